This design comes from an exercise in tuning for small area, a short achievable clock period and few clock cycles per item on the open sky130 flow, not from production work. RTL that was checked went through simulation tests only; none was proved equivalent to the original. Order is by start time. A run may have started before the one above it ended, and the first run may already hold edits. Some runs may be left out. An edit can pass the tests and still lose a function that they never use. Function not checked in runs 3 and 4: the RTL went through the layout flow alone. No activity file was given, so power comes from the tool's default toggle rates.

===== run.sh =====
#!/bin/bash
# synth_recipe.tcl (not shown) runs the flow's synth.tcl, then flattens the netlist and writes it again
# the make line also repeats each setting of config.mk as NAME=value (left out here)
make -C /OpenROAD-flow-scripts/flow DESIGN_CONFIG=/design/flow/config.mk WORK_HOME=/design/flow/orfs CLKGATE_MAP_FILE= SYNTH_SCRIPT=/design/flow/synth_recipe.tcl finish

===== config.mk =====
export PLATFORM = sky130hd
export DESIGN_NAME = crsf_framer
export DESIGN_NICKNAME = crsf_framer
export VERILOG_FILES = /design/flow/design.v
export SDC_FILE = /design/flow/constraint.sdc
export NUM_CORES = 4
export LEC_CHECK = 0
export CAP_MARGIN = 20
export CORE_MARGIN = 2
export CORE_UTILIZATION = 40
export SLEW_MARGIN = 20

===== constraint.sdc =====
create_clock -name core_clock -period 8.0 [get_ports {clk}]
set_input_delay 1.6000 -clock core_clock [delete_from_list [all_inputs] [get_ports {clk}]]
set_output_delay 1.6000 -clock core_clock [all_outputs]
set_load 0.01 [all_outputs]

===== design.v =====
module crsf_framer (
    input  wire       clk,
    input  wire       rst,         
    input  wire       in_valid,
    input  wire [7:0] in_data,
    output wire       in_ready,
    output wire       out_valid,
    output wire [7:0] out_data,
    output wire       out_last,
    input  wire       out_ready
);
    localparam DEPTH   = 64;       
    localparam LEN_MIN = 2;
    localparam LEN_MAX = 62;
    localparam [2:0] S_EVAL  = 3'd0,
                     S_WAIT  = 3'd1,
                     S_CRC   = 3'd2,
                     S_CHECK = 3'd3,
                     S_EMIT  = 3'd4;
    function automatic [7:0] crc8_step(input [7:0] r, input [7:0] d);
        integer k;
        reg [7:0] c;
        begin
            c = r ^ d;
            for (k = 0; k < 8; k = k + 1)
                c = c[7] ? ((c << 1) ^ 8'hD5) : (c << 1);
            crc8_step = c;
        end
    endfunction
    function automatic is_sync(input [7:0] b);
        is_sync = (b == 8'hC8) || (b == 8'hEA) || (b == 8'hEC) || (b == 8'hEE);
    endfunction
    reg [7:0] buf_q [0:DEPTH-1];
    reg [6:0] cnt;                 
    reg [2:0] state;
    reg [5:0] idx;                 
    reg [7:0] crc;
    reg [6:0] remain;              
    wire [7:0] b0     = buf_q[0];
    wire [7:0] len    = buf_q[1];
    wire       sync0  = is_sync(b0);
    wire       len_ok = (len >= LEN_MIN) && (len <= LEN_MAX);
    wire [6:0] flen   = {1'b0, len[5:0]} + 7'd2;    
    wire [7:0] rx_crc = buf_q[len[5:0] + 6'd1];
    wire load  = (state == S_WAIT) && in_valid;
    reg  shift;
    always @(*) begin
        shift = 1'b0;
        case (state)
            S_EVAL:  shift = (cnt != 7'd0) && (!sync0 || ((cnt != 7'd1) && !len_ok));
            S_CHECK: shift = (crc != rx_crc);
            S_EMIT:  shift = out_ready;
            default: shift = 1'b0;
        endcase
    end
    integer i;
    always @(posedge clk) begin
        if (shift) begin
            for (i = 0; i < DEPTH - 1; i = i + 1)
                buf_q[i] <= buf_q[i + 1];
        end else if (load) begin
            buf_q[cnt[5:0]] <= in_data;
        end
    end
    always @(posedge clk) begin
        if (rst) begin
            cnt    <= 7'd0;
            state  <= S_EVAL;
            idx    <= 6'd0;
            crc    <= 8'h00;
            remain <= 7'd0;
        end else begin
            if (shift)
                cnt <= cnt - 7'd1;
            else if (load)
                cnt <= cnt + 7'd1;
            case (state)
                S_EVAL: begin
                    if (cnt == 7'd0)
                        state <= S_WAIT;
                    else if (!sync0)
                        state <= S_EVAL;
                    else if (cnt == 7'd1)
                        state <= S_WAIT;
                    else if (!len_ok)
                        state <= S_EVAL;
                    else if (cnt < flen)
                        state <= S_WAIT;
                    else begin
                        crc   <= 8'h00;
                        idx   <= 6'd2;
                        state <= S_CRC;
                    end
                end
                S_WAIT: begin
                    if (in_valid)
                        state <= S_EVAL;
                end
                S_CRC: begin
                    crc <= crc8_step(crc, buf_q[idx]);
                    idx <= idx + 6'd1;
                    if (idx == len[5:0])
                        state <= S_CHECK;
                end
                S_CHECK: begin
                    if (crc == rx_crc) begin
                        remain <= flen;
                        state  <= S_EMIT;
                    end else begin
                        state  <= S_EVAL;
                    end
                end
                S_EMIT: begin
                    if (out_ready) begin
                        remain <= remain - 7'd1;
                        if (remain == 7'd1)
                            state <= S_EVAL;
                    end
                end
                default: state <= S_EVAL;
            endcase
        end
    end
    assign in_ready  = (state == S_WAIT);
    assign out_valid = (state == S_EMIT);
    assign out_data  = b0;
    assign out_last  = (state == S_EMIT) && (remain == 7'd1);
endmodule

==> results of run 1 <==
## kinds of logic (layout without fill, tap and decap cells)
| logic type | Yosys count | in the layout | synth area share [%] |
|---|---|---|---|
| AOI/OAI and AO/OA | 139 | 139 | 2.920 |
| xor gates and xnor gates | 53 | 53 | 1.481 |
| adders and majority gates | 15 | 15 | 0.5711 |
| buffers and inverters | 196 | 186 | 2.734 |
| DFF | 549 | 549 | 49.04 |
| muxes | 850 | 850 | 39.08 |
| and+or+nand+nor | 306 | 306 | 4.177 |
## metal layers
metal	routed length, um	vias up	global-route usage, %
met1	43620	11202	35.32
li1	-	8455	-
met2	46490	1207	36.82
met4	3485	6	7.494
met5	35	-	0
met3	10620	172	5.583
## final timing paths
check,from,end,slack (ns),cells after the start
worst max-delay path,buf_q[1][2],buf_q[6][4],1.68,12
worst min-delay path,remain[6],remain[6],0.49,2
worst max register to register,buf_q[1][2],buf_q[6][4],1.68,12
worst min register to register,remain[6],remain[6],0.49,2
## area by class of cell
class                   instances  area (um^2)  share of cell area, %
flip-flops and latches        549        16130                  44.94
multi-input cells            1363        15890                  44.28
clock buffers                  73         1572                  4.379
well taps                    1070         1339                  3.730
repair buffers                 58        490.5                  1.367
clock inverters                36        396.6                  1.105
inverters                      19        71.32                 0.1987
## worst max-delay path, cell delays in order (launching register included)
cell,delay [ns]
edfxtp_1,0.78
ha_1,0.46
and3b_1,0.37
or2_1,0.49
mux4_2,0.60
o2111ai_1,0.31
o41ai_1,0.16
xor2_1,0.16
nor4_1,0.52
a21oi_1,0.26
nor2_4,0.78
buf_4,0.48
o21ai_0,0.51
## report_power, final
group	switching (W)	internal [W]	total, W
Combinational	0.00200	0.00199	0.00399
Sequential	0.00105	0.00484	0.00589
Clock	0.00119	0.00167	0.00286
## registers in the layout, indices dropped and copies added (netlist names), named ones only
name,count
crc,8
buf_q,512
remain,7
cnt,7
idx,6
state,3
## synth_stat cells, types with 7 or more instances
library cell | number | share of area (%)
o2bb2ai_1 | 7 | 0.19
and3_1 | 11 | 0.21
xor2_1 | 23 | 0.61
mux2i_1 | 33 | 1.0
edfxtp_1 | 512 | 47
nor2_1 | 78 | 0.89
buf_1 | 18 | 0.21
mux4_2 | 294 | 20
a21oi_1 | 17 | 0.26
a22o_1 | 7 | 0.19
o221ai_1 | 11 | 0.29
dfxtp_1 | 37 | 2.3
mux2_2 | 522 | 18
clkbuf_1 | 101 | 1.2
nand3_1 | 12 | 0.18
nand2_1 | 136 | 1.6
buf_2 | 37 | 0.56
a31oi_1 | 8 | 0.15
o21ai_0 | 44 | 0.67
buf_6 | 10 | 0.34
nor3_1 | 19 | 0.29
xnor2_1 | 27 | 0.72
buf_4 | 11 | 0.25
inv_1 | 17 | 0.19
ha_1 | 15 | 0.57
## per-stage QoR
| step | setup slack [ns] | utilization (%) | instances |
|---|---|---|---|
| 4_1_cts | 1.750 | 43.92 | 3168 |
| 3_5_place_dp | 1.793 | 41.51 | 3059 |
| 5_1_grt | 1.480 | 43.92 | 3168 |
| 2_1_floorplan | 3.141 | - | 2108 |
| 3_3_place_gp | 1.904 | 41.51 | 3059 |
| 6_report | 1.676 | 43.92 | 3168 |
==> summary.log, run 1 <==
[status] run status complete, no violations
[clocking] clock sink count 549
[route] detailed-route DRC error count 0
[timing] transition time at the pin with the least slew margin 1.147 ns
[floorplan] top-level port count 23
[floorplan] row cnt 105
[timing] maximum frequency from static timing analysis 0.1581 GHz
[timing] setup total negative slack 0 ns
[timing] count of pins over their slew limit 0
[finish] Non-Filler Cell Area, Final 35890 um^2
[synth] number of cells produced by synthesis 2108
[global_route] via count of the first global-routing pass 20594
[clocking] Hold Buf Count CTS 0
[synth] number of enable-type register cells in the synthesized netlist 512
[floorplan] starting density of the core 40.21%
[global_route] global-route usage over all layers 24.48%
[timing] part of the cycle the worst path needs 79.05%
[global_route] global-route congestion overflow total 0
[clocking] CTS tree built
[route] first drt pass iteration count 7
[floorplan] DIE HEIGHT 290.6 um
[global_route] maximum number of pins on one net before global-route repair 75
[clocking] number of buffers inserted to repair setup after CTS 0
[global_route] global-route wire length before repair 151900 um
[worst_setup_path] Critical Path Sink Type register
[clocking] Clock Tree Buf Depth 3
[worst_setup_path] required time worst endpoint 8.22 ns
[finish] most frequent standard cell in the layout excluding fill and tap cells mux2_2
[timing] Fin. Hold Viols 0
[finish] Nets 2078
[floorplan] area of the die 84460 um^2
[clocking] clock input transition at the sequential cells of the worst setup and hold paths 0.06 ns
[worst_setup_path] data arrival time of the worst path 6.54 ns
[power] leak pwr 11.30 nW
[floorplan] die extent in x 290.6 um
[clocking] clock latency reported for the late side of the worst-skew pair 0.64 ns
[power] overall power of the completed layout 0.01275 W
[clocking] deepest level of the CTS H-tree 2
[clocking] post-cts sizing count 0
[clocking] Num CTS Buffers 60
[power] power density over cell area 355.3 nW/um^2
[worst_hold_path] min-delay worst type register to register
[synth] Async S/R FF share, synth 0%
[worst_setup_path] maximum fanout along the worst path 33
[power] maximum vdd ir drop 0.1804 mV
[synth] nets in the synthesized netlist 2135
[route] via density per instance 6.642
[timing] Rel. slew slack 22.70%
[synth] Synth Flop Type edfxtp_1
[flow_run] Maximum Capacitance Violations 0
[synth] synthesized cell area 32860 um^2
[worst_setup_path] type of the worst setup path register to register
[route] Avg WL per Cell 32.91 um
[synth] Seq cells post-synth 549
[timing] unrepaired setup endpoints after global routing false
[timing] # setup viols final 0
[synth] unique cell type count in the Yosys netlist 67
[finish] antenna cells 0
[finish] count of filler cells inserted in the layout 7205
[placement] area after detailed placement 33920 um^2
[route] antenna violation net count after detailed routing 0
[synth] Yosys Warn Count 1
[worst_setup_path] Setup crit start kind register
[timing] worst hold margin 0.4891 ns
[finish] layout overhead on the synthesized area 9.218%
[synth] post-synthesis sequential area ratio 49.04%
[global_route] antenna violations before repair 6
[finish] share of post-route cells with drive strength above 1 46.00%
[floorplan] core outline area 81720 um^2
[finish] commonest cells after routing, fill and taps aside mux2_2 (522), edfxtp_1 (512), mux4_2 (294)
[timing] clk_skew 0.02642 ns
[route] Iteration-0 DRC Markers 2626
[route] total number of vias 21042
[clocking] clock root buffer master clkbuf_16
[synth] post-synthesis area per instance 15.59 um^2
[placement] dpl hpwl 71890 um
[placement] Routability Congestion 0.9390
[route] DRT Wirelength 104200 um
[timing] final critical delay including setup and external delays 6.324 ns
[placement] Port Buffer Count 22
Testbench counts, summed over its fixed seeds: cycles 126,435, bytes 32,000.
==> inputs of run 2 (changes only) <==
==> design.v (replaced) <==
module crsf_framer (
    input  wire       clk,
    input  wire       rst,         
    input  wire       in_valid,
    input  wire [7:0] in_data,
    output wire       in_ready,
    output wire       out_valid,
    output wire [7:0] out_data,
    output wire       out_last,
    input  wire       out_ready
);
    localparam [1:0] M_SEEK  = 2'd0,    
                     M_HSYNC = 2'd1,    
                     M_CAND  = 2'd2;    
    function automatic [7:0] crc8_step(input [7:0] r, input [7:0] d);
        integer k;
        reg [7:0] c;
        begin
            c = r ^ d;
            for (k = 0; k < 8; k = k + 1)
                c = c[7] ? ((c << 1) ^ 8'hD5) : (c << 1);
            crc8_step = c;
        end
    endfunction
    function automatic is_sync(input [7:0] b);
        is_sync = (b == 8'hC8) || (b == 8'hEA) || (b == 8'hEC) || (b == 8'hEE);
    endfunction
    function automatic len_ok(input [7:0] b);
        len_ok = (b[7:6] == 2'b00) && (b[5:1] != 5'd0) && (b[5:0] != 6'd63);
    endfunction
    reg [7:0] mem [0:63];
    reg  [7:0] ir;
    reg        ir_v;
    reg        in_rdy;
    reg  [6:0] wr;
    always @(posedge clk)
        ir <= in_data;
    always @(posedge clk)
        if (ir_v)
            mem[wr[5:0]] <= ir;
    reg  [6:0] ra;                 
    reg  [6:0] rp;                 
    reg  [7:0] rd;
    reg        rd_v;
    wire       ra_live = (ra == wr);
    wire       avail   = !ra_live || ir_v;
    always @(posedge clk) begin
        rd <= ra_live ? ir : mem[ra[5:0]];
        rp <= ra;
    end
    reg  [1:0] mode;
    reg  [6:0] s;                  
    reg  [5:0] k;                  
    reg  [7:0] crc;
    reg  [6:0] nxt;                
    reg        nxt_v;
    reg        psync;              
    wire       sy  = is_sync(rd);
    wire       lv  = len_ok(rd);
    wire [7:0] crc_n = crc8_step(crc, rd);
    wire       last  = (k == 6'd0);
    wire       pass  = (crc == rd);
    localparam QD = 3;
    reg  [6:0] q0, q1, q2;         
    reg  [1:0] qn;
    wire       qfull = (qn == 2'd3);
    wire       chk     = rd_v && (mode == M_CAND) && last;
    wire       commit  = chk && pass && !qfull;
    wire       stall   = chk && pass && qfull;
    wire       rewind  = chk && !pass && nxt_v;
    wire       flush   = stall || rewind;
    wire [6:0] flush_to = stall ? rp : (nxt + 7'd1);
    always @(posedge clk) begin
        if (rst) begin
            ra   <= 7'd0;
            rd_v <= 1'b0;
        end else if (flush) begin
            ra   <= flush_to;
            rd_v <= 1'b0;
        end else begin
            ra   <= ra + {6'd0, avail};
            rd_v <= avail;
        end
    end
    always @(posedge clk) begin
        if (rst) begin
            mode  <= M_SEEK;
            nxt_v <= 1'b0;
        end else if (rd_v) begin
            case (mode)
                M_SEEK: begin
                    if (sy) begin
                        mode <= M_HSYNC;
                        s    <= rp;
                    end
                end
                M_HSYNC: begin
                    if (lv) begin
                        mode  <= M_CAND;
                        k     <= rd[5:0] - 6'd1;
                        crc   <= 8'h00;
                        nxt_v <= 1'b0;
                        psync <= 1'b0;
                    end else if (sy) begin
                        s    <= rp;
                    end else begin
                        mode <= M_SEEK;
                    end
                end
                default: begin
                    if (!last) begin
                        crc   <= crc_n;
                        k     <= k - 6'd1;
                        psync <= sy;
                        if (psync && lv && !nxt_v) begin
                            nxt   <= rp - 7'd1;
                            nxt_v <= 1'b1;
                        end
                    end else if (pass) begin
                        if (!qfull)
                            mode <= M_SEEK;
                    end else if (nxt_v) begin
                        mode <= M_HSYNC;
                        s    <= nxt;
                    end else if (psync && lv) begin
                        s     <= rp - 7'd1;
                        k     <= rd[5:0] - 6'd1;
                        crc   <= 8'h00;
                        nxt_v <= 1'b0;
                        psync <= 1'b0;
                    end else if (sy) begin
                        mode <= M_HSYNC;
                        s    <= rp;
                    end else begin
                        mode <= M_SEEK;
                    end
                end
            endcase
        end
    end
    reg  [7:0] od;
    reg        ol;
    reg        ov;
    reg        e_act;
    reg  [6:0] e;                  
    reg  [1:0] eph;                
    reg  [5:0] rem;                
    wire       load   = !ov || out_ready;
    wire [7:0] eb     = mem[e[5:0]];
    wire       e_last = (eph == 2'd2) && (rem == 6'd1);
    wire       pop    = qn != 2'd0 && (!e_act || (load && e_last));
    always @(posedge clk)
        if (load && e_act) begin
            od <= eb;
            ol <= e_last;
        end
    always @(posedge clk) begin
        if (rst) begin
            ov    <= 1'b0;
            e_act <= 1'b0;
            qn    <= 2'd0;
        end else begin
            if (load)
                ov <= e_act;
            if (pop) begin
                e     <= q0;
                eph   <= 2'd0;
                e_act <= 1'b1;
            end else if (e_act && load) begin
                e <= e + 7'd1;
                if (eph == 2'd0) begin
                    eph <= 2'd1;
                end else if (eph == 2'd1) begin
                    eph <= 2'd2;
                    rem <= eb[5:0];
                end else begin
                    rem <= rem - 6'd1;
                    if (rem == 6'd1)
                        e_act <= 1'b0;
                end
            end
            if (pop) begin
                q0 <= (qn == 2'd1) ? s : q1;
                q1 <= (qn == 2'd2) ? s : q2;
                q2 <= s;
            end else begin
                if (qn == 2'd0) q0 <= s;
                if (qn == 2'd1) q1 <= s;
                if (qn == 2'd2) q2 <= s;
            end
            qn <= qn + {1'b0, commit} - {1'b0, pop};
        end
    end
    wire [6:0] front = e_act ? e : (qn != 2'd0) ? q0 : (mode == M_SEEK) ? rp : s;
    wire [6:0] used  = wr - front;
    always @(posedge clk) begin
        if (rst) begin
            wr     <= 7'd0;
            ir_v   <= 1'b0;
            in_rdy <= 1'b1;
        end else begin
            wr     <= wr + {6'd0, ir_v};
            ir_v   <= in_valid && in_rdy;
            in_rdy <= ({1'b0, used} + {7'd0, ir_v} + {7'd0, in_rdy}) <= 8'd63;
        end
    end
    assign in_ready  = in_rdy;
    assign out_valid = ov;
    assign out_data  = od;
    assign out_last  = ol;
endmodule
==> run 2 against run 1 <==
Via count decreased by 20%. Sequential power decreased by 26%. Utilization increased by 1.0 points. Largest power group unchanged.
==> summary.log, run 2 <==
[timing] transition time at the pin with the least slew margin 1.150 ns
[placement] area after detailed placement 31790 um^2
[power] internal power consumption 0.007793 W
[worst_setup_path] cells along the critical path clkdlybuf4s50_1 > nor2b_1 > o41ai_4 > o21ai_2 > inv_2 > ha_1 > inv_1 > ha_1 > xnor2_1 > xnor2_1 > nor2_1
[clocking] CTS tree built
[timing] clk_skew 0.03699 ns
[status] run status complete, no violations
[power] Switching Power 0.003860 W
[worst_setup_path] required time worst endpoint 8.51 ns
[clocking] Num CTS Buffers 73
[finish] layout overhead on the synthesized area 11.41%
[placement] Port Buffer Count 22
[synth] area fraction of the dominant cell type after synthesis 57.55%
[clocking] deepest level of the CTS H-tree 3
[route] detailed-route DRC error count 0
[timing] maximum frequency from static timing analysis 0.2478 GHz
[synth] Synth Flop Type edfxtp_1
[route] DRT Wirelength 79710 um
[finish] number of flip-flops under the largest register name 512
[flow_run] Maximum Capacitance Violations 0
[synth] Yosys Warn Count 1
[worst_hold_path] min-delay worst type register to register
[global_route] maximum number of pins on one net before global-route repair 72
[worst_setup_path] number of cells on the worst reg-to-reg path 7
[floorplan] top-level port count 23
[synth] post-synthesis sequential area ratio 61.02%
[clocking] clock input transition at the sequential cells of the worst setup and hold paths 0.06 ns
[worst_setup_path] type of the worst setup path primary input to register
[worst_setup_path] Critical Path Sink Type register
[power] Logic pwr share 35.2%
[synth] post-synthesis area per instance 17.81 um^2
[worst_setup_path] CP max-delay cell o41ai_4
[finish] Non-Filler Cell Area, Final 34070 um^2
[worst_setup_path] capturing element of the worst setup path qn[1]
[clocking] clock root buffer master clkbuf_16
[timing] worst hold margin 0.4296 ns
[global_route] global-route usage over all layers 20.54%
[global_route] global-route congestion overflow total 0
[timing] final critical delay including setup and external delays 4.036 ns
[timing] setup ws final 3.964 ns
[worst_setup_path] CP bufs+invs 3
[clocking] post-cts sizing count 0
[worst_setup_path] Critical R2R Launch ra[1]
[synth] nets in the synthesized netlist 1754
[synth] library cell occupying the most area in the post-synthesis netlist edfxtp_1
[worst_setup_path] worst reg2reg path endpoint rd[2]
[power] portion of total power attributed to the clock network 27.4%
[worst_setup_path] reg2reg setup slack 4.04 ns
[finish] commonest cells after routing, fill and taps aside edfxtp_1 (586), mux4_2 (310), nor2_1 (126)
[synth] unique cell type count in the Yosys netlist 68
[worst_setup_path] launching instance or port of the critical path out_ready
[route] Iteration-0 DRC Markers 1623
[worst_setup_path] critical path depth in cells 11
[timing] count of pins over their slew limit 0
[synth] number of enable-type register cells in the synthesized netlist 586
[synth] leading post-synthesis cells by instance count edfxtp_1 (586), mux4_2 (310), nor2_1 (131), clkbuf_1 (57), dfxtp_1 (53)
[timing] Fin. Hold Viols 0
[clocking] clock sink count 639
[route] antenna violation net count after detailed routing 0
[worst_setup_path] Setup crit start kind primary input
[clocking] Clock Tree Buf Depth 3
[finish] share of post-route cells with drive strength above 1 28.33%
[timing] Rel. slew slack 23.05%
[power] leak pwr 10.53 nW
[power] power density over cell area 342.1 nW/um^2
[route] Avg WL per Cell 28.82 um
[clocking] Hold Buf Count CTS 0
[worst_setup_path] delay contributed by the slowest stage of the critical path 0.63 ns
[placement] pre-CTS setup slack 3.053 ns
[clocking] number of buffers inserted to repair setup after CTS 0
[floorplan] area of the die 78670 um^2
[worst_setup_path] Worst path top cell family by delay buffers and inverters
[placement] dpl hpwl 50340 um
[route] via density per instance 6.067
[global_route] global-route wire length before repair 116800 um
[power] maximum vdd ir drop 0.1774 mV
[synth] Seq cells post-synth 639
[floorplan] starting density of the core 40.33%
[timing] setup total negative slack 0 ns
[timing] part of the cycle the worst path needs 50.45%
[power] proportion of total power due to net switching 33.12%
[global_route] via count of the first global-routing pass 17104
[power] share of total power in sequential cells 37.4%
[synth] top-count cell post-synth edfxtp_1
[timing] unrepaired setup endpoints after global routing false
[clocking] clock latency reported for the late side of the worst-skew pair 0.63 ns
[floorplan] core outline area 75820 um^2
[worst_hold_path] cell depth of the worst min-delay path 0
[floorplan] die extent in x 280.5 um
[route] first drt pass iteration count 5
[floorplan] row cnt 101
[placement] Routability Congestion 0.8237
[finish] Layout Utilization 44.93%
[synth] synthesized cell area 30580 um^2
[route] total number of vias 16781
[synth] number of cells produced by synthesis 1717
[global_route] antenna violations before repair 2
[finish] most frequent standard cell in the layout excluding fill and tap cells edfxtp_1
[worst_setup_path] data arrival time of the worst path 4.54 ns
[timing] # setup viols final 0
[synth] Async S/R FF share, synth 0%
[floorplan] DIE HEIGHT 280.5 um
[worst_setup_path] maximum fanout along the worst path 30
[synth] leading cell types by total area after synthesis edfxtp_1 (58%), mux4_2 (23%), dfxtp_1 (3.5%), mux2i_1 (1.7%), nor2_1 (1.6%)
[finish] Nets 1767
run 2: kinds of logic after synthesis:
logic type      after synthesis  share of synthesized area (%)
compound gates              159                          3.495
xor+xnor                     72                          2.107
fa+ha+maj                    25                          1.072
buf+inv                     137                          2.026
flops                       639                          61.02
mux                         390                          25.72
simple gates                295                          4.559
run 2: per-stage QoR:
| stage | std cells | power, W |
|---|---|---|
| after floorplan | 1717 | 0.007312 |
| after global routing | 2764 | 0.01217 |
| after detailed placement | 2632 | 0.008532 |
| after global placement | 2630 | 0.008504 |
| after CTS | 2763 | 0.01174 |
| final | 2766 | 0.01165 |
run 2: layout make-up:
class,count,area [um^2]
clock buffer,96,1966
antenna,2,5.005
fill,6482,41760
tap,978,1224
sequential,639,18690
inverter,23,86.33
timing repair buffer,52,474.2
multi-input combinational,941,11330
clock inverter,35,287.8
run 2: worst reg2reg max path: stages, from the launching register on:
cell	delay [ns]
dfxtp_4	0.89
buf_4	0.85
mux4_2	0.48
mux4_2	0.55
mux2i_1	0.44
nor2_1	0.08
nor3_1	0.36
a21oi_1	0.14
run 2: power groups by stage:
stage | Combinational [W] | Sequential, W | Clock (W)
floorplan | 0.00318 | 0.00413 | 0
global placement | 0.00407 | 0.00443 | 0
detailed placement | 0.00409 | 0.00444 | 0
CTS | 0.00412 | 0.00437 | 0.00325
global route | 0.00439 | 0.00441 | 0.00337
finish | 0.00410 | 0.00436 | 0.00319
run 2: worst min path at each step:
stage	slack (ns)	from	to
after floorplan	0.33	ra[2]	rp[2]
after global placement	0.43	ra[6]	rp[6]
after detailed placement	0.43	ra[6]	rp[6]
after CTS	0.45	ra[6]	rp[6]
after global routing	0.44	ra[6]	rp[6]
final	0.43	ra[6]	rp[6]
run 2: layer usage:
metal	track usage [%]	vias up	part of all wire [%]
li1	-	7165	-
met1	28.00	8783	41
met2	32.27	726	47
met3	5.279	105	8.6
met4	6.760	2	2.7
met5	0	-	0.015
Testbench counts for the RTL of run 2, summed over its fixed seeds: cycles 33,555, bytes 32,000.
==> inputs of run 3 (changes only) <==
--- a/design.v
+++ b/design.v
@@ -43,9 +43,11 @@
     reg  [7:0] rd;
     reg        rd_v;
     wire       ra_live = (ra == wr);
-    wire       avail   = !ra_live || ir_v;
-    always @(posedge clk) begin
-        rd <= ra_live ? ir : mem[ra[5:0]];
+    wire       grant_r;
+    wire [7:0] pdat;               
+    wire       avail   = ra_live ? ir_v : grant_r;
+    always @(posedge clk) begin
+        rd <= ra_live ? ir : pdat;
         rp <= ra;
     end
     reg  [1:0] mode;
@@ -60,7 +62,6 @@
     wire [7:0] crc_n = crc8_step(crc, rd);
     wire       last  = (k == 6'd0);
     wire       pass  = (crc == rd);
-    localparam QD = 3;
     reg  [6:0] q0, q1, q2;         
     reg  [1:0] qn;
     wire       qfull = (qn == 2'd3);
@@ -138,41 +139,60 @@
             endcase
         end
     end
-    reg  [7:0] od;
-    reg        ol;
-    reg        ov;
+    reg  [7:0] od, sd;             
+    reg        ol, sl;
+    reg        ov, sv;
     reg        e_act;
     reg  [6:0] e;                  
     reg  [1:0] eph;                
     reg  [5:0] rem;                
-    wire       load   = !ov || out_ready;
-    wire [7:0] eb     = mem[e[5:0]];
-    wire       e_last = (eph == 2'd2) && (rem == 6'd1);
-    wire       pop    = qn != 2'd0 && (!e_act || (load && e_last));
-    always @(posedge clk)
-        if (load && e_act) begin
-            od <= eb;
-            ol <= e_last;
-        end
+    assign     grant_r = !ra_live && !qfull;
+    wire       issue   = e_act && !sv && !grant_r;
+    assign     pdat    = mem[grant_r ? ra[5:0] : e[5:0]];
+    wire       e_last  = (eph == 2'd2) && (rem == 6'd1);
+    wire       pop     = qn != 2'd0 && (!e_act || (issue && e_last));
+    always @(posedge clk) begin
+        if (sv) begin
+            if (out_ready) begin
+                od <= sd;
+                ol <= sl;
+            end
+        end else if (!ov || out_ready) begin
+            if (issue) begin
+                od <= pdat;
+                ol <= e_last;
+            end
+        end else if (issue) begin
+            sd <= pdat;
+            sl <= e_last;
+        end
+    end
     always @(posedge clk) begin
         if (rst) begin
             ov    <= 1'b0;
+            sv    <= 1'b0;
             e_act <= 1'b0;
             qn    <= 2'd0;
         end else begin
-            if (load)
-                ov <= e_act;
+            if (sv) begin
+                if (out_ready)
+                    sv <= 1'b0;
+            end else if (!ov || out_ready) begin
+                ov <= issue;
+            end else if (issue) begin
+                sv <= 1'b1;
+            end
             if (pop) begin
                 e     <= q0;
                 eph   <= 2'd0;
                 e_act <= 1'b1;
-            end else if (e_act && load) begin
+            end else if (issue) begin
                 e <= e + 7'd1;
                 if (eph == 2'd0) begin
                     eph <= 2'd1;
                 end else if (eph == 2'd1) begin
                     eph <= 2'd2;
-                    rem <= eb[5:0];
+                    rem <= pdat[5:0];
                 end else begin
                     rem <= rem - 6'd1;
                     if (rem == 6'd1)
--- a/config.mk
+++ b/config.mk
@@ -5,7 +5,9 @@
 export SDC_FILE = /design/flow/constraint.sdc
 export NUM_CORES = 4
 export LEC_CHECK = 0
+export ABC_CLOCK_PERIOD_IN_PS = 3000
 export CAP_MARGIN = 20
 export CORE_MARGIN = 2
 export CORE_UTILIZATION = 40
+export SETUP_SLACK_MARGIN = 5
 export SLEW_MARGIN = 20
==> run 3 against run 2 <==
Final cell count up 12%. Maximum frequency grew 18%. Clock skew down 0.014 ns. Flip-flop and latch count rose by 4. Non-clock buffer count up 62. Critical path depth is 4 higher. Still clean.
==> summary.log, run 3 <==
[synth] area fraction of the dominant cell type after synthesis 65.95%
[power] power density over cell area 436.5 nW/um^2
[route] DRT Wirelength 79010 um
[synth] Seq cells post-synth 643
[power] proportion of total power due to net switching 40.18%
[timing] setup total negative slack 0 ns
[status] run status complete, no violations
[timing] setup ws final 4.592 ns
[timing] worst hold margin 0.4196 ns
[synth] library cell occupying the most area in the post-synthesis netlist edfxtp_1
[timing] count of pins over their slew limit 0
[timing] clk_skew 0.02281 ns
[finish] Nets 2215
[synth] post-synthesis area per instance 12.83 um^2
[timing] Rel. slew slack 20.25%
[floorplan] starting density of the core 40.34%
[timing] # setup viols final 0
[route] via density per instance 5.907
[clocking] Clock Tree Buf Depth 3
[clocking] clock latency reported for the late side of the worst-skew pair 0.61 ns
[clocking] deepest level of the CTS H-tree 3
[placement] pre-CTS setup slack 2.760 ns
[finish] most frequent standard cell in the layout excluding fill and tap cells edfxtp_1
[synth] synthesized cell area 27090 um^2
[placement] Inst Count DP 2902
[worst_setup_path] maximum fanout along the worst path 8
[global_route] maximum number of pins on one net before global-route repair 67
[route] total number of vias 18334
[floorplan] DIE HEIGHT 264.3 um
[power] overall power of the completed layout 0.01421 W
[flow_run] Maximum Capacitance Violations 0
[synth] post-synthesis sequential area ratio 69.50%
[timing] unrepaired setup endpoints after global routing true
[worst_setup_path] number of cells on the worst reg-to-reg path 15
[power] Logic pwr share 49.0%
[route] detailed-route DRC error count 0
[worst_setup_path] Critical R2R Launch wr[0]
[finish] layout overhead on the synthesized area 20.14%
[synth] unique cell type count in the Yosys netlist 55
[worst_setup_path] launching instance or port of the critical path wr[0]
[worst_setup_path] Setup crit start kind register
[finish] share of post-route cells with drive strength above 1 18.29%
[synth] Async S/R FF share, synth 0%
[global_route] antenna violations before repair 0
[worst_setup_path] reg2reg setup slack 4.59 ns
[synth] number of cells produced by synthesis 2111
[route] antenna violation net count after detailed routing 0
[worst_setup_path] capturing element of the worst setup path od[6]
[timing] part of the cycle the worst path needs 42.60%
[finish] commonest cells after routing, fill and taps aside edfxtp_1 (595), nand2_1 (415), a21oi_1 (129)
[route] Avg WL per Cell 25.45 um
[clocking] Num CTS Buffers 69
[finish] antenna cells 0
[clocking] clock input transition at the sequential cells of the worst setup and hold paths 0.06 ns
[worst_setup_path] Critical Path Sink Type register
[synth] nets in the synthesized netlist 2147
[finish] number of flip-flops under the largest register name 512
[synth] leading post-synthesis cells by instance count edfxtp_1 (595), nand2_1 (421), a21oi_1 (161), nor2_1 (130), a32oi_1 (81)
[timing] final critical delay including setup and external delays 3.408 ns
[placement] Routability Congestion 0.8244
[worst_hold_path] min-delay worst type register to register
[power] leak pwr 10.88 nW
[power] Switching Power 0.005708 W
[floorplan] core outline area 67160 um^2
[global_route] global-route congestion overflow total 0
[clocking] clock sink count 643
[timing] transition time at the pin with the least slew margin 1.190 ns
[route] first drt pass iteration count 5
[worst_setup_path] worst reg2reg path endpoint od[6]
[global_route] global-route usage over all layers 22.10%
[global_route] global-route wire length before repair 115100 um
[finish] count of filler cells inserted in the layout 5630
[synth] Synth Flop Type edfxtp_1
[synth] leading cell types by total area after synthesis edfxtp_1 (66%), nand2_1 (5.8%), dfxtp_1 (3.5%), a21oi_1 (3.0%), a32oi_1 (2.6%)
[global_route] via count of the first global-routing pass 17596
[synth] number of enable-type register cells in the synthesized netlist 595
[power] internal power consumption 0.008500 W
[floorplan] die extent in x 264.3 um
[worst_setup_path] data arrival time of the worst path 3.75 ns
[clocking] CTS tree built
[placement] Port Buffer Count 22
[route] Iteration-0 DRC Markers 2163
[worst_setup_path] type of the worst setup path register to register
[floorplan] row cnt 95
[floorplan] top-level port count 23
[placement] dpl hpwl 41220 um
[floorplan] area of the die 69830 um^2
[finish] Layout Cells excl Fill 3104
[timing] Fin. Hold Viols 0
[synth] top-count cell post-synth edfxtp_1
[worst_hold_path] cell depth of the worst min-delay path 0
[clocking] clock root buffer master clkbuf_16
[power] share of total power in sequential cells 29.5%
[worst_setup_path] required time worst endpoint 8.34 ns
[power] portion of total power attributed to the clock network 21.5%
[timing] maximum frequency from static timing analysis 0.2934 GHz
[power] maximum vdd ir drop 0.2936 mV
[synth] Yosys Warn Count 1
==> run 3: changes by cell type after synthesis, moves of 18 or more <==
cell,previous run,this run
mux4_2,310,0
nand3_1,24,78
o21ai_0,26,44
a21oi_1,38,161
nand2_1,47,421
a32oi_1,0,81
a31oi_1,5,38
==> run 3: cell type report <==
class	instances	area, um^2	share of cell area [%]
Sequential cell	643	18880	58.01
Multi-Input combinational cell	1329	8823	27.11
Clock buffer	86	1864	5.728
Timing Repair Buffer	114	1530	4.701
Tap cell	873	1092	3.356
Clock inverter	37	270.3	0.8304
Inverter	21	82.58	0.2537
Timing Repair inverter	1	5.005	0.01538
==> run 3: metrics by stage <==
stage,area [um^2],util (%)
3_5_place_dp,28180,41.95
5_1_grt,32550,48.46
2_1_floorplan,27120,-
4_1_cts,31940,47.57
3_3_place_gp,28170,41.95
6_report,32550,48.46
==> run 3: kinds of logic (layout without fill, tap and decap cells) <==
group	Yosys count	in the layout	share of synthesized area, %
DFF	643	643	69.50
AOI/OAI and AO/OA	408	408	9.703
xor gates and xnor gates	75	75	2.425
and+or+nand+nor	717	717	11.10
adders and majority gates	24	24	1.136
muxes	94	105	3.741
buffers and inverters	150	259	2.402
==> run 3: metal layers <==
metal  share of wire [%]  track usage (%)
met3                 8.3            3.943
met2                  47            35.07
met4                 3.8            8.553
met5                   0                0
met1                  41            30.33
==> run 3: worst max-delay path, stage by stage, from the launching register on <==
cell       delay (ns)
dfxtp_4          0.36
xor2_4           0.19
nor4_4           0.32
a22o_4           0.19
buf_12           0.12
mux2i_4          0.27
buf_6            0.20
buf_12           0.13
buf_16           0.15
buf_12           0.11
mux2i_1          0.17
a32oi_1          0.10
a21oi_2          0.28
a2111oi_4        0.07
a21o_1           0.23
mux2_2           0.27
==> run 3: power by group through the flow <==
stage	registers [W]	clock network [W]	logic, W
2_1_floorplan	0.00417	0	0.00331
3_3_place_gp	0.00425	0	0.00465
3_5_place_dp	0.00425	0	0.00472
4_1_cts	0.00420	0.00310	0.00641
5_1_grt	0.00421	0.00324	0.00732
6_report	0.00419	0.00306	0.00696
==> run 3: worst min-delay path by stage <==
stage               start  endpoint  slack [ns]
finish              ra[5]     rp[5]        0.42
global route        ra[5]     rp[5]        0.42
CTS                 ra[3]     rp[3]        0.43
detailed placement  ra[6]     rp[6]        0.42
global placement    ra[6]     rp[6]        0.41
floorplan           ra[1]     rp[1]        0.35
==> run 3: what timing repair did <==
action,in CTS,in global routing
gates resized for setup,197,72
cloned,25,4
setup buffers,35,15
pin swaps,47,48
setup endpoints to repair,149,114
hold buffers,0,0
==> inputs of run 4 (changes only) <==
--- a/config.mk
+++ b/config.mk
@@ -5,9 +5,7 @@
 export SDC_FILE = /design/flow/constraint.sdc
 export NUM_CORES = 4
 export LEC_CHECK = 0
-export ABC_CLOCK_PERIOD_IN_PS = 3000
 export CAP_MARGIN = 20
 export CORE_MARGIN = 2
 export CORE_UTILIZATION = 40
-export SETUP_SLACK_MARGIN = 5
 export SLEW_MARGIN = 20
==> run 4 against run 3 <==
Highest routed layer unchanged. Sequential share of layout area rose by 4.2 points. Synthesized area did not move. Clock power fell by 2%. Clock-buffer cell count rose by 3. Register-to-register slack got worse by 1.9 ns. Still clean on timing, DRC and antenna. Sequential power barely moved. Die area did not move. Largest power group unchanged. Synthesized cell count did not move. First-iteration DRC count fell by 13%.
==> summary.log, run 4 <==
[finish] layout overhead on the synthesized area 11.76%
[floorplan] area of the die 69830 um^2
[synth] Yosys Warn Count 1
[timing] count of pins over their slew limit 0
[status] run status complete, no violations
[synth] leading cell types by total area after synthesis edfxtp_1 (66%), nand2_1 (5.8%), dfxtp_1 (3.5%), a21oi_1 (3.0%), a32oi_1 (2.6%)
[placement] Routability Congestion 0.8436
[worst_hold_path] Worst Hold Endpoint rp[6]
[route] first drt pass iteration count 6
[power] maximum vdd ir drop 0.2787 mV
[placement] Port Buffer Count 22
[floorplan] starting density of the core 40.34%
[clocking] clock input transition at the sequential cells of the worst setup and hold paths 0.06 ns
[worst_setup_path] Critical Path Sink Type register
[floorplan] die extent in x 264.3 um
[finish] number of flip-flops under the largest register name 512
[timing] worst hold margin 0.4320 ns
[synth] nets in the synthesized netlist 2147
[placement] pre-CTS setup slack 2.884 ns
[finish] commonest cells after routing, fill and taps aside edfxtp_1 (595), nand2_1 (421), a21oi_1 (161)
[clocking] Num CTS Buffers 67
[power] power density over cell area 395.1 nW/um^2
[synth] synthesized cell area 27090 um^2
[synth] top-count cell post-synth edfxtp_1
[placement] dpl hpwl 42760 um
[route] Max Used Layer met4
[floorplan] DIE HEIGHT 264.3 um
[timing] part of the cycle the worst path needs 65.87%
[synth] post-synthesis sequential area ratio 69.50%
[synth] Synth Flop Type edfxtp_1
[worst_setup_path] Critical R2R Launch wr[0]
[clocking] Hold Buf Count CTS 0
[clocking] deepest level of the CTS H-tree 3
[timing] unrepaired setup endpoints after global routing false
[worst_hold_path] hold path startpoint ra[6]
[floorplan] row cnt 95
[worst_setup_path] type of the worst setup path register to register
[clocking] clock sink count 643
[route] Avg WL per Cell 23.13 um
[worst_setup_path] maximum fanout along the worst path 51
[route] total number of vias 17329
[timing] Rel. slew slack 22.66%
[synth] Async S/R FF share, synth 0%
[timing] setup total negative slack 0 ns
[route] detailed-route DRC error count 0
[global_route] global-route usage over all layers 20.09%
[synth] unique cell type count in the Yosys netlist 55
[timing] transition time at the pin with the least slew margin 1.128 ns
[clocking] Clock Tree Buf Depth 3
[flow_run] Maximum Capacitance Violations 0
[clocking] CTS tree built
[floorplan] core outline area 67160 um^2
[global_route] global-route congestion overflow total 0
[timing] maximum frequency from static timing analysis 0.1898 GHz
[synth] post-synthesis area per instance 12.83 um^2
[worst_setup_path] Setup crit start kind register
[global_route] maximum number of pins on one net before global-route repair 125
[route] Iteration-0 DRC Markers 1876
[finish] Nets 2146
[clocking] clock latency reported for the late side of the worst-skew pair 0.61 ns
[worst_setup_path] data arrival time of the worst path 5.74 ns
[global_route] global-route wire length before repair 106800 um
[global_route] via count of the first global-routing pass 16901
[worst_hold_path] cell depth of the worst min-delay path 0
[timing] final critical delay including setup and external delays 5.269 ns
[global_route] antenna violations before repair 0
[route] via density per instance 5.710
[finish] share of post-route cells with drive strength above 1 8.973%
[timing] setup ws final 2.731 ns
[synth] area fraction of the dominant cell type after synthesis 65.95%
[worst_setup_path] reg2reg setup slack 2.73 ns
[timing] Fin. Hold Viols 0
[route] Met2 Wirelength 33360 um
[synth] library cell occupying the most area in the post-synthesis netlist edfxtp_1
[timing] # setup viols final 0
[route] met1 layer wirelength in the final routing 30590 um
[route] met3 WL 4693 um
[synth] number of cells produced by synthesis 2111
[route] antenna violation net count after detailed routing 0
[worst_setup_path] worst reg2reg path endpoint od[2]
[timing] clk_skew 0.02173 ns
[route] DRT Wirelength 70190 um
[clocking] number of buffers inserted to repair setup after CTS 0
[synth] leading post-synthesis cells by instance count edfxtp_1 (595), nand2_1 (421), a21oi_1 (161), nor2_1 (130), a32oi_1 (81)
[clocking] clock root buffer master clkbuf_16
[power] leak pwr 10.02 nW
[finish] most frequent standard cell in the layout excluding fill and tap cells edfxtp_1
[worst_setup_path] number of cells on the worst reg-to-reg path 12
[worst_setup_path] required time worst endpoint 8.47 ns
[worst_hold_path] min-delay worst type register to register
[floorplan] top-level port count 23
[finish] antenna cells 0
[synth] number of enable-type register cells in the synthesized netlist 595
[clocking] post-cts sizing count 0
[synth] Seq cells post-synth 643
==> run 4: final cells by class <==
| class | count | area [um^2] |
|---|---|---|
| Tap cell | 873 | 1092 |
| Clock buffer | 89 | 1810 |
| Inverter | 21 | 78.83 |
| Clock inverter | 32 | 252.7 |
| Sequential cell | 643 | 18840 |
| Multi-Input combinational cell | 1318 | 7707 |
| Fill cell | 5943 | 36880 |
| Timing Repair Buffer | 59 | 498.0 |
==> run 4: worst max-delay path, cell delays in order, from the launching register on <==
cell,delay [ns]
dfxtp_1,0.86
xor2_1,0.17
nor4_2,0.24
a22o_1,0.17
buf_4,0.33
mux2i_4,0.88
buf_4,0.66
a21oi_1,0.09
a221oi_1,0.27
o21ai_0,0.23
a2111oi_0,0.77
a21o_1,0.26
mux2_2,0.18
==> run 4: power by group <==
part	internal, W	switching (W)
combinational	0.00162	0.00318
sequential	0.00399	0.000188
clock	0.00170	0.00129
total	0.00731	0.00466
==> run 4: per-stage QoR <==
step,power [W],utilization (%),cells,area [um^2]
floorplan,0.007485,-,2111,27090
global placement,0.008944,42.00,2914,28200
detailed placement,0.009013,42.00,2914,28210
CTS,0.01200,45.07,3035,30270
global route,0.01259,45.08,3035,30280
finish,0.01196,45.08,3035,30280
==> run 4: logic make-up (layout without fill, tap and decap cells) <==
family	count (synthesis)	after routing	share of synthesized area (%)
and+or+nand+nor	717	717	11.10
buffers and inverters	150	201	2.402
xor gates and xnor gates	75	75	2.425
adders and majority gates	24	24	1.136
muxes	94	94	3.741
AOI/OAI and AO/OA	408	408	9.703
DFF	643	643	69.50
==> run 4: routing by layer <==
metal | global-route usage [%] | vias up
met5 | 0 | -
met2 | 32.30 | 633
met3 | 3.225 | 105
met1 | 28.17 | 8732
met4 | 5.912 | 0
li1 | - | 7859
==> run 4: worst max path at each step <==
stage | end | depth (start not counted) | from
CTS | od[2] | 12 | wr[0]
detailed placement | od[2] | 12 | wr[0]
global placement | od[4] | 13 | wr[0]
global route | od[2] | 12 | wr[0]
floorplan | crc[0] | 4 | rst
finish | od[2] | 12 | wr[0]
==> inputs of run 5 (changes only) <==
--- a/design.v
+++ b/design.v
@@ -42,7 +42,7 @@
     reg  [6:0] rp;                 
     reg  [7:0] rd;
     reg        rd_v;
-    wire       ra_live = (ra == wr);
+    reg        ra_live;            
     wire       grant_r;
     wire [7:0] pdat;               
     wire       avail   = ra_live ? ir_v : grant_r;
@@ -64,7 +64,7 @@
     wire       pass  = (crc == rd);
     reg  [6:0] q0, q1, q2;         
     reg  [1:0] qn;
-    wire       qfull = (qn == 2'd3);
+    reg        qfull;              
     wire       chk     = rd_v && (mode == M_CAND) && last;
     wire       commit  = chk && pass && !qfull;
     wire       stall   = chk && pass && qfull;
@@ -73,14 +73,18 @@
     wire [6:0] flush_to = stall ? rp : (nxt + 7'd1);
     always @(posedge clk) begin
         if (rst) begin
-            ra   <= 7'd0;
-            rd_v <= 1'b0;
+            ra      <= 7'd0;
+            rd_v    <= 1'b0;
+            ra_live <= 1'b1;
         end else if (flush) begin
-            ra   <= flush_to;
-            rd_v <= 1'b0;
+            ra      <= flush_to;
+            rd_v    <= 1'b0;
+            ra_live <= 1'b0;
         end else begin
-            ra   <= ra + {6'd0, avail};
-            rd_v <= avail;
+            ra      <= ra + {6'd0, avail};
+            rd_v    <= avail;
+            if (!ra_live)
+                ra_live <= grant_r && !ir_v && (ra + 7'd1 == wr);
         end
     end
     always @(posedge clk) begin
@@ -173,6 +177,7 @@
             sv    <= 1'b0;
             e_act <= 1'b0;
             qn    <= 2'd0;
+            qfull <= 1'b0;
         end else begin
             if (sv) begin
                 if (out_ready)
@@ -208,7 +213,8 @@
                 if (qn == 2'd1) q1 <= s;
                 if (qn == 2'd2) q2 <= s;
             end
-            qn <= qn + {1'b0, commit} - {1'b0, pop};
+            qn    <= qn + {1'b0, commit} - {1'b0, pop};
+            qfull <= (qn + {1'b0, commit} - {1'b0, pop}) == 2'd3;
         end
     end
     wire [6:0] front = e_act ? e : (qn != 2'd0) ? q0 : (mode == M_SEEK) ? rp : s;
--- a/config.mk
+++ b/config.mk
@@ -5,7 +5,9 @@
 export SDC_FILE = /design/flow/constraint.sdc
 export NUM_CORES = 4
 export LEC_CHECK = 0
+export ABC_CLOCK_PERIOD_IN_PS = 3000
 export CAP_MARGIN = 20
 export CORE_MARGIN = 2
 export CORE_UTILIZATION = 40
+export SETUP_SLACK_MARGIN = 5
 export SLEW_MARGIN = 20
==> run 5 against run 4 <==
Still clean. Worst hold slack got worse by 0.020 ns. Clock power increased by 4%. Cell area up 8.2%. Die area increased by 4.7%. Utilization increased by 1.6 points. Global-route usage is 1.1 points higher. Maximum frequency increased by 74%. Register-to-register slack better by 2.2 ns. Synthesized cell count is 1.9% higher. First-iteration DRC count is 23% higher. Worst setup slack improved by 2.2 ns. Flip-flop and latch count increased by 2. Largest power group is now registers. Highest routed layer unchanged.
==> summary.log, run 5 <==
[timing] transition time at the pin with the least slew margin 1.157 ns
[synth] leading post-synthesis cells by instance count edfxtp_1 (595), nor2_1 (174), nand2_1 (158), o21ai_0 (132), a21oi_1 (130)
[finish] most frequent standard cell in the layout excluding fill and tap cells edfxtp_1
[finish] Nets 2248
[timing] clk_skew 0.02469 ns
[route] DRT Wirelength 80810 um
[route] Iteration-0 DRC Markers 2306
[global_route] global-route usage over all layers 21.20%
[synth] unique cell type count in the Yosys netlist 89
[timing] Rel. slew slack 22.20%
[worst_setup_path] data arrival time of the worst path 3.59 ns
[clocking] CTS tree built
[synth] Async S/R FF share, synth 0%
[clocking] Num CTS Buffers 71
[timing] part of the cycle the worst path needs 37.95%
[route] antenna violation net count after detailed routing 0
[finish] area taken by multi-input logic gates 9067 um^2
[floorplan] die extent in x 270.4 um
[synth] nets in the synthesized netlist 2189
[synth] library cell occupying the most area in the post-synthesis netlist edfxtp_1
[clocking] Hold Buf Count CTS 0
[synth] combinational family with the most area after synthesis compound AO/OA/AOI/OAI gates
[timing] maximum frequency from static timing analysis 0.3294 GHz
[placement] Routability Congestion 0.8304
[status] run status complete, no violations
[synth] multiplexer share of the synthesized area 5.489%
[synth] Adder-Cell Fraction of Synth Area 1.199%
[worst_setup_path] required time worst endpoint 8.56 ns
[clocking] clock root buffer master clkbuf_16
[worst_setup_path] Critical Path Sink Type register
[worst_setup_path] reg2reg setup slack 4.96 ns
[synth] Synth Flop Type edfxtp_1
[synth] area share of and/or/nand/nor cells after synthesis 10.18%
[placement] Port Buffer Count 22
[flow_run] Maximum Capacitance Violations 0
[global_route] global-route wire length before repair 118000 um
[clocking] clock input transition at the sequential cells of the worst setup and hold paths 0.06 ns
[worst_hold_path] Worst Hold Endpoint rp[6]
[global_route] via count of the first global-routing pass 18260
[synth] leading cell types by total area after synthesis edfxtp_1 (63%), mux2i_1 (4.3%), dfxtp_1 (3.5%), o21ai_0 (2.3%), nor2_1 (2.3%)
[timing] unrepaired setup endpoints after global routing true
[timing] # setup viols final 0
[power] leak pwr 10.87 nW
[synth] post-synthesis area per instance 13.19 um^2
[synth] Yosys Warn Count 1
[route] via density per instance 5.869
[route] Avg WL per Cell 25.22 um
[route] detailed-route DRC error count 0
[floorplan] starting density of the core 40.45%
[floorplan] DIE HEIGHT 270.4 um
[worst_setup_path] Setup crit start kind register
[floorplan] area of the die 73090 um^2
[synth] XOR/XNOR share of the synthesized area 2.377%
[clocking] clock latency reported for the late side of the worst-skew pair 0.62 ns
[floorplan] row cnt 97
[floorplan] top-level port count 23
[timing] count of pins over their slew limit 0
[worst_hold_path] hold path startpoint ra[6]
[finish] share of post-route cells with drive strength above 1 14.80%
[finish] layout overhead on the synthesized area 15.47%
[floorplan] core outline area 70150 um^2
[synth] area fraction of the dominant cell type after synthesis 62.96%
[worst_hold_path] min-delay worst type register to register
[power] maximum vdd ir drop 0.1471 mV
[placement] dpl hpwl 45910 um
[worst_setup_path] Critical R2R Launch k[0]
[synth] number of cells produced by synthesis 2151
[synth] top-count cell post-synth edfxtp_1
[synth] post-synthesis sequential area ratio 66.49%
[global_route] global-route congestion overflow total 0
[finish] antenna cells 0
[clocking] deepest level of the CTS H-tree 3
[worst_setup_path] worst reg2reg path endpoint qfull
[clocking] clock sink count 645
[timing] Fin. Hold Viols 0
[worst_hold_path] cell depth of the worst min-delay path 0
[synth] Seq cells post-synth 645
[worst_setup_path] type of the worst setup path register to register
[synth] number of enable-type register cells in the synthesized netlist 595
[timing] final critical delay including setup and external delays 3.036 ns
[global_route] maximum number of pins on one net before global-route repair 66
[worst_setup_path] maximum fanout along the worst path 3
[timing] setup total negative slack 0 ns
[worst_setup_path] number of cells on the worst reg-to-reg path 13
[clocking] Clock Tree Buf Depth 3
[power] power density over cell area 306.3 nW/um^2
[finish] count of filler cells inserted in the layout 6201
[timing] worst hold margin 0.4124 ns
[synth] synthesized cell area 28380 um^2
[finish] commonest cells after routing, fill and taps aside edfxtp_1 (595), nor2_1 (169), nand2_1 (155)
[route] first drt pass iteration count 6
[finish] register cell area after layout 18910 um^2
[finish] number of flip-flops under the largest register name 512
[route] total number of vias 18805
[global_route] antenna violations before repair 1
[synth] synthesized-area fraction occupied by ao, oa, aoi and oai cells 10.90%
[run 5: cell count changes after synthesis, moves of 27 or more]
cell and delta:
mux2i_1 +73, nor2_1 +44, a32oi_1 -62, buf_4 +27, a21oi_1 -31, nand2_1 -263, nor3_1 +56, o21ai_0 +88
[run 5: worst max-delay path, stage by stage, from the launching register on]
cell and delay, ns:
edfxtp_1 0.41, inv_2 0.10, ha_4 0.13, or3b_4 0.39, or3_4 0.37, nor4_4 0.21
nand4_1 0.22, ha_1 0.36, inv_2 0.04, ha_4 0.15, xor2_2 0.15, xnor2_1 0.12
nor2_1 0.15, and2_4 0.17
[run 5: kinds of logic (layout without fill, tap and decap cells)]
group | after synthesis | after routing
compound gates | 480 | 482
xor+xnor | 77 | 77
fa+ha+maj | 26 | 26
buf+inv | 168 | 273
flops | 645 | 645
mux | 148 | 148
simple gates | 607 | 613
[run 5: routing by layer]
| layer | GRT usage (%) | part of all wire, % |
|---|---|---|
| met5 | 0 | 0 |
| met4 | 7.081 | 3.3 |
| met3 | 3.645 | 9.0 |
| met2 | 33.71 | 47 |
| met1 | 29.49 | 41 |
[run 5: area by class of cell]
class                      count  share of cell area, %
multi-input combinational   1346                  27.67
clock inverter                39                 0.9622
timing repair inverter         1                0.01527
clock buffer                  88                  5.708
sequential                   645                  57.71
tap                          940                  3.589
inverter                      29                 0.3551
timing repair buffer         116                  3.990
[run 5: what timing repair did]
item / in CTS / in global routing
pin swaps: 15 / 25
setup buffers: 34 / 17
gates resized for setup: 103 / 48
gates cloned: 11 / 9
setup endpoints to repair: 137 / 99
[run 5: how the worst max path moves through the flow]
stage | from | to | slack [ns] | depth (start not counted)
finish | k[0] | qfull | 4.96 | 13
floorplan | rst | crc[0] | 4.99 | 4
global placement | ra_live | qfull | 3.40 | 13
global route | k[0] | qfull | 4.82 | 13
detailed placement | ra_live | od[1] | 3.25 | 8
CTS | k[0] | qfull | 4.89 | 13
[run 5: report_power, final]
part | total [W] | switching [W] | leakage, nW | internal [W]
Sequential | 0.00403 | 0.000158 | 5.79 | 0.00388
Clock | 0.00312 | 0.00137 | 1.08 | 0.00175
Combinational | 0.00288 | 0.00179 | 4.00 | 0.00109
Total | 0.0100 | 0.00332 | 10.9 | 0.00671
[run 5: metrics by stage]
step	cell area, um^2	cells	worst slack (ns)	utilization [%]	total power (W)
3_3_place_gp	29250	3006	3.402	41.70	0.006466
3_5_place_dp	29260	3006	3.255	41.70	0.006502
4_1_cts	32250	3178	4.885	45.97	0.009821
6_report	32770	3204	4.964	46.71	0.01004
5_1_grt	32770	3204	4.815	46.71	0.01041
2_1_floorplan	28420	2151	4.991	-	0.005749
Testbench counts for the RTL of run 5, summed over its fixed seeds: cycles 33,742, bytes 32,000.
==> inputs of run 6 (changes only) <==
--- a/config.mk
+++ b/config.mk
@@ -5,9 +5,9 @@
 export SDC_FILE = /design/flow/constraint.sdc
 export NUM_CORES = 4
 export LEC_CHECK = 0
-export ABC_CLOCK_PERIOD_IN_PS = 3000
+export ABC_CLOCK_PERIOD_IN_PS = 2000
 export CAP_MARGIN = 20
 export CORE_MARGIN = 2
-export CORE_UTILIZATION = 40
+export CORE_UTILIZATION = 60
 export SETUP_SLACK_MARGIN = 5
 export SLEW_MARGIN = 20
==> run 6 against run 5 <==
Critical endpoint is now od[6]. Power fell by 1.1%. Combinational power shrank 1%. Clock power shrank 3%. Largest cell class unchanged. Critical path type unchanged. Global-route usage grew 11 points. Largest power group unchanged. Worst setup slack better by 0.029 ns.
==> summary.log, run 6 <==
[worst_setup_path] type of the worst setup path register to register
[placement] Routability Congestion 0.8674
[floorplan] starting density of the core 60.82%
[timing] unrepaired setup endpoints after global routing true
[timing] clk_skew 0.03015 ns
[worst_setup_path] maximum fanout along the worst path 22
[clocking] clock root buffer master clkbuf_16
[route] first drt pass iteration count 17
[synth] post-synthesis sequential area ratio 66.49%
[synth] area share of and/or/nand/nor cells after synthesis 10.18%
[route] antenna violation net count after detailed routing 0
[timing] worst hold margin 0.3933 ns
[synth] post-synthesis area per instance 13.19 um^2
[synth] Seq cells post-synth 645
[worst_hold_path] Worst Hold Endpoint rp[6]
[finish] Nets 2243
[synth] number of cells produced by synthesis 2151
[route] total number of vias 18973
[synth] XOR/XNOR share of the synthesized area 2.377%
[worst_hold_path] hold path startpoint ra[6]
[synth] area fraction of the dominant cell type after synthesis 62.96%
[floorplan] area of the die 49050 um^2
[synth] unique cell type count in the Yosys netlist 89
[worst_hold_path] min-delay worst type register to register
[worst_setup_path] Critical R2R Launch ra_live
[clocking] deepest level of the CTS H-tree 3
[finish] number of flip-flops under the largest register name 512
[worst_setup_path] Setup crit start kind register
[power] Logic pwr share 28.6%
[power] portion of total power attributed to the clock network 30.6%
[global_route] antenna violations before repair 0
[global_route] global-route congestion overflow total 0
[worst_setup_path] CP max-delay cell dfxtp_4
[worst_setup_path] reg2reg setup slack 4.99 ns
[synth] combinational family with the most area after synthesis compound AO/OA/AOI/OAI gates
[floorplan] row cnt 79
[global_route] global-route usage over all layers 31.81%
[global_route] maximum number of pins on one net before global-route repair 69
[synth] leading post-synthesis cells by instance count edfxtp_1 (595), nor2_1 (174), nand2_1 (158), o21ai_0 (132), a21oi_1 (130)
[power] leak pwr 10.82 nW
[floorplan] die extent in x 221.5 um
[timing] setup total negative slack 0 ns
[clocking] clock latency reported for the late side of the worst-skew pair 0.63 ns
[floorplan] DIE HEIGHT 221.5 um
[clocking] Hold Buf Count CTS 0
[timing] final critical delay including setup and external delays 3.007 ns
[worst_setup_path] delay contributed by the slowest stage of the critical path 0.42 ns
[finish] count of filler cells inserted in the layout 3283
[placement] Port Buffer Count 22
[global_route] grt peak-use layer met2
[synth] nets in the synthesized netlist 2189
[timing] # setup viols final 0
[route] detailed-route DRC error count 0
[power] Switching Power 0.003223 W
[finish] commonest cells after routing, fill and taps aside edfxtp_1 (595), nor2_1 (169), nand2_1 (155)
[timing] maximum frequency from static timing analysis 0.3326 GHz
[synth] synthesized-area fraction occupied by ao, oa, aoi and oai cells 10.90%
[flow_run] Maximum Capacitance Violations 0
[synth] Async S/R FF share, synth 0%
[power] share of total power in sequential cells 40.8%
[clocking] Num CTS Buffers 69
[worst_setup_path] cells along the critical path buf_6 > o21ai_4 > buf_4 > clkbuf_16 > a21oi_1 > o21ai_0 > a41oi_1 > nor4_2 > nand2_1 > a31oi_1
[worst_hold_path] cell depth of the worst min-delay path 0
[floorplan] top-level port count 23
[global_route] met3 Usage GRT 6.148%
[route] DRT Wirelength 79530 um
[power] proportion of total power due to net switching 32.49%
[synth] number of enable-type register cells in the synthesized netlist 595
[worst_setup_path] required time worst endpoint 8.45 ns
[floorplan] core outline area 46650 um^2
[worst_setup_path] data arrival time of the worst path 3.45 ns
[power] power density over cell area 308.2 nW/um^2
[finish] most frequent standard cell in the layout excluding fill and tap cells edfxtp_1
[synth] multiplexer share of the synthesized area 5.489%
[power] maximum vdd ir drop 0.2323 mV
[finish] share of post-route cells with drive strength above 1 13.88%
[finish] Non-Filler Cell Area, Final 32190 um^2
[timing] Rel. slew slack 19.18%
[global_route] met2 routing resource usage after global routing 49.83%
[route] via density per instance 6.629
[global_route] global-route wire length before repair 115600 um
[synth] synthesized cell area 28380 um^2
[clocking] Clock Tree Buf Depth 3
[clocking] clock input transition at the sequential cells of the worst setup and hold paths 0.06 ns
[route] Iteration-0 DRC Markers 2424
[clocking] clock sink count 645
[synth] Yosys Warn Count 1
[timing] Fin. Hold Viols 0
[global_route] global-route track usage on met1 44.40%
[power] overall power of the completed layout 0.009922 W
[clocking] CTS tree built
[synth] Synth Flop Type edfxtp_1
[finish] Layout Utilization 68.99%
[synth] leading cell types by total area after synthesis edfxtp_1 (63%), mux2i_1 (4.3%), dfxtp_1 (3.5%), o21ai_0 (2.3%), nor2_1 (2.3%)
[finish] register cell area after layout 18910 um^2
[route] Avg WL per Cell 27.79 um
[power] internal power consumption 0.006699 W
[worst_setup_path] number of cells on the worst reg-to-reg path 10
[finish] area taken by multi-input logic gates 8989 um^2
[synth] top-count cell post-synth edfxtp_1
[placement] dpl hpwl 45530 um
[global_route] via count of the first global-routing pass 18011
[timing] part of the cycle the worst path needs 37.58%
[synth] Adder-Cell Fraction of Synth Area 1.199%
[timing] transition time at the pin with the least slew margin 1.202 ns
[placement] area after detailed placement 28860 um^2
[worst_setup_path] Critical Path Sink Type register
[timing] count of pins over their slew limit 0
[status] run status complete, no violations
[synth] library cell occupying the most area in the post-synthesis netlist edfxtp_1
[finish] layout overhead on the synthesized area 13.43%
[finish] antenna cells 0
[worst_setup_path] worst reg2reg path endpoint od[6]
## run 6: stage by stage
stage / instances / worst slack [ns]
floorplan: 2151 / 4.991
global route: 2862 / 4.889
detailed placement: 2673 / 3.479
finish: 2862 / 4.993
CTS: 2827 / 4.928
global placement: 2673 / 3.558
## run 6: worst max-delay path by stage
stage	end	slack, ns	cells after the start	start
2_1_floorplan	crc[0]	4.99	4	rst
3_3_place_gp	od[3]	3.56	7	ra_live
3_5_place_dp	rem[3]	3.48	7	ra_live
4_1_cts	qfull	4.93	13	qfull
5_1_grt	qfull	4.89	13	k[1]
6_report	od[6]	4.99	10	ra_live
## run 6: cell type report
cell class / count / share of cell area, %
flip-flops and latches: 645 / 58.74
multi-input cells: 1342 / 27.93
clock buffers: 90 / 5.768
repair buffers: 118 / 4.074
well taps: 607 / 2.359
clock inverters: 31 / 0.7696
inverters: 29 / 0.3615
## run 6: kinds of logic (layout without fill, tap and decap cells)
logic type,Yosys count,count (layout)
XOR/XNOR,77,77
multiplexers,148,148
AO/OA/AOI/OAI,480,482
flip-flops,645,645
adder cells (fa/ha/maj),26,26
AND/OR/NAND/NOR,607,609
buffers and inverters,168,268
## run 6: worst max-delay path, delay by kind of cell, from the launching register on
kind                   cells  cell delay, ns
and+or+nand+nor            2            0.62
buffers and inverters      3            0.62
AOI/OAI and AO/OA          5            1.17
DFF                        1            0.42
## run 6: layer usage
metal | routed length, um | share of wire [%] | vias to the layer above
li1 | - | - | 8315
met1 | 31420 | 40 | 9379
met2 | 36820 | 46 | 1059
met3 | 7974 | 10 | 220
met4 | 3321 | 4.2 | 0
met5 | 0 | 0 | -
## run 6: repair_timing
action                     4_1_cts  5_1_grt
setup buffers                   23       31
resized for setup               95       35
cloned                          10        4
pin swaps                       17       15
setup endpoints to repair      128       59
## run 6: power groups by stage
stage	Clock [W]	Combinational (W)	Sequential [W]
floorplan	0	0.00172	0.00403
global placement	0	0.00232	0.00412
detailed placement	0	0.00236	0.00412
CTS	0.00305	0.00260	0.00406
global route	0.00319	0.00301	0.00405
finish	0.00303	0.00284	0.00405
==> inputs of run 7 (changes only) <==
--- a/design.v
+++ b/design.v
@@ -71,20 +71,18 @@
     wire       rewind  = chk && !pass && nxt_v;
     wire       flush   = stall || rewind;
     wire [6:0] flush_to = stall ? rp : (nxt + 7'd1);
+    wire [6:0] ra_nx   = flush ? flush_to : ra + {6'd0, avail};
+    wire       live_nx = flush ? 1'b0 :
+                         ra_live ? 1'b1 : (grant_r && !ir_v && (ra + 7'd1 == wr));
     always @(posedge clk) begin
         if (rst) begin
             ra      <= 7'd0;
             rd_v    <= 1'b0;
             ra_live <= 1'b1;
-        end else if (flush) begin
-            ra      <= flush_to;
-            rd_v    <= 1'b0;
-            ra_live <= 1'b0;
-        end else begin
-            ra      <= ra + {6'd0, avail};
-            rd_v    <= avail;
-            if (!ra_live)
-                ra_live <= grant_r && !ir_v && (ra + 7'd1 == wr);
+        end else begin
+            ra      <= ra_nx;
+            rd_v    <= avail && !flush;
+            ra_live <= live_nx;
         end
     end
     always @(posedge clk) begin
@@ -150,11 +148,26 @@
     reg  [6:0] e;                  
     reg  [1:0] eph;                
     reg  [5:0] rem;                
-    assign     grant_r = !ra_live && !qfull;
+    reg        gr;                 
+    reg  [5:0] pa;                 
+    assign     grant_r = gr;
     wire       issue   = e_act && !sv && !grant_r;
-    assign     pdat    = mem[grant_r ? ra[5:0] : e[5:0]];
+    assign     pdat    = mem[pa];
     wire       e_last  = (eph == 2'd2) && (rem == 6'd1);
     wire       pop     = qn != 2'd0 && (!e_act || (issue && e_last));
+    wire [6:0] e_nx    = pop ? q0 : issue ? e + 7'd1 : e;
+    wire [1:0] qn_nx   = qn + {1'b0, commit} - {1'b0, pop};
+    wire       qfull_nx = (qn_nx == 2'd3);
+    wire       gr_nx   = !live_nx && !qfull_nx;
+    always @(posedge clk) begin
+        if (rst) begin
+            gr <= 1'b0;
+            pa <= 6'd0;
+        end else begin
+            gr <= gr_nx;
+            pa <= gr_nx ? ra_nx[5:0] : e_nx[5:0];
+        end
+    end
     always @(posedge clk) begin
         if (sv) begin
             if (out_ready) begin
@@ -187,12 +200,11 @@
             end else if (issue) begin
                 sv <= 1'b1;
             end
+            e <= e_nx;
             if (pop) begin
-                e     <= q0;
                 eph   <= 2'd0;
                 e_act <= 1'b1;
             end else if (issue) begin
-                e <= e + 7'd1;
                 if (eph == 2'd0) begin
                     eph <= 2'd1;
                 end else if (eph == 2'd1) begin
@@ -213,8 +225,8 @@
                 if (qn == 2'd1) q1 <= s;
                 if (qn == 2'd2) q2 <= s;
             end
-            qn    <= qn + {1'b0, commit} - {1'b0, pop};
-            qfull <= (qn + {1'b0, commit} - {1'b0, pop}) == 2'd3;
+            qn    <= qn_nx;
+            qfull <= qfull_nx;
         end
     end
     wire [6:0] front = e_act ? e : (qn != 2'd0) ? q0 : (mode == M_SEEK) ? rp : s;
--- a/config.mk
+++ b/config.mk
@@ -5,9 +5,9 @@
 export SDC_FILE = /design/flow/constraint.sdc
 export NUM_CORES = 4
 export LEC_CHECK = 0
-export ABC_CLOCK_PERIOD_IN_PS = 2000
+export ABC_CLOCK_PERIOD_IN_PS = 3000
 export CAP_MARGIN = 20
 export CORE_MARGIN = 2
-export CORE_UTILIZATION = 60
+export CORE_UTILIZATION = 40
 export SETUP_SLACK_MARGIN = 5
 export SLEW_MARGIN = 20
==> run 7 against run 6 <==
Global-route usage down 13 points. Worst hold slack better by 0.011 ns. Utilization down 23 points. Register-to-register slack worse by 0.16 ns. First-iteration DRC count down 44%. Clock power up 2%. Flip-flop and latch count up 7. Worst setup slack worse by 0.16 ns. Critical path depth up 4. Combinational power down 7.7%. Wire length down 18%. Critical path type unchanged.
==> summary.log, run 7 <==
[synth] post-synthesis sequential area ratio 68.99%
[synth] leading post-synthesis cells by instance count edfxtp_1 (595), nor2_1 (149), mux4_2 (122), nand2_1 (77), mux2i_1 (63)
[route] detailed-route DRC error count 0
[finish] most frequent standard cell in the layout excluding fill and tap cells edfxtp_1
[clocking] clock root buffer master clkbuf_16
[clocking] clock latency reported for the late side of the worst-skew pair 0.61 ns
[floorplan] top-level port count 23
[placement] dpl hpwl 38800 um
[floorplan] area of the die 71000 um^2
[floorplan] die extent in x 266.5 um
[timing] maximum frequency from static timing analysis 0.3155 GHz
[synth] unique cell type count in the Yosys netlist 82
[synth] library cell occupying the most area in the post-synthesis netlist edfxtp_1
[worst_setup_path] number of cells on the worst reg-to-reg path 14
[power] Switching Power 0.002977 W
[clocking] clock sink count 652
[worst_setup_path] delay contributed by the slowest stage of the critical path 0.44 ns
[clocking] CTS tree built
[route] Avg WL per Cell 24.52 um
[global_route] antenna violations before repair 0
[power] internal power consumption 0.006881 W
[clocking] Num CTS Buffers 69
[worst_setup_path] type of the worst setup path register to register
[power] overall power of the completed layout 0.009857 W
[synth] number of cells produced by synthesis 1656
[placement] Routability Congestion 0.8495
[synth] Seq cells post-synth 652
[clocking] Clock Tree Buf Depth 3
[worst_setup_path] cells along the critical path or3_4 > o41ai_4 > o21ai_2 > clkinv_4 > ha_4 > inv_4 > ha_4 > xor2_4 > xnor2_4 > nor2b_2 > nor2_2 > a22oi_4 > mux2_4 > nor2_2
[route] DRT Wirelength 65090 um
[synth] synthesized cell area 27550 um^2
[route] Iteration-0 DRC Markers 1368
[synth] area fraction of the dominant cell type after synthesis 64.85%
[worst_setup_path] critical path depth in cells 14
[worst_setup_path] data arrival time of the worst path 3.71 ns
[placement] area after detailed placement 28530 um^2
[global_route] global-route wire length before repair 97660 um
[route] first drt pass iteration count 5
[worst_hold_path] min-delay worst type register to register
[floorplan] DIE HEIGHT 266.5 um
[worst_hold_path] cell depth of the worst min-delay path 0
[synth] top-count cell post-synth edfxtp_1
[synth] Async S/R FF share, synth 0%
[finish] antenna cells 0
[power] Logic pwr share 26.6%
[floorplan] starting density of the core 40.31%
[timing] setup total negative slack 0 ns
[timing] # setup viols final 0
[route] via density per instance 5.628
[finish] layout overhead on the synthesized area 13.61%
[timing] part of the cycle the worst path needs 39.62%
[timing] setup ws final 4.831 ns
[power] leak pwr 10.07 nW
[finish] commonest cells after routing, fill and taps aside edfxtp_1 (595), nor2_1 (142), mux4_2 (122)
[worst_setup_path] Critical Path Sink Type register
[synth] Synth Flop Type edfxtp_1
[finish] Nets 1756
[power] portion of total power attributed to the clock network 31.4%
[route] antenna violation net count after detailed routing 0
[placement] pre-CTS setup slack 3.751 ns
[global_route] global-route usage over all layers 18.65%
[global_route] maximum number of pins on one net before global-route repair 66
[power] share of total power in sequential cells 42.0%
[floorplan] core outline area 68350 um^2
[timing] Fin. Hold Viols 0
[power] power density over cell area 314.9 nW/um^2
[route] total number of vias 14942
[worst_setup_path] Worst path top cell family by delay compound AO/OA/AOI/OAI gates
[timing] unrepaired setup endpoints after global routing true
[clocking] deepest level of the CTS H-tree 3
[timing] Rel. slew slack 27.31%
[synth] Yosys Warn Count 1
[global_route] via count of the first global-routing pass 15056
[clocking] clock input transition at the sequential cells of the worst setup and hold paths 0.06 ns
[global_route] global-route congestion overflow total 0
[clocking] Hold Buf Count CTS 0
[finish] share of post-route cells with drive strength above 1 21.43%
[worst_setup_path] CP max-delay cell or3_4
[finish] Non-Filler Cell Area, Final 31300 um^2
[worst_setup_path] required time worst endpoint 8.54 ns
[floorplan] row cnt 96
[synth] nets in the synthesized netlist 1694
[timing] clk_skew 0.02513 ns
[synth] leading cell types by total area after synthesis edfxtp_1 (65%), mux4_2 (10%), dfxtp_1 (4.1%), mux2i_1 (2.3%), nor2_1 (2.0%)
[power] proportion of total power due to net switching 30.20%
[worst_setup_path] maximum fanout along the worst path 7
[timing] worst hold margin 0.4043 ns
[worst_setup_path] CP bufs+invs 2
[synth] number of enable-type register cells in the synthesized netlist 595
[status] run status complete, no violations
[synth] post-synthesis area per instance 16.64 um^2
[worst_setup_path] Setup crit start kind register
[finish] number of flip-flops under the largest register name 512
[power] maximum vdd ir drop 0.1814 mV
[placement] Port Buffer Count 22
[flow_run] Maximum Capacitance Violations 0
[timing] transition time at the pin with the least slew margin 1.063 ns
[timing] final critical delay including setup and external delays 3.169 ns
[timing] count of pins over their slew limit 0
==> run 7: cells by family (layout without fill, tap and decap cells) <==
family / after synthesis / in the layout / synth area share, %
multiplexers: 216 / 216 / 13.66
XOR/XNOR: 80 / 80 / 2.543
adder cells (fa/ha/maj): 26 / 26 / 1.208
flip-flops: 652 / 652 / 68.99
AO/OA/AOI/OAI: 209 / 210 / 5.118
AND/OR/NAND/NOR: 354 / 354 / 6.022
buffers and inverters: 119 / 235 / 2.461
==> run 7: final timing paths <==
kind                            slack (ns)    from  endpoint
worst max-delay path                  4.83  rem[3]  register
worst min-delay path                  0.40   ra[6]     rp[6]
worst max register to register        4.83  rem[3]  register
worst min register to register        0.40   ra[6]     rp[6]
==> run 7: layout make-up <==
cell class	instances	area (um^2)
Fill cell	5852	37040
Inverter	30	120.1
Timing Repair Buffer	79	782.0
Multi-Input combinational cell	886	8050
Clock buffer	88	1892
Tap cell	882	1104
Clock inverter	38	295.3
Sequential cell	652	19060
==> run 7: power by group through the flow <==
stage / sequential (W) / combinational [W] / clock [W]
5_1_grt: 0.00416 / 0.00282 / 0.00329
3_3_place_gp: 0.00427 / 0.00228 / 0
2_1_floorplan: 0.00408 / 0.00186 / 0
6_report: 0.00414 / 0.00262 / 0.00310
4_1_cts: 0.00414 / 0.00255 / 0.00316
3_5_place_dp: 0.00427 / 0.00231 / 0
==> run 7: repair_timing <==
item                       4_1_cts  5_1_grt
setup buffers                   23       15
resized for setup               52       19
setup endpoints to repair       91       23
pin swaps                        5        8
cloned                           2        0
==> run 7: metal layers <==
| metal | track usage, % | share of wire [%] | vias up |
|---|---|---|---|
| li1 | - | - | 6599 |
| met2 | 30.74 | 49 | 469 |
| met4 | 6.347 | 3.3 | 0 |
| met1 | 25.29 | 43 | 7754 |
| met3 | 2.915 | 4.8 | 120 |
| met5 | 0 | 0 | - |
==> run 7: stage by stage <==
stage / utilization, % / cells
5_1_grt: 45.80 / 2655
4_1_cts: 45.53 / 2640
6_report: 45.80 / 2655
3_5_place_dp: 41.75 / 2489
3_3_place_gp: 41.75 / 2489
2_1_floorplan: - / 1656
Testbench counts for the RTL of run 7, summed over its fixed seeds: cycles 33,742, bytes 32,000.
==> inputs of run 8 (changes only) <==
==> flow/run.sh (new file) <==
#!/bin/bash
# The standard ORFS flow (standard.sh, synthesis unchanged) with two
# changes to how the layout is made:
#   - port buffers use a regular buffer cell (buf_4) instead of a delay cell;
#   - timing repair aims for a setup slack of MARGIN ns at the fixed clock.
# The make output goes to flow_make.log; ORFS keeps each step's log under orfs/logs.
set -euo pipefail
MARGIN=5.3
sed "s/SETUP_SLACK_MARGIN=[0-9.]*/SETUP_SLACK_MARGIN=${MARGIN}/" standard.sh > standard_margin.sh
export BUFFER_PORTS_ARGS="-buffer_cell sky130_fd_sc_hd__buf_4"
bash standard_margin.sh > flow_make.log 2>&1
==> standard.sh (new file) <==
#!/bin/bash
# synth_recipe.tcl (not shown) runs the flow's synth.tcl, then flattens the netlist and writes it again
# the make line also repeats each setting of config.mk as NAME=value (left out here)
make -C /OpenROAD-flow-scripts/flow DESIGN_CONFIG=/design/flow/config.mk WORK_HOME=/design/flow/orfs CLKGATE_MAP_FILE= SYNTH_SCRIPT=/design/flow/synth_recipe.tcl "${@:-finish}"
removed: run.sh
==> run 8 against run 7 <==
Largest power group unchanged. Global-route usage grew 0.53 points. Synthesized cell count is the same. Clock power up 4%. Die area unchanged. Worst hold slack improved by 0.012 ns. Clock-buffer cell count up 4. Flip-flop and latch count unchanged. Critical path depth did not move. Clock skew is 0.0048 ns lower. Combinational power rose by 18%.
==> summary.log, run 8 <==
[status] run status complete, no violations
[placement] area after detailed placement 28490 um^2
[power] Logic pwr share 29.7%
[route] total number of vias 15043
[finish] layout overhead on the synthesized area 16.76%
[timing] # setup viols final 0
[floorplan] core outline area 68350 um^2
[clocking] clock sink count 652
[synth] post-synthesis area per instance 16.64 um^2
[timing] Fin. Hold Viols 0
[timing] unrepaired setup endpoints after global routing true
[floorplan] top-level port count 23
[route] met3 WL 3941 um
[finish] register cell area after layout 19050 um^2
[worst_setup_path] Critical Path Sink Type register
[synth] Yosys Warn Count 1
[power] power density over cell area 323.5 nW/um^2
[timing] setup ws final 4.869 ns
[placement] Routability Congestion 0.8394
[synth] unique cell type count in the Yosys netlist 82
[power] internal power consumption 0.007280 W
[synth] number of enable-type register cells in the synthesized netlist 595
[clocking] deepest level of the CTS H-tree 3
[worst_hold_path] min-delay worst type register to register
[power] portion of total power attributed to the clock network 30.8%
[synth] library cell occupying the most area in the post-synthesis netlist edfxtp_1
[finish] number of flip-flops under the largest register name 512
[power] overall power of the completed layout 0.01041 W
[route] Avg WL per Cell 25.05 um
[finish] most frequent standard cell in the layout excluding fill and tap cells edfxtp_1
[floorplan] row cnt 96
[synth] synthesized cell area 27550 um^2
[worst_setup_path] delay contributed by the slowest stage of the critical path 0.44 ns
[clocking] Num CTS Buffers 70
[clocking] Clock Tree Buf Depth 3
[worst_setup_path] cells along the critical path or3_4 > o41ai_4 > o21ai_4 > clkinv_4 > ha_4 > inv_4 > ha_4 > xor2_2 > xnor2_2 > nor2b_2 > nor2_2 > a22oi_4 > mux2_4 > nor2_2
[power] proportion of total power due to net switching 30.04%
[worst_setup_path] required time worst endpoint 8.54 ns
[placement] pre-CTS setup slack 3.654 ns
[timing] part of the cycle the worst path needs 39.14%
[synth] nets in the synthesized netlist 1694
[placement] dpl hpwl 37940 um
[synth] area fraction of the dominant cell type after synthesis 64.85%
[synth] top-count cell post-synth edfxtp_1
[floorplan] starting density of the core 40.31%
[power] leak pwr 10.41 nW
[synth] leading cell types by total area after synthesis edfxtp_1 (65%), mux4_2 (10%), dfxtp_1 (4.1%), mux2i_1 (2.3%), nor2_1 (2.0%)
[route] detailed-route DRC error count 0
[clocking] clock root buffer master clkbuf_16
[floorplan] DIE HEIGHT 266.5 um
[floorplan] area of the die 71000 um^2
[synth] number of cells produced by synthesis 1656
[route] Iteration-0 DRC Markers 1609
[timing] clk_skew 0.02031 ns
[finish] count of filler cells inserted in the layout 5687
[finish] share of post-route cells with drive strength above 1 26.70%
[worst_setup_path] data arrival time of the worst path 3.67 ns
[route] DRT Wirelength 67040 um
[route] antenna violation net count after detailed routing 0
[timing] Rel. slew slack 32.18%
[global_route] global-route congestion overflow total 0
[power] share of total power in sequential cells 39.5%
[worst_setup_path] maximum fanout along the worst path 7
[floorplan] die extent in x 266.5 um
[power] Switching Power 0.003126 W
[synth] Synth Flop Type edfxtp_1
[synth] leading post-synthesis cells by instance count edfxtp_1 (595), nor2_1 (149), mux4_2 (122), nand2_1 (77), mux2i_1 (63)
[global_route] global-route usage over all layers 19.17%
[timing] final critical delay including setup and external delays 3.131 ns
[route] via density per instance 5.621
[power] maximum vdd ir drop 0.1512 mV
[worst_setup_path] CP bufs+invs 2
[timing] transition time at the pin with the least slew margin 1.014 ns
[route] Max Used Layer met4
[global_route] antenna violations before repair 0
[flow_run] Maximum Capacitance Violations 0
[route] first drt pass iteration count 5
[clocking] clock input transition at the sequential cells of the worst setup and hold paths 0.06 ns
[worst_setup_path] Worst path top cell family by delay compound AO/OA/AOI/OAI gates
[finish] area taken by multi-input logic gates 8352 um^2
[route] Met2 Wirelength 32140 um
[finish] commonest cells after routing, fill and taps aside edfxtp_1 (595), nor2_1 (122), mux4_2 (122)
[timing] count of pins over their slew limit 0
[route] met1 layer wirelength in the final routing 29000 um
[synth] Seq cells post-synth 652
[finish] Layout Utilization 47.07%
[worst_setup_path] CP max-delay cell or3_4
[timing] setup total negative slack 0 ns
[synth] Async S/R FF share, synth 0%
[timing] maximum frequency from static timing analysis 0.3194 GHz
[finish] antenna cells 0
[global_route] via count of the first global-routing pass 15333
[placement] Port Buffer Count 22
[global_route] global-route wire length before repair 100500 um
[worst_setup_path] type of the worst setup path register to register
[clocking] clock latency reported for the late side of the worst-skew pair 0.60 ns
[finish] Nets 1784
[finish] Non-Filler Cell Area, Final 32170 um^2
[worst_setup_path] Setup crit start kind register
[global_route] maximum number of pins on one net before global-route repair 66
[synth] post-synthesis sequential area ratio 68.99%
[clocking] CTS tree built
run 8: cell count changes in the layout (fill, tap and decap cells not counted), moves of 8 or more:
cell	delta
nor2_1	-20
buf_16	+9
clkdlybuf4s50_1	-11
nor2_2	+20
mux2i_2	+8
buf_4	+12
a211oi_1	-10
mux2i_1	-11
a21oi_1	-8
buf_6	+20
run 8: worst paths after layout:
path                              from  slack [ns]  cells past startpoint  endpoint
worst max-delay path            rem[3]        4.87                     14  register
worst min-delay path             ra[6]        0.42                      0     rp[6]
worst max register to register  rem[3]        4.87                     14  register
worst min register to register   ra[6]        0.42                      0     rp[6]
run 8: through the flow:
| step | hold slack [ns] | cells |
|---|---|---|
| CTS | 0.4154 | 2654 |
| global placement | 0.4044 | 2488 |
| detailed placement | 0.4073 | 2488 |
| floorplan | 0.3290 | 1656 |
| finish | 0.4158 | 2676 |
| global route | 0.4236 | 2676 |
run 8: layout make-up:
cell class	instances	share of cell area, %
Clock buffer	92	5.994
Clock inverter	28	0.9957
Inverter	30	0.3734
Multi-Input combinational cell	886	25.96
Sequential cell	652	59.23
Tap cell	882	3.430
Timing Repair Buffer	106	4.018
run 8: layer usage:
metal	global-route usage, %	vias up
met5	0	-
li1	-	6661
met4	5.481	0
met3	3.211	122
met1	26.27	7724
met2	31.64	536
run 8: kinds of logic after synthesis:
logic type,share of synthesized area [%]
buffers and inverters,2.461
DFF,68.99
and+or+nand+nor,6.022
xor gates and xnor gates,2.543
adders and majority gates,1.208
AOI/OAI and AO/OA,5.118
muxes,13.66
run 8: timing repair:
item	CTS	global route
cloned	10	0
setup buffers	36	22
hold buffers	0	0
resized for setup	88	69
setup endpoints to repair	132	192
pin swaps	20	24
run 8: power groups by stage:
stage               logic, W  clock network (W)  registers [W]
finish               0.00309            0.00321        0.00411
global placement     0.00232                  0        0.00421
floorplan            0.00186                  0        0.00408
CTS                  0.00290            0.00325        0.00411
detailed placement   0.00235                  0        0.00421
global route         0.00329            0.00339        0.00413
==> inputs of run 9 (changes only) <==
==> run.sh (new file) <==
#!/bin/bash
# synth_recipe.tcl (not shown) runs the flow's synth.tcl, then flattens the netlist and writes it again
# the make line also repeats each setting of config.mk as NAME=value (left out here)
make -C /OpenROAD-flow-scripts/flow DESIGN_CONFIG=/design/flow/config.mk WORK_HOME=/design/flow/orfs CLKGATE_MAP_FILE= SYNTH_SCRIPT=/design/flow/synth_recipe.tcl finish
--- a/config.mk
+++ b/config.mk
@@ -9,5 +9,7 @@
 export CAP_MARGIN = 20
 export CORE_MARGIN = 2
 export CORE_UTILIZATION = 40
+export CTS_CLUSTER_DIAMETER = 100
+export CTS_CLUSTER_SIZE = 30
 export SETUP_SLACK_MARGIN = 5
 export SLEW_MARGIN = 20
removed: flow/run.sh
removed: standard.sh
==> run 9 against run 8 <==
Synthesized area unchanged. Register-to-register slack about the same. Global-route usage down 1.1 points. Wire length down 4.3%. Cell area down 7.1%. Clock power down 47%. Still clean on timing, DRC and antenna.
==> summary.log, run 9 <==
[clocking] clock latency reported for the late side of the worst-skew pair 0.65 ns
[worst_setup_path] data arrival time of the worst path 3.69 ns
[power] power density over cell area 281.9 nW/um^2
[worst_setup_path] cells along the critical path or3_4 > o41ai_4 > o21ai_2 > clkinv_4 > ha_4 > inv_2 > ha_4 > xor2_4 > xnor2_2 > nor2b_2 > nor2_2 > a22oi_4 > mux2_4 > nor2_2
[finish] Nets 1707
[floorplan] row cnt 96
[route] total number of vias 14560
[finish] Non-Filler Cell Area, Final 29900 um^2
[worst_setup_path] CP max-delay cell edfxtp_1
[route] Avg WL per Cell 24.95 um
[clocking] Clock Tree Buf Depth 3
[clocking] deepest level of the CTS H-tree 1
[synth] Synth Flop Type edfxtp_1
[timing] Rel. slew slack 32.76%
[power] overall power of the completed layout 0.008428 W
[worst_hold_path] Worst Hold Endpoint rp[6]
[synth] Async S/R FF share, synth 0%
[finish] Layout Utilization 43.75%
[worst_setup_path] type of the worst setup path register to register
[worst_setup_path] Critical R2R Launch rem[3]
[status] run status complete, no violations
[floorplan] area of the die 71000 um^2
[finish] number of flip-flops under the largest register name 512
[synth] number of enable-type register cells in the synthesized netlist 595
[synth] post-synthesis sequential area ratio 68.99%
[synth] leading cell types by total area after synthesis edfxtp_1 (65%), mux4_2 (10%), dfxtp_1 (4.1%), mux2i_1 (2.3%), nor2_1 (2.0%)
[global_route] via count of the first global-routing pass 14608
[synth] top-count cell post-synth edfxtp_1
[worst_setup_path] reg2reg setup slack 4.87 ns
[finish] most frequent standard cell in the layout excluding fill and tap cells edfxtp_1
[synth] unique cell type count in the Yosys netlist 82
[finish] antenna cells 0
[route] Iteration-0 DRC Markers 1375
[finish] layout overhead on the synthesized area 8.515%
[timing] setup total negative slack 0 ns
[finish] register cell area after layout 19060 um^2
[finish] area taken by multi-input logic gates 8073 um^2
[worst_hold_path] hold path startpoint ra[6]
[synth] synthesized cell area 27550 um^2
[clocking] CTS tree built
[floorplan] top-level port count 23
[placement] Routability Congestion 0.8495
[floorplan] starting density of the core 40.31%
[floorplan] die extent in x 266.5 um
[worst_hold_path] cell depth of the worst min-delay path 0
[synth] library cell occupying the most area in the post-synthesis netlist edfxtp_1
[worst_setup_path] number of cells on the worst reg-to-reg path 14
[timing] unrepaired setup endpoints after global routing true
[timing] Fin. Hold Viols 0
[timing] final critical delay including setup and external delays 3.129 ns
[timing] clk_skew 0.05624 ns
[global_route] maximum number of pins on one net before global-route repair 66
[synth] area fraction of the dominant cell type after synthesis 64.85%
[worst_setup_path] Setup crit start kind register
[worst_setup_path] required time worst endpoint 8.56 ns
[route] first drt pass iteration count 6
[power] maximum vdd ir drop 0.2252 mV
[finish] count of filler cells inserted in the layout 5966
[route] via density per instance 5.663
[route] detailed-route DRC error count 0
[placement] area after detailed placement 28530 um^2
[worst_setup_path] delay contributed by the slowest stage of the critical path 0.45 ns
[timing] # setup viols final 0
[synth] post-synthesis area per instance 16.64 um^2
[clocking] clock root buffer master clkbuf_16
[worst_hold_path] min-delay worst type register to register
[flow_run] Maximum Capacitance Violations 0
[power] leak pwr 9.362 nW
[worst_setup_path] maximum fanout along the worst path 6
[clocking] Hold Buf Count CTS 0
[route] DRT Wirelength 64140 um
[placement] dpl hpwl 38800 um
[synth] number of cells produced by synthesis 1656
[synth] Yosys Warn Count 1
[finish] share of post-route cells with drive strength above 1 18.47%
[route] antenna violation net count after detailed routing 0
[timing] maximum frequency from static timing analysis 0.3196 GHz
[clocking] clock input transition at the sequential cells of the worst setup and hold paths 0.12 ns
[synth] leading post-synthesis cells by instance count edfxtp_1 (595), nor2_1 (149), mux4_2 (122), nand2_1 (77), mux2i_1 (63)
[finish] commonest cells after routing, fill and taps aside edfxtp_1 (595), nor2_1 (143), mux4_2 (122)
[floorplan] core outline area 68350 um^2
[timing] count of pins over their slew limit 0
[timing] transition time at the pin with the least slew margin 1.005 ns
[clocking] Num CTS Buffers 26
[synth] nets in the synthesized netlist 1694
[worst_setup_path] Critical Path Sink Type register
[clocking] clock sink count 652
[global_route] global-route congestion overflow total 0
[placement] Port Buffer Count 22
[floorplan] DIE HEIGHT 266.5 um
[global_route] antenna violations before repair 0
[timing] part of the cycle the worst path needs 39.11%
[global_route] global-route usage over all layers 18.05%
[global_route] global-route wire length before repair 95600 um
[synth] Seq cells post-synth 652
==> run 9: logic make-up after synthesis <==
kind of cell | count (synthesis) | synth area share, %
xor gates and xnor gates | 80 | 2.543
and+or+nand+nor | 354 | 6.022
muxes | 216 | 13.66
adders and majority gates | 26 | 1.208
buffers and inverters | 119 | 2.461
AOI/OAI and AO/OA | 209 | 5.118
DFF | 652 | 68.99
==> run 9: worst max-delay path, delay by kind of cell, from the launching register on <==
family / cells / cell delay (ns)
buf+inv: 2 / 0.14
simple gates: 4 / 0.76
fa+ha+maj: 2 / 0.34
xor+xnor: 2 / 0.28
compound gates: 3 / 0.79
mux: 1 / 0.33
flops: 1 / 0.45
==> run 9: repair_timing <==
item,in CTS,in global routing
setup buffers,23,8
pin swaps,5,7
endpoints found under the setup margin,91,33
gates resized for setup,59,19
gates cloned,2,1
==> run 9: metal layers <==
metal	vias to the layer above	share of wire, %	track usage, %
met3	75	4.6	1.808
met4	0	2.7	4.844
li1	6450	-	-
met1	7611	43	25.25
met2	424	50	30.28
met5	-	0	0
==> run 9: cell type report <==
cell class	instances	area share, %
flip-flops and latches	652	63.76
multi-input cells	886	27.00
well taps	882	3.691
repair buffers	73	2.511
clock buffers	44	2.402
inverters	30	0.3934
clock inverters	4	0.2469
==> run 9: how the worst max path moves through the flow <==
stage / from / endpoint / slack [ns] / depth (start not counted)
after floorplan: e_act / register / 4.91 / 17
after global placement: sv / register / 3.87 / 14
after detailed placement: sv / register / 3.75 / 14
after CTS: k[0] / register / 4.84 / 15
after global routing: rem[3] / register / 4.74 / 14
final: rem[3] / register / 4.87 / 14
==> run 9: power by group <==
part           switching (W)  internal [W]
sequential          0.000210       0.00392
combinational        0.00142       0.00118
clock                0.00105      0.000642
total                0.00268       0.00574
==> run 9: per-stage QoR <==
step	cells	hold WS, ns	setup WS, ns
2_1_floorplan	1656	0.3290	4.913
3_3_place_gp	2489	0.3907	3.873
3_5_place_dp	2489	0.3925	3.751
4_1_cts	2562	0.4091	4.839
5_1_grt	2571	0.4316	4.744
6_report	2571	0.4104	4.872
==> inputs of run 10 (changes only) <==
--- a/design.v
+++ b/design.v
@@ -45,7 +45,7 @@
     reg        ra_live;            
     wire       grant_r;
     wire [7:0] pdat;               
-    wire       avail   = ra_live ? ir_v : grant_r;
+    wire       avail   = ra_live ? ir_v : (grant_r && !fl);
     always @(posedge clk) begin
         rd <= ra_live ? ir : pdat;
         rp <= ra;
@@ -71,18 +71,20 @@
     wire       rewind  = chk && !pass && nxt_v;
     wire       flush   = stall || rewind;
     wire [6:0] flush_to = stall ? rp : (nxt + 7'd1);
-    wire [6:0] ra_nx   = flush ? flush_to : ra + {6'd0, avail};
-    wire       live_nx = flush ? 1'b0 :
-                         ra_live ? 1'b1 : (grant_r && !ir_v && (ra + 7'd1 == wr));
+    reg        fl;
+    wire [6:0] ra_inc  = ra + {6'd0, avail};
+    wire       live_nx = ra_live ? 1'b1 : (avail && !ir_v && (ra + 7'd1 == wr));
     always @(posedge clk) begin
         if (rst) begin
             ra      <= 7'd0;
             rd_v    <= 1'b0;
             ra_live <= 1'b1;
-        end else begin
-            ra      <= ra_nx;
+            fl      <= 1'b0;
+        end else begin
+            ra      <= flush ? flush_to : ra_inc;
             rd_v    <= avail && !flush;
-            ra_live <= live_nx;
+            ra_live <= live_nx && !flush;
+            fl      <= flush;
         end
     end
     always @(posedge clk) begin
@@ -158,14 +160,15 @@
     wire [6:0] e_nx    = pop ? q0 : issue ? e + 7'd1 : e;
     wire [1:0] qn_nx   = qn + {1'b0, commit} - {1'b0, pop};
     wire       qfull_nx = (qn_nx == 2'd3);
-    wire       gr_nx   = !live_nx && !qfull_nx;
+    wire [1:0] qn_hi   = qn + {1'b0, chk} - {1'b0, pop};
+    wire       gr_nx   = !live_nx && (qn_hi != 2'd3) && !(qn == 2'd3 && !pop);
     always @(posedge clk) begin
         if (rst) begin
             gr <= 1'b0;
             pa <= 6'd0;
         end else begin
             gr <= gr_nx;
-            pa <= gr_nx ? ra_nx[5:0] : e_nx[5:0];
+            pa <= gr_nx ? ra_inc[5:0] : e_nx[5:0];
         end
     end
     always @(posedge clk) begin
--- a/config.mk
+++ b/config.mk
@@ -9,7 +9,5 @@
 export CAP_MARGIN = 20
 export CORE_MARGIN = 2
 export CORE_UTILIZATION = 40
-export CTS_CLUSTER_DIAMETER = 100
-export CTS_CLUSTER_SIZE = 30
 export SETUP_SLACK_MARGIN = 5
 export SLEW_MARGIN = 20
==> run 10 against run 9 <==
Global-route usage is 0.87 points higher. Utilization is 2.6 points higher. Critical path depth is 10 lower. Combinational power is 2% higher. Non-clock buffer count is 15 higher. Clock skew is 0.022 ns lower. Sequential share of layout area is 3.5 points lower. Flip-flop and latch count is 1 higher. Maximum frequency is 2.9% higher. Highest routed layer unchanged. Worst hold slack worse by 0.0016 ns. Synthesized area is 0.32% lower.
==> summary.log, run 10 <==
[clocking] clock sink count 653
[floorplan] core outline area 68230 um^2
[worst_setup_path] delay contributed by the slowest stage of the critical path 0.83 ns
[timing] unrepaired setup endpoints after global routing true
[global_route] via count of the first global-routing pass 15653
[worst_setup_path] data arrival time of the worst path 3.28 ns
[route] via density per instance 5.690
[clocking] CTS tree built
[finish] share of post-route cells with drive strength above 1 18.62%
[worst_setup_path] required time worst endpoint 8.24 ns
[global_route] global-route congestion overflow total 0
[route] first drt pass iteration count 7
[worst_setup_path] type of the worst setup path register to register
[synth] Synth Flop Type edfxtp_1
[clocking] Num CTS Buffers 72
[synth] Seq cells post-synth 653
[worst_setup_path] Critical Path Sink Type register
[finish] Layout Cells excl Fill 2746
[finish] count of filler cells inserted in the layout 5837
[synth] leading post-synthesis cells by instance count edfxtp_1 (595), nor2_1 (134), mux2i_1 (105), mux4_2 (88), nand2_1 (81)
[clocking] clock latency reported for the late side of the worst-skew pair 0.61 ns
[synth] number of enable-type register cells in the synthesized netlist 595
[worst_setup_path] reg2reg setup slack 4.96 ns
[global_route] global-route wire length before repair 99910 um
[flow_run] Maximum Capacitance Violations 0
[global_route] maximum number of pins on one net before global-route repair 66
[timing] transition time at the pin with the least slew margin 1.023 ns
[timing] count of pins over their slew limit 0
[finish] commonest cells after routing, fill and taps aside edfxtp_1 (595), nor2_1 (130), mux2i_1 (105)
[timing] maximum frequency from static timing analysis 0.3291 GHz
[worst_setup_path] Setup crit start kind register
[timing] part of the cycle the worst path needs 37.99%
[placement] Port Buffer Count 22
[timing] # setup viols final 0
[floorplan] row cnt 96
[timing] final critical delay including setup and external delays 3.039 ns
[clocking] deepest level of the CTS H-tree 3
[synth] synthesized cell area 27460 um^2
[synth] number of cells produced by synthesis 1732
[route] detailed-route DRC error count 0
[timing] Fin. Hold Viols 0
[timing] Rel. slew slack 31.52%
[floorplan] starting density of the core 40.25%
[finish] Nets 1847
[power] power density over cell area 317.7 nW/um^2
[worst_setup_path] Worst path top cell family by delay simple AND/OR/NAND/NOR gates
[placement] Routability Congestion 0.8294
[synth] unique cell type count in the Yosys netlist 75
[synth] post-synthesis area per instance 15.86 um^2
[finish] layout overhead on the synthesized area 15.24%
[floorplan] DIE HEIGHT 266.0 um
[finish] antenna cells 0
[placement] Inst Count DP 2573
[floorplan] top-level port count 23
[synth] Async S/R FF share, synth 0%
[worst_setup_path] CP bufs+invs 1
[worst_setup_path] CP max-delay cell nor2_1
[power] leak pwr 10.28 nW
[synth] leading cell types by total area after synthesis edfxtp_1 (65%), mux4_2 (7.2%), dfxtp_1 (4.2%), mux2i_1 (3.8%), nor2_1 (1.8%)
[clocking] Clock Tree Buf Depth 3
[synth] top-count cell post-synth edfxtp_1
[route] DRT Wirelength 66530 um
[route] total number of vias 15624
[route] Iteration-0 DRC Markers 1573
[status] run status complete, no violations
[floorplan] area of the die 70770 um^2
[synth] library cell occupying the most area in the post-synthesis netlist edfxtp_1
[synth] Yosys Warn Count 1
[worst_setup_path] cells along the critical path inv_1 > nor2_1 > nand3_1 > nor2_1
[worst_hold_path] min-delay worst type register to register
[power] maximum vdd ir drop 0.1729 mV
[floorplan] die extent in x 266.0 um
[placement] dpl hpwl 40100 um
[synth] nets in the synthesized netlist 1773
[worst_setup_path] maximum fanout along the worst path 13
[clocking] Hold Buf Count CTS 0
[clocking] clock input transition at the sequential cells of the worst setup and hold paths 0.06 ns
[synth] post-synthesis sequential area ratio 69.28%
[finish] most frequent standard cell in the layout excluding fill and tap cells edfxtp_1
[route] Avg WL per Cell 24.23 um
[clocking] clock root buffer master clkbuf_16
[worst_setup_path] Most common cell on crit path nor2_1
[power] overall power of the completed layout 0.01005 W
[route] antenna violation net count after detailed routing 0
[timing] setup total negative slack 0 ns
[global_route] antenna violations before repair 1
[finish] number of flip-flops under the largest register name 512
[synth] area fraction of the dominant cell type after synthesis 65.06%
[timing] clk_skew 0.03441 ns
[global_route] global-route usage over all layers 18.92%
run 10: worst reg2reg max path, cell delays in order (launching register included):
cell and delay [ns]:
dfxtp_1 0.78, inv_1 0.32, nor2_1 0.22, nand3_1 0.53
nor2_1 0.83
run 10: cell type report:
class,count,area (um^2),area share [%]
Multi-Input combinational cell,957,8127,25.68
Clock inverter,45,400.4,1.265
Timing Repair inverter,1,8.758,0.02767
Inverter,33,148.9,0.4704
Timing Repair Buffer,88,834.6,2.637
Clock buffer,87,1962,6.199
Sequential cell,653,19070,60.24
Tap cell,882,1104,3.487
run 10: stage by stage:
| step | util [%] | hold slack [ns] | setup slack [ns] | area (um^2) |
|---|---|---|---|---|
| detailed placement | 42.09 | 0.3961 | 4.112 | 28720 |
| floorplan | - | 0.3258 | 4.955 | 27580 |
| global route | 46.39 | 0.4203 | 4.899 | 31650 |
| global placement | 42.09 | 0.3952 | 4.243 | 28720 |
| CTS | 45.87 | 0.4097 | 5.013 | 31290 |
| finish | 46.39 | 0.4088 | 4.961 | 31650 |
run 10: path summary, 6_finish.rpt:
check / startpoint / to / cells past startpoint
max: wr[0] / mem[51][3] / 4
min: ra[6] / rp[6] / 0
max reg2reg: wr[0] / mem[51][3] / 4
min reg2reg: ra[6] / rp[6] / 0
run 10: what timing repair did:
| action | 4_1_cts | 5_1_grt |
|---|---|---|
| gates resized for setup | 44 | 20 |
| setup endpoints to repair | 97 | 96 |
| setup buffers | 6 | 32 |
| cloned | 2 | 1 |
| pin swaps | 5 | 11 |
run 10: kinds of logic (layout without fill, tap and decap cells):
family          count (synthesis)  in the layout  synth area share (%)
mux                           208            208                 11.66
flops                         653            653                 69.28
simple gates                  378            378                 6.497
buf+inv                       123            254                 1.932
fa+ha+maj                      29             29                 1.376
compound gates                268            269                 6.925
xor+xnor                       73             73                 2.328
run 10: power breakdown:
group / internal [W] / total, W / switching, W
Combinational: 0.00115 / 0.00265 / 0.00150
Sequential: 0.00394 / 0.00413 / 0.000189
Clock: 0.00192 / 0.00327 / 0.00135
run 10: metal layers:
metal | GRT usage (%) | routed length (um)
met5 | 0 | 0
met3 | 3.632 | 4164
met1 | 25.51 | 28290
met4 | 6.316 | 2123
met2 | 30.92 | 31960
Testbench counts for the RTL of run 10, summed over its fixed seeds: cycles 33,795, bytes 32,000.
==> inputs of run 11 (changes only) <==
--- a/design.v
+++ b/design.v
@@ -171,18 +171,20 @@
             pa <= gr_nx ? ra_inc[5:0] : e_nx[5:0];
         end
     end
-    always @(posedge clk) begin
-        if (sv) begin
-            if (out_ready) begin
-                od <= sd;
-                ol <= sl;
-            end
-        end else if (!ov || out_ready) begin
-            if (issue) begin
-                od <= pdat;
-                ol <= e_last;
-            end
-        end else if (issue) begin
+    reg  [7:0] oc;
+    reg        ocl;
+    wire       take_s = sv && out_ready;
+    wire       take_p = !sv && (!ov || out_ready) && issue;
+    wire [7:0] od_nx  = take_s ? sd : take_p ? pdat : oc;
+    wire       ol_nx  = take_s ? sl : take_p ? e_last : ocl;
+    always @(posedge clk) begin
+        od <= od_nx;
+        ol <= ol_nx;
+        if (take_s || take_p) begin
+            oc  <= od_nx;
+            ocl <= ol_nx;
+        end
+        if (!sv && ov && !out_ready && issue) begin
             sd <= pdat;
             sl <= e_last;
         end
==> flow/run.sh (new file) <==
#!/bin/bash
# The standard ORFS flow (standard.sh, synthesis unchanged) with two
# changes to how the layout is made:
#   - port buffers use a regular buffer cell (buf_4) instead of a delay cell;
#   - timing repair aims for a setup slack of MARGIN ns at the fixed clock.
# The make output goes to flow_make.log; ORFS keeps each step's log under orfs/logs.
set -euo pipefail
MARGIN=5.3
sed "s/SETUP_SLACK_MARGIN=[0-9.]*/SETUP_SLACK_MARGIN=${MARGIN}/" standard.sh > standard_margin.sh
export BUFFER_PORTS_ARGS="-buffer_cell sky130_fd_sc_hd__buf_4"
bash standard_margin.sh > flow_make.log 2>&1
==> standard.sh (new file) <==
#!/bin/bash
# synth_recipe.tcl (not shown) runs the flow's synth.tcl, then flattens the netlist and writes it again
# the make line also repeats each setting of config.mk as NAME=value (left out here)
make -C /OpenROAD-flow-scripts/flow DESIGN_CONFIG=/design/flow/config.mk WORK_HOME=/design/flow/orfs CLKGATE_MAP_FILE= SYNTH_SCRIPT=/design/flow/synth_recipe.tcl "${@:-finish}"
--- a/config.mk
+++ b/config.mk
@@ -9,5 +9,7 @@
 export CAP_MARGIN = 20
 export CORE_MARGIN = 2
 export CORE_UTILIZATION = 40
+export CTS_CLUSTER_DIAMETER = 100
+export CTS_CLUSTER_SIZE = 25
 export SETUP_SLACK_MARGIN = 5
 export SLEW_MARGIN = 20
removed: run.sh
==> run 11 against run 10 <==
Still clean on timing, DRC and antenna. Critical path depth grew 9. Utilization decreased by 0.64 points. Power fell by 6.3%. Critical path type unchanged.
==> summary.log, run 11 <==
[synth] post-synthesis sequential area ratio 67.73%
[synth] top-count cell post-synth edfxtp_1
[timing] # setup viols final 0
[placement] Port Buffer Count 22
[floorplan] DIE HEIGHT 270.3 um
[route] Iteration-0 DRC Markers 2017
[route] via density per instance 5.760
[clocking] Num CTS Buffers 31
[worst_setup_path] maximum fanout along the worst path 6
[route] Avg WL per Cell 24.99 um
[clocking] deepest level of the CTS H-tree 1
[clocking] clock input transition at the sequential cells of the worst setup and hold paths 0.10 ns
[timing] part of the cycle the worst path needs 37.31%
[finish] area taken by multi-input logic gates 9066 um^2
[synth] XOR/XNOR share of the synthesized area 2.316%
[timing] count of pins over their slew limit 0
[floorplan] die extent in x 270.3 um
[finish] antenna cells 0
[finish] count of filler cells inserted in the layout 6124
[route] total number of vias 16346
[synth] nets in the synthesized netlist 1826
[finish] number of flip-flops under the largest register name 512
[finish] layout overhead on the synthesized area 13.18%
[timing] setup total negative slack 0 ns
[synth] number of cells produced by synthesis 1785
[global_route] global-route wire length before repair 104900 um
[worst_setup_path] Setup crit start kind register
[worst_setup_path] Critical Path Sink Type register
[timing] final critical delay including setup and external delays 2.985 ns
[floorplan] starting density of the core 40.43%
[finish] Non-Filler Cell Area, Final 32100 um^2
[timing] Rel. slew slack 37.08%
[synth] area share of and/or/nand/nor cells after synthesis 7.214%
[placement] dpl hpwl 44030 um
[floorplan] row cnt 97
[synth] leading cell types by total area after synthesis edfxtp_1 (63%), mux4_2 (7.1%), dfxtp_1 (4.7%), mux2i_1 (2.7%), nor2_1 (1.8%)
[worst_setup_path] delay contributed by the slowest stage of the critical path 0.46 ns
[placement] area after detailed placement 29490 um^2
[worst_hold_path] min-delay worst type register to register
[clocking] clock root buffer master clkbuf_16
[synth] Synth Flop Type edfxtp_1
[synth] unique cell type count in the Yosys netlist 83
[finish] register cell area after layout 19290 um^2
[finish] most frequent standard cell in the layout excluding fill and tap cells edfxtp_1
[route] first drt pass iteration count 8
[placement] Inst Count DP 2672
[synth] synthesized-area fraction occupied by ao, oa, aoi and oai cells 6.671%
[status] run status complete, no violations
[synth] multiplexer share of the synthesized area 12.42%
[floorplan] top-level port count 23
[clocking] clock latency reported for the late side of the worst-skew pair 0.65 ns
[synth] Yosys Warn Count 1
[global_route] global-route congestion overflow total 0
[timing] maximum frequency from static timing analysis 0.3351 GHz
[synth] number of enable-type register cells in the synthesized netlist 595
[power] power density over cell area 293.6 nW/um^2
[clocking] clock sink count 662
[synth] library cell occupying the most area in the post-synthesis netlist edfxtp_1
[synth] Async S/R FF share, synth 0%
[timing] unrepaired setup endpoints after global routing true
[finish] Nets 1915
[global_route] global-route usage over all layers 18.94%
[placement] Routability Congestion 0.8754
[synth] leading post-synthesis cells by instance count edfxtp_1 (595), nor2_1 (136), mux4_2 (89), nand2_1 (80), mux2i_1 (77)
[worst_setup_path] CP max-delay cell or3_4
[finish] Layout Cells excl Fill 2838
[route] detailed-route DRC error count 0
[synth] Adder-Cell Fraction of Synth Area 1.332%
[synth] post-synthesis area per instance 15.89 um^2
[power] overall power of the completed layout 0.009422 W
[finish] commonest cells after routing, fill and taps aside edfxtp_1 (595), buf_4 (116), mux4_2 (97)
[worst_setup_path] type of the worst setup path register to register
[finish] share of post-route cells with drive strength above 1 25.29%
[global_route] maximum number of pins on one net before global-route repair 66
[timing] transition time at the pin with the least slew margin 0.9396 ns
[power] leak pwr 10.22 nW
[floorplan] area of the die 73040 um^2
[synth] area fraction of the dominant cell type after synthesis 63.00%
[clocking] CTS tree built
[flow_run] Maximum Capacitance Violations 0
[global_route] antenna violations before repair 0
[synth] Seq cells post-synth 662
[synth] synthesized cell area 28360 um^2
[route] antenna violation net count after detailed routing 0
[finish] Layout Utilization 45.76%
[worst_setup_path] data arrival time of the worst path 3.55 ns
[timing] clk_skew 0.03200 ns
[global_route] via count of the first global-routing pass 15698
[route] DRT Wirelength 70920 um
[power] maximum vdd ir drop 0.2233 mV
[timing] Fin. Hold Viols 0
[floorplan] core outline area 70150 um^2
[worst_setup_path] cells along the critical path or3_4 > o41ai_4 > nand2_4 > inv_12 > ha_4 > inv_2 > ha_4 > xnor2_2 > xnor2_2 > a32oi_2 > buf_4 > a21oi_1 > a211oi_2
[worst_setup_path] required time worst endpoint 8.56 ns
[synth] combinational family with the most area after synthesis multiplexers
[clocking] Clock Tree Buf Depth 3
-- run 11: cell type report --
cell class | count | share of cell area [%]
clock buffer | 52 | 2.662
timing repair buffer | 151 | 4.639
inverter | 31 | 0.4327
timing repair inverter | 2 | 0.05457
tap | 940 | 3.664
clock inverter | 5 | 0.2066
multi-input combinational | 995 | 28.25
sequential | 662 | 60.09
-- run 11: timing repair --
item / in CTS / in global routing
pin swaps: 30 / 22
hold buffers: 0 / 0
resized for setup: 119 / 62
endpoints found under the setup margin: 363 / 280
setup buffers: 48 / 52
cloned: 6 / 3
-- run 11: per-layer routing --
metal	up-vias	GRT usage, %	part of all wire (%)
met5	-	0	0
met2	660	29.08	45
li1	7174	-	-
met3	94	2.765	7.0
met4	0	3.998	2.1
met1	8418	28.69	46
-- run 11: cells by family after synthesis --
logic type,count (synthesis)
AO/OA/AOI/OAI,267
XOR/XNOR,75
adder cells (fa/ha/maj),29
buffers and inverters,128
flip-flops,662
multiplexers,207
AND/OR/NAND/NOR,417
-- run 11: worst paths after layout --
kind / from / end / slack (ns) / depth (start not counted)
max reg2reg: rem[3] / register / 5.02 / 13
max: rem[3] / register / 5.02 / 13
min reg2reg: ra[6] / rp[6] / 0.41 / 0
min: ra[6] / rp[6] / 0.41 / 0
-- run 11: worst max-delay path, delay by kind of cell (launching register included) --
| kind | cells | cell delay (ns) |
|---|---|---|
| AO/OA/AOI/OAI | 4 | 0.98 |
| AND/OR/NAND/NOR | 2 | 0.61 |
| flip-flops | 1 | 0.42 |
| buffers and inverters | 3 | 0.33 |
| adder cells (fa/ha/maj) | 2 | 0.32 |
| XOR/XNOR | 2 | 0.24 |
-- run 11: through the flow --
stage          hold slack [ns]  worst slack [ns]
2_1_floorplan           0.3290             4.775
3_3_place_gp            0.3973             4.079
3_5_place_dp            0.4002             3.996
4_1_cts                 0.4140             5.052
5_1_grt                 0.4260             4.905
6_report                0.4120             5.015
-- run 11: report_power, final --
part / switching, W / total (W) / leakage, nW / internal, W
logic: 0.00181 / 0.00340 / 3.85 / 0.00159
clock network: 0.00107 / 0.00182 / 0.433 / 0.000751
registers: 0.000183 / 0.00420 / 5.94 / 0.00401
Testbench counts for the RTL of run 11, summed over its fixed seeds: cycles 33,795, bytes 32,000.
==> inputs of run 12 (changes only) <==
--- a/design.v
+++ b/design.v
@@ -155,13 +155,15 @@
     assign     grant_r = gr;
     wire       issue   = e_act && !sv && !grant_r;
     assign     pdat    = mem[pa];
-    wire       e_last  = (eph == 2'd2) && (rem == 6'd1);
+    reg        el;                 
+    reg  [6:0] e_p1;               
+    wire       e_last  = el;
     wire       pop     = qn != 2'd0 && (!e_act || (issue && e_last));
-    wire [6:0] e_nx    = pop ? q0 : issue ? e + 7'd1 : e;
+    wire [6:0] e_nx    = pop ? q0 : issue ? e_p1 : e;
     wire [1:0] qn_nx   = qn + {1'b0, commit} - {1'b0, pop};
     wire       qfull_nx = (qn_nx == 2'd3);
-    wire [1:0] qn_hi   = qn + {1'b0, chk} - {1'b0, pop};
-    wire       gr_nx   = !live_nx && (qn_hi != 2'd3) && !(qn == 2'd3 && !pop);
+    wire       full_hi = pop ? (qn == 2'd3 && chk) : (qn == 2'd3 || (qn == 2'd2 && chk));
+    wire       gr_nx   = !live_nx && !full_hi;
     always @(posedge clk) begin
         if (rst) begin
             gr <= 1'b0;
@@ -196,6 +198,7 @@
             e_act <= 1'b0;
             qn    <= 2'd0;
             qfull <= 1'b0;
+            el    <= 1'b0;
         end else begin
             if (sv) begin
                 if (out_ready)
@@ -206,6 +209,14 @@
                 sv <= 1'b1;
             end
             e <= e_nx;
+            if (pop)
+                e_p1 <= q0 + 7'd1;
+            else if (issue)
+                e_p1 <= e_p1 + 7'd1;
+            if (pop)
+                el <= 1'b0;
+            else if (issue)
+                el <= (eph == 2'd2) && (rem == 6'd2);
             if (pop) begin
                 eph   <= 2'd0;
                 e_act <= 1'b1;
@@ -235,7 +246,10 @@
         end
     end
     wire [6:0] front = e_act ? e : (qn != 2'd0) ? q0 : (mode == M_SEEK) ? rp : s;
-    wire [6:0] used  = wr - front;
+    reg  [6:0] front_q;
+    wire [6:0] used  = wr - front_q;
+    always @(posedge clk)
+        front_q <= rst ? 7'd0 : front;
     always @(posedge clk) begin
         if (rst) begin
             wr     <= 7'd0;
--- a/flow/run.sh
+++ b/flow/run.sh
@@ -5,7 +5,7 @@
 #   - timing repair aims for a setup slack of MARGIN ns at the fixed clock.
 # The make output goes to flow_make.log; ORFS keeps each step's log under orfs/logs.
 set -euo pipefail
-MARGIN=5.3
+MARGIN=5.4
 sed "s/SETUP_SLACK_MARGIN=[0-9.]*/SETUP_SLACK_MARGIN=${MARGIN}/" standard.sh > standard_margin.sh
 export BUFFER_PORTS_ARGS="-buffer_cell sky130_fd_sc_hd__buf_4"
 bash standard_margin.sh > flow_make.log 2>&1
==> run 12 against run 11 <==
Still clean. Flip-flop and latch count is 15 higher. Sequential share of layout area grew 1.2 points. Via count is 2.0% higher. Final cell count is 4.0% higher. Die area increased by 1.7%. Worst hold slack worse by 0.010 ns. Cell area hardly changed. Synthesized area increased by 1.7%. Global-route usage is 0.69 points lower. First-iteration DRC count is 16% lower. Critical path depth fell by 12. Clock skew increased by 0.013 ns. Critical path type is now register to output port. Highest routed layer unchanged.
==> summary.log, run 12 <==
[synth] Seq cells post-synth 677
[synth] Async S/R FF share, synth 0%
[timing] setup total negative slack 0 ns
[synth] number of cells produced by synthesis 1959
[global_route] global-route wire length before repair 103100 um
[synth] nets in the synthesized netlist 1999
[clocking] clock root buffer master clkbuf_16
[floorplan] row cnt 98
[placement] Port Buffer Count 22
[timing] count of pins over their slew limit 0
[placement] Routability Congestion 0.9011
[route] Avg WL per Cell 23.55 um
[finish] most frequent standard cell in the layout excluding fill and tap cells edfxtp_1
[clocking] clock sink count 677
[worst_setup_path] delay contributed by the slowest stage of the critical path 0.40 ns
[worst_setup_path] required time worst endpoint 6.40 ns
[route] via density per instance 5.650
[power] leak pwr 10.22 nW
[power] maximum vdd ir drop 0.1680 mV
[finish] number of flip-flops under the largest register name 512
[power] power density over cell area 301.4 nW/um^2
[clocking] Clock Tree Buf Depth 3
[worst_hold_path] Worst Hold Endpoint rp[5]
[clocking] CTS tree built
[floorplan] DIE HEIGHT 272.5 um
[clocking] clock latency reported for the late side of the worst-skew pair 0.60 ns
[synth] number of enable-type register cells in the synthesized netlist 602
[global_route] maximum number of pins on one net before global-route repair 66
[worst_setup_path] CP max-delay cell dfxtp_4
[worst_setup_path] Setup crit start kind register
[worst_setup_path] maximum fanout along the worst path 1
[finish] commonest cells after routing, fill and taps aside edfxtp_1 (602), mux2i_1 (172), nor2_1 (124)
[synth] post-synthesis sequential area ratio 67.87%
[placement] dpl hpwl 42540 um
[status] run status complete, no violations
[clocking] Hold Buf Count CTS 0
[timing] clk_skew 0.04525 ns
[synth] unique cell type count in the Yosys netlist 78
[floorplan] area of the die 74280 um^2
[worst_setup_path] CP bufs+invs 1
[floorplan] core outline area 71490 um^2
[synth] area fraction of the dominant cell type after synthesis 62.67%
[worst_setup_path] reg2reg setup slack 5.39 ns
[worst_hold_path] hold path startpoint ra[5]
[floorplan] die extent in x 272.5 um
[synth] top-count cell post-synth edfxtp_1
[worst_setup_path] Critical Path Sink Type output port
[route] total number of vias 16678
[route] DRT Wirelength 69530 um
[finish] Nets 2016
[timing] final critical delay including setup and external delays 2.716 ns
[timing] Fin. Hold Viols 0
[finish] share of post-route cells with drive strength above 1 17.38%
[worst_setup_path] number of cells on the worst reg-to-reg path 3
[global_route] via count of the first global-routing pass 16001
[worst_setup_path] cells along the critical path buf_6
[global_route] global-route congestion overflow total 0
[floorplan] top-level port count 23
[worst_setup_path] worst reg2reg path endpoint mem[52][7]
[worst_hold_path] cell depth of the worst min-delay path 0
[worst_setup_path] data arrival time of the worst path 1.12 ns
[clocking] Num CTS Buffers 34
[clocking] clock input transition at the sequential cells of the worst setup and hold paths 0.10 ns
[timing] maximum frequency from static timing analysis 0.3682 GHz
[route] first drt pass iteration count 5
[worst_setup_path] Critical R2R Launch ir_v
[route] detailed-route DRC error count 0
[flow_run] Maximum Capacitance Violations 0
[finish] Layout Cells excl Fill 2952
[worst_setup_path] type of the worst setup path register to output port
[timing] Rel. slew slack 37.33%
[synth] synthesized cell area 28850 um^2
[synth] Yosys Warn Count 1
[synth] library cell occupying the most area in the post-synthesis netlist edfxtp_1
[route] antenna violation net count after detailed routing 0
[worst_hold_path] min-delay worst type register to register
[power] overall power of the completed layout 0.009672 W
[synth] post-synthesis area per instance 14.73 um^2
[timing] # setup viols final 0
[worst_setup_path] Worst path top cell family by delay flip-flops
[global_route] antenna violations before repair 0
[finish] antenna cells 0
[timing] transition time at the pin with the least slew margin 0.9365 ns
[finish] layout overhead on the synthesized area 11.24%
[timing] unrepaired setup endpoints after global routing true
[placement] Inst Count DP 2851
[synth] leading post-synthesis cells by instance count edfxtp_1 (602), mux2i_1 (174), nor2_1 (168), nand2_1 (109), a22oi_1 (80)
[synth] leading cell types by total area after synthesis edfxtp_1 (63%), mux2i_1 (6.0%), dfxtp_1 (5.2%), mux4_2 (4.3%), nor2_1 (2.2%)
[floorplan] starting density of the core 40.35%
[global_route] global-route usage over all layers 18.25%
[timing] part of the cycle the worst path needs 33.95%
[synth] Synth Flop Type edfxtp_1
[clocking] deepest level of the CTS H-tree 2
[route] Iteration-0 DRC Markers 1689
## run 12: power breakdown
group          switching [W]  internal, W  total, W
logic                0.00194      0.00137   0.00330
registers           0.000224      0.00413   0.00436
clock network        0.00113     0.000883   0.00201
## run 12: logic make-up after synthesis
group                      count (synthesis)  share of synthesized area [%]
AOI/OAI and AO/OA                        303                          7.187
xor gates and xnor gates                  74                          2.325
adders and majority gates                 28                          1.241
buffers and inverters                    151                          2.355
DFF                                      677                          67.87
muxes                                    255                          11.35
and+or+nand+nor                          471                          7.673
## run 12: worst max path at each step
stage	start	endpoint	depth (start not counted)
after global routing	od[5]	out_data[5]	1
after CTS	ir_v	mem[18][2]	3
after global placement	rst	crc[2]	4
final	od[5]	out_data[5]	1
after detailed placement	rst	crc[6]	4
after floorplan	rst	crc[0]	4
## run 12: timing repair
item                                    in CTS  in global routing
gates cloned                                 5                  4
endpoints found under the setup margin     267                311
setup buffers                               18                 12
pin swaps                                    2                 16
resized for setup                          103                 61
## run 12: routing by layer
| layer | track usage, % | share of wire (%) | vias to the layer above |
|---|---|---|---|
| li1 | - | - | 7553 |
| met1 | 26.29 | 45 | 8553 |
| met2 | 29.49 | 47 | 484 |
| met3 | 2.047 | 5.0 | 88 |
| met4 | 4.931 | 2.6 | 0 |
| met5 | 0 | 0 | - |
## run 12: layout make-up
type                            count  area, um^2
Clock inverter                      7       116.4
Multi-Input combinational cell   1131        8999
Sequential cell                   677       19660
Timing Repair inverter              2       13.76
Clock buffer                       55       950.9
Inverter                           45       187.7
Timing Repair Buffer               85       978.4
Fill cell                        6316       39400
Tap cell                          950        1189
## run 12: per-stage QoR
step | area (um^2) | hold slack, ns | setup WS, ns | util [%]
global route | 32090 | 0.4167 | 5.257 | 44.89
detailed placement | 30000 | 0.3907 | 4.210 | 41.96
finish | 32090 | 0.4015 | 5.284 | 44.89
floorplan | 28950 | 0.3258 | 4.884 | -
CTS | 31680 | 0.4013 | 5.206 | 44.32
global placement | 30000 | 0.3816 | 4.269 | 41.96
Testbench counts for the RTL of run 12, summed over its fixed seeds: cycles 33,860, bytes 32,000.
==> inputs of run 13 (changes only) <==
==> run.sh (new file) <==
#!/bin/bash
# synth_recipe.tcl (not shown) runs the flow's synth.tcl, then flattens the netlist and writes it again
# the make line also repeats each setting of config.mk as NAME=value (left out here)
make -C /OpenROAD-flow-scripts/flow DESIGN_CONFIG=/design/flow/config.mk WORK_HOME=/design/flow/orfs CLKGATE_MAP_FILE= SYNTH_SCRIPT=/design/flow/synth_recipe.tcl finish
removed: flow/run.sh
removed: standard.sh
==> run 13 against run 12 <==
Still clean. Register-to-register slack worse by 0.39 ns. Worst hold slack better by 0.0052 ns. Maximum frequency is 9.6% lower. Wire length is 3.0% lower. Clock power is 7% lower. Cell area is 2.9% lower. Clock-buffer cell count stayed put. Critical path depth is 1 higher. Flip-flop and latch count stayed put. Die area stayed put. Global-route usage is 0.27 points lower. Synthesized area stayed put. Critical path type is now register to register.
==> summary.log, run 13 <==
[floorplan] core outline area 71490 um^2
[clocking] Num CTS Buffers 31
[power] proportion of total power due to net switching 33.91%
[clocking] clock root buffer master clkbuf_16
[worst_setup_path] type of the worst setup path register to register
[finish] Layout Utilization 43.59%
[clocking] Clock Tree Buf Depth 3
[route] Avg WL per Cell 23.14 um
[synth] Seq cells post-synth 677
[synth] leading post-synthesis cells by instance count edfxtp_1 (602), mux2i_1 (174), nor2_1 (168), nand2_1 (109), a22oi_1 (80)
[timing] Rel. slew slack 35.05%
[synth] unique cell type count in the Yosys netlist 78
[synth] Synth Flop Type edfxtp_1
[worst_setup_path] Critical Path Sink Type register
[timing] final critical delay including setup and external delays 3.004 ns
[placement] Inst Count DP 2849
[clocking] CTS tree built
[power] portion of total power attributed to the clock network 20.3%
[finish] share of post-route cells with drive strength above 1 10.60%
[global_route] global-route congestion overflow total 0
[power] leak pwr 9.873 nW
[timing] worst hold margin 0.4067 ns
[clocking] clock sink count 677
[global_route] via count of the first global-routing pass 15906
[clocking] deepest level of the CTS H-tree 1
[floorplan] row cnt 98
[placement] dpl hpwl 43070 um
[worst_setup_path] maximum fanout along the worst path 17
[timing] clk_skew 0.02413 ns
[route] detailed-route DRC error count 0
[timing] Fin. Hold Viols 0
[clocking] clock latency reported for the late side of the worst-skew pair 0.65 ns
[status] run status complete, no violations
[route] antenna violation net count after detailed routing 0
[route] Iteration-0 DRC Markers 1648
[timing] unrepaired setup endpoints after global routing true
[global_route] global-route wire length before repair 101700 um
[power] power density over cell area 293.0 nW/um^2
[timing] transition time at the pin with the least slew margin 0.9707 ns
[worst_setup_path] required time worst endpoint 8.28 ns
[synth] area fraction of the dominant cell type after synthesis 62.67%
[placement] Routability Congestion 0.8543
[finish] number of flip-flops under the largest register name 512
[floorplan] area of the die 74280 um^2
[route] DRT Wirelength 67440 um
[placement] pre-CTS setup slack 4.125 ns
[route] total number of vias 16407
[worst_setup_path] delay contributed by the slowest stage of the critical path 0.94 ns
[timing] count of pins over their slew limit 0
[synth] top-count cell post-synth edfxtp_1
[power] share of total power in sequential cells 47.3%
[synth] post-synthesis sequential area ratio 67.87%
[global_route] maximum number of pins on one net before global-route repair 66
[global_route] antenna violations before repair 3
[timing] maximum frequency from static timing analysis 0.3329 GHz
[route] via density per instance 5.630
[floorplan] top-level port count 23
[worst_setup_path] cells along the critical path nand4_1 > nor2_1
[power] maximum vdd ir drop 0.1809 mV
[clocking] Hold Buf Count CTS 0
[worst_hold_path] min-delay worst type register to register
[global_route] global-route usage over all layers 17.98%
[timing] setup total negative slack 0 ns
[synth] nets in the synthesized netlist 1999
[power] Switching Power 0.003096 W
[synth] leading cell types by total area after synthesis edfxtp_1 (63%), mux2i_1 (6.0%), dfxtp_1 (5.2%), mux4_2 (4.3%), nor2_1 (2.2%)
[finish] Layout Cells excl Fill 2914
[worst_setup_path] CP max-delay cell nor2_1
[finish] layout overhead on the synthesized area 8.011%
[finish] most frequent standard cell in the layout excluding fill and tap cells edfxtp_1
[timing] part of the cycle the worst path needs 37.54%
[floorplan] DIE HEIGHT 272.5 um
[worst_setup_path] data arrival time of the worst path 3.29 ns
[synth] number of cells produced by synthesis 1959
[power] internal power consumption 0.006033 W
[worst_setup_path] Setup crit start kind register
[synth] post-synthesis area per instance 14.73 um^2
[synth] Yosys Warn Count 1
[timing] # setup viols final 0
[worst_setup_path] Worst path top cell family by delay simple AND/OR/NAND/NOR gates
[worst_setup_path] CP bufs+invs 0
[synth] Async S/R FF share, synth 0%
[power] Logic pwr share 32.4%
[route] first drt pass iteration count 6
[synth] number of enable-type register cells in the synthesized netlist 602
[finish] commonest cells after routing, fill and taps aside edfxtp_1 (602), mux2i_1 (174), nor2_1 (162)
[flow_run] Maximum Capacitance Violations 0
[floorplan] die extent in x 272.5 um
[clocking] clock input transition at the sequential cells of the worst setup and hold paths 0.10 ns
[synth] synthesized cell area 28850 um^2
[placement] Port Buffer Count 22
[finish] Nets 1978
[timing] setup ws final 4.996 ns
[floorplan] starting density of the core 40.35%
[synth] library cell occupying the most area in the post-synthesis netlist edfxtp_1
[run 13: cell counts after synthesis]
Identical to the previous run, type by type.
[run 13: repair_timing]
item	in CTS	in global routing
setup buffers	1	3
pin swaps	1	0
resized for setup	29	23
endpoints found under the setup margin	79	87
gates cloned	2	0
[run 13: cells by family (layout without fill, tap and decap cells)]
kind of cell / after synthesis / in the layout / synth area share, %
xor+xnor: 74 / 74 / 2.325
compound gates: 303 / 303 / 7.187
other cells: 0 / 1 / 0
mux: 255 / 255 / 11.35
buf+inv: 151 / 155 / 2.355
simple gates: 471 / 471 / 7.673
fa+ha+maj: 28 / 28 / 1.241
flops: 677 / 677 / 67.87
[run 13: cell type report]
| type | count | area, um^2 |
|---|---|---|
| inverter | 45 | 177.7 |
| antenna | 1 | 2.502 |
| timing repair inverter | 1 | 5.005 |
| sequential | 677 | 19610 |
| multi-input combinational | 1131 | 8736 |
| clock inverter | 3 | 42.54 |
| timing repair buffer | 51 | 505.5 |
| fill | 6366 | 40330 |
| clock buffer | 55 | 890.9 |
| tap | 950 | 1189 |
[run 13: layer usage]
layer	global-route usage, %	wire length (um)	vias to the layer above
met3	2.232	3997	79
met1	26.61	30520	8296
met4	4.106	1636	0
met5	0	0	-
li1	-	-	7488
met2	28.44	31280	544
[run 13: per-stage QoR]
step	area (um^2)	power, W
finish	31160	0.009130
global route	31150	0.009554
CTS	31030	0.009137
detailed placement	30000	0.007288
global placement	30000	0.007244
floorplan	28910	0.006382
[run 13: final timing paths]
| kind | start | endpoint | slack (ns) | cells past startpoint |
|---|---|---|---|---|
| worst min-delay path | ra[5] | rp[5] | 0.41 | 0 |
| worst max register to register | wr[1] | mem[47][6] | 5.00 | 2 |
| worst max-delay path | wr[1] | mem[47][6] | 5.00 | 2 |
| worst min register to register | ra[5] | rp[5] | 0.41 | 0 |
[run 13: power by group through the flow]
stage / Combinational (W) / Clock (W) / Sequential (W)
6_report: 0.00295 / 0.00186 / 0.00432
4_1_cts: 0.00293 / 0.00189 / 0.00432
3_5_place_dp: 0.00290 / 0 / 0.00439
3_3_place_gp: 0.00286 / 0 / 0.00438
5_1_grt: 0.00320 / 0.00201 / 0.00434
2_1_floorplan: 0.00208 / 0 / 0.00430
==> inputs of run 14 (changes only) <==
--- a/design.v
+++ b/design.v
@@ -39,7 +39,7 @@
         if (ir_v)
             mem[wr[5:0]] <= ir;
     reg  [6:0] ra;                 
-    reg  [6:0] rp;                 
+    wire [6:0] rp = ra - 7'd1;     
     reg  [7:0] rd;
     reg        rd_v;
     reg        ra_live;            
@@ -48,7 +48,6 @@
     wire       avail   = ra_live ? ir_v : (grant_r && !fl);
     always @(posedge clk) begin
         rd <= ra_live ? ir : pdat;
-        rp <= ra;
     end
     reg  [1:0] mode;
     reg  [6:0] s;                  
@@ -143,9 +142,9 @@
             endcase
         end
     end
-    reg  [7:0] od, sd;             
-    reg        ol, sl;
-    reg        ov, sv;
+    reg  [7:0] od;                 
+    reg        ol;
+    reg        ov;
     reg        e_act;
     reg  [6:0] e;                  
     reg  [1:0] eph;                
@@ -153,7 +152,7 @@
     reg        gr;                 
     reg  [5:0] pa;                 
     assign     grant_r = gr;
-    wire       issue   = e_act && !sv && !grant_r;
+    wire       issue   = e_act && !grant_r && (!ov || out_ready);
     assign     pdat    = mem[pa];
     reg        el;                 
     reg  [6:0] e_p1;               
@@ -175,39 +174,25 @@
     end
     reg  [7:0] oc;
     reg        ocl;
-    wire       take_s = sv && out_ready;
-    wire       take_p = !sv && (!ov || out_ready) && issue;
-    wire [7:0] od_nx  = take_s ? sd : take_p ? pdat : oc;
-    wire       ol_nx  = take_s ? sl : take_p ? e_last : ocl;
+    wire [7:0] od_nx  = issue ? pdat : oc;
+    wire       ol_nx  = issue ? e_last : ocl;
     always @(posedge clk) begin
         od <= od_nx;
         ol <= ol_nx;
-        if (take_s || take_p) begin
+        if (issue) begin
             oc  <= od_nx;
             ocl <= ol_nx;
         end
-        if (!sv && ov && !out_ready && issue) begin
-            sd <= pdat;
-            sl <= e_last;
-        end
     end
     always @(posedge clk) begin
         if (rst) begin
             ov    <= 1'b0;
-            sv    <= 1'b0;
             e_act <= 1'b0;
             qn    <= 2'd0;
             qfull <= 1'b0;
             el    <= 1'b0;
         end else begin
-            if (sv) begin
-                if (out_ready)
-                    sv <= 1'b0;
-            end else if (!ov || out_ready) begin
-                ov <= issue;
-            end else if (issue) begin
-                sv <= 1'b1;
-            end
+            ov <= issue || (ov && !out_ready);
             e <= e_nx;
             if (pop)
                 e_p1 <= q0 + 7'd1;
==> flow/run.sh (new file) <==
#!/bin/bash
# The standard ORFS flow (standard.sh, synthesis unchanged) with two
# changes to how the layout is made:
#   - port buffers use a regular buffer cell (buf_4) instead of a delay cell;
#   - timing repair aims for a setup slack of MARGIN ns at the fixed clock.
# The make output goes to flow_make.log; ORFS keeps each step's log under orfs/logs.
set -euo pipefail
MARGIN=5.4
sed "s/SETUP_SLACK_MARGIN=[0-9.]*/SETUP_SLACK_MARGIN=${MARGIN}/" standard.sh > standard_margin.sh
export BUFFER_PORTS_ARGS="-buffer_cell sky130_fd_sc_hd__buf_4"
bash standard_margin.sh > flow_make.log 2>&1
==> standard.sh (new file) <==
#!/bin/bash
# synth_recipe.tcl (not shown) runs the flow's synth.tcl, then flattens the netlist and writes it again
# the make line also repeats each setting of config.mk as NAME=value (left out here)
make -C /OpenROAD-flow-scripts/flow DESIGN_CONFIG=/design/flow/config.mk WORK_HOME=/design/flow/orfs CLKGATE_MAP_FILE= SYNTH_SCRIPT=/design/flow/synth_recipe.tcl "${@:-finish}"
removed: run.sh
==> run 14 against run 13 <==
Utilization is 2.6 points higher. Critical path type unchanged. Largest cell class unchanged. First-iteration DRC count is 0.85% lower. Via count is 6.1% lower. Clock-buffer cell count is 3 lower. Final cell count is 6.2% lower. Combinational power is 23% higher. Synthesized area is 3.7% lower. Register-to-register slack better by 0.17 ns.
==> summary.log, run 14 <==
[flow_run] Maximum Capacitance Violations 0
[finish] number of flip-flops under the largest register name 512
[finish] share of post-route cells with drive strength above 1 24.88%
[clocking] deepest level of the CTS H-tree 1
[worst_setup_path] CP max-delay cell mux4_2
[global_route] via count of the first global-routing pass 15322
[finish] layout overhead on the synthesized area 14.17%
[synth] post-synthesis area per instance 16.21 um^2
[global_route] maximum number of pins on one net before global-route repair 66
[synth] top-count cell post-synth edfxtp_1
[timing] count of pins over their slew limit 0
[route] antenna violation net count after detailed routing 0
[synth] area share of and/or/nand/nor cells after synthesis 6.645%
[power] leak pwr 10.07 nW
[synth] nets in the synthesized netlist 1759
[clocking] Num CTS Buffers 30
[clocking] Clock Tree Buf Depth 3
[floorplan] top-level port count 23
[synth] number of cells produced by synthesis 1715
[global_route] global-route wire length before repair 102100 um
[worst_setup_path] cells along the critical path buf_12 > buf_6 > buf_12 > buf_16 > mux4_2 > mux4_2 > mux2_4 > o21ai_4 > a21oi_2
[power] share of total power in sequential cells 43.8%
[synth] Adder-Cell Fraction of Synth Area 1.531%
[worst_setup_path] worst reg2reg path endpoint rem[2]
[worst_setup_path] Setup crit start kind register
[synth] combinational family with the most area after synthesis multiplexers
[synth] Yosys Warn Count 1
[worst_setup_path] critical path depth in cells 9
[worst_setup_path] delay contributed by the slowest stage of the critical path 0.52 ns
[finish] Layout Cells excl Fill 2732
[power] power density over cell area 304.1 nW/um^2
[timing] Rel. slew slack 24.71%
[timing] setup total negative slack 0 ns
[synth] Async S/R FF share, synth 0%
[placement] dpl hpwl 40400 um
[clocking] clock sink count 660
[synth] synthesized cell area 27790 um^2
[finish] commonest cells after routing, fill and taps aside edfxtp_1 (593), mux4_2 (124), nor2_1 (102)
[global_route] global-route congestion overflow total 0
[worst_setup_path] data arrival time of the worst path 3.18 ns
[route] DRT Wirelength 69130 um
[finish] most frequent standard cell in the layout excluding fill and tap cells edfxtp_1
[floorplan] die extent in x 267.6 um
[clocking] clock root buffer master clkbuf_16
[global_route] global-route usage over all layers 19.33%
[route] first drt pass iteration count 6
[clocking] clock input transition at the sequential cells of the worst setup and hold paths 0.10 ns
[synth] synthesized-area fraction occupied by ao, oa, aoi and oai cells 4.840%
[floorplan] area of the die 71600 um^2
[worst_setup_path] maximum fanout along the worst path 7
[floorplan] core outline area 68710 um^2
[timing] part of the cycle the worst path needs 35.39%
[synth] Seq cells post-synth 660
[route] total number of vias 15411
[synth] multiplexer share of the synthesized area 13.53%
[route] detailed-route DRC error count 0
[placement] pre-CTS setup slack 4.152 ns
[timing] maximum frequency from static timing analysis 0.3532 GHz
[synth] unique cell type count in the Yosys netlist 72
[power] portion of total power attributed to the clock network 18.6%
[clocking] CTS tree built
[timing] unrepaired setup endpoints after global routing true
[timing] clk_skew 0.06410 ns
[route] Avg WL per Cell 25.30 um
[synth] XOR/XNOR share of the synthesized area 2.490%
[route] Iteration-0 DRC Markers 1634
[power] Switching Power 0.003117 W
[worst_setup_path] type of the worst setup path register to register
[finish] Nets 1821
[synth] leading post-synthesis cells by instance count edfxtp_1 (593), nor2_1 (137), mux4_2 (124), nand2_1 (82), dfxtp_1 (67)
[worst_setup_path] Worst path top cell family by delay multiplexers
[synth] library cell occupying the most area in the post-synthesis netlist edfxtp_1
[synth] number of enable-type register cells in the synthesized netlist 593
[clocking] Hold Buf Count CTS 0
[placement] Inst Count DP 2598
[timing] setup ws final 5.169 ns
[timing] transition time at the pin with the least slew margin 1.125 ns
[worst_setup_path] capturing element of the worst setup path rem[2]
[power] maximum vdd ir drop 0.1752 mV
[timing] Fin. Hold Viols 0
[finish] count of filler cells inserted in the layout 5911
[placement] Routability Congestion 0.8397
[worst_setup_path] reg2reg setup slack 5.17 ns
[global_route] antenna violations before repair 0
[power] overall power of the completed layout 0.009649 W
[power] internal power consumption 0.006533 W
[worst_setup_path] Critical Path Sink Type register
[power] Logic pwr share 37.6%
[worst_setup_path] required time worst endpoint 8.35 ns
[worst_hold_path] min-delay worst type register to register
[synth] leading cell types by total area after synthesis edfxtp_1 (64%), mux4_2 (10%), dfxtp_1 (4.8%), mux2i_1 (2.3%), nor2_1 (1.9%)
[floorplan] row cnt 96
[floorplan] starting density of the core 40.45%
[route] via density per instance 5.641
[timing] # setup viols final 0
[finish] register cell area after layout 19230 um^2
[timing] final critical delay including setup and external delays 2.831 ns
[finish] antenna cells 0
[synth] Synth Flop Type edfxtp_1
[worst_setup_path] number of cells on the worst reg-to-reg path 9
[power] proportion of total power due to net switching 32.30%
[synth] area fraction of the dominant cell type after synthesis 64.07%
[placement] area after detailed placement 29040 um^2
[finish] area taken by multi-input logic gates 8698 um^2
[placement] Port Buffer Count 22
[floorplan] DIE HEIGHT 267.6 um
[synth] post-synthesis sequential area ratio 68.90%
[status] run status complete, no violations
[worst_setup_path] CP bufs+invs 4
[finish] Non-Filler Cell Area, Final 31730 um^2
[clocking] clock latency reported for the late side of the worst-skew pair 0.67 ns
==> run 14: changes by cell type after synthesis, sizes merged, moves of 11 or more <==
| cell | before | now |
|---|---|---|
| a221oi | 18 | 6 |
| a22oi | 80 | 21 |
| mux2i | 174 | 64 |
| mux4 | 55 | 124 |
| nand2 | 110 | 82 |
| nand3 | 60 | 41 |
| nor2 | 168 | 137 |
| nor3 | 37 | 26 |
==> run 14: layout make-up <==
cell class	count	area share, %
repair buffers	123	4.949
inverters	37	0.5521
multi-input cells	925	27.41
well taps	931	3.671
clock inverters	4	0.1577
clock buffers	52	2.658
flip-flops and latches	660	60.60
==> run 14: worst min path at each step <==
stage               start  slack, ns  cells past startpoint    end
finish              oc[4]       0.46                      1  od[4]
global placement    oc[5]       0.47                      2  od[5]
detailed placement  oc[5]       0.48                      2  od[5]
global route        oc[4]       0.46                      1  od[4]
floorplan             ocl       0.43                      2     ol
CTS                 oc[4]       0.45                      1  od[4]
==> run 14: per-stage QoR <==
stage / hold WS (ns) / util (%)
floorplan: 0.4306 / -
global placement: 0.4662 / 42.23
detailed placement: 0.4782 / 42.27
CTS: 0.4517 / 45.65
global route: 0.4626 / 46.18
finish: 0.4624 / 46.18
==> run 14: logic make-up after synthesis <==
| kind of cell | count (synthesis) |
|---|---|
| AO/OA/AOI/OAI | 208 |
| XOR/XNOR | 79 |
| adder cells (fa/ha/maj) | 33 |
| buffers and inverters | 131 |
| flip-flops | 660 |
| multiplexers | 217 |
| AND/OR/NAND/NOR | 387 |
==> run 14: per-layer routing <==
metal / part of all wire (%) / vias up / GRT usage (%)
li1: - / 6793 / -
met3: 6.1 / 74 / 2.841
met1: 43 / 8061 / 27.41
met4: 1.9 / 0 / 3.790
met2: 48 / 483 / 31.91
met5: 0 / - / 0
==> run 14: worst reg2reg max path, cell delays in order, from the launching register on <==
cell and delay (ns):
dfxtp_4 0.37, buf_12 0.15, buf_6 0.14, buf_12 0.10, buf_16 0.12, mux4_2 0.49
mux4_2 0.52, mux2_4 0.34, o21ai_4 0.25, a21oi_2 0.09
==> run 14: timing repair <==
item / CTS / global route
setup endpoints to repair: 293 / 204
setup buffers: 47 / 16
endpoints found under the hold margin: 0 / 0
resized for setup: 157 / 55
pin swaps: 14 / 12
gates cloned: 15 / 0
==> run 14: power groups by stage <==
stage	sequential (W)	clock [W]	combinational (W)
2_1_floorplan	0.00417	0	0.00198
3_3_place_gp	0.00433	0	0.00258
3_5_place_dp	0.00433	0	0.00259
4_1_cts	0.00422	0.00183	0.00349
5_1_grt	0.00425	0.00194	0.00384
6_report	0.00422	0.00180	0.00363
Testbench counts for the RTL of run 14, summed over its fixed seeds: cycles 33,860, bytes 32,000.
==> inputs of run 15 (changes only) <==
--- a/config.mk
+++ b/config.mk
@@ -8,7 +8,7 @@
 export ABC_CLOCK_PERIOD_IN_PS = 3000
 export CAP_MARGIN = 20
 export CORE_MARGIN = 2
-export CORE_UTILIZATION = 40
+export CORE_UTILIZATION = 55
 export CTS_CLUSTER_DIAMETER = 100
 export CTS_CLUSTER_SIZE = 25
 export SETUP_SLACK_MARGIN = 5
==> run 15 against run 14 <==
Still clean on timing, DRC and antenna. Critical path depth decreased by 8. Register-to-register slack improved by 0.08 ns. Synthesized cell count unchanged. Critical path type is now register to output port.
==> summary.log, run 15 <==
[status] run status complete, no violations
[finish] most frequent standard cell in the layout excluding fill and tap cells edfxtp_1
[power] overall power of the completed layout 0.009541 W
[route] DRT Wirelength 70020 um
[timing] maximum frequency from static timing analysis 0.3604 GHz
[floorplan] starting density of the core 55.51%
[worst_setup_path] Setup crit start kind register
[route] antenna violation net count after detailed routing 0
[synth] top-count cell post-synth edfxtp_1
[route] detailed-route DRC error count 0
[clocking] deepest level of the CTS H-tree 1
[route] total number of vias 15313
[worst_hold_path] min-delay worst type register to register
[clocking] CTS tree built
[finish] Nets 1798
[placement] Port Buffer Count 22
[synth] number of cells produced by synthesis 1715
[route] first drt pass iteration count 7
[synth] library cell occupying the most area in the post-synthesis netlist edfxtp_1
[route] Iteration-0 DRC Markers 1727
[timing] worst hold margin 0.4718 ns
[power] leak pwr 9.925 nW
[worst_setup_path] data arrival time of the worst path 1.17 ns
[clocking] clock root buffer master clkbuf_16
[timing] setup total negative slack 0 ns
[global_route] met3 Usage GRT 3.293%
[timing] clk_skew 0.03791 ns
[clocking] clock latency reported for the late side of the worst-skew pair 0.67 ns
[power] power density over cell area 305.1 nW/um^2
[timing] Rel. slew slack 23.04%
[timing] unrepaired setup endpoints after global routing true
[synth] Async S/R FF share, synth 0%
[floorplan] area of the die 52340 um^2
[flow_run] Maximum Capacitance Violations 0
[floorplan] core outline area 50070 um^2
[synth] synthesized cell area 27790 um^2
[worst_setup_path] delay contributed by the slowest stage of the critical path 0.39 ns
[placement] Routability Congestion 0.8741
[synth] Yosys Warn Count 1
[global_route] via count of the first global-routing pass 15045
[synth] leading post-synthesis cells by instance count edfxtp_1 (593), nor2_1 (137), mux4_2 (124), nand2_1 (82), dfxtp_1 (67)
[worst_setup_path] CP bufs+invs 1
[floorplan] die extent in x 228.8 um
[timing] final critical delay including setup and external delays 2.775 ns
[synth] nets in the synthesized netlist 1759
[clocking] Hold Buf Count CTS 0
[timing] # setup viols final 0
[finish] commonest cells after routing, fill and taps aside edfxtp_1 (593), mux4_2 (124), nor2_1 (91)
[placement] dpl hpwl 41360 um
[global_route] grt peak-use layer met2
[global_route] global-route track usage on met1 39.80%
[floorplan] row cnt 82
[synth] area fraction of the dominant cell type after synthesis 64.07%
[timing] part of the cycle the worst path needs 34.69%
[worst_setup_path] cells along the critical path buf_6
[global_route] global-route usage over all layers 26.76%
[timing] Fin. Hold Viols 0
[route] Avg WL per Cell 28.57 um
[clocking] Clock Tree Buf Depth 3
[power] maximum vdd ir drop 0.2133 mV
[clocking] clock input transition at the sequential cells of the worst setup and hold paths 0.11 ns
[synth] post-synthesis area per instance 16.21 um^2
[synth] unique cell type count in the Yosys netlist 72
[synth] number of enable-type register cells in the synthesized netlist 593
[finish] number of flip-flops under the largest register name 512
[worst_setup_path] Critical Path Sink Type output port
[global_route] met2 routing resource usage after global routing 42.90%
[timing] transition time at the pin with the least slew margin 1.150 ns
[worst_setup_path] type of the worst setup path register to output port
[floorplan] top-level port count 23
[synth] Synth Flop Type edfxtp_1
[synth] post-synthesis sequential area ratio 68.90%
[route] via density per instance 6.248
[global_route] global-route congestion overflow total 0
[synth] leading cell types by total area after synthesis edfxtp_1 (64%), mux4_2 (10%), dfxtp_1 (4.8%), mux2i_1 (2.3%), nor2_1 (1.9%)
[finish] share of post-route cells with drive strength above 1 24.80%
[global_route] antenna violations before repair 0
[worst_setup_path] maximum fanout along the worst path 1
[clocking] clock sink count 660
[synth] Seq cells post-synth 660
[clocking] Num CTS Buffers 30
[global_route] maximum number of pins on one net before global-route repair 66
[timing] count of pins over their slew limit 0
[worst_setup_path] required time worst endpoint 6.40 ns
[finish] layout overhead on the synthesized area 12.51%
[finish] Layout Utilization 62.45%
[worst_setup_path] CP max-delay cell dfxtp_4
[floorplan] DIE HEIGHT 228.8 um
[global_route] global-route wire length before repair 102800 um
[worst_setup_path] Worst path top cell family by delay flip-flops
-- run 15: report_power, final --
group,switching (W),internal [W]
logic,0.00177,0.00168
clock network,0.00107,0.000742
registers,0.000260,0.00402
-- run 15: logic make-up after synthesis --
kind of cell,Yosys count,synth area share [%]
fa+ha+maj,33,1.531
flops,660,68.90
compound gates,208,4.840
xor+xnor,79,2.490
simple gates,387,6.645
buf+inv,131,2.066
mux,217,13.53
-- run 15: final cells by class --
class                   instances  area (um^2)
flip-flops and latches        660        19230
fillers                      3688        18800
multi-input cells             925         8781
repair buffers                100         1335
clock buffers                  53        858.3
well taps                     672        840.8
inverters                      37        175.2
clock inverters                 3        46.29
diodes                          1        2.502
-- run 15: final timing paths --
kind | startpoint | to | slack [ns] | cells past startpoint
max | od[7] | out_data[7] | 5.23 | 1
min reg2reg | oc[5] | od[5] | 0.47 | 2
max reg2reg | register | rem[3] | 5.25 | 9
min | oc[5] | od[5] | 0.47 | 2
-- run 15: routing by layer --
| layer | share of wire, % | up-vias | wire, um |
|---|---|---|---|
| met1 | 44 | 7993 | 30800 |
| met3 | 5.6 | 79 | 3889 |
| li1 | - | 6728 | - |
| met5 | 0 | - | 0 |
| met4 | 2.4 | 0 | 1678 |
| met2 | 48 | 513 | 33650 |
-- run 15: timing repair --
item	in CTS	in global routing
setup buffers	40	7
pin swaps	13	15
setup endpoints to repair	361	302
gates resized for setup	160	68
cloned	12	2
-- run 15: through the flow --
step | instances | setup slack (ns) | area [um^2]
5_1_grt | 2450 | 5.185 | 31270
4_1_cts | 2441 | 5.216 | 30860
2_1_floorplan | 1715 | 4.863 | 27940
3_5_place_dp | 2333 | 4.054 | 28680
3_3_place_gp | 2332 | 4.143 | 28660
6_report | 2451 | 5.225 | 31270
==> inputs of run 16 (changes only) <==
--- a/design.v
+++ b/design.v
@@ -12,6 +12,7 @@
     localparam [1:0] M_SEEK  = 2'd0,    
                      M_HSYNC = 2'd1,    
                      M_CAND  = 2'd2;    
+    localparam TAPG = 8;                
     function automatic [7:0] crc8_step(input [7:0] r, input [7:0] d);
         integer k;
         reg [7:0] c;
@@ -28,27 +29,17 @@
     function automatic len_ok(input [7:0] b);
         len_ok = (b[7:6] == 2'b00) && (b[5:1] != 5'd0) && (b[5:0] != 6'd63);
     endfunction
-    reg [7:0] mem [0:63];
-    reg  [7:0] ir;
-    reg        ir_v;
+    reg  [7:0] ring [0:63];
+    reg  [5:0] base;               
+    reg  [5:0] ph;                 
+    reg  [6:0] wr;                 
     reg        in_rdy;
-    reg  [6:0] wr;
-    always @(posedge clk)
-        ir <= in_data;
-    always @(posedge clk)
-        if (ir_v)
-            mem[wr[5:0]] <= ir;
     reg  [6:0] ra;                 
-    wire [6:0] rp = ra - 7'd1;     
+    reg  [5:0] ra_ph;              
     reg  [7:0] rd;
     reg        rd_v;
     reg        ra_live;            
-    wire       grant_r;
-    wire [7:0] pdat;               
-    wire       avail   = ra_live ? ir_v : (grant_r && !fl);
-    always @(posedge clk) begin
-        rd <= ra_live ? ir : pdat;
-    end
+    reg        fl;                 
     reg  [1:0] mode;
     reg  [6:0] s;                  
     reg  [5:0] k;                  
@@ -56,31 +47,61 @@
     reg  [6:0] nxt;                
     reg        nxt_v;
     reg        psync;              
-    wire       sy  = is_sync(rd);
-    wire       lv  = len_ok(rd);
+    reg  [6:0] q0, q1, q2;         
+    reg  [1:0] qn;
+    reg        qfull;              
+    reg        e_act;
+    reg  [6:0] e;                  
+    reg  [5:0] e_ph;               
+    reg  [1:0] eph;                
+    reg  [5:0] rem;                
+    reg        el;                 
+    reg  [7:0] od;                 
+    reg        ol;
+    reg        ov;
+    reg  [7:0] oc;                 
+    reg        ocl;
+    reg        gr;                 
+    reg  [5:0] pa;                 
+    wire [7:0] pdat = ring[pa];
+    wire       wen = in_valid && in_rdy;
+    integer i;
+    always @(posedge clk) begin
+        for (i = 0; i < 64; i = i + 1) begin
+            if (i % TAPG == 1 && wen && ph == i)
+                ring[i] <= in_data;
+            else
+                ring[i] <= ring[(i + 63) % 64];
+        end
+    end
+    wire [6:0] rp    = ra - 7'd1;     
+    wire       avail = ra_live ? wen : (gr && !fl);
+    always @(posedge clk)
+        rd <= ra_live ? in_data : pdat;
+    wire       sy    = is_sync(rd);
+    wire       lv    = len_ok(rd);
     wire [7:0] crc_n = crc8_step(crc, rd);
     wire       last  = (k == 6'd0);
     wire       pass  = (crc == rd);
-    reg  [6:0] q0, q1, q2;         
-    reg  [1:0] qn;
-    reg        qfull;              
-    wire       chk     = rd_v && (mode == M_CAND) && last;
-    wire       commit  = chk && pass && !qfull;
-    wire       stall   = chk && pass && qfull;
-    wire       rewind  = chk && !pass && nxt_v;
-    wire       flush   = stall || rewind;
+    wire       chk      = rd_v && (mode == M_CAND) && last;
+    wire       commit   = chk && pass && !qfull;
+    wire       stall    = chk && pass && qfull;
+    wire       rewind   = chk && !pass && nxt_v;
+    wire       flush    = stall || rewind;
     wire [6:0] flush_to = stall ? rp : (nxt + 7'd1);
-    reg        fl;
     wire [6:0] ra_inc  = ra + {6'd0, avail};
-    wire       live_nx = ra_live ? 1'b1 : (avail && !ir_v && (ra + 7'd1 == wr));
+    wire       live_nx = ra_live ? 1'b1 : (avail && !wen && (ra + 7'd1 == wr));
+    wire [5:0] ra_ph_nx = avail ? ra_ph : ra_ph + 6'd1;
     always @(posedge clk) begin
         if (rst) begin
             ra      <= 7'd0;
+            ra_ph   <= 6'd0;
             rd_v    <= 1'b0;
             ra_live <= 1'b1;
             fl      <= 1'b0;
         end else begin
             ra      <= flush ? flush_to : ra_inc;
+            ra_ph   <= flush ? (base + 6'd1 - flush_to[5:0]) : ra_ph_nx;
             rd_v    <= avail && !flush;
             ra_live <= live_nx && !flush;
             fl      <= flush;
@@ -142,25 +163,11 @@
             endcase
         end
     end
-    reg  [7:0] od;                 
-    reg        ol;
-    reg        ov;
-    reg        e_act;
-    reg  [6:0] e;                  
-    reg  [1:0] eph;                
-    reg  [5:0] rem;                
-    reg        gr;                 
-    reg  [5:0] pa;                 
-    assign     grant_r = gr;
-    wire       issue   = e_act && !grant_r && (!ov || out_ready);
-    assign     pdat    = mem[pa];
-    reg        el;                 
-    reg  [6:0] e_p1;               
-    wire       e_last  = el;
-    wire       pop     = qn != 2'd0 && (!e_act || (issue && e_last));
-    wire [6:0] e_nx    = pop ? q0 : issue ? e_p1 : e;
+    wire       issue   = e_act && !gr && (!ov || out_ready);
+    wire       pop     = qn != 2'd0 && (!e_act || (issue && el));
+    wire [6:0] e_nx    = pop ? q0 : e + {6'd0, issue};
+    wire [5:0] e_ph_nx = pop ? (base + 6'd1 - q0[5:0]) : issue ? e_ph : e_ph + 6'd1;
     wire [1:0] qn_nx   = qn + {1'b0, commit} - {1'b0, pop};
-    wire       qfull_nx = (qn_nx == 2'd3);
     wire       full_hi = pop ? (qn == 2'd3 && chk) : (qn == 2'd3 || (qn == 2'd2 && chk));
     wire       gr_nx   = !live_nx && !full_hi;
     always @(posedge clk) begin
@@ -169,13 +176,11 @@
             pa <= 6'd0;
         end else begin
             gr <= gr_nx;
-            pa <= gr_nx ? ra_inc[5:0] : e_nx[5:0];
-        end
-    end
-    reg  [7:0] oc;
-    reg        ocl;
-    wire [7:0] od_nx  = issue ? pdat : oc;
-    wire       ol_nx  = issue ? e_last : ocl;
+            pa <= gr_nx ? ra_ph_nx : e_ph_nx;
+        end
+    end
+    wire [7:0] od_nx = issue ? pdat : oc;
+    wire       ol_nx = issue ? el : ocl;
     always @(posedge clk) begin
         od <= od_nx;
         ol <= ol_nx;
@@ -192,12 +197,9 @@
             qfull <= 1'b0;
             el    <= 1'b0;
         end else begin
-            ov <= issue || (ov && !out_ready);
-            e <= e_nx;
-            if (pop)
-                e_p1 <= q0 + 7'd1;
-            else if (issue)
-                e_p1 <= e_p1 + 7'd1;
+            ov   <= issue || (ov && !out_ready);
+            e    <= e_nx;
+            e_ph <= e_ph_nx;
             if (pop)
                 el <= 1'b0;
             else if (issue)
@@ -227,23 +229,26 @@
                 if (qn == 2'd2) q2 <= s;
             end
             qn    <= qn_nx;
-            qfull <= qfull_nx;
+            qfull <= (qn_nx == 2'd3);
         end
     end
     wire [6:0] front = e_act ? e : (qn != 2'd0) ? q0 : (mode == M_SEEK) ? rp : s;
     reg  [6:0] front_q;
     wire [6:0] used  = wr - front_q;
-    always @(posedge clk)
-        front_q <= rst ? 7'd0 : front;
-    always @(posedge clk) begin
-        if (rst) begin
-            wr     <= 7'd0;
-            ir_v   <= 1'b0;
-            in_rdy <= 1'b1;
-        end else begin
-            wr     <= wr + {6'd0, ir_v};
-            ir_v   <= in_valid && in_rdy;
-            in_rdy <= ({1'b0, used} + {7'd0, ir_v} + {7'd0, in_rdy}) <= 8'd63;
+    wire [5:0] ph_nx = wen ? ph : ph + 6'd1;
+    always @(posedge clk) begin
+        if (rst) begin
+            base    <= 6'd0;
+            ph      <= 6'd1;
+            wr      <= 7'd0;
+            front_q <= 7'd0;
+            in_rdy  <= 1'b1;
+        end else begin
+            base    <= base + 6'd1;
+            ph      <= ph_nx;
+            wr      <= wr + {6'd0, wen};
+            front_q <= front;
+            in_rdy  <= (ph_nx % TAPG == 1) && (({1'b0, used} + {7'd0, wen}) <= 8'd63);
         end
     end
     assign in_ready  = in_rdy;
--- a/config.mk
+++ b/config.mk
@@ -8,7 +8,7 @@
 export ABC_CLOCK_PERIOD_IN_PS = 3000
 export CAP_MARGIN = 20
 export CORE_MARGIN = 2
-export CORE_UTILIZATION = 55
+export CORE_UTILIZATION = 40
 export CTS_CLUSTER_DIAMETER = 100
 export CTS_CLUSTER_SIZE = 25
 export SETUP_SLACK_MARGIN = 5
==> run 16 against run 15 <==
Critical path type is now register to register. Die area increased by 15%. Final cell count increased by 16%. Worst hold slack got worse by 0.14 ns. Cell area decreased by 14%. Largest power group unchanged. Maximum frequency decreased by 16%. Flip-flop and latch count increased by 8. Clock power about the same. Register-to-register slack got worse by 0.55 ns. Synthesized area decreased by 17%. Still clean.
==> summary.log, run 16 <==
[status] run status complete, no violations
[synth] synthesized cell area 23200 um^2
[clocking] clock input transition at the sequential cells of the worst setup and hold paths 0.11 ns
[clocking] clock latency reported for the late side of the worst-skew pair 0.66 ns
[route] first drt pass iteration count 6
[synth] leading post-synthesis cells by instance count dfxtp_1 (588), nor2_1 (166), a22oi_1 (120), nand2_1 (102), mux2_2 (86)
[global_route] global-route wire length before repair 114500 um
[timing] Fin. Hold Viols 0
[worst_setup_path] worst reg2reg path endpoint ra_ph[5]
[floorplan] die extent in x 244.8 um
[global_route] maximum number of pins on one net before global-route repair 56
[finish] most frequent standard cell in the layout excluding fill and tap cells dfxtp_1
[worst_setup_path] reg2reg setup slack 4.70 ns
[clocking] clock sink count 668
[synth] Seq cells post-synth 668
[global_route] global-route congestion overflow total 0
[route] DRT Wirelength 78880 um
[finish] Layout Utilization 46.64%
[synth] number of cells produced by synthesis 2017
[global_route] global-route usage over all layers 25.78%
[timing] setup total negative slack 0 ns
[timing] worst hold margin 0.3280 ns
[finish] Nets 2138
[synth] area fraction of the dominant cell type after synthesis 50.74%
[power] leak pwr 10.10 nW
[timing] setup ws final 4.701 ns
[power] maximum vdd ir drop 0.1902 mV
[timing] transition time at the pin with the least slew margin 1.126 ns
[route] via density per instance 6.015
[synth] leading cell types by total area after synthesis dfxtp_1 (51%), edfxtp_1 (10%), mux2_2 (4.2%), a22oi_1 (3.9%), a32oi_1 (2.8%)
[synth] post-synthesis sequential area ratio 61.09%
[synth] Synth Flop Type dfxtp_1
[worst_setup_path] data arrival time of the worst path 3.84 ns
[worst_setup_path] Setup crit start kind register
[timing] final critical delay including setup and external delays 3.299 ns
[floorplan] core outline area 57480 um^2
[clocking] clock root buffer master clkbuf_16
[finish] Layout Cells excl Fill 2854
[timing] # setup viols final 0
[synth] unique cell type count in the Yosys netlist 75
[finish] layout overhead on the synthesized area 15.55%
[finish] commonest cells after routing, fill and taps aside dfxtp_1 (562), nor2_1 (124), a22oi_1 (120)
[route] antenna violation net count after detailed routing 0
[finish] antenna cells 0
[worst_setup_path] Most common cell on crit path xnor2_1
[route] total number of vias 17168
[clocking] CTS tree built
[worst_setup_path] Critical Path Sink Type register
[synth] post-synthesis area per instance 11.50 um^2
[placement] Routability Congestion 0.9785
[synth] library cell occupying the most area in the post-synthesis netlist dfxtp_1
[worst_setup_path] number of cells on the worst reg-to-reg path 16
[worst_setup_path] required time worst endpoint 8.54 ns
[clocking] Clock Tree Buf Depth 3
[worst_setup_path] launching instance or port of the critical path crc[6]
[clocking] Num CTS Buffers 31
[placement] pre-CTS setup slack 4.065 ns
[timing] unrepaired setup endpoints after global routing true
[global_route] antenna violations before repair 1
[clocking] Hold Buf Count CTS 0
[floorplan] row cnt 88
[synth] top-count cell post-synth dfxtp_1
[route] Iteration-0 DRC Markers 1959
[timing] count of pins over their slew limit 0
[timing] maximum frequency from static timing analysis 0.3031 GHz
[synth] nets in the synthesized netlist 2075
[route] detailed-route DRC error count 0
[worst_setup_path] delay contributed by the slowest stage of the critical path 0.50 ns
[worst_setup_path] CP max-delay cell or4_4
[placement] Port Buffer Count 22
[floorplan] starting density of the core 40.36%
[clocking] deepest level of the CTS H-tree 1
[synth] number of enable-type register cells in the synthesized netlist 80
[global_route] via count of the first global-routing pass 16781
[worst_setup_path] maximum fanout along the worst path 4
[worst_setup_path] Critical R2R Launch crc[6]
[worst_setup_path] type of the worst setup path register to register
[floorplan] area of the die 59940 um^2
[floorplan] DIE HEIGHT 244.8 um
[power] power density over cell area 286.7 nW/um^2
[worst_setup_path] cells along the critical path xnor2_2 > ha_2 > nand2_1 > or4_4 > or3b_4 > buf_4 > nor2_4 > a21oi_4 > ha_4 > o21ai_2 > a21oi_2 > o21a_1 > nor2_2 > xnor2_1 > xnor2_1 > a21oi_1
[synth] Async S/R FF share, synth 0%
[timing] part of the cycle the worst path needs 41.24%
[timing] Rel. slew slack 23.91%
[placement] Inst Count DP 2761
[synth] Yosys Warn Count 2
[flow_run] Maximum Capacitance Violations 0
[finish] share of post-route cells with drive strength above 1 20.54%
[worst_hold_path] min-delay worst type register to register
[route] Avg WL per Cell 27.64 um
[worst_setup_path] capturing element of the worst setup path ra_ph[5]
[placement] dpl hpwl 53590 um
[finish] number of flip-flops under the largest register name 512
[timing] clk_skew 0.02882 ns
[floorplan] top-level port count 23
==> run 16: cell types whose count changed after synthesis, moves of 20 or more <==
cell / previous run / this run
a32oi_1: 0 / 73
o21ai_0: 27 / 57
a22oi_1: 21 / 120
mux4_2: 124 / 0
o21ai_1: 25 / 4
and3_1: 11 / 43
mux2i_1: 64 / 17
nand2_1: 82 / 102
nor2_1: 137 / 166
nand4_1: 8 / 50
dfxtp_1: 67 / 588
mux2_2: 22 / 86
edfxtp_1: 593 / 80
==> run 16: worst min path at each step <==
stage	start	end	slack, ns	cells past startpoint
after floorplan	ring[9][4]	ring[10][4]	0.32	0
after CTS	ring[46][3]	ring[47][3]	0.33	0
after global placement	ring[18][7]	ring[19][7]	0.33	0
after global routing	ring[46][3]	ring[47][3]	0.34	0
after detailed placement	ring[34][4]	ring[35][4]	0.33	0
final	ring[46][3]	ring[47][3]	0.33	0
==> run 16: cell type report <==
cell class / count / area (um^2)
fillers: 5160 / 30670
repair buffers: 119 / 1003
clock buffers: 37 / 819.5
clock inverters: 5 / 57.56
flip-flops and latches: 668 / 14220
multi-input cells: 1218 / 9552
well taps: 765 / 957.2
inverters: 42 / 195.2
==> run 16: what timing repair did <==
action / in CTS / in global routing
setup buffers: 20 / 30
endpoints found under the setup margin: 155 / 86
gates cloned: 1 / 0
pin swaps: 20 / 20
resized for setup: 129 / 48
==> run 16: kinds of logic (layout without fill, tap and decap cells) <==
logic type | after synthesis | in the layout | share of synthesized area (%)
AO/OA/AOI/OAI | 422 | 422 | 13.06
XOR/XNOR | 105 | 105 | 4.126
adder cells (fa/ha/maj) | 46 | 46 | 2.578
buffers and inverters | 132 | 203 | 2.254
flip-flops | 668 | 668 | 61.09
multiplexers | 103 | 103 | 4.908
AND/OR/NAND/NOR | 541 | 542 | 11.98
==> run 16: where the power goes <==
group / internal, W / leakage (nW) / switching (W)
Sequential: 0.00377 / 5.54 / 0.000326
Clock: 0.000738 / 0.432 / 0.00107
Combinational: 0.000665 / 4.14 / 0.00112
==> run 16: metrics by stage <==
stage / area, um^2 / total power [W]
after floorplan: 23770 / 0.005028
after global placement: 24870 / 0.005690
after detailed placement: 24880 / 0.005723
after CTS: 26340 / 0.007611
after global routing: 26810 / 0.007965
final: 26810 / 0.007686
==> run 16: worst max-delay path, delay by kind of cell (launching register included) <==
kind                       cells  cell delay, ns
buffers and inverters          1            0.17
adders and majority gates      2            0.44
and+or+nand+nor                5            1.19
xor gates and xnor gates       3            0.49
AOI/OAI and AO/OA              5            0.48
DFF                            1            0.42
==> run 16: per-layer routing <==
metal | up-vias | global-route usage [%] | wire, um | share of wire, %
met4 | 0 | 11.85 | 4135 | 5.2
li1 | 7522 | - | - | -
met2 | 945 | 39.49 | 34290 | 43
met1 | 8465 | 34.39 | 32610 | 41
met5 | - | 0 | 0 | 0
met3 | 236 | 6.232 | 7847 | 9.9
Testbench counts for the RTL of run 16, summed over its fixed seeds: cycles 34,035, bytes 32,000.
==> inputs of run 17 (changes only) <==
--- a/design.v
+++ b/design.v
@@ -91,7 +91,7 @@
     wire [6:0] flush_to = stall ? rp : (nxt + 7'd1);
     wire [6:0] ra_inc  = ra + {6'd0, avail};
     wire       live_nx = ra_live ? 1'b1 : (avail && !wen && (ra + 7'd1 == wr));
-    wire [5:0] ra_ph_nx = avail ? ra_ph : ra_ph + 6'd1;
+    wire [5:0] ra_ph_nx = fl ? (base + 6'd1 - ra[5:0]) : avail ? ra_ph : ra_ph + 6'd1;
     always @(posedge clk) begin
         if (rst) begin
             ra      <= 7'd0;
@@ -101,7 +101,7 @@
             fl      <= 1'b0;
         end else begin
             ra      <= flush ? flush_to : ra_inc;
-            ra_ph   <= flush ? (base + 6'd1 - flush_to[5:0]) : ra_ph_nx;
+            ra_ph   <= ra_ph_nx;
             rd_v    <= avail && !flush;
             ra_live <= live_nx && !flush;
             fl      <= flush;
==> run 17 against run 16 <==
Synthesized area is 3.5% higher. Power is 8.2% higher. Maximum frequency is 21% higher. Synthesized cell count is 15% higher. Clock power is 4% lower. Largest power group unchanged. Utilization is 0.99 points higher. Flip-flop and latch count stayed put. Worst setup slack better by 0.58 ns. Clock skew is 0.0042 ns lower.
==> summary.log, run 17 <==
[timing] Rel. slew slack 43.16%
[timing] transition time at the pin with the least slew margin 0.8506 ns
[finish] Layout Utilization 47.64%
[synth] leading post-synthesis cells by instance count dfxtp_1 (588), nand3_1 (519), nand4_1 (141), clkbuf_1 (122), nor2_1 (109)
[worst_setup_path] delay contributed by the slowest stage of the critical path 0.38 ns
[floorplan] top-level port count 23
[synth] post-synthesis area per instance 10.37 um^2
[timing] # setup viols final 0
[worst_setup_path] Critical R2R Launch pa[2]
[timing] worst hold margin 0.3357 ns
[floorplan] die extent in x 249.0 um
[placement] dpl hpwl 41550 um
[floorplan] starting density of the core 40.60%
[flow_run] Maximum Capacitance Violations 0
[finish] register cell area after layout 14240 um^2
[clocking] Num CTS Buffers 30
[synth] Yosys Warn Count 2
[clocking] CTS tree built
[floorplan] row cnt 89
[finish] antenna cells 0
[synth] area share of and/or/nand/nor cells after synthesis 21.52%
[worst_setup_path] type of the worst setup path register to output port
[synth] multiplexer share of the synthesized area 4.728%
[global_route] via count of the first global-routing pass 17534
[route] first drt pass iteration count 6
[synth] Async S/R FF share, synth 0%
[worst_hold_path] min-delay worst type register to register
[route] DRT Wirelength 76230 um
[synth] number of enable-type register cells in the synthesized netlist 80
[clocking] clock root buffer master clkbuf_16
[timing] part of the cycle the worst path needs 33.95%
[synth] Synth Flop Type dfxtp_1
[power] maximum vdd ir drop 0.1676 mV
[clocking] Hold Buf Count CTS 0
[synth] unique cell type count in the Yosys netlist 66
[finish] Nets 2407
[synth] synthesized cell area 24000 um^2
[clocking] clock input transition at the sequential cells of the worst setup and hold paths 0.10 ns
[clocking] clock latency reported for the late side of the worst-skew pair 0.64 ns
[timing] final critical delay including setup and external delays 2.716 ns
[finish] layout overhead on the synthesized area 17.35%
[route] via density per instance 5.927
[synth] Seq cells post-synth 668
[clocking] clock sink count 668
[route] Iteration-0 DRC Markers 2028
[route] antenna violation net count after detailed routing 0
[global_route] global-route usage over all layers 21.74%
[placement] area after detailed placement 25120 um^2
[timing] count of pins over their slew limit 0
[worst_setup_path] CP bufs+invs 1
[finish] commonest cells after routing, fill and taps aside dfxtp_1 (559), nand3_1 (510), nand4_1 (141)
[synth] nets in the synthesized netlist 2372
[power] leak pwr 10.56 nW
[synth] combinational family with the most area after synthesis simple AND/OR/NAND/NOR gates
[finish] Non-Filler Cell Area, Final 28170 um^2
[timing] clk_skew 0.02458 ns
[global_route] global-route wire length before repair 105500 um
[synth] library cell occupying the most area in the post-synthesis netlist dfxtp_1
[worst_setup_path] Setup crit start kind register
[clocking] deepest level of the CTS H-tree 1
[timing] setup total negative slack 0 ns
[power] power density over cell area 295.3 nW/um^2
[worst_setup_path] CP max-delay cell dfxtp_4
[worst_setup_path] Critical Path Sink Type output port
[worst_setup_path] launching instance or port of the critical path od[2]
[worst_hold_path] hold path startpoint ring[38][2]
[finish] count of filler cells inserted in the layout 5244
[finish] area taken by multi-input logic gates 9971 um^2
[floorplan] DIE HEIGHT 249.0 um
[worst_setup_path] data arrival time of the worst path 1.12 ns
[synth] area fraction of the dominant cell type after synthesis 49.04%
[route] Avg WL per Cell 24.35 um
[timing] maximum frequency from static timing analysis 0.3682 GHz
[floorplan] core outline area 59130 um^2
[timing] unrepaired setup endpoints after global routing true
[route] detailed-route DRC error count 0
[placement] pre-CTS setup slack 3.979 ns
[finish] number of flip-flops under the largest register name 512
[synth] synthesized-area fraction occupied by ao, oa, aoi and oai cells 4.832%
[placement] Routability Congestion 0.8723
[synth] post-synthesis sequential area ratio 59.05%
[synth] number of cells produced by synthesis 2314
[global_route] global-route congestion overflow total 0
[timing] setup ws final 5.284 ns
[worst_setup_path] cells along the critical path buf_6
[clocking] Clock Tree Buf Depth 3
[placement] Port Buffer Count 22
[finish] most frequent standard cell in the layout excluding fill and tap cells dfxtp_1
[synth] top-count cell post-synth dfxtp_1
[global_route] antenna violations before repair 0
[worst_setup_path] Worst path top cell family by delay flip-flops
[synth] leading cell types by total area after synthesis dfxtp_1 (49%), nand3_1 (11%), edfxtp_1 (10%), mux2_2 (3.9%), nand4_1 (3.7%)
[worst_setup_path] maximum fanout along the worst path 1
[synth] Adder-Cell Fraction of Synth Area 2.492%
[floorplan] area of the die 61990 um^2
[status] run status complete, no violations
[finish] share of post-route cells with drive strength above 1 18.03%
[route] total number of vias 18550
[timing] Fin. Hold Viols 0
[global_route] maximum number of pins on one net before global-route repair 81
[worst_setup_path] required time worst endpoint 6.40 ns
[synth] XOR/XNOR share of the synthesized area 4.019%
[run 17: kinds of logic after synthesis]
family                   count (synthesis)
AO/OA/AOI/OAI                          194
XOR/XNOR                               107
adder cells (fa/ha/maj)                 46
buffers and inverters                  201
flip-flops                             668
multiplexers                           103
AND/OR/NAND/NOR                        995
[run 17: what timing repair did]
item	in CTS	in global routing
endpoints found under the setup margin	179	99
pin swaps	16	23
gates cloned	9	16
setup buffers	43	51
gates resized for setup	134	111
[run 17: final timing paths]
path | end | slack [ns] | cells after the start
setup / recovery | out_data[2] | 5.28 | 1
hold / removal | ring[39][2] | 0.34 | 0
setup reg to reg | rem[2] | 5.30 | 11
hold reg to reg | ring[39][2] | 0.34 | 0
[run 17: where the power goes]
part           switching, W  internal [W]  total, W
sequential         0.000288       0.00380   0.00409
clock               0.00104      0.000692   0.00173
combinational       0.00154      0.000961   0.00250
[run 17: routing by layer]
layer | up-vias | GRT usage (%) | share of wire [%] | wire length (um)
li1 | 8372 | - | - | -
met1 | 9135 | 31.44 | 43 | 33060
met2 | 930 | 33.69 | 44 | 33670
met3 | 113 | 3.093 | 9.8 | 7464
met4 | 0 | 6.424 | 2.7 | 2035
met5 | - | 0 | 0 | 0
[run 17: per-stage QoR]
| stage | instances | total power (W) |
|---|---|---|
| after floorplan | 2314 | 0.005251 |
| after global placement | 2971 | 0.005830 |
| after detailed placement | 2971 | 0.005855 |
| after CTS | 3063 | 0.007911 |
| after global routing | 3130 | 0.008607 |
| final | 3130 | 0.008318 |
[run 17: area by class of cell]
| type | count | share of cell area (%) |
|---|---|---|
| multi-input combinational | 1450 | 35.40 |
| inverter | 40 | 0.6219 |
| clock buffer | 37 | 2.758 |
| clock inverter | 3 | 0.1510 |
| timing repair buffer | 159 | 7.076 |
| tap | 773 | 3.434 |
| sequential | 668 | 50.56 |
Testbench counts for the RTL of run 17, summed over its fixed seeds: cycles 34,035, bytes 32,000.
==> inputs of run 18 (changes only) <==
--- a/flow/run.sh
+++ b/flow/run.sh
@@ -5,7 +5,7 @@
 #   - timing repair aims for a setup slack of MARGIN ns at the fixed clock.
 # The make output goes to flow_make.log; ORFS keeps each step's log under orfs/logs.
 set -euo pipefail
-MARGIN=5.4
+MARGIN=5.3
 sed "s/SETUP_SLACK_MARGIN=[0-9.]*/SETUP_SLACK_MARGIN=${MARGIN}/" standard.sh > standard_margin.sh
 export BUFFER_PORTS_ARGS="-buffer_cell sky130_fd_sc_hd__buf_4"
 bash standard_margin.sh > flow_make.log 2>&1
--- a/config.mk
+++ b/config.mk
@@ -8,7 +8,7 @@
 export ABC_CLOCK_PERIOD_IN_PS = 3000
 export CAP_MARGIN = 20
 export CORE_MARGIN = 2
-export CORE_UTILIZATION = 40
+export CORE_UTILIZATION = 55
 export CTS_CLUSTER_DIAMETER = 100
 export CTS_CLUSTER_SIZE = 25
 export SETUP_SLACK_MARGIN = 5
==> run 18 against run 17 <==
Flip-flop and latch count is the same. Non-clock buffer count fell by 17. Cell area shrank 2.6%. Synthesized cell count unchanged. Maximum frequency fell by 0.30%. Clock power is essentially flat. Global-route usage up 9.3 points. Worst setup slack worse by 0.0080 ns. Die area decreased by 27%. Worst hold slack better by 0.0083 ns. Clock skew fell by 0.0016 ns. Via count fell by 0.65%. Critical endpoint unchanged. Largest power group unchanged.
==> summary.log, run 18 <==
[floorplan] DIE HEIGHT 212.9 um
[route] total number of vias 18429
[finish] commonest cells after routing, fill and taps aside dfxtp_1 (566), nand3_1 (515), nand4_1 (141)
[worst_setup_path] CP bufs+invs 1
[finish] Nets 2391
[synth] synthesized cell area 24000 um^2
[status] run status complete, no violations
[floorplan] area of the die 45330 um^2
[synth] unique cell type count in the Yosys netlist 66
[power] leak pwr 10.40 nW
[floorplan] die extent in x 212.9 um
[timing] unrepaired setup endpoints after global routing true
[timing] final critical delay including setup and external delays 2.724 ns
[placement] pre-CTS setup slack 3.924 ns
[timing] Rel. slew slack 35.30%
[worst_setup_path] data arrival time of the worst path 1.12 ns
[clocking] Clock Tree Buf Depth 3
[clocking] clock sink count 668
[synth] number of enable-type register cells in the synthesized netlist 80
[route] Iteration-0 DRC Markers 2113
[worst_hold_path] min-delay worst type register to register
[clocking] clock input transition at the sequential cells of the worst setup and hold paths 0.11 ns
[worst_setup_path] maximum fanout along the worst path 1
[finish] number of flip-flops under the largest register name 512
[route] DRT Wirelength 74120 um
[floorplan] starting density of the core 55.72%
[worst_setup_path] delay contributed by the slowest stage of the critical path 0.38 ns
[global_route] global-route wire length before repair 107100 um
[clocking] deepest level of the CTS H-tree 1
[global_route] global-route congestion overflow total 0
[synth] library cell occupying the most area in the post-synthesis netlist dfxtp_1
[global_route] global-route usage over all layers 31.04%
[synth] number of cells produced by synthesis 2314
[clocking] CTS tree built
[global_route] maximum number of pins on one net before global-route repair 76
[timing] Fin. Hold Viols 0
[clocking] Num CTS Buffers 30
[finish] layout overhead on the synthesized area 14.32%
[timing] setup ws final 5.276 ns
[route] Avg WL per Cell 25.33 um
[timing] count of pins over their slew limit 0
[synth] area fraction of the dominant cell type after synthesis 49.04%
[route] first drt pass iteration count 5
[placement] Routability Congestion 0.8808
[clocking] clock root buffer master clkbuf_16
[worst_setup_path] CP max-delay cell dfxtp_4
[synth] leading post-synthesis cells by instance count dfxtp_1 (588), nand3_1 (519), nand4_1 (141), clkbuf_1 (122), nor2_1 (109)
[synth] post-synthesis area per instance 10.37 um^2
[synth] leading cell types by total area after synthesis dfxtp_1 (49%), nand3_1 (11%), edfxtp_1 (10%), mux2_2 (3.9%), nand4_1 (3.7%)
[finish] most frequent standard cell in the layout excluding fill and tap cells dfxtp_1
[floorplan] top-level port count 23
[route] via density per instance 6.298
[floorplan] core outline area 43080 um^2
[global_route] via count of the first global-routing pass 17821
[timing] clk_skew 0.02295 ns
[timing] transition time at the pin with the least slew margin 0.9670 ns
[synth] Yosys Warn Count 2
[finish] antenna cells 0
[worst_setup_path] required time worst endpoint 6.40 ns
[synth] Synth Flop Type dfxtp_1
[synth] Seq cells post-synth 668
[timing] # setup viols final 0
[power] power density over cell area 300.2 nW/um^2
[finish] count of filler cells inserted in the layout 3504
[route] antenna violation net count after detailed routing 0
[clocking] clock latency reported for the late side of the worst-skew pair 0.63 ns
[floorplan] row cnt 76
[synth] Async S/R FF share, synth 0%
[worst_setup_path] Setup crit start kind register
[worst_setup_path] cells along the critical path buf_6
[timing] maximum frequency from static timing analysis 0.3671 GHz
[finish] share of post-route cells with drive strength above 1 16.36%
[synth] top-count cell post-synth dfxtp_1
[route] detailed-route DRC error count 0
[timing] setup total negative slack 0 ns
[worst_setup_path] Critical Path Sink Type output port
[global_route] antenna violations before repair 0
[synth] post-synthesis sequential area ratio 59.05%
[flow_run] Maximum Capacitance Violations 0
[placement] dpl hpwl 41980 um
[synth] nets in the synthesized netlist 2372
[worst_setup_path] Worst path top cell family by delay flip-flops
[worst_setup_path] type of the worst setup path register to output port
[placement] Port Buffer Count 22
[timing] part of the cycle the worst path needs 34.05%
[clocking] Hold Buf Count CTS 0
[power] maximum vdd ir drop 0.2025 mV
==> run 18: routing by layer <==
layer  GRT usage [%]  up-vias  wire length, um  share of wire, %
met4           14.78        0             4027               5.4
met3           3.442      191             5361               7.2
li1                -     8345                -                 -
met5               0        -                0                 0
met1           41.55     9046            30450                41
met2           50.44      847            34280                46
==> run 18: final cells by class <==
type | count | area, um^2 | area share [%]
multi-input combinational | 1451 | 9731 | 35.46
timing repair buffer | 142 | 1749 | 6.374
tap | 585 | 732.0 | 2.667
clock inverter | 1 | 5.005 | 0.01824
inverter | 40 | 170.2 | 0.6201
clock buffer | 39 | 827.0 | 3.014
sequential | 668 | 14230 | 51.85
==> run 18: final timing paths <==
kind | startpoint | to | slack [ns] | depth (start not counted)
max | od[2] | out_data[2] | 5.28 | 1
min | ring[23][1] | ring[24][1] | 0.34 | 0
max reg2reg | k[0] | qfull | 5.32 | 13
min reg2reg | ring[23][1] | ring[24][1] | 0.34 | 0
==> run 18: kinds of logic after synthesis <==
| logic type | Yosys count | share of synthesized area (%) |
|---|---|---|
| AOI/OAI and AO/OA | 194 | 4.832 |
| xor gates and xnor gates | 107 | 4.019 |
| adders and majority gates | 46 | 2.492 |
| buffers and inverters | 201 | 3.367 |
| and+or+nand+nor | 995 | 21.52 |
| DFF | 668 | 59.05 |
| muxes | 103 | 4.728 |
==> run 18: power breakdown <==
part / switching, W / total [W] / leakage, nW / internal (W)
clock network: 0.00104 / 0.00176 / 0.407 / 0.000725
registers: 0.000267 / 0.00406 / 5.54 / 0.00379
logic: 0.00150 / 0.00242 / 4.45 / 0.000923
total: 0.00280 / 0.00824 / 10.4 / 0.00544
==> run 18: metrics by stage <==
step           instance area [um^2]  hold slack, ns  utilization [%]  power (W)  instances
3_5_place_dp                  24830          0.3332            57.65   0.005868       2786
5_1_grt                       27440          0.3402            63.71   0.008536       2926
6_report                      27440          0.3440            63.71   0.008237       2926
4_1_cts                       26660          0.3434            61.89   0.007951       2874
3_3_place_gp                  24830          0.3309            57.65   0.005847       2786
2_1_floorplan                 24350          0.3231                -   0.005244       2314
==> run 18: what timing repair did <==
action | CTS | global route
setup buffers | 37 | 42
pin swaps | 9 | 12
gates cloned | 11 | 10
gates resized for setup | 113 | 57
endpoints found under the setup margin | 142 | 75
==> inputs of run 19 (changes only) <==
--- a/design.v
+++ b/design.v
@@ -12,7 +12,7 @@
     localparam [1:0] M_SEEK  = 2'd0,    
                      M_HSYNC = 2'd1,    
                      M_CAND  = 2'd2;    
-    localparam TAPG = 8;                
+    localparam TAPG = 16;                
     function automatic [7:0] crc8_step(input [7:0] r, input [7:0] d);
         integer k;
         reg [7:0] c;
--- a/flow/run.sh
+++ b/flow/run.sh
@@ -5,7 +5,7 @@
 #   - timing repair aims for a setup slack of MARGIN ns at the fixed clock.
 # The make output goes to flow_make.log; ORFS keeps each step's log under orfs/logs.
 set -euo pipefail
-MARGIN=5.3
+MARGIN=5.4
 sed "s/SETUP_SLACK_MARGIN=[0-9.]*/SETUP_SLACK_MARGIN=${MARGIN}/" standard.sh > standard_margin.sh
 export BUFFER_PORTS_ARGS="-buffer_cell sky130_fd_sc_hd__buf_4"
 bash standard_margin.sh > flow_make.log 2>&1
--- a/config.mk
+++ b/config.mk
@@ -8,7 +8,7 @@
 export ABC_CLOCK_PERIOD_IN_PS = 3000
 export CAP_MARGIN = 20
 export CORE_MARGIN = 2
-export CORE_UTILIZATION = 55
+export CORE_UTILIZATION = 40
 export CTS_CLUSTER_DIAMETER = 100
 export CTS_CLUSTER_SIZE = 25
 export SETUP_SLACK_MARGIN = 5
==> run 19 against run 18 <==
Sequential share of layout area increased by 0.38 points. Maximum frequency decreased by 0.64%. Flip-flop and latch count unchanged. Power increased by 0.48%. Sequential power increased by 1%. Still clean. Critical path depth unchanged.
==> summary.log, run 19 <==
[status] run status complete, no violations
[route] total number of vias 17673
[worst_setup_path] worst reg2reg path endpoint rem[5]
[global_route] global-route usage over all layers 21.45%
[finish] Nets 2343
[worst_setup_path] data arrival time of the worst path 1.14 ns
[timing] transition time at the pin with the least slew margin 0.8188 ns
[placement] Port Buffer Count 22
[timing] setup total negative slack 0 ns
[route] detailed-route DRC error count 0
[synth] Yosys Warn Count 2
[worst_setup_path] CP max-delay cell dfxtp_4
[floorplan] top-level port count 23
[worst_setup_path] type of the worst setup path register to output port
[clocking] clock input transition at the sequential cells of the worst setup and hold paths 0.10 ns
[global_route] antenna violations before repair 0
[floorplan] DIE HEIGHT 248.1 um
[worst_setup_path] capturing element of the worst setup path out_data[0]
[synth] number of enable-type register cells in the synthesized netlist 80
[clocking] Hold Buf Count CTS 0
[worst_hold_path] min-delay worst type register to register
[synth] post-synthesis sequential area ratio 59.45%
[route] antenna violation net count after detailed routing 0
[finish] antenna cells 0
[timing] Rel. slew slack 45.21%
[worst_setup_path] Setup crit start kind register
[finish] Layout Utilization 46.16%
[power] power density over cell area 303.8 nW/um^2
[global_route] global-route congestion overflow total 0
[finish] most frequent standard cell in the layout excluding fill and tap cells dfxtp_1
[global_route] maximum number of pins on one net before global-route repair 90
[synth] library cell occupying the most area in the post-synthesis netlist dfxtp_1
[timing] Fin. Hold Viols 0
[finish] count of filler cells inserted in the layout 5442
[synth] synthesized cell area 23840 um^2
[timing] # setup viols final 0
[worst_setup_path] delay contributed by the slowest stage of the critical path 0.38 ns
[route] DRT Wirelength 68080 um
[worst_setup_path] launching instance or port of the critical path od[0]
[worst_setup_path] reg2reg setup slack 5.36 ns
[worst_setup_path] Worst path top cell family by delay flip-flops
[floorplan] core outline area 59020 um^2
[clocking] CTS tree built
[placement] Routability Congestion 0.8532
[floorplan] starting density of the core 40.39%
[clocking] deepest level of the CTS H-tree 1
[timing] unrepaired setup endpoints after global routing true
[worst_setup_path] maximum fanout along the worst path 1
[synth] number of cells produced by synthesis 2276
[route] via density per instance 5.762
[worst_setup_path] number of cells on the worst reg-to-reg path 8
[floorplan] row cnt 89
[finish] layout overhead on the synthesized area 14.28%
[finish] commonest cells after routing, fill and taps aside dfxtp_1 (565), nand3_1 (483), nand4_1 (133)
[timing] count of pins over their slew limit 0
[synth] unique cell type count in the Yosys netlist 72
[finish] share of post-route cells with drive strength above 1 16.00%
[finish] register cell area after layout 14230 um^2
[synth] leading post-synthesis cells by instance count dfxtp_1 (588), nand3_1 (495), nand4_1 (133), nor2_1 (109), nand2_1 (83)
[global_route] global-route wire length before repair 102100 um
[route] Iteration-0 DRC Markers 1591
[timing] maximum frequency from static timing analysis 0.3647 GHz
[power] leak pwr 10.23 nW
[worst_hold_path] hold path startpoint ring[17][5]
[clocking] Clock Tree Buf Depth 3
[finish] number of flip-flops under the largest register name 512
[floorplan] die extent in x 248.1 um
[timing] final critical delay including setup and external delays 2.742 ns
[route] Avg WL per Cell 22.20 um
[clocking] clock latency reported for the late side of the worst-skew pair 0.66 ns
[synth] post-synthesis area per instance 10.47 um^2
[worst_setup_path] cells along the critical path buf_6
[worst_setup_path] Critical R2R Launch pa[1]
[synth] Seq cells post-synth 668
[worst_setup_path] critical path depth in cells 1
[worst_setup_path] CP bufs+invs 1
[synth] area fraction of the dominant cell type after synthesis 49.38%
[synth] Synth Flop Type dfxtp_1
[clocking] clock root buffer master clkbuf_16
[finish] area taken by multi-input logic gates 9617 um^2
[placement] dpl hpwl 41180 um
[synth] Async S/R FF share, synth 0%
[global_route] via count of the first global-routing pass 17115
[timing] part of the cycle the worst path needs 34.27%
[worst_setup_path] required time worst endpoint 6.40 ns
[synth] nets in the synthesized netlist 2334
[power] maximum vdd ir drop 0.2464 mV
[route] first drt pass iteration count 5
[clocking] Num CTS Buffers 30
[synth] leading cell types by total area after synthesis dfxtp_1 (49%), nand3_1 (10%), edfxtp_1 (10%), nand4_1 (3.5%), mux2_2 (2.6%)
[worst_setup_path] Critical Path Sink Type output port
[floorplan] area of the die 61570 um^2
[timing] clk_skew 0.04620 ns
[clocking] clock sink count 668
[synth] top-count cell post-synth dfxtp_1
[flow_run] Maximum Capacitance Violations 0
-- run 19: kinds of logic after synthesis --
logic type      Yosys count  synth area share (%)
compound gates          206                 5.332
xor+xnor                110                 4.188
fa+ha+maj                47                 2.551
buf+inv                 201                 3.689
flops                   668                 59.45
mux                      75                 3.438
simple gates            969                 21.35
-- run 19: what timing repair did --
action,4_1_cts,5_1_grt
pin swaps,24,19
resized for setup,121,48
setup endpoints to repair,135,67
setup buffers,45,33
cloned,12,2
-- run 19: worst min path at each step --
stage / cells past startpoint / to / slack [ns]
after floorplan: 0 / ring[11][5] / 0.32
after global placement: 0 / ring[4][3] / 0.33
after detailed placement: 0 / ring[3][4] / 0.33
after CTS: 0 / ring[28][3] / 0.32
after global routing: 0 / ring[45][3] / 0.34
final: 0 / ring[18][5] / 0.32
-- run 19: area by class of cell --
type                    count  share of cell area [%]
flip-flops and latches    668                   52.23
clock buffers              40                   3.008
well taps                 773                   3.550
clock inverters             1                  0.1102
repair buffers            132                   5.226
inverters                  38                  0.5741
multi-input cells        1415                   35.30
-- run 19: metrics by stage --
stage	cells	power, W	hold slack, ns	worst slack, ns	area, um^2
after floorplan	2276	0.005360	0.3231	4.698	24240
after global placement	2934	0.005932	0.3265	4.179	24840
after detailed placement	2934	0.005966	0.3320	4.289	24840
after CTS	3032	0.008080	0.3199	5.235	26740
after global routing	3067	0.008590	0.3363	5.239	27240
final	3067	0.008277	0.3194	5.258	27240
-- run 19: metal layers --
metal,global-route usage [%],routed length (um),vias to the layer above
met5,0,0,-
met4,8.036,2723,0
met3,2.887,4317,142
met2,34.66,31100,730
met1,29.31,29940,8638
li1,-,-,8163
-- run 19: power breakdown --
group / total (W) / internal (W) / switching, W / leakage, nW
Clock: 0.00177 / 0.000722 / 0.00105 / 0.410
Sequential: 0.00410 / 0.00381 / 0.000289 / 5.54
Combinational: 0.00241 / 0.000913 / 0.00150 / 4.28
Total: 0.00828 / 0.00544 / 0.00283 / 10.2
Testbench counts for the RTL of run 19, summed over its fixed seeds: cycles 34,275, bytes 32,000.
==> inputs of run 20 (changes only) <==
--- a/flow/run.sh
+++ b/flow/run.sh
@@ -5,7 +5,7 @@
 #   - timing repair aims for a setup slack of MARGIN ns at the fixed clock.
 # The make output goes to flow_make.log; ORFS keeps each step's log under orfs/logs.
 set -euo pipefail
-MARGIN=5.4
+MARGIN=5.3
 sed "s/SETUP_SLACK_MARGIN=[0-9.]*/SETUP_SLACK_MARGIN=${MARGIN}/" standard.sh > standard_margin.sh
 export BUFFER_PORTS_ARGS="-buffer_cell sky130_fd_sc_hd__buf_4"
 bash standard_margin.sh > flow_make.log 2>&1
--- a/config.mk
+++ b/config.mk
@@ -8,7 +8,7 @@
 export ABC_CLOCK_PERIOD_IN_PS = 3000
 export CAP_MARGIN = 20
 export CORE_MARGIN = 2
-export CORE_UTILIZATION = 40
+export CORE_UTILIZATION = 55
 export CTS_CLUSTER_DIAMETER = 100
 export CTS_CLUSTER_SIZE = 25
 export SETUP_SLACK_MARGIN = 5
==> run 20 against run 19 <==
Maximum frequency rose by 0.69%. Largest power group unchanged. Power grew 3.5%. First-iteration DRC count grew 30%. Still clean on timing, DRC and antenna. Clock skew shrank 0.026 ns. Critical path depth rose by 3. Cell area is 0.26% higher.
==> summary.log, run 20 <==
[finish] antenna cells 0
[floorplan] DIE HEIGHT 212.2 um
[synth] Seq cells post-synth 668
[timing] part of the cycle the worst path needs 34.04%
[finish] layout overhead on the synthesized area 14.57%
[synth] library cell occupying the most area in the post-synthesis netlist dfxtp_1
[worst_setup_path] required time worst endpoint 8.28 ns
[route] total number of vias 18317
[finish] commonest cells after routing, fill and taps aside dfxtp_1 (565), nand3_1 (484), nand4_1 (133)
[timing] # setup viols final 0
[placement] Inst Count DP 2742
[finish] most frequent standard cell in the layout excluding fill and tap cells dfxtp_1
[clocking] Num CTS Buffers 30
[finish] register cell area after layout 14230 um^2
[route] first drt pass iteration count 6
[synth] post-synthesis sequential area ratio 59.45%
[route] antenna violation net count after detailed routing 0
[clocking] deepest level of the CTS H-tree 1
[power] proportion of total power due to net switching 34.87%
[timing] clk_skew 0.02009 ns
[worst_hold_path] min-delay worst type register to register
[route] detailed-route DRC error count 0
[worst_setup_path] maximum fanout along the worst path 53
[synth] leading cell types by total area after synthesis dfxtp_1 (49%), nand3_1 (10%), edfxtp_1 (10%), nand4_1 (3.5%), mux2_2 (2.6%)
[timing] setup total negative slack 0 ns
[synth] nets in the synthesized netlist 2334
[timing] final critical delay including setup and external delays 2.723 ns
[clocking] clock sink count 668
[finish] count of filler cells inserted in the layout 3459
[placement] Port Buffer Count 22
[synth] top-count cell post-synth dfxtp_1
[worst_setup_path] Setup crit start kind primary input
[clocking] clock latency reported for the late side of the worst-skew pair 0.63 ns
[power] internal power consumption 0.005577 W
[power] share of total power in sequential cells 48.1%
[clocking] clock input transition at the sequential cells of the worst setup and hold paths 0.11 ns
[synth] post-synthesis area per instance 10.47 um^2
[finish] Non-Filler Cell Area, Final 27310 um^2
[finish] share of post-route cells with drive strength above 1 16.18%
[synth] area fraction of the dominant cell type after synthesis 49.38%
[global_route] antenna violations before repair 0
[synth] number of enable-type register cells in the synthesized netlist 80
[finish] Layout Cells excl Fill 2909
[synth] unique cell type count in the Yosys netlist 72
[power] Switching Power 0.002986 W
[global_route] global-route congestion overflow total 0
[route] via density per instance 6.297
[power] leak pwr 10.42 nW
[placement] dpl hpwl 42880 um
[route] Iteration-0 DRC Markers 2065
[synth] synthesized cell area 23840 um^2
[floorplan] core outline area 42890 um^2
[global_route] global-route usage over all layers 30.89%
[route] Avg WL per Cell 25.64 um
[synth] Async S/R FF share, synth 0%
[power] portion of total power attributed to the clock network 21.0%
[clocking] Clock Tree Buf Depth 3
[power] Logic pwr share 30.9%
[worst_setup_path] data arrival time of the worst path 3.00 ns
[timing] count of pins over their slew limit 0
[timing] Fin. Hold Viols 0
[synth] leading post-synthesis cells by instance count dfxtp_1 (588), nand3_1 (495), nand4_1 (133), nor2_1 (109), nand2_1 (83)
[floorplan] area of the die 45030 um^2
[floorplan] top-level port count 23
[status] run status complete, no violations
[finish] number of flip-flops under the largest register name 512
[floorplan] row cnt 76
[synth] Synth Flop Type dfxtp_1
[timing] Rel. slew slack 35.47%
[flow_run] Maximum Capacitance Violations 0
[power] maximum vdd ir drop 0.2757 mV
[synth] Yosys Warn Count 2
[finish] Nets 2373
[floorplan] die extent in x 212.2 um
[floorplan] starting density of the core 55.59%
[clocking] clock root buffer master clkbuf_16
[global_route] maximum number of pins on one net before global-route repair 87
[finish] area taken by multi-input logic gates 9552 um^2
[global_route] via count of the first global-routing pass 17328
[power] power density over cell area 313.5 nW/um^2
[worst_setup_path] type of the worst setup path primary input to register
[global_route] global-route wire length before repair 105500 um
[route] DRT Wirelength 74600 um
[placement] Routability Congestion 0.8976
[timing] unrepaired setup endpoints after global routing true
[worst_setup_path] Critical Path Sink Type register
[clocking] CTS tree built
[synth] number of cells produced by synthesis 2276
[timing] maximum frequency from static timing analysis 0.3672 GHz
[placement] area after detailed placement 24540 um^2
[timing] transition time at the pin with the least slew margin 0.9680 ns
## run 20: cell counts after synthesis
No cell type changed its count.
## run 20: worst paths after layout
check | endpoint | slack (ns) | depth (start not counted) | from
setup / recovery | nxt[6] | 5.28 | 4 | rst
hold / removal | ring[34][4] | 0.34 | 0 | ring[33][4]
setup reg to reg | oc[5] | 5.28 | 10 | pa[2]
hold reg to reg | ring[34][4] | 0.34 | 0 | ring[33][4]
## run 20: layer usage
metal,track usage (%),share of wire (%),vias up
li1,-,-,8250
met4,10.56,4.3,0
met5,0,0,-
met1,40.99,41,8963
met3,3.693,7.4,180
met2,52.39,47,924
## run 20: what timing repair did
item                       4_1_cts  5_1_grt
gates resized for setup        107       46
setup buffers                   33       59
hold buffers                     0        0
cloned                          16       18
pin swaps                       12       20
setup endpoints to repair       99       42
## run 20: area by class of cell
| cell class | count | share of cell area, % |
|---|---|---|
| Clock buffer | 39 | 2.950 |
| Clock inverter | 2 | 0.2199 |
| Inverter | 38 | 0.5726 |
| Multi-Input combinational cell | 1420 | 34.97 |
| Sequential cell | 668 | 52.10 |
| Tap cell | 585 | 2.680 |
| Timing Repair Buffer | 157 | 6.505 |
## run 20: worst max-delay path, stage by stage
cell	delay, ns
buf_4	0.31
inv_6	0.38
nand2_4	0.13
nor4b_4	0.53
## run 20: per-stage QoR
step	hold WS (ns)	util (%)	total power, W	worst slack (ns)
2_1_floorplan	0.3231	-	0.005352	4.698
3_3_place_gp	0.3277	57.22	0.005961	4.167
3_5_place_dp	0.3285	57.23	0.005992	4.177
4_1_cts	0.3452	61.44	0.008133	5.233
5_1_grt	0.3494	63.69	0.008840	5.154
6_report	0.3409	63.69	0.008563	5.277
## run 20: power by group through the flow
stage                     Sequential, W  Combinational [W]  Clock (W)
after global routing            0.00415            0.00275    0.00193
after floorplan                 0.00401            0.00134          0
after global placement          0.00416            0.00180          0
after CTS                       0.00411            0.00221    0.00182
final                           0.00412            0.00265    0.00180
after detailed placement        0.00417            0.00182          0
## run 20: kinds of logic (layout without fill, tap and decap cells)
kind of cell | Yosys count | after routing | synth area share (%)
buf+inv | 201 | 236 | 3.689
compound gates | 206 | 207 | 5.332
fa+ha+maj | 47 | 47 | 2.551
flops | 668 | 668 | 59.45
xor+xnor | 110 | 110 | 4.188
mux | 75 | 75 | 3.438
simple gates | 969 | 981 | 21.35
==> inputs of run 21 (changes only) <==
--- a/flow/run.sh
+++ b/flow/run.sh
@@ -5,7 +5,7 @@
 #   - timing repair aims for a setup slack of MARGIN ns at the fixed clock.
 # The make output goes to flow_make.log; ORFS keeps each step's log under orfs/logs.
 set -euo pipefail
-MARGIN=5.3
+MARGIN=5.4
 sed "s/SETUP_SLACK_MARGIN=[0-9.]*/SETUP_SLACK_MARGIN=${MARGIN}/" standard.sh > standard_margin.sh
 export BUFFER_PORTS_ARGS="-buffer_cell sky130_fd_sc_hd__buf_4"
 bash standard_margin.sh > flow_make.log 2>&1
==> run 21 against run 20 <==
Combinational power fell by 3%. Clock skew rose by 0.010 ns. Die area did not move. Worst hold slack got worse by 0.0074 ns. Global-route usage down 0.82 points. Power decreased by 1.8%. Clock power down 4%. Largest cell class unchanged. Largest power group unchanged. Highest routed layer unchanged.
==> summary.log, run 21 <==
[synth] synthesized cell area 23840 um^2
[placement] Routability Congestion 0.8871
[synth] post-synthesis sequential area ratio 59.45%
[synth] Yosys Warn Count 2
[synth] Synth Flop Type dfxtp_1
[global_route] global-route congestion overflow total 0
[flow_run] Maximum Capacitance Violations 0
[route] DRT Wirelength 71700 um
[floorplan] row cnt 76
[worst_setup_path] data arrival time of the worst path 1.12 ns
[floorplan] die extent in x 212.2 um
[worst_hold_path] min-delay worst type register to register
[synth] area share of and/or/nand/nor cells after synthesis 21.35%
[power] share of total power in sequential cells 48.8%
[clocking] clock latency reported for the late side of the worst-skew pair 0.65 ns
[status] run status complete, no violations
[route] Iteration-0 DRC Markers 2196
[global_route] via count of the first global-routing pass 17265
[clocking] clock input transition at the sequential cells of the worst setup and hold paths 0.10 ns
[route] total number of vias 18301
[synth] Adder-Cell Fraction of Synth Area 2.551%
[global_route] maximum number of pins on one net before global-route repair 56
[synth] nets in the synthesized netlist 2334
[clocking] clock sink count 668
[floorplan] core outline area 42890 um^2
[worst_setup_path] Worst path top cell family by delay flip-flops
[timing] # setup viols final 0
[route] Avg WL per Cell 24.61 um
[global_route] global-route usage over all layers 30.06%
[clocking] Hold Buf Count CTS 0
[power] Logic pwr share 30.7%
[timing] count of pins over their slew limit 0
[finish] layout overhead on the synthesized area 15.11%
[synth] area fraction of the dominant cell type after synthesis 49.38%
[timing] part of the cycle the worst path needs 34.05%
[clocking] Num CTS Buffers 30
[route] detailed-route DRC error count 0
[finish] commonest cells after routing, fill and taps aside dfxtp_1 (561), nand3_1 (484), nand4_1 (133)
[finish] share of post-route cells with drive strength above 1 17.00%
[route] antenna violation net count after detailed routing 0
[finish] number of flip-flops under the largest register name 512
[power] portion of total power attributed to the clock network 20.5%
[worst_setup_path] CP bufs+invs 1
[synth] XOR/XNOR share of the synthesized area 4.188%
[power] proportion of total power due to net switching 34.61%
[timing] setup total negative slack 0 ns
[floorplan] DIE HEIGHT 212.2 um
[timing] transition time at the pin with the least slew margin 0.9826 ns
[power] maximum vdd ir drop 0.1868 mV
[floorplan] starting density of the core 55.59%
[synth] unique cell type count in the Yosys netlist 72
[finish] Nets 2380
[finish] most frequent standard cell in the layout excluding fill and tap cells dfxtp_1
[worst_setup_path] cells along the critical path buf_6
[power] power density over cell area 306.5 nW/um^2
[finish] antenna cells 0
[worst_setup_path] type of the worst setup path register to output port
[finish] Layout Cells excl Fill 2914
[power] Switching Power 0.002910 W
[placement] Port Buffer Count 22
[power] internal power consumption 0.005500 W
[synth] synthesized-area fraction occupied by ao, oa, aoi and oai cells 5.332%
[clocking] deepest level of the CTS H-tree 1
[floorplan] top-level port count 23
[power] leak pwr 10.48 nW
[synth] number of enable-type register cells in the synthesized netlist 80
[timing] final critical delay including setup and external delays 2.724 ns
[worst_setup_path] Critical Path Sink Type output port
[synth] post-synthesis area per instance 10.47 um^2
[timing] clk_skew 0.03014 ns
[timing] unrepaired setup endpoints after global routing true
[worst_setup_path] required time worst endpoint 6.40 ns
[floorplan] area of the die 45030 um^2
[route] via density per instance 6.280
[placement] Inst Count DP 2748
[synth] library cell occupying the most area in the post-synthesis netlist dfxtp_1
[route] first drt pass iteration count 6
[global_route] antenna violations before repair 0
[worst_setup_path] CP max-delay cell dfxtp_2
[clocking] Clock Tree Buf Depth 3
[synth] Async S/R FF share, synth 0%
[global_route] global-route wire length before repair 103400 um
[clocking] clock root buffer master clkbuf_16
[worst_setup_path] Setup crit start kind register
[clocking] CTS tree built
[timing] Fin. Hold Viols 0
[synth] top-count cell post-synth dfxtp_1
[synth] leading post-synthesis cells by instance count dfxtp_1 (588), nand3_1 (495), nand4_1 (133), nor2_1 (109), nand2_1 (83)
[timing] maximum frequency from static timing analysis 0.3671 GHz
[synth] Seq cells post-synth 668
[worst_setup_path] maximum fanout along the worst path 1
[timing] Rel. slew slack 34.25%
[synth] leading cell types by total area after synthesis dfxtp_1 (49%), nand3_1 (10%), edfxtp_1 (10%), nand4_1 (3.5%), mux2_2 (2.6%)
[synth] combinational family with the most area after synthesis simple AND/OR/NAND/NOR gates
[synth] number of cells produced by synthesis 2276
[worst_setup_path] delay contributed by the slowest stage of the critical path 0.38 ns
[synth] multiplexer share of the synthesized area 3.438%
[placement] dpl hpwl 41990 um
## run 21: cell counts after synthesis
No cell type changed its count.
## run 21: what timing repair did
item	4_1_cts	5_1_grt
cloned	13	14
setup buffers	35	65
endpoints found under the setup margin	142	58
hold endpoints to repair	0	0
pin swaps	16	23
resized for setup	105	78
## run 21: worst paths after layout
check | startpoint | endpoint | slack [ns] | cells after the start
setup reg to reg | pa[4] | oc[5] | 5.32 | 10
hold / removal | ring[43][4] | ring[44][4] | 0.33 | 0
hold reg to reg | ring[43][4] | ring[44][4] | 0.33 | 0
setup / recovery | od[5] | out_data[5] | 5.28 | 1
## run 21: metrics by stage
step	cell area [um^2]	hold WS, ns	utilization [%]	power (W)	worst slack, ns
after global routing	27440	0.3528	63.99	0.008719	5.248
after detailed placement	24620	0.3308	57.40	0.005983	4.175
final	27440	0.3335	63.99	0.008410	5.276
after floorplan	24240	0.3231	-	0.005360	4.698
after CTS	26340	0.3477	61.42	0.008040	5.256
after global placement	24620	0.3321	57.40	0.005957	4.228
## run 21: final cells by class
cell class / count / area, um^2
Timing Repair Buffer: 167 / 1879
Fill cell: 3471 / 15440
Tap cell: 585 / 732.0
Inverter: 38 / 163.9
Clock buffer: 37 / 777.0
Multi-Input combinational cell: 1417 / 9624
Sequential cell: 668 / 14230
Clock inverter: 2 / 38.79
## run 21: layer usage
layer / GRT usage, % / vias to the layer above / part of all wire (%)
met5: 0 / - / 0
met4: 10.68 / 0 / 3.3
met3: 4.520 / 159 / 9.4
met2: 44.99 / 943 / 43
met1: 44.26 / 8936 / 44
li1: - / 8263 / -
## run 21: power groups by stage
| stage | sequential, W | combinational [W] | clock [W] |
|---|---|---|---|
| after global placement | 0.00415 | 0.00181 | 0 |
| after floorplan | 0.00401 | 0.00135 | 0 |
| final | 0.00410 | 0.00258 | 0.00172 |
| after global routing | 0.00414 | 0.00272 | 0.00186 |
| after CTS | 0.00409 | 0.00221 | 0.00175 |
| after detailed placement | 0.00415 | 0.00183 | 0 |
## run 21: kinds of logic (layout without fill, tap and decap cells)
group | after synthesis | after routing
flip-flops | 668 | 668
multiplexers | 75 | 75
buffers and inverters | 201 | 244
AND/OR/NAND/NOR | 969 | 978
adder cells (fa/ha/maj) | 47 | 47
AO/OA/AOI/OAI | 206 | 207
XOR/XNOR | 110 | 110
==> inputs of run 22 (changes only) <==
--- a/design.v
+++ b/design.v
@@ -13,6 +13,7 @@
                      M_HSYNC = 2'd1,    
                      M_CAND  = 2'd2;    
     localparam TAPG = 16;                
+    localparam RDG  = 8;                 
     function automatic [7:0] crc8_step(input [7:0] r, input [7:0] d);
         integer k;
         reg [7:0] c;
@@ -63,7 +64,7 @@
     reg        ocl;
     reg        gr;                 
     reg  [5:0] pa;                 
-    wire [7:0] pdat = ring[pa];
+    wire [7:0] pdat = ring[pa - (pa % RDG)];
     wire       wen = in_valid && in_rdy;
     integer i;
     always @(posedge clk) begin
@@ -75,7 +76,7 @@
         end
     end
     wire [6:0] rp    = ra - 7'd1;     
-    wire       avail = ra_live ? wen : (gr && !fl);
+    wire       avail = ra_live ? wen : (gr && !fl && (ra_ph % RDG == 0));
     always @(posedge clk)
         rd <= ra_live ? in_data : pdat;
     wire       sy    = is_sync(rd);
@@ -163,7 +164,7 @@
             endcase
         end
     end
-    wire       issue   = e_act && !gr && (!ov || out_ready);
+    wire       issue   = e_act && !gr && (!ov || out_ready) && (e_ph % RDG == 0);
     wire       pop     = qn != 2'd0 && (!e_act || (issue && el));
     wire [6:0] e_nx    = pop ? q0 : e + {6'd0, issue};
     wire [5:0] e_ph_nx = pop ? (base + 6'd1 - q0[5:0]) : issue ? e_ph : e_ph + 6'd1;
--- a/config.mk
+++ b/config.mk
@@ -8,7 +8,7 @@
 export ABC_CLOCK_PERIOD_IN_PS = 3000
 export CAP_MARGIN = 20
 export CORE_MARGIN = 2
-export CORE_UTILIZATION = 55
+export CORE_UTILIZATION = 40
 export CTS_CLUSTER_DIAMETER = 100
 export CTS_CLUSTER_SIZE = 25
 export SETUP_SLACK_MARGIN = 5
==> run 22 against run 21 <==
Worst hold slack worse by 0.024 ns. Largest power group unchanged. Critical endpoint is now out_valid. Register-to-register slack better by 0.07 ns. First-iteration DRC count decreased by 74%. Clock power hardly changed. Largest cell class unchanged.
==> summary.log, run 22 <==
[power] maximum vdd ir drop 0.2407 mV
[worst_setup_path] maximum fanout along the worst path 2
[worst_setup_path] cells along the critical path buf_6
[worst_setup_path] delay contributed by the slowest stage of the critical path 0.38 ns
[timing] maximum frequency from static timing analysis 0.3681 GHz
[route] total number of vias 10639
[worst_setup_path] CP bufs+invs 1
[flow_run] Maximum Capacitance Violations 0
[timing] # setup viols final 0
[global_route] global-route congestion overflow total 0
[finish] antenna cells 0
[worst_setup_path] Critical R2R Launch rd[2]
[route] Met2 Wirelength 16660 um
[synth] combinational family with the most area after synthesis simple AND/OR/NAND/NOR gates
[timing] clk_skew 0.03983 ns
[timing] count of pins over their slew limit 0
[timing] part of the cycle the worst path needs 33.96%
[synth] post-synthesis area per instance 12.99 um^2
[synth] area share of and/or/nand/nor cells after synthesis 7.964%
[power] share of total power in sequential cells 56.8%
[finish] most frequent standard cell in the layout excluding fill and tap cells dfxtp_1
[worst_setup_path] CP max-delay cell dfxtp_2
[floorplan] DIE HEIGHT 227.2 um
[synth] number of cells produced by synthesis 1534
[worst_setup_path] launching instance or port of the critical path ov
[timing] Rel. slew slack 46.99%
[synth] Adder-Cell Fraction of Synth Area 3.178%
[finish] share of post-route cells with drive strength above 1 15.85%
[route] first drt pass iteration count 4
[finish] commonest cells after routing, fill and taps aside dfxtp_1 (570), nor2_1 (97), nand2_1 (85)
[global_route] maximum number of pins on one net before global-route repair 53
[timing] transition time at the pin with the least slew margin 0.7940 ns
[worst_setup_path] type of the worst setup path register to output port
[floorplan] row cnt 81
[synth] library cell occupying the most area in the post-synthesis netlist dfxtp_1
[power] leak pwr 8.707 nW
[finish] layout overhead on the synthesized area 13.64%
[worst_setup_path] Worst path top cell family by delay flip-flops
[worst_setup_path] reg2reg setup slack 5.39 ns
[timing] Fin. Hold Viols 0
[synth] number of enable-type register cells in the synthesized netlist 80
[placement] Port Buffer Count 22
[placement] Routability Congestion 0.8066
[worst_setup_path] required time worst endpoint 6.40 ns
[finish] area taken by multi-input logic gates 5987 um^2
[clocking] clock input transition at the sequential cells of the worst setup and hold paths 0.11 ns
[placement] area after detailed placement 21120 um^2
[timing] final critical delay including setup and external delays 2.717 ns
[floorplan] die extent in x 227.2 um
[route] met1 layer wirelength in the final routing 17980 um
[placement] dpl hpwl 23990 um
[synth] nets in the synthesized netlist 1594
[clocking] Num CTS Buffers 31
[synth] leading cell types by total area after synthesis dfxtp_1 (59%), edfxtp_1 (12%), xnor2_1 (3.4%), mux2_2 (3.0%), ha_1 (2.8%)
[global_route] antenna violations before repair 0
[power] overall power of the completed layout 0.006814 W
[worst_setup_path] worst reg2reg path endpoint qfull
[synth] multiplexer share of the synthesized area 4.371%
[worst_setup_path] Critical Path Sink Type output port
[finish] count of filler cells inserted in the layout 4409
[synth] unique cell type count in the Yosys netlist 78
[finish] register cell area after layout 14140 um^2
[route] Avg WL per Cell 16.53 um
[worst_setup_path] capturing element of the worst setup path out_valid
[floorplan] core outline area 49050 um^2
[status] run status complete, no violations
[synth] leading post-synthesis cells by instance count dfxtp_1 (585), nor2_1 (101), nand2_1 (90), edfxtp_1 (80), xnor2_1 (77)
[global_route] global-route wire length before repair 58330 um
[floorplan] starting density of the core 40.61%
[synth] Synth Flop Type dfxtp_1
[worst_setup_path] Setup crit start kind register
[timing] unrepaired setup endpoints after global routing true
[route] DRT Wirelength 37250 um
[power] internal power consumption 0.004942 W
[synth] post-synthesis sequential area ratio 70.85%
[global_route] via count of the first global-routing pass 10508
[clocking] clock latency reported for the late side of the worst-skew pair 0.64 ns
[synth] Yosys Warn Count 2
[power] Logic pwr share 17.8%
[worst_setup_path] data arrival time of the worst path 1.12 ns
[route] met3 WL 1505 um
[timing] setup total negative slack 0 ns
[clocking] Hold Buf Count CTS 0
[synth] top-count cell post-synth dfxtp_1
[power] proportion of total power due to net switching 27.47%
[clocking] CTS tree built
[clocking] clock sink count 665
[power] power density over cell area 301.0 nW/um^2
[floorplan] area of the die 51610 um^2
[route] antenna violation net count after detailed routing 0
[synth] Async S/R FF share, synth 0%
[floorplan] top-level port count 23
[power] portion of total power attributed to the clock network 25.3%
[worst_hold_path] min-delay worst type register to register
[clocking] clock root buffer master clkbuf_16
[worst_setup_path] critical path depth in cells 1
[synth] area fraction of the dominant cell type after synthesis 58.79%
[synth] XOR/XNOR share of the synthesized area 5.144%
[finish] Nets 1639
[clocking] deepest level of the CTS H-tree 1
[route] Max Used Layer met4
[finish] number of flip-flops under the largest register name 512
[synth] synthesized cell area 19920 um^2
[worst_setup_path] number of cells on the worst reg-to-reg path 11
[route] detailed-route DRC error count 0
[placement] pre-CTS setup slack 3.883 ns
[finish] Non-Filler Cell Area, Final 22640 um^2
[synth] Seq cells post-synth 665
[synth] synthesized-area fraction occupied by ao, oa, aoi and oai cells 6.513%
[route] via density per instance 4.720
[clocking] Clock Tree Buf Depth 3
[route] Iteration-0 DRC Markers 571
[global_route] global-route usage over all layers 14.53%
[power] Switching Power 0.001872 W
[timing] setup ws final 5.283 ns
[run 22: changes by cell type after synthesis, sizes merged, moves of 8 or more]
cell / change
a21oi: -9
nand4: -127
nor2: -8
buf: -71
o21ai: -11
a31oi: -8
o211ai: +13
xor2: -14
nor3: +9
clkbuf: -39
inv: +10
nand3: -458
xnor2: +17
nor4: -27
[run 22: worst min path at each step]
stage / start / end / slack [ns] / cells after the start
finish: ring[41][7] / ring[42][7] / 0.31 / 0
detailed placement: ring[34][5] / ring[35][5] / 0.31 / 0
global placement: ring[23][5] / ring[24][5] / 0.31 / 0
CTS: ring[41][7] / ring[42][7] / 0.31 / 0
global route: ring[41][7] / ring[42][7] / 0.31 / 0
floorplan: ring[63][0] / ring[0][0] / 0.31 / 0
[run 22: stage by stage]
| step | utilization (%) | hold slack, ns | cells |
|---|---|---|---|
| 3_3_place_gp | 43.05 | 0.3098 | 2174 |
| 4_1_cts | 45.66 | 0.3092 | 2236 |
| 2_1_floorplan | - | 0.3096 | 1534 |
| 3_5_place_dp | 43.05 | 0.3121 | 2174 |
| 6_report | 46.15 | 0.3097 | 2254 |
| 5_1_grt | 46.15 | 0.3087 | 2254 |
[run 22: power groups by stage]
stage          logic, W  registers (W)  clock network (W)
5_1_grt         0.00135        0.00391            0.00189
4_1_cts         0.00119        0.00387            0.00178
6_report        0.00121        0.00387            0.00173
3_3_place_gp    0.00108        0.00394                  0
2_1_floorplan  0.000903        0.00386                  0
3_5_place_dp    0.00110        0.00394                  0
[run 22: logic make-up after synthesis]
logic type | after synthesis
AOI/OAI and AO/OA | 197
xor gates and xnor gates | 113
adders and majority gates | 49
buffers and inverters | 102
DFF | 665
muxes | 75
and+or+nand+nor | 333
[run 22: layout make-up]
type | count | share of cell area, %
multi-input cells | 768 | 26.45
clock inverters | 4 | 0.2874
repair inverters | 1 | 0.04974
flip-flops and latches | 665 | 62.46
repair buffers | 63 | 2.526
clock buffers | 40 | 3.576
well taps | 664 | 3.670
inverters | 49 | 0.9893
[run 22: what timing repair did]
action	CTS	global route
gates resized for setup	61	19
setup endpoints to repair	103	51
setup buffers	16	17
gates cloned	2	1
pin swaps	16	7
[run 22: metal layers]
layer | vias up | track usage, %
li1 | 5272 | -
met1 | 5143 | 20.66
met2 | 165 | 23.02
met3 | 59 | 1.910
met4 | 0 | 4.638
met5 | - | 0
Testbench counts for the RTL of run 22, summed over its fixed seeds: cycles 35,006, bytes 32,000.
==> inputs of run 23 (changes only) <==
--- a/design.v
+++ b/design.v
@@ -13,7 +13,7 @@
                      M_HSYNC = 2'd1,    
                      M_CAND  = 2'd2;    
     localparam TAPG = 16;                
-    localparam RDG  = 8;                 
+    localparam RDG  = 4;                 
     function automatic [7:0] crc8_step(input [7:0] r, input [7:0] d);
         integer k;
         reg [7:0] c;
==> run 23 against run 22 <==
Still clean. Clock-buffer cell count fell by 2. Wire length rose by 16%. Via count rose by 11%. Cell area rose by 4.7%. Worst hold slack got worse by 0.032 ns. Synthesized area rose by 4.5%.
==> summary.log, run 23 <==
[floorplan] DIE HEIGHT 232.2 um
[timing] setup total negative slack 0 ns
[synth] synthesized cell area 20820 um^2
[finish] share of post-route cells with drive strength above 1 18.08%
[worst_setup_path] type of the worst setup path register to output port
[worst_setup_path] Critical Path Sink Type output port
[global_route] global-route congestion overflow total 0
[timing] clk_skew 0.05611 ns
[clocking] CTS tree built
[route] detailed-route DRC error count 0
[synth] top-count cell post-synth dfxtp_1
[worst_setup_path] delay contributed by the slowest stage of the critical path 0.37 ns
[global_route] maximum number of pins on one net before global-route repair 55
[floorplan] area of the die 53900 um^2
[route] antenna violation net count after detailed routing 0
[worst_hold_path] cell depth of the worst min-delay path 0
[finish] layout overhead on the synthesized area 13.80%
[clocking] deepest level of the CTS H-tree 1
[worst_setup_path] worst reg2reg path endpoint qfull
[worst_setup_path] Critical R2R Launch qn[0]
[synth] library cell occupying the most area in the post-synthesis netlist dfxtp_1
[clocking] clock root buffer master clkbuf_16
[placement] Port Buffer Count 22
[worst_setup_path] number of cells on the worst reg-to-reg path 10
[timing] final critical delay including setup and external delays 2.721 ns
[worst_setup_path] CP bufs+invs 1
[finish] Layout Cells excl Fill 2378
[worst_setup_path] required time worst endpoint 6.40 ns
[power] power density over cell area 301.2 nW/um^2
[floorplan] die extent in x 232.2 um
[placement] Inst Count DP 2292
[worst_hold_path] min-delay worst type register to register
[synth] number of cells produced by synthesis 1643
[route] via density per instance 4.959
[flow_run] Maximum Capacitance Violations 0
[route] DRT Wirelength 43270 um
[status] run status complete, no violations
[placement] Routability Congestion 0.8430
[worst_setup_path] cells along the critical path buf_6
[global_route] via count of the first global-routing pass 11568
[clocking] clock input transition at the sequential cells of the worst setup and hold paths 0.09 ns
[synth] post-synthesis area per instance 12.67 um^2
[worst_setup_path] Worst path top cell family by delay flip-flops
[clocking] clock latency reported for the late side of the worst-skew pair 0.64 ns
[floorplan] top-level port count 23
[synth] Yosys Warn Count 2
[timing] setup ws final 5.279 ns
[timing] unrepaired setup endpoints after global routing true
[timing] count of pins over their slew limit 0
[worst_setup_path] Setup crit start kind register
[timing] part of the cycle the worst path needs 34.02%
[synth] area fraction of the dominant cell type after synthesis 56.34%
[worst_setup_path] CP max-delay cell dfxtp_4
[floorplan] row cnt 83
[global_route] antenna violations before repair 1
[power] leak pwr 9.184 nW
[finish] number of flip-flops under the largest register name 512
[timing] Fin. Hold Viols 0
[synth] Synth Flop Type dfxtp_1
[worst_hold_path] Worst Hold Endpoint ring[56][5]
[synth] nets in the synthesized netlist 1703
[clocking] Num CTS Buffers 30
[worst_hold_path] hold path startpoint ring[55][5]
[synth] Async S/R FF share, synth 0%
[global_route] global-route usage over all layers 16.09%
[placement] dpl hpwl 28810 um
[synth] Seq cells post-synth 666
[synth] leading post-synthesis cells by instance count dfxtp_1 (586), nor2_1 (116), nand2_1 (89), edfxtp_1 (80), mux2_2 (60)
[finish] antenna cells 0
[power] overall power of the completed layout 0.007139 W
[synth] number of enable-type register cells in the synthesized netlist 80
[finish] Non-Filler Cell Area, Final 23700 um^2
[worst_setup_path] launching instance or port of the critical path ol
[global_route] global-route wire length before repair 67330 um
[worst_setup_path] reg2reg setup slack 5.43 ns
[clocking] Hold Buf Count CTS 0
[route] first drt pass iteration count 5
[worst_setup_path] data arrival time of the worst path 1.12 ns
[finish] most frequent standard cell in the layout excluding fill and tap cells dfxtp_1
[floorplan] core outline area 51410 um^2
[placement] area after detailed placement 22020 um^2
[synth] leading cell types by total area after synthesis dfxtp_1 (56%), edfxtp_1 (12%), mux2_2 (3.2%), ha_1 (2.7%), xnor2_1 (2.4%)
[timing] # setup viols final 0
[clocking] Clock Tree Buf Depth 3
[synth] unique cell type count in the Yosys netlist 88
[route] Avg WL per Cell 18.20 um
[finish] Nets 1749
[power] maximum vdd ir drop 0.1855 mV
[timing] Rel. slew slack 42.41%
[worst_setup_path] maximum fanout along the worst path 1
[synth] post-synthesis sequential area ratio 67.87%
[route] total number of vias 11793
[timing] maximum frequency from static timing analysis 0.3674 GHz
[route] Iteration-0 DRC Markers 838
[clocking] clock sink count 666
[placement] pre-CTS setup slack 4.019 ns
[finish] commonest cells after routing, fill and taps aside dfxtp_1 (567), nor2_1 (108), nand2_1 (81)
[floorplan] starting density of the core 40.51%
[timing] transition time at the pin with the least slew margin 0.8627 ns
run 23: power by group:
group | total (W) | switching, W | internal (W)
Clock | 0.00171 | 0.000988 | 0.000724
Sequential | 0.00391 | 0.000194 | 0.00372
Combinational | 0.00151 | 0.000884 | 0.000629
Total | 0.00714 | 0.00207 | 0.00507
run 23: cell families (layout without fill, tap and decap cells):
kind of cell / after synthesis / after routing / synth area share (%)
AO/OA/AOI/OAI: 246 / 246 / 8.298
AND/OR/NAND/NOR: 368 / 370 / 8.767
buffers and inverters: 114 / 167 / 2.193
XOR/XNOR: 113 / 113 / 5.131
flip-flops: 666 / 666 / 67.87
multiplexers: 88 / 88 / 4.747
adder cells (fa/ha/maj): 48 / 48 / 2.992
run 23: cell type report:
type	count	area [um^2]
Clock buffer	38	780.7
Tap cell	680	850.8
Clock inverter	3	66.31
Multi-Input combinational cell	865	6899
Fill cell	4596	27710
Inverter	53	262.8
Sequential cell	666	14160
Timing Repair Buffer	73	674.4
run 23: how the worst max path moves through the flow:
stage,endpoint,slack [ns],cells past startpoint
after floorplan,qfull,4.80,12
after global placement,qfull,4.03,12
after detailed placement,qfull,4.02,12
after CTS,out_last,5.25,1
after global routing,out_last,5.24,1
final,out_last,5.28,1
run 23: per-stage QoR:
stage | hold slack (ns) | util, %
floorplan | 0.3096 | -
global placement | 0.3101 | 42.83
detailed placement | 0.3121 | 42.83
CTS | 0.2916 | 45.51
global route | 0.3061 | 46.10
finish | 0.2778 | 46.10
run 23: per-layer routing:
| layer | vias up | wire [um] | track usage [%] |
|---|---|---|---|
| met4 | 2 | 890 | 4.347 |
| met5 | - | 16 | 0 |
| li1 | 5732 | - | - |
| met2 | 241 | 19590 | 25.66 |
| met3 | 57 | 2054 | 2.333 |
| met1 | 5761 | 20720 | 22.78 |
run 23: what timing repair did:
item                       CTS  global route
resized for setup           75            45
hold endpoints to repair     0             0
setup endpoints to repair   91            47
gates cloned                 2             0
setup buffers               30            13
pin swaps                    9            19
run 23: worst register-to-register path, cell delays in order (launching register included):
cell and delay [ns]:
dfxtp_1 0.90, or2_2 0.52, nand2_8 0.11, clkinv_8 0.07, ha_4 0.20, inv_4 0.05, ha_4 0.12, xor2_2 0.15
xnor2_1 0.13, nor2_1 0.07, and2_1 0.19
Testbench counts for the RTL of run 23, summed over its fixed seeds: cycles 34,454, bytes 32,000.
==> inputs of run 24 (changes only) <==
--- a/design.v
+++ b/design.v
@@ -13,7 +13,7 @@
                      M_HSYNC = 2'd1,    
                      M_CAND  = 2'd2;    
     localparam TAPG = 16;                
-    localparam RDG  = 4;                 
+    localparam RDG  = 8;                 
     function automatic [7:0] crc8_step(input [7:0] r, input [7:0] d);
         integer k;
         reg [7:0] c;
--- a/config.mk
+++ b/config.mk
@@ -10,6 +10,6 @@
 export CORE_MARGIN = 2
 export CORE_UTILIZATION = 40
 export CTS_CLUSTER_DIAMETER = 100
-export CTS_CLUSTER_SIZE = 25
+export CTS_CLUSTER_SIZE = 20
 export SETUP_SLACK_MARGIN = 5
 export SLEW_MARGIN = 20
==> run 24 against run 23 <==
Via count shrank 9.8%. Utilization grew 0.41 points. Synthesized cell count shrank 6.6%. Still clean on timing, DRC and antenna. Wire length shrank 14%. Critical endpoint is now qfull.
==> summary.log, run 24 <==
[status] run status complete, no violations
[finish] antenna cells 0
[worst_setup_path] Critical R2R Launch rd[2]
[timing] setup total negative slack 0 ns
[synth] Async S/R FF share, synth 0%
[route] detailed-route DRC error count 0
[floorplan] top-level port count 23
[finish] count of filler cells inserted in the layout 4361
[worst_setup_path] required time worst endpoint 8.47 ns
[clocking] clock input transition at the sequential cells of the worst setup and hold paths 0.10 ns
[global_route] global-route wire length before repair 58900 um
[flow_run] Maximum Capacitance Violations 0
[worst_setup_path] delay contributed by the slowest stage of the critical path 0.25 ns
[finish] Non-Filler Cell Area, Final 22810 um^2
[global_route] global-route usage over all layers 14.70%
[route] total number of vias 10639
[clocking] Clock Tree Buf Depth 3
[clocking] clock latency reported for the late side of the worst-skew pair 0.57 ns
[synth] area fraction of the dominant cell type after synthesis 58.79%
[clocking] deepest level of the CTS H-tree 2
[finish] Layout Utilization 46.51%
[route] Iteration-0 DRC Markers 554
[placement] dpl hpwl 23990 um
[power] maximum vdd ir drop 0.2029 mV
[synth] leading cell types by total area after synthesis dfxtp_1 (59%), edfxtp_1 (12%), xnor2_1 (3.4%), mux2_2 (3.0%), ha_1 (2.8%)
[worst_setup_path] Most common cell on crit path ha_4
[timing] part of the cycle the worst path needs 33.80%
[synth] top-count cell post-synth dfxtp_1
[floorplan] die extent in x 227.2 um
[worst_setup_path] maximum fanout along the worst path 4
[worst_setup_path] worst reg2reg path endpoint qfull
[global_route] maximum number of pins on one net before global-route repair 53
[worst_setup_path] data arrival time of the worst path 3.18 ns
[route] Avg WL per Cell 16.53 um
[synth] synthesized cell area 19920 um^2
[timing] # setup viols final 0
[timing] count of pins over their slew limit 0
[floorplan] DIE HEIGHT 227.2 um
[synth] leading post-synthesis cells by instance count dfxtp_1 (585), nor2_1 (101), nand2_1 (90), edfxtp_1 (80), xnor2_1 (77)
[floorplan] starting density of the core 40.61%
[route] via density per instance 4.718
[worst_setup_path] CP max-delay cell ha_4
[worst_hold_path] min-delay worst type register to register
[global_route] via count of the first global-routing pass 10634
[global_route] global-route congestion overflow total 0
[timing] clk_skew 0.03037 ns
[finish] Nets 1639
[finish] number of flip-flops under the largest register name 512
[worst_setup_path] Critical Path Sink Type register
[synth] post-synthesis sequential area ratio 70.85%
[synth] nets in the synthesized netlist 1594
[route] antenna violation net count after detailed routing 0
[worst_setup_path] reg2reg setup slack 5.42 ns
[worst_setup_path] cells along the critical path buf_6 > nand2b_4 > a41o_4 > nand2_8 > inv_12 > ha_4 > inv_2 > ha_4 > xor2_2 > xnor2_1 > nor2_1 > and2_1
[synth] unique cell type count in the Yosys netlist 78
[synth] number of cells produced by synthesis 1534
[worst_setup_path] number of cells on the worst reg-to-reg path 11
[worst_hold_path] cell depth of the worst min-delay path 0
[clocking] CTS tree built
[clocking] Num CTS Buffers 39
[timing] unrepaired setup endpoints after global routing true
[synth] post-synthesis area per instance 12.99 um^2
[finish] layout overhead on the synthesized area 14.52%
[floorplan] core outline area 49050 um^2
[route] DRT Wirelength 37280 um
[worst_hold_path] Worst Hold Endpoint ring[30][0]
[synth] number of enable-type register cells in the synthesized netlist 80
[power] leak pwr 8.760 nW
[synth] Synth Flop Type dfxtp_1
[timing] transition time at the pin with the least slew margin 0.7840 ns
[synth] Yosys Warn Count 2
[floorplan] row cnt 81
[placement] Port Buffer Count 22
[synth] Seq cells post-synth 665
[timing] maximum frequency from static timing analysis 0.3698 GHz
[power] power density over cell area 308.4 nW/um^2
[finish] most frequent standard cell in the layout excluding fill and tap cells dfxtp_1
[floorplan] area of the die 51610 um^2
[clocking] clock sink count 665
[worst_setup_path] Setup crit start kind primary input
[synth] library cell occupying the most area in the post-synthesis netlist dfxtp_1
[clocking] Hold Buf Count CTS 0
[placement] Routability Congestion 0.8066
[global_route] antenna violations before repair 0
[placement] area after detailed placement 21120 um^2
[finish] share of post-route cells with drive strength above 1 16.03%
[timing] final critical delay including setup and external delays 2.704 ns
[finish] commonest cells after routing, fill and taps aside dfxtp_1 (571), nor2_1 (97), nand2_1 (83)
[clocking] clock root buffer master clkbuf_16
[worst_hold_path] hold path startpoint ring[29][0]
[timing] Rel. slew slack 47.66%
[worst_setup_path] type of the worst setup path primary input to register
[timing] Fin. Hold Viols 0
[route] first drt pass iteration count 5
-- run 24: cell types whose count changed after synthesis, sizes merged, moves of 14 or more --
cell,before,now
a32oi,14,0
nor2,118,101
o21ai,52,36
xnor2,62,78
xor2,48,33
-- run 24: layout make-up --
class	instances	area (um^2)	area share, %
Timing Repair Buffer	56	548.0	2.402
Clock inverter	4	46.29	0.2029
Multi-Input combinational cell	768	6023	26.40
Inverter	49	214.0	0.9378
Clock buffer	49	1013	4.442
Sequential cell	665	14140	61.97
Tap cell	664	830.8	3.642
-- run 24: what timing repair did --
| action | CTS | global route |
|---|---|---|
| resized for setup | 67 | 21 |
| setup buffers | 19 | 7 |
| gates cloned | 2 | 0 |
| endpoints found under the setup margin | 136 | 61 |
| pin swaps | 16 | 7 |
-- run 24: where the power goes --
group	switching, W	internal [W]	total [W]
logic	0.000698	0.000532	0.00123
clock network	0.00103	0.000903	0.00193
registers	0.000177	0.00370	0.00387
-- run 24: worst max-delay path by stage --
stage,start,endpoint,slack (ns)
final,out_ready,qfull,5.30
after global routing,out_ready,qfull,5.26
after CTS,out_ready,qfull,5.29
after detailed placement,out_ready,rem[1],3.88
after global placement,out_ready,rem[0],4.04
after floorplan,out_ready,qfull,4.68
-- run 24: routing by layer --
| layer | wire length, um | GRT usage [%] | vias up |
|---|---|---|---|
| met5 | 0 | 0 | - |
| met4 | 964 | 4.913 | 0 |
| met3 | 1280 | 2.155 | 61 |
| met2 | 16630 | 23.16 | 164 |
| met1 | 18400 | 20.78 | 5136 |
| li1 | - | - | 5278 |
-- run 24: metrics by stage --
stage | std cells | setup WS, ns | hold WS [ns] | total power [W]
detailed placement | 2174 | 3.883 | 0.3121 | 0.005038
global route | 2255 | 5.259 | 0.3271 | 0.007379
floorplan | 1534 | 4.680 | 0.3096 | 0.004766
global placement | 2174 | 4.043 | 0.3098 | 0.005013
CTS | 2248 | 5.290 | 0.3165 | 0.007061
finish | 2255 | 5.296 | 0.3148 | 0.007036
-- run 24: logic make-up after synthesis --
group                    count (synthesis)  synth area share [%]
AND/OR/NAND/NOR                        333                 7.964
AO/OA/AOI/OAI                          197                 6.513
buffers and inverters                  102                 1.985
multiplexers                            75                 4.371
XOR/XNOR                               113                 5.144
adder cells (fa/ha/maj)                 49                 3.178
flip-flops                             665                 70.85
-- run 24: critical path, delay by kind of cell --
| family | cells | cell delay [ns] |
|---|---|---|
| AO/OA/AOI/OAI | 1 | 0.24 |
| XOR/XNOR | 2 | 0.27 |
| adder cells (fa/ha/maj) | 2 | 0.40 |
| buffers and inverters | 3 | 0.17 |
| AND/OR/NAND/NOR | 4 | 0.49 |
Testbench counts for the RTL of run 24, summed over its fixed seeds: cycles 35,006, bytes 32,000.
==> inputs of run 25 (changes only) <==
--- a/flow/run.sh
+++ b/flow/run.sh
@@ -5,7 +5,7 @@
 #   - timing repair aims for a setup slack of MARGIN ns at the fixed clock.
 # The make output goes to flow_make.log; ORFS keeps each step's log under orfs/logs.
 set -euo pipefail
-MARGIN=5.4
+MARGIN=5.3
 sed "s/SETUP_SLACK_MARGIN=[0-9.]*/SETUP_SLACK_MARGIN=${MARGIN}/" standard.sh > standard_margin.sh
 export BUFFER_PORTS_ARGS="-buffer_cell sky130_fd_sc_hd__buf_4"
 bash standard_margin.sh > flow_make.log 2>&1
--- a/config.mk
+++ b/config.mk
@@ -8,7 +8,7 @@
 export ABC_CLOCK_PERIOD_IN_PS = 3000
 export CAP_MARGIN = 20
 export CORE_MARGIN = 2
-export CORE_UTILIZATION = 40
+export CORE_UTILIZATION = 55
 export CTS_CLUSTER_DIAMETER = 100
 export CTS_CLUSTER_SIZE = 20
 export SETUP_SLACK_MARGIN = 5
==> run 25 against run 24 <==
Final cell count fell by 9.0%. Maximum frequency down 1.6%. Combinational power down 3%. First-iteration DRC count is 7.8% lower. Via count is 0.56% higher. Synthesized cell count is the same. Sequential share of layout area is 1.2 points higher. Critical path depth stayed put. Global-route usage up 5.1 points. Non-clock buffer count shrank 3.
==> summary.log, run 25 <==
[route] first drt pass iteration count 5
[route] Iteration-0 DRC Markers 511
[route] Avg WL per Cell 17.95 um
[clocking] CTS tree built
[clocking] deepest level of the CTS H-tree 2
[synth] library cell occupying the most area in the post-synthesis netlist dfxtp_1
[timing] # setup viols final 0
[placement] Routability Congestion 0.8323
[status] run status complete, no violations
[synth] unique cell type count in the Yosys netlist 78
[power] portion of total power attributed to the clock network 27.9%
[timing] Fin. Hold Viols 0
[finish] Non-Filler Cell Area, Final 22340 um^2
[clocking] clock latency reported for the late side of the worst-skew pair 0.57 ns
[worst_setup_path] type of the worst setup path primary input to register
[worst_setup_path] reg2reg setup slack 5.43 ns
[timing] maximum frequency from static timing analysis 0.3638 GHz
[flow_run] Maximum Capacitance Violations 0
[synth] combinational family with the most area after synthesis simple AND/OR/NAND/NOR gates
[timing] setup total negative slack 0 ns
[finish] most frequent standard cell in the layout excluding fill and tap cells dfxtp_1
[global_route] via count of the first global-routing pass 10464
[global_route] global-route congestion overflow total 0
[timing] part of the cycle the worst path needs 34.36%
[worst_hold_path] min-delay worst type register to register
[synth] Async S/R FF share, synth 0%
[timing] setup ws final 5.251 ns
[synth] nets in the synthesized netlist 1594
[power] share of total power in sequential cells 55.1%
[clocking] clock sink count 665
[floorplan] top-level port count 23
[finish] share of post-route cells with drive strength above 1 14.27%
[synth] XOR/XNOR share of the synthesized area 5.144%
[synth] leading cell types by total area after synthesis dfxtp_1 (59%), edfxtp_1 (12%), xnor2_1 (3.4%), mux2_2 (3.0%), ha_1 (2.8%)
[finish] Nets 1636
[synth] top-count cell post-synth dfxtp_1
[floorplan] core outline area 35660 um^2
[synth] Synth Flop Type dfxtp_1
[clocking] Clock Tree Buf Depth 3
[worst_setup_path] Critical Path Sink Type register
[worst_setup_path] Setup crit start kind primary input
[worst_setup_path] maximum fanout along the worst path 15
[synth] Yosys Warn Count 2
[power] power density over cell area 314.4 nW/um^2
[floorplan] die extent in x 194.3 um
[power] proportion of total power due to net switching 26.99%
[power] Switching Power 0.001896 W
[floorplan] area of the die 37760 um^2
[synth] synthesized-area fraction occupied by ao, oa, aoi and oai cells 6.513%
[route] detailed-route DRC error count 0
[worst_setup_path] required time worst endpoint 8.48 ns
[synth] multiplexer share of the synthesized area 4.371%
[synth] post-synthesis sequential area ratio 70.85%
[synth] area fraction of the dominant cell type after synthesis 58.79%
[synth] number of cells produced by synthesis 1534
[synth] post-synthesis area per instance 12.99 um^2
[timing] final critical delay including setup and external delays 2.749 ns
[power] maximum vdd ir drop 0.2408 mV
[finish] antenna cells 0
[synth] area share of and/or/nand/nor cells after synthesis 7.964%
[timing] clk_skew 0.03633 ns
[clocking] clock input transition at the sequential cells of the worst setup and hold paths 0.10 ns
[power] Logic pwr share 17.0%
[synth] leading post-synthesis cells by instance count dfxtp_1 (585), nor2_1 (101), nand2_1 (90), edfxtp_1 (80), xnor2_1 (77)
[route] total number of vias 10699
[placement] pre-CTS setup slack 3.758 ns
[global_route] maximum number of pins on one net before global-route repair 54
[floorplan] row cnt 69
[synth] number of enable-type register cells in the synthesized netlist 80
[route] via density per instance 5.214
[timing] count of pins over their slew limit 0
[finish] layout overhead on the synthesized area 12.14%
[finish] commonest cells after routing, fill and taps aside dfxtp_1 (581), nor2_1 (97), nand2_1 (84)
[placement] dpl hpwl 23850 um
[route] DRT Wirelength 36840 um
[floorplan] starting density of the core 55.87%
[placement] Port Buffer Count 22
[synth] synthesized cell area 19920 um^2
[synth] Seq cells post-synth 665
[route] antenna violation net count after detailed routing 0
[worst_setup_path] data arrival time of the worst path 3.22 ns
[global_route] global-route usage over all layers 19.75%
[timing] transition time at the pin with the least slew margin 0.9296 ns
[synth] Adder-Cell Fraction of Synth Area 3.178%
[finish] number of flip-flops under the largest register name 512
[placement] area after detailed placement 20770 um^2
[power] internal power consumption 0.005127 W
[clocking] clock root buffer master clkbuf_16
[global_route] global-route wire length before repair 58130 um
[power] leak pwr 8.695 nW
[timing] unrepaired setup endpoints after global routing true
[clocking] Hold Buf Count CTS 0
[timing] Rel. slew slack 37.94%
[clocking] Num CTS Buffers 39
[floorplan] DIE HEIGHT 194.3 um
[global_route] antenna violations before repair 0
==> run 25: cell counts after synthesis <==
No cell type changed its count.
==> run 25: worst paths after layout <==
check / start / endpoint / cells past startpoint
hold / removal: ring[62][4] / ring[63][4] / 0
hold reg to reg: ring[62][4] / ring[63][4] / 0
setup / recovery: out_ready / qfull / 12
setup reg to reg: pa[5] / rem[0] / 7
==> run 25: critical path: stages <==
cell      delay, ns
buf_6          0.10
nand2b_4       0.15
a41o_4         0.24
nand2_8        0.09
inv_12         0.06
ha_4           0.26
inv_2          0.04
ha_4           0.15
xor2_2         0.17
xnor2_1        0.15
nor2_1         0.07
and2_1         0.16
==> run 25: power by group through the flow <==
stage	Combinational (W)	Clock, W	Sequential, W
5_1_grt	0.00132	0.00213	0.00390
3_3_place_gp	0.00108	0	0.00394
4_1_cts	0.00117	0.00201	0.00387
2_1_floorplan	0.000891	0	0.00386
3_5_place_dp	0.00110	0	0.00394
6_report	0.00119	0.00196	0.00387
==> run 25: layout make-up <==
type / count / area (um^2)
Tap cell: 461 / 576.8
Sequential cell: 665 / 14120
Inverter: 49 / 227.7
Timing Repair Buffer: 53 / 455.4
Clock buffer: 53 / 1060
Clock inverter: 3 / 41.29
Fill cell: 2780 / 13320
Multi-Input combinational cell: 768 / 5856
==> run 25: per-stage QoR <==
step / power, W / utilization [%] / hold WS (ns) / std cells
after floorplan: 0.004753 / - / 0.3096 / 1534
after global placement: 0.005017 / 58.26 / 0.3101 / 1970
after detailed placement: 0.005045 / 58.26 / 0.3121 / 1970
after CTS: 0.007052 / 62.04 / 0.3030 / 2038
after global routing: 0.007351 / 62.66 / 0.3199 / 2052
final: 0.007023 / 62.66 / 0.3103 / 2052
==> run 25: what timing repair did <==
item                                    in CTS  in global routing
pin swaps                                    6                 14
setup buffers                               10                 14
endpoints found under the setup margin      48                 45
gates resized for setup                     31                 18
cloned                                       2                  0
==> run 25: cells by family after synthesis <==
group | Yosys count
AND/OR/NAND/NOR | 333
AO/OA/AOI/OAI | 197
multiplexers | 75
flip-flops | 665
XOR/XNOR | 113
buffers and inverters | 102
adder cells (fa/ha/maj) | 49
==> run 25: metal layers <==
| metal | vias up | global-route usage [%] | routed length [um] |
|---|---|---|---|
| li1 | 5280 | - | - |
| met1 | 5158 | 27.71 | 17730 |
| met2 | 200 | 32.13 | 16920 |
| met3 | 61 | 2.724 | 1280 |
| met4 | 0 | 5.983 | 913 |
| met5 | - | 0 | 0 |
==> inputs of run 26 (changes only) <==
--- a/design.v
+++ b/design.v
@@ -12,7 +12,7 @@
     localparam [1:0] M_SEEK  = 2'd0,    
                      M_HSYNC = 2'd1,    
                      M_CAND  = 2'd2;    
-    localparam TAPG = 16;                
+    localparam TAPG = 8;                
     localparam RDG  = 8;                 
     function automatic [7:0] crc8_step(input [7:0] r, input [7:0] d);
         integer k;
--- a/flow/run.sh
+++ b/flow/run.sh
@@ -5,7 +5,7 @@
 #   - timing repair aims for a setup slack of MARGIN ns at the fixed clock.
 # The make output goes to flow_make.log; ORFS keeps each step's log under orfs/logs.
 set -euo pipefail
-MARGIN=5.3
+MARGIN=5.4
 sed "s/SETUP_SLACK_MARGIN=[0-9.]*/SETUP_SLACK_MARGIN=${MARGIN}/" standard.sh > standard_margin.sh
 export BUFFER_PORTS_ARGS="-buffer_cell sky130_fd_sc_hd__buf_4"
 bash standard_margin.sh > flow_make.log 2>&1
--- a/config.mk
+++ b/config.mk
@@ -8,7 +8,7 @@
 export ABC_CLOCK_PERIOD_IN_PS = 3000
 export CAP_MARGIN = 20
 export CORE_MARGIN = 2
-export CORE_UTILIZATION = 55
+export CORE_UTILIZATION = 40
 export CTS_CLUSTER_DIAMETER = 100
 export CTS_CLUSTER_SIZE = 20
 export SETUP_SLACK_MARGIN = 5
==> run 26 against run 25 <==
Register-to-register slack gained 0.05 ns. Die area grew 39%. Maximum frequency grew 0.99%. Largest cell class unchanged. Largest power group unchanged.
==> summary.log, run 26 <==
[status] run status complete, no violations
[synth] unique cell type count in the Yosys netlist 75
[synth] top-count cell post-synth dfxtp_1
[synth] area fraction of the dominant cell type after synthesis 57.67%
[global_route] maximum number of pins on one net before global-route repair 52
[worst_setup_path] Critical R2R Launch base[0]
[worst_hold_path] Worst Hold Endpoint ring[29][5]
[global_route] antenna violations before repair 0
[worst_setup_path] Most common cell on crit path ha_4
[global_route] global-route wire length before repair 60230 um
[worst_hold_path] hold path startpoint ring[28][5]
[placement] dpl hpwl 24720 um
[route] detailed-route DRC error count 0
[global_route] global-route congestion overflow total 0
[finish] Nets 1677
[worst_setup_path] data arrival time of the worst path 3.05 ns
[synth] library cell occupying the most area in the post-synthesis netlist dfxtp_1
[route] via density per instance 4.743
[synth] synthesized cell area 20310 um^2
[route] Avg WL per Cell 16.45 um
[global_route] global-route usage over all layers 14.55%
[synth] post-synthesis sequential area ratio 69.51%
[power] overall power of the completed layout 0.007326 W
[worst_setup_path] required time worst endpoint 8.33 ns
[worst_setup_path] cells along the critical path buf_8 > nor2b_4 > nor3_4 > buf_6 > nand2_4 > clkinvlp_4 > ha_4 > ha_4 > nand3_4 > nor2_4 > xnor2_1 > o21ai_1
[timing] transition time at the pin with the least slew margin 0.8388 ns
[clocking] CTS tree built
[finish] most frequent standard cell in the layout excluding fill and tap cells dfxtp_1
[synth] number of cells produced by synthesis 1564
[power] power density over cell area 317.6 nW/um^2
[finish] commonest cells after routing, fill and taps aside dfxtp_1 (568), nor2_1 (104), edfxtp_1 (80)
[synth] post-synthesis area per instance 12.98 um^2
[worst_setup_path] worst reg2reg path endpoint pa[4]
[placement] Port Buffer Count 22
[route] DRT Wirelength 37890 um
[synth] Synth Flop Type dfxtp_1
[finish] Non-Filler Cell Area, Final 23070 um^2
[synth] nets in the synthesized netlist 1624
[worst_setup_path] CP max-delay cell nor3_4
[power] leak pwr 8.886 nW
[placement] area after detailed placement 21380 um^2
[synth] leading cell types by total area after synthesis dfxtp_1 (58%), edfxtp_1 (12%), mux2_2 (4.4%), ha_1 (2.8%), xnor2_1 (2.5%)
[clocking] clock input transition at the sequential cells of the worst setup and hold paths 0.09 ns
[timing] part of the cycle the worst path needs 34.03%
[clocking] clock latency reported for the late side of the worst-skew pair 0.57 ns
[route] total number of vias 10922
[worst_setup_path] number of cells on the worst reg-to-reg path 8
[worst_setup_path] reg2reg setup slack 5.48 ns
[clocking] clock sink count 665
[synth] leading post-synthesis cells by instance count dfxtp_1 (585), nor2_1 (111), nand2_1 (83), edfxtp_1 (80), mux2_2 (80)
[route] Iteration-0 DRC Markers 680
[synth] Yosys Warn Count 2
[finish] antenna cells 0
[timing] unrepaired setup endpoints after global routing true
[floorplan] DIE HEIGHT 229.3 um
[clocking] clock root buffer master clkbuf_16
[placement] Routability Congestion 0.8026
[timing] count of pins over their slew limit 0
[timing] setup ws final 5.278 ns
[finish] number of flip-flops under the largest register name 512
[route] antenna violation net count after detailed routing 0
[floorplan] die extent in x 229.3 um
[clocking] deepest level of the CTS H-tree 2
[timing] maximum frequency from static timing analysis 0.3673 GHz
[finish] Layout Utilization 45.98%
[clocking] Num CTS Buffers 39
[worst_hold_path] min-delay worst type register to register
[worst_setup_path] delay contributed by the slowest stage of the critical path 0.24 ns
[floorplan] row cnt 82
[worst_setup_path] Critical Path Sink Type register
[flow_run] Maximum Capacitance Violations 0
[timing] # setup viols final 0
[power] maximum vdd ir drop 0.2240 mV
[floorplan] core outline area 50170 um^2
[worst_setup_path] Setup crit start kind primary input
[synth] number of enable-type register cells in the synthesized netlist 80
[floorplan] top-level port count 23
[clocking] Clock Tree Buf Depth 3
[timing] Rel. slew slack 43.68%
[synth] Async S/R FF share, synth 0%
[route] first drt pass iteration count 6
[timing] clk_skew 0.01661 ns
[timing] Fin. Hold Viols 0
[finish] layout overhead on the synthesized area 13.61%
[placement] pre-CTS setup slack 3.608 ns
[floorplan] area of the die 52580 um^2
[finish] share of post-route cells with drive strength above 1 17.17%
[worst_setup_path] type of the worst setup path primary input to register
[floorplan] starting density of the core 40.47%
[worst_hold_path] cell depth of the worst min-delay path 0
[timing] setup total negative slack 0 ns
[worst_setup_path] maximum fanout along the worst path 3
[timing] final critical delay including setup and external delays 2.722 ns
[global_route] via count of the first global-routing pass 10925
[synth] Seq cells post-synth 665
-- run 26: stage by stage --
step | std cells | hold WS (ns)
after global placement | 2214 | 0.3095
final | 2303 | 0.3241
after CTS | 2289 | 0.3217
after detailed placement | 2214 | 0.3121
after floorplan | 1564 | 0.3096
after global routing | 2303 | 0.3229
-- run 26: cell type report --
type | count | area, um^2
inverters | 51 | 219.0
clock buffers | 51 | 1042
repair buffers | 58 | 520.5
multi-input cells | 802 | 6247
well taps | 672 | 840.8
flip-flops and latches | 665 | 14150
fillers | 4510 | 27100
clock inverters | 4 | 45.04
-- run 26: layer usage --
layer,global-route usage (%),share of wire [%],vias up
met5,0,0,-
met4,3.998,2.1,0
met3,2.465,3.9,53
met2,22.55,44,191
met1,21.00,50,5251
li1,-,-,5427
-- run 26: critical path: cells and delay by family --
family,cells,cell delay [ns]
and+or+nand+nor,5,0.57
buffers and inverters,3,0.37
adders and majority gates,2,0.29
xor gates and xnor gates,1,0.12
AOI/OAI and AO/OA,1,0.08
-- run 26: repair_timing --
action / 4_1_cts / 5_1_grt
pin swaps: 14 / 15
gates resized for setup: 60 / 27
endpoints found under the setup margin: 127 / 86
setup buffers: 18 / 14
gates cloned: 2 / 0
hold buffers: 0 / 0
-- run 26: logic make-up (layout without fill, tap and decap cells) --
logic type | Yosys count | in the layout | share of synthesized area (%)
buffers and inverters | 99 | 164 | 1.929
muxes | 111 | 111 | 6.340
AOI/OAI and AO/OA | 194 | 194 | 6.113
adders and majority gates | 49 | 49 | 3.118
and+or+nand+nor | 337 | 339 | 7.980
DFF | 665 | 665 | 69.51
xor gates and xnor gates | 109 | 109 | 5.016
-- run 26: power by group --
group | leakage (nW) | switching [W] | internal (W)
clock | 0.528 | 0.00103 | 0.000923
combinational | 2.86 | 0.000723 | 0.000598
sequential | 5.50 | 0.000234 | 0.00382
-- run 26: worst max path at each step --
stage	start	endpoint	cells after the start
2_1_floorplan	out_ready	qfull	12
3_3_place_gp	out_ready	qfull	12
3_5_place_dp	out_ready	qfull	12
4_1_cts	out_ready	qfull	12
5_1_grt	k[0]	qfull	12
6_report	out_ready	e[6]	12
Testbench counts for the RTL of run 26, summed over its fixed seeds: cycles 34,566, bytes 32,000.

## what the ideal ports hide
How much do the figures lean on ideal ports? The routed layouts below were timed once more, with nothing changed but the port constraints. Step 1 sets driving cells, clkbuf_16 on the clock port and buf_2 on the other inputs (assumed; they add their load-dependent delay and slew). Step 2 times the ports against the registers' clock, not the clock port: input delays grow and output delays shrink by t, the midpoint of the rising clock arrivals with the driver on. Three values: ideal, step 1, step 2; two values: the first two.
run	t, ns	setup WS [ns]	hold slack, ns	worst setup path after step 2	worst slew at a driven data input, ns
run 1	0.691	1.676 / 1.676 / 1.676	0.489 / 0.489 / 0.489	register to register	0.04
run 2	0.673	3.964 / 3.998 / 3.325	0.430 / 0.430 / 0.430	input to register	0.03
run 3	0.661	4.592 / 4.592 / 4.526	0.420 / 0.420 / 0.420	input to register	0.04
run 4	0.661	2.731 / 2.731 / 2.731	0.432 / 0.432 / 0.432	register to register	0.03
run 5	0.675	4.964 / 4.964 / 4.452	0.412 / 0.412 / 0.412	input to register	0.04
run 6	0.671	4.993 / 4.957 / 4.452	0.393 / 0.393 / 0.393	input to register	0.04
run 7	0.663	4.831 / 4.831 / 4.517	0.404 / 0.404 / 0.404	input to register	0.05
run 8	0.653	4.869 / 4.869 / 4.869	0.416 / 0.416 / 0.416	register to register	0.07
run 9	0.676	4.872 / 4.872 / 4.508	0.410 / 0.410 / 0.410	input to register	0.05
run 10	0.657	4.961 / 4.961 / 4.512	0.409 / 0.409 / 0.409	input to register	0.04
run 11	0.700	5.015 / 5.015 / 4.722	0.412 / 0.412 / 0.412	input to register	0.08
run 12	0.643	5.284 / 5.219 / 4.863	0.401 / 0.401 / 0.401	input to register	0.06
run 13	0.701	4.996 / 4.990 / 4.399	0.407 / 0.407 / 0.407	input to register	0.06
run 14	0.704	5.169 / 5.169 / 4.649	0.462 / 0.462 / 0.462	input to register	0.05
run 15	0.704	5.225 / 5.163 / 4.689	0.472 / 0.472 / 0.472	input to register	0.04
run 16	0.704	4.701 / 4.701 / 4.621	0.328 / 0.328 / 0.328	input to register	0.05
run 17	0.687	5.284 / 5.222 / 4.712	0.336 / 0.336 / 0.336	input to register	0.08
run 18	0.676	5.276 / 5.217 / 4.666	0.344 / 0.344 / 0.344	input to register	0.03
run 19	0.694	5.258 / 5.197 / 4.713	0.319 / 0.319 / 0.319	input to register	0.06
run 20	0.677	5.277 / 5.220 / 4.634	0.341 / 0.341 / 0.341	input to register	0.13
run 21	0.698	5.276 / 5.216 / 4.737	0.333 / 0.333 / 0.333	input to register	0.04
run 22	0.669	5.283 / 5.227 / 4.663	0.310 / 0.310 / 0.310	input to register	0.05
run 23	0.674	5.279 / 5.219 / 4.666	0.278 / 0.278 / 0.278	input to register	0.07
run 24	0.603	5.296 / 5.311 / 4.710	0.315 / 0.315 / 0.315	input to register	0.05
run 25	0.601	5.251 / 5.216 / 4.672	0.310 / 0.310 / 0.310	input to register	0.06
run 26	0.611	5.278 / 5.278 / 4.668	0.324 / 0.324 / 0.324	input to register	0.05
After both steps setup and hold are still met in every run listed. The setup slack of run 20, which loses most, moves by -0.057 ns with the drivers and by -0.643 ns with both steps.
